Context: an optimization exercise on an open-source flow, tuned for small area. The choices shown serve that exercise and are no tape-out recipe.
In this exercise RTL edits were held to simulation tests only and were not proved equivalent to the original.
The runs stand in the order in which they began. Some may have run side by side, so a run need not build on the results above it, and the first need not be the original design.
Some runs may be left out. An edit can pass the tests and still lose a function that they never use.
Power is estimated from default activity; no workload was simulated. The clock port is modelled as an ideal driver; clocking choices that lean on that would not hold on a real chip.

<file path="flow/config.mk">
export PLATFORM = sky130hd
export DESIGN_NAME = led_matrix
export DESIGN_NICKNAME = led_matrix
export VERILOG_FILES = /design/flow/design.v
export SDC_FILE = /design/flow/constraint.sdc
export NUM_CORES = 4
export LEC_CHECK = 0
export CAP_MARGIN = 20
export CORE_MARGIN = 2
export CORE_UTILIZATION = 40
export SLEW_MARGIN = 20
</file>
<file path="flow/constraint.sdc">
create_clock -name core_clock -period 10.0 [get_ports {clk}]
set_input_delay 2.0000 -clock core_clock [delete_from_list [all_inputs] [get_ports {clk}]]
set_output_delay 2.0000 -clock core_clock [all_outputs]
set_load 0.01 [all_outputs]
</file>
<file path="flow/design.v">
module led_index (
    input  wire [2:0] row,
    input  wire [2:0] col,
    output wire [4:0] idx
);
    wire [4:0] row5   = {2'b00, row} * 5'd5;
    wire [4:0] col_eff = row[0] ? (5'd4 - {2'b00, col}) : {2'b00, col};
    assign idx = 5'd24 - (row5 + col_eff);
endmodule
module led_glyph_rom (
    input  wire [3:0]  id,
    output reg  [24:0] bitmap
);
    always @(*) begin
        case (id)
            4'd0:    bitmap = 25'h04255C4;   
            4'd1:    bitmap = 25'h011531E;   
            4'd2:    bitmap = 25'h0447D04;   
            4'd3:    bitmap = 25'h1EC5041;   
            4'd4:    bitmap = 25'h0475484;   
            4'd5:    bitmap = 25'h0F19510;   
            4'd6:    bitmap = 25'h0417C44;   
            4'd7:    bitmap = 25'h104146F;   
            4'd8:    bitmap = 25'h118FE2E;   
            4'd9:    bitmap = 25'h0F8BE2F;   
            4'd10:   bitmap = 25'h1E0843E;   
            default: bitmap = 25'h0000000;   
        endcase
    end
endmodule
module led_matrix #(
    parameter integer T_GAP = 256    
) (
    input  wire        clk,
    input  wire        rst,          
    input  wire [31:0] cmd_data,
    input  wire        cmd_valid,
    output wire        cmd_ready,
    input  wire [1:0]  ra,
    output reg  [31:0] rd_data,
    output wire [7:0]  tx_data,
    output wire        tx_valid,
    input  wire        tx_ready
);
    localparam [2:0] OP_MAP   = 3'b001;
    localparam [2:0] OP_SETPX = 3'b010;
    localparam [2:0] OP_FLUSH = 3'b011;
    localparam [2:0] OP_CLEAR = 3'b100;
    localparam [2:0] OP_DRAW  = 3'b101;
    localparam [2:0] F_ILLEGAL  = 3'd1;
    localparam [2:0] F_RESERVED = 3'd2;
    localparam [2:0] F_COORD    = 3'd3;
    localparam [2:0] F_INDEX    = 3'd4;
    localparam [2:0] F_GLYPH    = 3'd5;
    localparam [8:0]  GAP_LAST  = T_GAP - 1;
    localparam [23:0] ON_COLOR  = 24'h0000FF;    
    localparam [23:0] OFF_COLOR = 24'h000000;
    reg [23:0] pb [0:24];         
    reg        busy;              
    reg        fault;
    reg [2:0]  fcode;
    reg [4:0]  last_idx;
    reg [31:0] fault_cmd;
    reg        gap_pending;
    reg [8:0]  gap_cnt;
    reg [4:0]  tx_pix;            
    reg [1:0]  tx_ch;             
    wire [2:0] op    = cmd_data[31:29];
    wire [2:0] row   = cmd_data[5:3];
    wire [2:0] col   = cmd_data[2:0];
    wire [4:0] idx   = cmd_data[28:24];
    wire [3:0] glyph = cmd_data[3:0];
    reg        dec_fault;
    reg [2:0]  dec_fcode;
    always @(*) begin
        dec_fault = 1'b0;
        dec_fcode = 3'd0;
        case (op)
            OP_MAP: begin
                if (cmd_data[28:6] != 23'd0) begin
                    dec_fault = 1'b1; dec_fcode = F_RESERVED;
                end else if (row > 3'd4 || col > 3'd4) begin
                    dec_fault = 1'b1; dec_fcode = F_COORD;
                end
            end
            OP_SETPX: begin
                if (idx > 5'd24) begin
                    dec_fault = 1'b1; dec_fcode = F_INDEX;
                end
            end
            OP_FLUSH, OP_CLEAR: begin
                if (cmd_data[28:0] != 29'd0) begin
                    dec_fault = 1'b1; dec_fcode = F_RESERVED;
                end
            end
            OP_DRAW: begin
                if (cmd_data[28:4] != 25'd0) begin
                    dec_fault = 1'b1; dec_fcode = F_RESERVED;
                end else if (glyph > 4'd10) begin
                    dec_fault = 1'b1; dec_fcode = F_GLYPH;
                end
            end
            default: begin
                dec_fault = 1'b1; dec_fcode = F_ILLEGAL;
            end
        endcase
    end
    wire [4:0] map_idx;
    led_index u_map_index (.row(row), .col(col), .idx(map_idx));
    wire [24:0] glyph_bits;
    led_glyph_rom u_rom (.id(glyph), .bitmap(glyph_bits));
    wire [23:0] glyph_px [0:24];
    genvar gr, gc;
    generate
        for (gr = 0; gr < 5; gr = gr + 1) begin : g_row
            for (gc = 0; gc < 5; gc = gc + 1) begin : g_col
                localparam integer CELL_IDX = (gr % 2 == 0) ? 24 - (5*gr + gc)
                                                            : 24 - (5*gr + (4 - gc));
                assign glyph_px[CELL_IDX] = glyph_bits[5*gr + gc] ? ON_COLOR : OFF_COLOR;
            end
        end
    endgenerate
    assign cmd_ready = !rst && !busy && !fault;
    wire   cmd_fire  = cmd_valid && cmd_ready;
    wire   cmd_ok    = cmd_fire && !dec_fault;
    assign tx_valid  = busy && !gap_pending;
    wire   tx_fire   = tx_valid && tx_ready;
    wire   tx_last   = (tx_pix == 5'd24) && (tx_ch == 2'd2);
    wire [23:0] tx_px = pb[tx_pix];
    assign tx_data = (tx_ch == 2'd0) ? tx_px[23:16] :
                     (tx_ch == 2'd1) ? tx_px[15:8]  :
                                       tx_px[7:0];
    integer i;
    always @(posedge clk) begin
        if (rst) begin
            for (i = 0; i < 25; i = i + 1)
                pb[i] <= OFF_COLOR;
        end else if (cmd_ok) begin
            case (op)
                OP_SETPX: pb[idx] <= cmd_data[23:0];
                OP_CLEAR: for (i = 0; i < 25; i = i + 1) pb[i] <= OFF_COLOR;
                OP_DRAW:  for (i = 0; i < 25; i = i + 1) pb[i] <= glyph_px[i];
                default: ;
            endcase
        end
    end
    always @(posedge clk) begin
        if (rst) begin
            busy        <= 1'b0;
            fault       <= 1'b0;
            fcode       <= 3'd0;
            last_idx    <= 5'd0;
            fault_cmd   <= 32'd0;
            gap_pending <= 1'b1;
            gap_cnt     <= 9'd0;
            tx_pix      <= 5'd0;
            tx_ch       <= 2'd0;
        end else begin
            if (gap_pending) begin
                if (gap_cnt == GAP_LAST)
                    gap_pending <= 1'b0;
                gap_cnt <= gap_cnt + 9'd1;
            end
            if (cmd_fire) begin
                if (dec_fault) begin
                    fault     <= 1'b1;
                    fcode     <= dec_fcode;
                    fault_cmd <= cmd_data;
                end else begin
                    case (op)
                        OP_MAP:                     last_idx <= map_idx;
                        OP_FLUSH, OP_CLEAR, OP_DRAW: busy    <= 1'b1;
                        default: ;
                    endcase
                end
            end
            if (tx_fire) begin
                if (tx_last) begin
                    busy        <= 1'b0;
                    gap_pending <= 1'b1;
                    gap_cnt     <= 9'd0;
                    tx_pix      <= 5'd0;
                    tx_ch       <= 2'd0;
                end else if (tx_ch == 2'd2) begin
                    tx_ch  <= 2'd0;
                    tx_pix <= tx_pix + 5'd1;
                end else begin
                    tx_ch  <= tx_ch + 2'd1;
                end
            end
        end
    end
    always @(*) begin
        case (ra)
            2'd0:    rd_data = {27'd0, fcode, fault, busy};
            2'd1:    rd_data = {27'd0, last_idx};
            2'd2:    rd_data = fault_cmd;
            default: rd_data = 32'd0;
        endcase
    end
endmodule
</file>
<file path="flow/run.sh">
#!/bin/bash
# synth_recipe.tcl (not shown) runs the flow's synth.tcl, then flattens the netlist and writes it again
# the make line also repeats each setting of config.mk as NAME=value (left out here)
make -C /OpenROAD-flow-scripts/flow DESIGN_CONFIG=/design/flow/config.mk WORK_HOME=/design/flow/orfs CLKGATE_MAP_FILE= SYNTH_SCRIPT=/design/flow/synth_recipe.tcl finish
</file>
==> results of run 1 <==
stage by stage:
stage	instances	worst slack (ns)	total power [W]	utilization [%]	area, sq um
after floorplan	2718	4.167	0.004267	-	37880
after global placement	3904	2.986	0.004449	43.65	40130
after detailed placement	3904	2.911	0.004467	43.65	40130
after CTS	4062	2.650	0.007626	46.66	42900
after global routing	4066	2.561	0.007808	46.79	43020
final	4066	3.000	0.007606	46.79	43020
layer usage:
metal	global-route usage (%)	wire [um]	part of all wire [%]	vias up
met5	0	0	0	-
met4	8.794	4299	3.8	0
met3	5.214	10680	9.5	229
met2	38.20	53830	48	1349
met1	31.69	43780	39	12260
li1	-	-	-	9984
registers in the layout (all words and copies together), names as in the netlist, named ones only:
name / flops
fault: 1
gap_pending: 1
fault_cmd: 32
gap_cnt: 9
fcode: 3
last_idx: 5
tx_ch: 2
busy: 1
tx_pix: 5
pb: 768
cell usage in the layout (no fill, tap or decap), types with 67 or more instances in the layout:
cell	instances
sky130_fd_sc_hd__clkdlybuf4s50_1	78
sky130_fd_sc_hd__buf_4	75
sky130_fd_sc_hd__clkbuf_16	91
sky130_fd_sc_hd__mux4_2	194
sky130_fd_sc_hd__a21oi_1	67
sky130_fd_sc_hd__nand2_1	121
sky130_fd_sc_hd__conb_1	168
sky130_fd_sc_hd__o21ai_0	191
sky130_fd_sc_hd__and2_1	144
sky130_fd_sc_hd__edfxtp_1	768
sky130_fd_sc_hd__nor2_1	286
final timing paths:
path | cells past startpoint | slack, ns | start | end
max | 8 | 3.00 | flip-flop | tx_data[1]
min | 2 | 0.46 | last_idx[2]$_SDFFE_PP0P_ | last_idx[2]$_SDFFE_PP0P_
max reg2reg | 7 | 6.20 | busy$_SDFF_PP0_ | pb[12][10]$_SDFFCE_PN0P_
min reg2reg | 2 | 0.46 | last_idx[2]$_SDFFE_PP0P_ | last_idx[2]$_SDFFE_PP0P_
Yosys cell counts, types with 9 or more instances:
library cell and n:
sky130_fd_sc_hd__nand4_1 9, sky130_fd_sc_hd__nand3b_1 10, sky130_fd_sc_hd__a21oi_1 67, sky130_fd_sc_hd__edfxtp_1 768
sky130_fd_sc_hd__inv_1 12, sky130_fd_sc_hd__nand2b_1 20, sky130_fd_sc_hd__nand2_1 124, sky130_fd_sc_hd__a22oi_1 25
sky130_fd_sc_hd__nor2_2 36, sky130_fd_sc_hd__o21ai_0 200, sky130_fd_sc_hd__buf_2 47, sky130_fd_sc_hd__nor2_4 10
sky130_fd_sc_hd__a21o_1 34, sky130_fd_sc_hd__dfxtp_1 64, sky130_fd_sc_hd__nor3_1 15, sky130_fd_sc_hd__buf_6 11
sky130_fd_sc_hd__nor2b_1 15, sky130_fd_sc_hd__nor2_1 287, sky130_fd_sc_hd__a31o_2 24, sky130_fd_sc_hd__nand3_1 60
sky130_fd_sc_hd__buf_1 24, sky130_fd_sc_hd__o22ai_1 13, sky130_fd_sc_hd__mux4_2 194, sky130_fd_sc_hd__mux2_2 15
sky130_fd_sc_hd__o221ai_1 12, sky130_fd_sc_hd__and2_1 144, sky130_fd_sc_hd__mux2i_1 37, sky130_fd_sc_hd__o21ai_1 13
sky130_fd_sc_hd__clkbuf_1 128, sky130_fd_sc_hd__ha_1 19
critical path, delay by kind of cell (launching register included):
| family | cells | cell delay [ns] |
|---|---|---|
| AOI/OAI and AO/OA | 2 | 0.97 |
| buffers and inverters | 4 | 1.92 |
| DFF | 1 | 0.80 |
| muxes | 2 | 0.43 |
report_power, final:
part / leakage, nW / internal (W) / switching (W) / total [W]
Combinational: 4.88 / 0.000119 / 0.000282 / 0.000402
Clock: 1.35 / 0.00183 / 0.00137 / 0.00320
Sequential: 8.30 / 0.00396 / 0.0000459 / 0.00400
Total: 14.5 / 0.00591 / 0.00169 / 0.00761
layout make-up:
| class | instances | area, sq um |
|---|---|---|
| Sequential cell | 832 | 24360 |
| Clock inverter | 43 | 379.1 |
| Multi-Input combinational cell | 1659 | 12790 |
| Fill cell | 8121 | 48920 |
| Tap cell | 1243 | 1555 |
| Inverter | 13 | 48.80 |
| Clock buffer | 115 | 2387 |
| Timing Repair Buffer | 161 | 1503 |
kinds of logic after synthesis:
logic type,Yosys count
other,1
buffers and inverters,227
AOI/OAI and AO/OA,437
DFF,832
and+or+nand+nor,774
adders and majority gates,21
xor gates and xnor gates,13
muxes,246
==> results by group, run 1 <==
Global routing
  • Global-route usage over all layers: 23.74%
  • Number of antenna violations at the first check in global routing: 0
  • Via count of the first global-routing pass: 23810
  • Global-route wire length before repair: 163800 um
  • Pin count of the biggest net entering global routing: 86
  • Remaining global-route overflow: 0

STA
  • Worst-Margin Slew: 1.185 ns
  • Fin Hold WS: 0.4563 ns
  • Fin crit period: 7.000 ns
  • Count of final max-slew check failures: 0
  • Top achievable clock speed: 142.8 MHz
  • Final total negative setup slack: 0 ns
  • Setup clock skew after layout: 0.02329 ns
  • Count of final setup violators: 0
  • Relative slew slack: 20.18%
  • Final hold violation count: 0
  • Unrepaired setup endpoints after global routing: no
  • Tcrit/Tclk final: 70.00%

Floorplan
  • Overall die area: 95580 sq um
  • Number of rows in the core area: 111
  • Die width: 309.2 um
  • CORE AREA: 91940 sq um
  • IO Pins: 80
  • Effective utilization at floorplan: 40.51%
  • Height of the die: 309.2 um

Clock network
  • Post-CTS Setup Bufs: 0
  • Sinks on the clock net: 832
  • Deepest level of the CTS H-tree: 3
  • Hold_buf cts: 0
  • Worst-Skew Late Latency: 0.66 ns
  • Clock transition at the registers of the reported paths: 0.06 ns
  • Clock tree root driver cell: sky130_fd_sc_hd__clkbuf_16
  • Buffer depth of the longest clock path: 3
  • CTS tree: built
  • Total CTS buffers: 88
  • Gates resized, CTS repair: 0

Job
  • Number of violations of the max-capacitance limit: 0

Logic synthesis
  • Yosys warns: 2
  • Fraction of synthesis flops using an asynchronous set or reset pin: 0%
  • Synth Register Bits: 832
  • Compound-cell area share of the yosys netlist: 7.165%
  • Number of unique standard cell types used by synthesis: 77
  • Fraction of synthesized cell area in xor and xnor cells: 0.3057%
  • Most common flop cell mapped by yosys: sky130_fd_sc_hd__edfxtp_1
  • Sequential fraction of the synthesis area: 65.35%
  • Multiplexer area fraction after synthesis: 13.18%
  • Yosys top cell by area: sky130_fd_sc_hd__edfxtp_1
  • Post-synthesis share of cell area spent on full adders, half adders and majority gates: 0.7457%
  • Cell area after synthesis: 37250 sq um
  • Main combinational cell family by area after synthesis: multiplexers
  • Per-instance average area after synthesis: 14.60 sq um
  • Top area cells in the synthesized netlist: sky130_fd_sc_hd__edfxtp_1 62%, sky130_fd_sc_hd__mux4_2 12%, sky130_fd_sc_hd__dfxtp_1 3.4%
  • Number of enable-type register cells in the synthesized netlist: 768
  • Fraction of the mapped netlist area in simple logic gates: 10.52%
  • Top cell type's share of synthesized area: 61.91%
  • Gate count after technology mapping: 2551

Critical path
  • Most repeated library cell on the critical path: sky130_fd_sc_hd__buf_4
  • Worst path slowest cell: sky130_fd_sc_hd__dfxtp_4
  • Type of element launching the critical path: flip-flop
  • Slowest cell delay on critical path: 0.80 ns
  • Crit path kind: reg -> out
  • Worst Path Required: 8.00 ns
  • Max FO, Critical Path: 67
  • Ordered list of cells on the worst path: buf_12, buf_4, mux4_2, mux2i_1, a22o_1, o311ai_1, buf_4, clkdlybuf4s50_1
  • CP endpoint kind: primary output
  • Signal arrival time at the worst endpoint: 5.00 ns

Final layout
  • Number of nets in the layout: 2814
  • Share of cells above drive strength 1: 19.13%
  • Antenna diode count: 0
  • Synth-to-Final Area Change: 15.48%

Placed design
  • Post-DP HPWL: 71400 um
  • Placer congestion estimate: 0.8932
  • Port bufs: 79

Route
  • Drt wl/cell: 27.69 um
  • Avg Vias per Cell: 5.859
  • Post-route ant nets: 0
  • Total number of vias: 23820
  • Aggregate routed wire length: 112600 um
  • DRT iter0 DRCs: 3261
  • Number of detailed-route iterations in the first pass: 5
  • DRC violations left: 0

Power and ir drop
  • Leakage: 14.52 nW
  • Pwr per Cell Area: 176.8 nW/um^2
  • Maximum VDD drop: 147.1 uV

Hold path
  • Type of the most critical hold path: reg -> reg

Run status
  • Status: no timing/DRC/antenna violations
==> run 2: changes to the inputs <==
==> flow/design.v (replaced) <==
module led_index (
    input  wire [2:0] row,
    input  wire [2:0] col,
    output wire [4:0] idx
);
    wire [4:0] row5   = {2'b00, row} * 5'd5;
    wire [4:0] col_eff = row[0] ? (5'd4 - {2'b00, col}) : {2'b00, col};
    assign idx = 5'd24 - (row5 + col_eff);
endmodule
module led_glyph_rom (
    input  wire [3:0]  id,
    output reg  [24:0] bitmap
);
    always @(*) begin
        case (id)
            4'd0:    bitmap = 25'h04255C4;   
            4'd1:    bitmap = 25'h011531E;   
            4'd2:    bitmap = 25'h0447D04;   
            4'd3:    bitmap = 25'h1EC5041;   
            4'd4:    bitmap = 25'h0475484;   
            4'd5:    bitmap = 25'h0F19510;   
            4'd6:    bitmap = 25'h0417C44;   
            4'd7:    bitmap = 25'h104146F;   
            4'd8:    bitmap = 25'h118FE2E;   
            4'd9:    bitmap = 25'h0F8BE2F;   
            4'd10:   bitmap = 25'h1E0843E;   
            default: bitmap = 25'h0000000;   
        endcase
    end
endmodule
module led_matrix #(
    parameter integer T_GAP = 256    
) (
    input  wire        clk,
    input  wire        rst,          
    input  wire [31:0] cmd_data,
    input  wire        cmd_valid,
    output wire        cmd_ready,
    input  wire [1:0]  ra,
    output reg  [31:0] rd_data,
    output wire [7:0]  tx_data,
    output wire        tx_valid,
    input  wire        tx_ready
);
    localparam [2:0] OP_MAP   = 3'b001;
    localparam [2:0] OP_SETPX = 3'b010;
    localparam [2:0] OP_FLUSH = 3'b011;
    localparam [2:0] OP_CLEAR = 3'b100;
    localparam [2:0] OP_DRAW  = 3'b101;
    localparam [2:0] F_ILLEGAL  = 3'd1;
    localparam [2:0] F_RESERVED = 3'd2;
    localparam [2:0] F_COORD    = 3'd3;
    localparam [2:0] F_INDEX    = 3'd4;
    localparam [2:0] F_GLYPH    = 3'd5;
    localparam integer GAP_WRAPS = (T_GAP - 2 + 24) / 25 + 1;
    localparam [3:0]   GAP_DONE  = GAP_WRAPS;
    reg [599:0] ring;             
    reg [4:0]   ph;               
    reg         clr;              
    reg [31:0]  cmd_q;            
    reg         busy;
    reg         fault;
    reg [4:0]   last_idx;
    reg [3:0]   gap;              
    reg         txv;              
    reg [7:0]   txd;
    reg [4:0]   nk_m;             
    reg [1:0]   nk_q;             
    reg [1:0]   nk_c;             
    wire [2:0] op    = cmd_q[31:29];
    wire [2:0] row   = cmd_q[5:3];
    wire [2:0] col   = cmd_q[2:0];
    wire [4:0] idx   = cmd_q[28:24];
    wire [3:0] glyph = cmd_q[3:0];
    reg        dec_fault;
    reg [2:0]  dec_fcode;
    always @(*) begin
        dec_fault = 1'b0;
        dec_fcode = 3'd0;
        case (op)
            OP_MAP: begin
                if (cmd_q[28:6] != 23'd0) begin
                    dec_fault = 1'b1; dec_fcode = F_RESERVED;
                end else if (row > 3'd4 || col > 3'd4) begin
                    dec_fault = 1'b1; dec_fcode = F_COORD;
                end
            end
            OP_SETPX: begin
                if (idx > 5'd24) begin
                    dec_fault = 1'b1; dec_fcode = F_INDEX;
                end
            end
            OP_FLUSH, OP_CLEAR: begin
                if (cmd_q[28:0] != 29'd0) begin
                    dec_fault = 1'b1; dec_fcode = F_RESERVED;
                end
            end
            OP_DRAW: begin
                if (cmd_q[28:4] != 25'd0) begin
                    dec_fault = 1'b1; dec_fcode = F_RESERVED;
                end else if (glyph > 4'd10) begin
                    dec_fault = 1'b1; dec_fcode = F_GLYPH;
                end
            end
            default: begin
                dec_fault = 1'b1; dec_fcode = F_ILLEGAL;
            end
        endcase
    end
    wire run       = busy && !dec_fault;
    wire do_map    = run && (op == OP_MAP);
    wire do_setpx  = run && (op == OP_SETPX);
    wire do_clear  = run && (op == OP_CLEAR);
    wire do_draw   = run && (op == OP_DRAW);
    wire do_frame  = run && (op == OP_FLUSH || op == OP_CLEAR || op == OP_DRAW);
    wire [4:0] map_idx;
    led_index u_map_index (.row(row), .col(col), .idx(map_idx));
    wire [24:0] glyph_bits;
    led_glyph_rom u_rom (.id(glyph), .bitmap(glyph_bits));
    wire [24:0] glyph_by_ph;
    genvar gp;
    generate
        for (gp = 0; gp < 25; gp = gp + 1) begin : g_ph
            localparam integer PIX  = (17 * gp) % 25;
            localparam integer LIN  = 24 - PIX;              
            localparam integer GROW = LIN / 5;
            localparam integer GCOL = (GROW % 2 == 0) ? LIN % 5 : 4 - LIN % 5;
            assign glyph_by_ph[gp] = glyph_bits[5*GROW + GCOL];
        end
    endgenerate
    wire glyph_on = glyph_by_ph[ph];
    reg [4:0] idx_ph;
    always @(*) begin
        case (idx)
            5'd0:  idx_ph = 5'd0;   5'd1:  idx_ph = 5'd3;   5'd2:  idx_ph = 5'd6;
            5'd3:  idx_ph = 5'd9;   5'd4:  idx_ph = 5'd12;  5'd5:  idx_ph = 5'd15;
            5'd6:  idx_ph = 5'd18;  5'd7:  idx_ph = 5'd21;  5'd8:  idx_ph = 5'd24;
            5'd9:  idx_ph = 5'd2;   5'd10: idx_ph = 5'd5;   5'd11: idx_ph = 5'd8;
            5'd12: idx_ph = 5'd11;  5'd13: idx_ph = 5'd14;  5'd14: idx_ph = 5'd17;
            5'd15: idx_ph = 5'd20;  5'd16: idx_ph = 5'd23;  5'd17: idx_ph = 5'd1;
            5'd18: idx_ph = 5'd4;   5'd19: idx_ph = 5'd7;   5'd20: idx_ph = 5'd10;
            5'd21: idx_ph = 5'd13;  5'd22: idx_ph = 5'd16;  5'd23: idx_ph = 5'd19;
            default: idx_ph = 5'd22;
        endcase
    end
    wire setpx_hit = do_setpx && (ph == idx_ph);
    assign cmd_ready = !rst && !busy && !fault;
    wire   cmd_fire  = cmd_valid && cmd_ready;
    assign tx_valid = txv;
    assign tx_data  = txd;
    wire   tx_fire  = txv && tx_ready;
    wire   gap_done = (gap == GAP_DONE);
    wire   wrap     = (ph == 5'd24);
    wire [23:0] head = ring[23:0];
    wire [23:0] ins  = setpx_hit ? cmd_q[23:0] :
                       do_draw   ? {16'd0, {8{glyph_on}}} :
                       (do_clear || clr) ? 24'd0 : head;
    always @(posedge clk)
        ring <= {ins, ring[599:24]};
    wire [7:0] tap = (nk_c == 2'd0) ? ins[23:16] :
                     (nk_c == 2'd1) ? ring[591:584] :
                                      ring[559:552];
    wire load = do_frame && gap_done && (nk_q != 2'd3) && (ph == nk_m) &&
                (!txv || tx_ready);
    wire frame_end = tx_fire && (nk_q == 2'd3);
    always @(posedge clk) begin
        if (!busy && !fault)
            cmd_q <= cmd_data;
        if (load)
            txd <= tap;
    end
    always @(posedge clk) begin
        if (rst) begin
            ph       <= 5'd0;
            clr      <= 1'b1;
            busy     <= 1'b0;
            fault    <= 1'b0;
            last_idx <= 5'd0;
            gap      <= 4'd0;
            txv      <= 1'b0;
            nk_m     <= 5'd0;
            nk_q     <= 2'd0;
            nk_c     <= 2'd0;
        end else begin
            ph <= wrap ? 5'd0 : ph + 5'd1;
            if (wrap)
                clr <= 1'b0;
            if (wrap && !gap_done)
                gap <= gap + 4'd1;
            if (cmd_fire)
                busy <= 1'b1;
            if (busy && dec_fault) begin
                busy  <= 1'b0;
                fault <= 1'b1;
            end
            if (do_map) begin
                busy     <= 1'b0;
                last_idx <= map_idx;
            end
            if (setpx_hit)
                busy <= 1'b0;
            if (load) begin
                txv  <= 1'b1;
                nk_c <= (nk_c == 2'd2) ? 2'd0 : nk_c + 2'd1;
                if (nk_m == 5'd24) begin
                    nk_m <= 5'd0;
                    nk_q <= nk_q + 2'd1;
                end else begin
                    nk_m <= nk_m + 5'd1;
                end
            end else if (tx_fire) begin
                txv <= 1'b0;
            end
            if (frame_end) begin
                busy <= 1'b0;
                gap  <= 4'd0;
                nk_q <= 2'd0;
            end
        end
    end
    always @(*) begin
        case (ra)
            2'd0:    rd_data = {27'd0, fault ? dec_fcode : 3'd0, fault, busy};
            2'd1:    rd_data = {27'd0, last_idx};
            2'd2:    rd_data = fault ? cmd_q : 32'd0;
            default: rd_data = 32'd0;
        endcase
    end
endmodule
==> results by group, run 2 <==
Run status
  • Status: no timing/DRC/antenna violations

Critical path
  • Type of element launching the critical path: input pin
  • Worst R2R Path Depth: 14 (+7)
  • Max FO, Critical Path: 31 (-54%)
  • Crit path kind: in -> out
  • Ordered list of cells on the worst path: clkdlybuf4s50_1, nor2b_2, and2_1, a22oi_1, o21ai_0, clkdlybuf4s50_1
  • Slowest cell delay on critical path: 0.82 ns (+0.02 ns)
  • Reg-to-Reg Start: cmd_q[0]$_DFFE_PP_
  • Top Family by Delay on Critical Path: simple AND/OR/NAND/NOR gates
  • Worst Path Required: 8.00 ns (about the same)
  • Most repeated library cell on the critical path: sky130_fd_sc_hd__clkdlybuf4s50_1
  • CP endpoint kind: primary output
  • Worst path slowest cell: sky130_fd_sc_hd__nor2b_2
  • Worst path buffer plus inverter count: 2 (-2)
  • Minimum setup slack among reg-to-reg paths: 6.70 ns (+0.50 ns)
  • Signal arrival time at the worst endpoint: 4.35 ns (-0.65 ns)
  • End of the worst register-to-register path: last_idx[4]$_SDFFE_PP0P_

Power and ir drop
  • Pwr per Cell Area: 256.9 nW/um^2 (+45%)
  • Net switching fraction of the power: 20.71% (-1.6 points)
  • Internal power: 0.004224 W (-29%)
  • Sw power: 0.001103 W (-35%)
  • Relative contribution of the clock network to total power: 43.1% (+1.0 points)
  • Part of the power in combinational logic: 3.0% (-2.3 points)
  • Sequential cell fraction of total power: 53.9% (+1.2 points)
  • Maximum VDD drop: 249.3 uV (+69%)
  • Leakage: 8.297 nW (-43%)

Global routing
  • Number of antenna violations at the first check in global routing: 2 (+2)
  • Remaining global-route overflow: 0 (unchanged)
  • Pin count of the biggest net entering global routing: 34 (-60%)
  • Global-route wire length before repair: 44860 um (-73%)
  • Via count of the first global-routing pass: 8137 (-66%)
  • Global-route usage over all layers: 13.11% (-11 points)

STA
  • Tcrit/Tclk final: 63.47% (-6.5 points)
  • Fin crit period: 6.347 ns (-0.6538 ns)
  • Final total negative setup slack: 0 ns (unchanged)
  • Count of final max-slew check failures: 0 (unchanged)
  • Count of final setup violators: 0 (unchanged)
  • Setup clock skew after layout: 0.03706 ns (+0.01377 ns)
  • Worst-Margin Slew: 1.062 ns (-0.1233 ns)
  • Top achievable clock speed: 157.6 MHz (+10%)
  • Final hold violation count: 0 (unchanged)
  • Relative slew slack: 29.23% (+9.1 points)
  • Unrepaired setup endpoints after global routing: no

Route
  • DRT iter0 DRCs: 385 (-88%)
  • Aggregate routed wire length: 28770 um (-74%)
  • DRC violations left: 0 (unchanged)
  • Drt wl/cell: 15.30 um (-45%)
  • Avg Vias per Cell: 4.385 (-25%)
  • Total number of vias: 8244 (-65%)
  • Post-route ant nets: 0 (unchanged)
  • Number of detailed-route iterations in the first pass: 4 (-1)

Clock network
  • Total CTS buffers: 61 (-31%)
  • Worst-Skew Late Latency: 0.62 ns (-0.04 ns)
  • Clock transition at the registers of the reported paths: 0.06 ns (about the same)
  • Post-CTS Setup Bufs: 0 (unchanged)
  • Clock tree root driver cell: sky130_fd_sc_hd__clkbuf_16
  • CTS tree: built
  • Sinks on the clock net: 693 (-17%)
  • Buffer depth of the longest clock path: 3 (unchanged)
  • Deepest level of the CTS H-tree: 2 (-1)
  • Hold_buf cts: 0 (unchanged)
  • Gates resized, CTS repair: 0 (unchanged)

Hold path
  • Launch instance of the worst min-delay path: ring[345]$_DFF_P_
  • Type of the most critical hold path: reg -> reg
  • Hold Path Stages: 0 (-2)
  • Hold Path End: ring[321]$_DFF_P_

Placed design
  • Port bufs: 79 (unchanged)
  • Placed cells: 1771 (-55%)
  • Post-DP HPWL: 18390 um (-74%)
  • Placer congestion estimate: 0.8014 (-10%)

Logic synthesis
  • Per-instance average area after synthesis: 15.21 sq um (+4.2%)
  • Yosys top cell by area: sky130_fd_sc_hd__dfxtp_1
  • Cell types with the highest counts after synthesis: 653 x sky130_fd_sc_hd__dfxtp_1, 40 x sky130_fd_sc_hd__edfxtp_1, 40 x sky130_fd_sc_hd__nand2_1
  • Fraction of synthesis flops using an asynchronous set or reset pin: 0% (unchanged)
  • Yosys warns: 2 (unchanged)
  • Most numerous cell in the Yosys netlist: sky130_fd_sc_hd__dfxtp_1
  • Number of unique standard cell types used by synthesis: 61 (-21%)
  • Cell area after synthesis: 17320 sq um (-53%)
  • Synth Register Bits: 693 (-17%)
  • Top area cells in the synthesized netlist: sky130_fd_sc_hd__dfxtp_1 75%, sky130_fd_sc_hd__edfxtp_1 6.9%, sky130_fd_sc_hd__ha_1 2.0%
  • Sequential fraction of the synthesis area: 82.39% (+17 points)
  • Top cell type's share of synthesized area: 75.46% (+14 points)
  • Most common flop cell mapped by yosys: sky130_fd_sc_hd__dfxtp_1
  • Gate count after technology mapping: 1139 (-55%)
  • Number of enable-type register cells in the synthesized netlist: 40 (-95%)

Floorplan
  • IO Pins: 80 (unchanged)
  • Die width: 212.1 um (-31%)
  • Number of rows in the core area: 76 (-32%)
  • Overall die area: 44990 sq um (-53%)
  • Height of the die: 212.1 um (-31%)
  • Effective utilization at floorplan: 40.40% (-0.12 points)
  • CORE AREA: 42890 sq um (-53%)

Final layout
  • Antenna diode count: 0 (unchanged)
  • Share of cells above drive strength 1: 8.649% (-10 points)
  • Synth-to-Final Area Change: 19.72%
  • Number of filler instances in the final layout: 3698 (-54%)
  • Largest reg by FF count: ring
  • Post-route insts no fill: 1880 (-54%)
  • Most common cell after layout, fill and taps aside: sky130_fd_sc_hd__dfxtp_1
  • Max reg flops: 600 (-22%)
  • Number of nets in the layout: 1316 (-53%)
  • Commonest cells after routing, fill and taps aside: 653 x sky130_fd_sc_hd__dfxtp_1, 79 x sky130_fd_sc_hd__clkdlybuf4s50_1, 62 x sky130_fd_sc_hd__clkbuf_16
  • Register area: 14270 sq um (-41%)
  • Area of combinational cells with multiple inputs: 2828 sq um (-78%)

Job
  • Number of violations of the max-capacitance limit: 0 (unchanged)
[run 2: changes by cell type after synthesis, moves of 39 or more]
| cell | change |
|---|---|
| sky130_fd_sc_hd__edfxtp_1 | -728 |
| sky130_fd_sc_hd__dfxtp_1 | +589 |
| sky130_fd_sc_hd__nor2_1 | -258 |
| sky130_fd_sc_hd__mux4_2 | -191 |
| sky130_fd_sc_hd__o21ai_0 | -175 |
| sky130_fd_sc_hd__and2_1 | -139 |
| sky130_fd_sc_hd__clkbuf_1 | -104 |
| sky130_fd_sc_hd__nand2_1 | -84 |
| sky130_fd_sc_hd__nand3_1 | -48 |
| sky130_fd_sc_hd__a21oi_1 | -42 |
| sky130_fd_sc_hd__buf_2 | -39 |
[run 2: area by class of cell]
cell class                 instances  share of cell area, %
sequential                       693                  68.82
clock buffer                      81                  8.162
inverter                          26                 0.4706
tap                              585                  3.529
multi-input combinational        387                  13.63
clock inverter                    28                  1.532
timing repair buffer              80                  3.849
[run 2: metal layers]
layer,up-vias,share of wire (%),GRT usage (%)
met3,72,5.1,3.235
met1,3917,50,18.58
met2,180,41,19.11
met4,0,3.2,5.537
met5,-,0,0
li1,4075,-,-
[run 2: metrics by stage]
stage	power (W)	utilization [%]	worst slack [ns]	hold slack (ns)	instance area (sq um)
after global placement	0.003092	43.67	3.781	0.3100	18730
after global routing	0.005526	48.36	3.463	0.3000	20740
after floorplan	0.003021	-	5.221	0.3096	17320
after detailed placement	0.003095	43.67	3.677	0.3121	18730
after CTS	0.005395	48.36	3.677	0.3034	20740
final	0.005328	48.36	3.653	0.2982	20740
[run 2: worst reg2reg max path: stages, from the launching register on]
cell and delay [ns]:
sky130_fd_sc_hd__edfxtp_1 0.54, sky130_fd_sc_hd__inv_1 0.20, sky130_fd_sc_hd__ha_1 0.19, sky130_fd_sc_hd__inv_1 0.05, sky130_fd_sc_hd__ha_1 0.29, sky130_fd_sc_hd__mux2i_1 0.10
sky130_fd_sc_hd__fa_1 0.54, sky130_fd_sc_hd__ha_1 0.14, sky130_fd_sc_hd__inv_1 0.05, sky130_fd_sc_hd__fa_1 0.37, sky130_fd_sc_hd__xor2_1 0.18, sky130_fd_sc_hd__xnor2_1 0.22
sky130_fd_sc_hd__xnor2_1 0.11, sky130_fd_sc_hd__mux2i_1 0.14, sky130_fd_sc_hd__nor2_1 0.06
[run 2: worst max-delay path by stage]
stage / start / to / slack (ns) / cells after the start
floorplan: ra[0] / rd_data[2] / 5.22 / 4
global placement: ra[0] / rd_data[4] / 3.78 / 6
detailed placement: ra[0] / rd_data[4] / 3.68 / 6
CTS: ra[0] / rd_data[4] / 3.68 / 6
global route: ra[0] / rd_data[4] / 3.46 / 6
finish: ra[0] / rd_data[4] / 3.65 / 6
[run 2: cells by family after synthesis]
group	Yosys count	synth area share, %
AND/OR/NAND/NOR	179	5.742
AO/OA/AOI/OAI	130	5.410
multiplexers	28	1.856
XOR/XNOR	21	1.062
adder cells (fa/ha/maj)	29	2.181
flip-flops	693	82.39
buffers and inverters	59	1.358
[run 2: power groups by stage]
stage	clock [W]	sequential, W	combinational, W
global route	0.00247	0.00288	0.000180
CTS	0.00236	0.00287	0.000162
floorplan	0	0.00290	0.000118
detailed placement	0	0.00294	0.000160
finish	0.00229	0.00287	0.000161
global placement	0	0.00294	0.000157
==> run 3: changes to the inputs <==
--- a/flow/config.mk
+++ b/flow/config.mk
@@ -8,4 +8,5 @@
 export CAP_MARGIN = 20
 export CORE_MARGIN = 2
 export CORE_UTILIZATION = 40
+export CTS_BUF_LIST = sky130_fd_sc_hd__clkbuf_2 sky130_fd_sc_hd__clkbuf_4 sky130_fd_sc_hd__clkbuf_8
 export SLEW_MARGIN = 20
==> results by group, run 3 <==
Run status
  • Status: no timing/DRC/antenna violations

Placed design
  • Post-DP HPWL: 18390 um (unchanged)
  • Setup WS pre-CTS: 3.677 ns (unchanged)
  • Dpl cell area: 18730 sq um (unchanged)
  • Port bufs: 79 (unchanged)
  • Placer congestion estimate: 0.8014 (unchanged)

Power and ir drop
  • Pwr per Cell Area: 260.7 nW/um^2 (+1.5%)
  • Maximum VDD drop: 144.7 uV (-42%)
  • Leakage: 8.525 nW (+2.7%)
  • Total design power: 0.005481 W (+2.9%)

Final layout
  • Synth-to-Final Area Change: 21.37%
  • Share of cells above drive strength 1: 14.49% (+5.8 points)
  • Commonest cells after routing, fill and taps aside: 653 x sky130_fd_sc_hd__dfxtp_1, 121 x sky130_fd_sc_hd__clkbuf_8, 79 x sky130_fd_sc_hd__clkdlybuf4s50_1
  • Most common cell after layout, fill and taps aside: sky130_fd_sc_hd__dfxtp_1
  • Number of filler instances in the final layout: 3671 (-0.73%)
  • Summed area of non-filler cells in the final layout: 21030 sq um (+1.4%)
  • Max reg flops: 600 (unchanged)
  • Largest reg by FF count: ring
  • Number of nets in the layout: 1353 (+2.8%)

Critical path
  • CP endpoint kind: primary output
  • Most repeated library cell on the critical path: sky130_fd_sc_hd__clkdlybuf4s50_1
  • Worst Path Required: 8.00 ns (about the same)
  • Slowest cell delay on critical path: 0.81 ns (about the same)
  • Worst path slowest cell: sky130_fd_sc_hd__nor2b_2
  • Type of element launching the critical path: input pin
  • Setup crit start: ra[0]
  • Max FO, Critical Path: 31 (unchanged)
  • Reg-to-Reg Start: cmd_q[0]$_DFFE_PP_
  • Crit path kind: in -> out
  • Signal arrival time at the worst endpoint: 4.34 ns (about the same)
  • Ordered list of cells on the worst path: clkdlybuf4s50_1, nor2b_2, and2_1, a22oi_1, o21ai_0, clkdlybuf4s50_1

Logic synthesis
  • Yosys warns: 2 (unchanged)
  • Sequential fraction of the synthesis area: 82.39% (unchanged)
  • Top cell type's share of synthesized area: 75.46% (unchanged)
  • Synth Register Bits: 693 (unchanged)
  • Most common flop cell mapped by yosys: sky130_fd_sc_hd__dfxtp_1
  • Gate count after technology mapping: 1139 (unchanged)
  • Top area cells in the synthesized netlist: sky130_fd_sc_hd__dfxtp_1 75%, sky130_fd_sc_hd__edfxtp_1 6.9%, sky130_fd_sc_hd__ha_1 2.0%
  • Yosys top cell by area: sky130_fd_sc_hd__dfxtp_1
  • Number of enable-type register cells in the synthesized netlist: 40 (unchanged)
  • Cell area after synthesis: 17320 sq um (unchanged)
  • Fraction of synthesis flops using an asynchronous set or reset pin: 0% (unchanged)
  • Most numerous cell in the Yosys netlist: sky130_fd_sc_hd__dfxtp_1
  • Number of unique standard cell types used by synthesis: 61 (unchanged)
  • Cell types with the highest counts after synthesis: 653 x sky130_fd_sc_hd__dfxtp_1, 40 x sky130_fd_sc_hd__edfxtp_1, 40 x sky130_fd_sc_hd__nand2_1
  • Per-instance average area after synthesis: 15.21 sq um (unchanged)

Global routing
  • Global Route met2 Usage: 19.50% (+0.40 points)
  • Pin count of the biggest net entering global routing: 34 (unchanged)
  • Busiest layer in global routing: met2
  • Global-route usage over all layers: 13.38% (+0.27 points)
  • Remaining global-route overflow: 0 (unchanged)
  • Via count of the first global-routing pass: 8529 (+4.8%)
  • Global-route wire length before repair: 45910 um (+2.3%)
  • Met1 Track Usage GR: 18.43% (-0.15 points)
  • Met3 track demand over resource in global routing: 4.298% (+1.1 points)
  • Number of antenna violations at the first check in global routing: 2 (unchanged)

STA
  • Final hold violation count: 0 (unchanged)
  • Final total negative setup slack: 0 ns (unchanged)
  • Relative slew slack: 27.09% (-2.1 points)
  • Count of final max-slew check failures: 0 (unchanged)
  • Fin Hold WS: 0.3067 ns (+0.008488 ns)
  • Slack of the critical path: 3.661 ns (+0.008060 ns)
  • Unrepaired setup endpoints after global routing: no
  • Setup clock skew after layout: 0.03278 ns (-0.004285 ns)
  • Count of final setup violators: 0 (unchanged)
  • Worst-Margin Slew: 1.094 ns (+0.03201 ns)
  • Top achievable clock speed: 157.8 MHz (+0.13%)
  • Fin crit period: 6.339 ns (-0.008060 ns)
  • Tcrit/Tclk final: 63.39% (-0.081 points)

Route
  • Drt wl/cell: 14.95 um (-2.3%)
  • Post-route ant nets: 0 (unchanged)
  • DRT iter0 DRCs: 387 (+0.52%)
  • Avg Vias per Cell: 4.336 (-1.1%)
  • Total number of vias: 8463 (+2.7%)
  • DRC violations left: 0 (unchanged)
  • Aggregate routed wire length: 29180 um (+1.4%)
  • Number of detailed-route iterations in the first pass: 5 (+1)

Clock network
  • Sinks on the clock net: 693 (unchanged)
  • Clock tree root driver cell: sky130_fd_sc_hd__clkbuf_8
  • Hold_buf cts: 0 (unchanged)
  • Post-CTS Setup Bufs: 0 (unchanged)
  • Worst-Skew Late Latency: 0.65 ns (+0.03 ns)
  • Clock transition at the registers of the reported paths: 0.07 ns (about the same)
  • Total CTS buffers: 98 (+61%)
  • Gates resized, CTS repair: 0 (unchanged)
  • CTS tree: built
  • Deepest level of the CTS H-tree: 3 (+1)
  • Buffer depth of the longest clock path: 3 (unchanged)

Floorplan
  • Number of rows in the core area: 76 (unchanged)
  • CORE AREA: 42890 sq um (unchanged)
  • Die width: 212.1 um (unchanged)
  • Effective utilization at floorplan: 40.40% (unchanged)
  • IO Pins: 80 (unchanged)
  • Overall die area: 44990 sq um (unchanged)
  • Height of the die: 212.1 um (unchanged)

Job
  • Number of violations of the max-capacitance limit: 0 (unchanged)

Hold path
  • Type of the most critical hold path: reg -> reg
  • Launch instance of the worst min-delay path: ring[445]$_DFF_P_
## run 3: cell counts after synthesis
Identical to the previous run, type by type.
## run 3: kinds of logic after synthesis
| kind of cell | share of synthesized area (%) |
|---|---|
| buffers and inverters | 1.358 |
| AND/OR/NAND/NOR | 5.742 |
| adder cells (fa/ha/maj) | 2.181 |
| AO/OA/AOI/OAI | 5.410 |
| XOR/XNOR | 1.062 |
| multiplexers | 1.856 |
| flip-flops | 82.39 |
## run 3: report_power, final
group	switching [W]	total, W	internal, W
clock	0.00100	0.00245	0.00145
combinational	0.0000878	0.000161	0.0000733
sequential	0.0000449	0.00287	0.00283
total	0.00113	0.00548	0.00435
## run 3: per-layer routing
| metal | routed length, um | up-vias |
|---|---|---|
| met2 | 12240 | 205 |
| met3 | 1718 | 52 |
| met1 | 14580 | 4037 |
| li1 | - | 4169 |
| met5 | 0 | - |
| met4 | 639 | 0 |
## run 3: metrics by stage
step,utilization (%),std cells
floorplan,-,1139
global placement,43.67,1771
detailed placement,43.67,1771
CTS,49.02,1951
global route,49.02,1951
finish,49.03,1952
## run 3: worst paths after layout
kind	endpoint	slack, ns	depth (start not counted)
max	rd_data[4]	3.66	6
min	ring[421]$_DFF_P_	0.31	0
max reg2reg	last_idx[4]$_SDFFE_PP0P_	6.71	14
min reg2reg	ring[421]$_DFF_P_	0.31	0
## run 3: layout make-up
cell class / instances / area, sq um / area share, %
antenna: 1 / 2.502 / 0.01190
sequential: 693 / 14270 / 67.88
multi-input combinational: 387 / 2828 / 13.45
clock inverter: 30 / 411.6 / 1.958
clock buffer: 150 / 1883 / 8.956
inverter: 26 / 97.59 / 0.4641
tap: 585 / 732.0 / 3.481
timing repair buffer: 80 / 798.3 / 3.796
## run 3: worst max-delay path: cells and delay by family
family | cells | cell delay [ns]
buffers and inverters | 2 | 1.03
and+or+nand+nor | 2 | 1.09
AOI/OAI and AO/OA | 2 | 0.21
==> run 4: changes to the inputs <==
==> flow/design.v (replaced) <==
module led_index (
    input  wire [2:0] row,
    input  wire [2:0] col,
    output wire [4:0] idx
);
    wire [4:0] row5   = {2'b00, row} * 5'd5;
    wire [4:0] col_eff = row[0] ? (5'd4 - {2'b00, col}) : {2'b00, col};
    assign idx = 5'd24 - (row5 + col_eff);
endmodule
module led_glyph_rom (
    input  wire [3:0]  id,
    output wire [24:0] bitmap
);
    assign bitmap = ({25{id == 4'd0}}  & 25'h04255C4)     
                  | ({25{id == 4'd1}}  & 25'h011531E)     
                  | ({25{id == 4'd2}}  & 25'h0447D04)     
                  | ({25{id == 4'd3}}  & 25'h1EC5041)     
                  | ({25{id == 4'd4}}  & 25'h0475484)     
                  | ({25{id == 4'd5}}  & 25'h0F19510)     
                  | ({25{id == 4'd6}}  & 25'h0417C44)     
                  | ({25{id == 4'd7}}  & 25'h104146F)     
                  | ({25{id == 4'd8}}  & 25'h118FE2E)     
                  | ({25{id == 4'd9}}  & 25'h0F8BE2F)     
                  | ({25{id == 4'd10}} & 25'h1E0843E);    
endmodule
module led_matrix #(
    parameter integer T_GAP = 256    
) (
    input  wire        clk,
    input  wire        rst,          
    input  wire [31:0] cmd_data,
    input  wire        cmd_valid,
    output wire        cmd_ready,
    input  wire [1:0]  ra,
    output reg  [31:0] rd_data,
    output wire [7:0]  tx_data,
    output wire        tx_valid,
    input  wire        tx_ready
);
    localparam [2:0] OP_MAP   = 3'b001;
    localparam [2:0] OP_SETPX = 3'b010;
    localparam [2:0] OP_FLUSH = 3'b011;
    localparam [2:0] OP_CLEAR = 3'b100;
    localparam [2:0] OP_DRAW  = 3'b101;
    localparam [2:0] F_ILLEGAL  = 3'd1;
    localparam [2:0] F_RESERVED = 3'd2;
    localparam [2:0] F_COORD    = 3'd3;
    localparam [2:0] F_INDEX    = 3'd4;
    localparam [2:0] F_GLYPH    = 3'd5;
    localparam [4:0] PIX_LAST = 5'd8;
    localparam integer GAP_TURNS = (T_GAP - 2 + 24) / 25 + 1;
    localparam [4:0]   GAP_END   = ((GAP_TURNS - 1) * 17) % 25;
    reg [599:0] ring;             
    reg [4:0]   pix;              
    reg         clr;              
    reg [31:0]  cmd_q;            
    reg         busy;
    reg         fault;
    reg [4:0]   last_idx;
    reg         txv;              
    reg [7:0]   txd;
    reg [4:0]   tq;               
    reg [1:0]   kq;               
    reg [1:0]   kc;               
    wire [2:0] op    = cmd_q[31:29];
    wire [2:0] row   = cmd_q[5:3];
    wire [2:0] col   = cmd_q[2:0];
    wire [4:0] idx   = cmd_q[28:24];
    wire [3:0] glyph = cmd_q[3:0];
    reg        dec_fault;
    reg [2:0]  dec_fcode;
    always @(*) begin
        dec_fault = 1'b0;
        dec_fcode = 3'd0;
        case (op)
            OP_MAP: begin
                if (cmd_q[28:6] != 23'd0) begin
                    dec_fault = 1'b1; dec_fcode = F_RESERVED;
                end else if (row > 3'd4 || col > 3'd4) begin
                    dec_fault = 1'b1; dec_fcode = F_COORD;
                end
            end
            OP_SETPX: begin
                if (idx > 5'd24) begin
                    dec_fault = 1'b1; dec_fcode = F_INDEX;
                end
            end
            OP_FLUSH, OP_CLEAR: begin
                if (cmd_q[28:0] != 29'd0) begin
                    dec_fault = 1'b1; dec_fcode = F_RESERVED;
                end
            end
            OP_DRAW: begin
                if (cmd_q[28:4] != 25'd0) begin
                    dec_fault = 1'b1; dec_fcode = F_RESERVED;
                end else if (glyph > 4'd10) begin
                    dec_fault = 1'b1; dec_fcode = F_GLYPH;
                end
            end
            default: begin
                dec_fault = 1'b1; dec_fcode = F_ILLEGAL;
            end
        endcase
    end
    wire run       = busy && !dec_fault;
    wire do_map    = run && (op == OP_MAP);
    wire do_setpx  = run && (op == OP_SETPX);
    wire do_clear  = run && (op == OP_CLEAR);
    wire do_draw   = run && (op == OP_DRAW);
    wire do_frame  = run && (op == OP_FLUSH || op == OP_CLEAR || op == OP_DRAW);
    wire [4:0] map_idx;
    led_index u_map_index (.row(row), .col(col), .idx(map_idx));
    wire [24:0] glyph_bits;
    led_glyph_rom u_rom (.id(glyph), .bitmap(glyph_bits));
    wire [24:0] glyph_by_pix;
    genvar gp;
    generate
        for (gp = 0; gp < 25; gp = gp + 1) begin : g_pix
            localparam integer LIN  = 24 - gp;               
            localparam integer GROW = LIN / 5;
            localparam integer GCOL = (GROW % 2 == 0) ? LIN % 5 : 4 - LIN % 5;
            assign glyph_by_pix[gp] = glyph_bits[5*GROW + GCOL];
        end
    endgenerate
    wire glyph_on = glyph_by_pix[pix];
    wire setpx_hit = do_setpx && (pix == idx);
    assign cmd_ready = !rst && !busy && !fault;
    wire   cmd_fire  = cmd_valid && cmd_ready;
    assign tx_valid = txv;
    assign tx_data  = txd;
    wire   tx_fire  = txv && tx_ready;
    wire   turn     = (pix == PIX_LAST);
    wire   in_gap   = (kq == 2'd3) && !txv;
    wire [4:0] tq_next = (tq >= 5'd8) ? tq - 5'd8 : tq + 5'd17;
    wire [23:0] head = ring[23:0];
    wire [23:0] ins  = setpx_hit ? cmd_q[23:0] :
                       do_draw   ? {16'd0, {8{glyph_on}}} :
                       (do_clear || clr) ? 24'd0 : head;
    always @(posedge clk)
        ring <= {ins, ring[599:24]};
    wire [7:0] tap = (kc == 2'd0) ? ins[23:16] :
                     (kc == 2'd1) ? ring[591:584] :
                                    ring[559:552];
    wire load = do_frame && (kq != 2'd3) && (pix == tq) && (!txv || tx_ready);
    wire frame_end = tx_fire && (kq == 2'd3);
    always @(posedge clk) begin
        if (!busy && !fault)
            cmd_q <= cmd_data;
        if (load)
            txd <= tap;
    end
    always @(posedge clk) begin
        if (rst) begin
            pix      <= 5'd0;
            clr      <= 1'b1;
            busy     <= 1'b0;
            fault    <= 1'b0;
            last_idx <= 5'd0;
            txv      <= 1'b0;
            tq       <= 5'd0;
            kq       <= 2'd3;
            kc       <= 2'd0;
        end else begin
            pix <= (pix >= 5'd8) ? pix - 5'd8 : pix + 5'd17;
            if (turn)
                clr <= 1'b0;
            if (cmd_fire)
                busy <= 1'b1;
            if (busy && dec_fault) begin
                busy  <= 1'b0;
                fault <= 1'b1;
            end
            if (do_map) begin
                busy     <= 1'b0;
                last_idx <= map_idx;
            end
            if (setpx_hit)
                busy <= 1'b0;
            if (load) begin
                txv <= 1'b1;
                kc  <= (kc == 2'd2) ? 2'd0 : kc + 2'd1;
                tq  <= tq_next;
                if (tq == 5'd8)
                    kq <= kq + 2'd1;
            end else if (tx_fire) begin
                txv <= 1'b0;
            end
            if (frame_end)
                busy <= 1'b0;
            if (in_gap && turn) begin
                if (tq == GAP_END) begin
                    tq <= 5'd0;
                    kq <= 2'd0;
                end else begin
                    tq <= tq_next;
                end
            end
        end
    end
    always @(*) begin
        case (ra)
            2'd0:    rd_data = {27'd0, fault ? dec_fcode : 3'd0, fault, busy};
            2'd1:    rd_data = {27'd0, last_idx};
            2'd2:    rd_data = fault ? cmd_q : 32'd0;
            default: rd_data = 32'd0;
        endcase
    end
endmodule
--- a/flow/config.mk
+++ b/flow/config.mk
@@ -8,5 +8,7 @@
 export CAP_MARGIN = 20
 export CORE_MARGIN = 2
 export CORE_UTILIZATION = 40
-export CTS_BUF_LIST = sky130_fd_sc_hd__clkbuf_2 sky130_fd_sc_hd__clkbuf_4 sky130_fd_sc_hd__clkbuf_8
+export CTS_BUF_LIST = sky130_fd_sc_hd__clkbuf_4
+export CTS_CLUSTER_DIAMETER = 40
+export CTS_CLUSTER_SIZE = 12
 export SLEW_MARGIN = 20
==> results by group, run 4 <==
Logic synthesis
  • Gate count after technology mapping: 1079 (-5.3%)
  • Top cell type's share of synthesized area: 75.52% (about the same)
  • Number of unique standard cell types used by synthesis: 80 (+31%)
  • Most common flop cell mapped by yosys: sky130_fd_sc_hd__dfxtp_1
  • Top area cells in the synthesized netlist: sky130_fd_sc_hd__dfxtp_1 76%, sky130_fd_sc_hd__edfxtp_1 7.3%, sky130_fd_sc_hd__ha_1 1.4%
  • Cell area after synthesis: 16510 sq um (-4.7%)
  • Yosys warns: 1 (-1)
  • Yosys top cell by area: sky130_fd_sc_hd__dfxtp_1
  • Most numerous cell in the Yosys netlist: sky130_fd_sc_hd__dfxtp_1
  • Multiplexer area fraction after synthesis: 0.6288% (-1.2 points)
  • Fraction of synthesized cell area in xor and xnor cells: 0.9546% (-0.11 points)
  • Fraction of synthesis flops using an asynchronous set or reset pin: 0% (unchanged)
  • Synth Register Bits: 663 (-4.3%)
  • Cell types with the highest counts after synthesis: 623 x sky130_fd_sc_hd__dfxtp_1, 40 x sky130_fd_sc_hd__edfxtp_1, 38 x sky130_fd_sc_hd__nand2_1
  • Compound-cell area share of the yosys netlist: 6.114% (+0.70 points)
  • Number of enable-type register cells in the synthesized netlist: 40 (unchanged)
  • Sequential fraction of the synthesis area: 82.79% (+0.40 points)
  • Fraction of the mapped netlist area in simple logic gates: 5.978% (+0.24 points)
  • Post-synthesis share of cell area spent on full adders, half adders and majority gates: 1.606% (-0.57 points)
  • Main combinational cell family by area after synthesis: compound AO/OA/AOI/OAI gates
  • Per-instance average area after synthesis: 15.31 sq um (+0.63%)

Final layout
  • Post-route insts no fill: 1768 (-9.4%)
  • Most common cell after layout, fill and taps aside: sky130_fd_sc_hd__dfxtp_1
  • Register area: 13670 sq um (-4.2%)
  • Commonest cells after routing, fill and taps aside: 623 x sky130_fd_sc_hd__dfxtp_1, 89 x sky130_fd_sc_hd__clkbuf_4, 78 x sky130_fd_sc_hd__clkdlybuf4s50_1
  • Number of filler instances in the final layout: 3596 (-2.0%)
  • Share of cells above drive strength 1: 10.86% (-3.6 points)
  • Synth-to-Final Area Change: 12.97%
  • Number of nets in the layout: 1257 (-7.1%)
  • Fraction of the core area covered by cells at the end of the flow: 45.69% (-3.3 points)
  • Largest reg by FF count: ring
  • Area of combinational cells with multiple inputs: 2536 sq um (-10%)
  • Max reg flops: 600 (unchanged)

Placed design
  • Placer congestion estimate: 0.7893 (-1.5%)
  • Placed cells: 1659 (-6.3%)
  • Port bufs: 79 (unchanged)
  • Post-DP HPWL: 18760 um (+2.0%)

Global routing
  • Via count of the first global-routing pass: 7978 (-6.5%)
  • Global-route wire length before repair: 45330 um (-1.3%)
  • Pin count of the biggest net entering global routing: 37 (+8.8%)
  • Busiest layer in global routing: met1
  • Met3 track demand over resource in global routing: 3.214% (-1.1 points)
  • Global-route usage over all layers: 13.64% (+0.26 points)
  • Number of antenna violations at the first check in global routing: 4 (+2)
  • Met1 Track Usage GR: 19.77% (+1.3 points)
  • Global Route met2 Usage: 19.37% (-0.13 points)
  • Remaining global-route overflow: 0 (unchanged)

Clock network
  • Gates resized, CTS repair: 0 (unchanged)
  • Hold_buf cts: 0 (unchanged)
  • Deepest level of the CTS H-tree: 3 (unchanged)
  • Clock tree root driver cell: sky130_fd_sc_hd__clkbuf_4
  • Clock transition at the registers of the reported paths: 0.11 ns (+0.04 ns)
  • Buffer depth of the longest clock path: 3 (unchanged)
  • Post-CTS Setup Bufs: 0 (unchanged)
  • Total CTS buffers: 70 (-29%)
  • Worst-Skew Late Latency: 0.75 ns (+0.10 ns)
  • Sinks on the clock net: 663 (-4.3%)
  • CTS tree: built

Critical path
  • Max FO, Critical Path: 22 (-29%)
  • Worst Path Required: 8.00 ns (about the same)
  • Crit path kind: in -> out
  • Type of element launching the critical path: input pin
  • Signal arrival time at the worst endpoint: 4.87 ns (+0.53 ns)
  • CP endpoint kind: primary output
  • Worst R2R Path Depth: 14 (unchanged)

Power and ir drop
  • Sequential cell fraction of total power: 63.5% (+11 points)
  • Net switching fraction of the power: 24.64% (+4.0 points)
  • Part of the power in combinational logic: 7.7% (+4.8 points)
  • Leakage: 7.226 nW (-15%)
  • Sw power: 0.001092 W (-3.7%)
  • Relative contribution of the clock network to total power: 28.8% (-16 points)
  • Maximum VDD drop: 138.3 uV (-4.4%)
  • Pwr per Cell Area: 237.5 nW/um^2 (-8.9%)
  • Internal power: 0.003340 W (-23%)

STA
  • Tcrit/Tclk final: 68.71% (+5.3 points)
  • Top achievable clock speed: 145.5 MHz (-7.7%)
  • Relative slew slack: 37.41% (+10 points)
  • Count of final setup violators: 0 (unchanged)
  • Worst-Margin Slew: 0.9388 ns (-0.1548 ns)
  • Final hold violation count: 0 (unchanged)
  • Final total negative setup slack: 0 ns (unchanged)
  • Setup clock skew after layout: 0.07500 ns (+0.04222 ns)
  • Unrepaired setup endpoints after global routing: no
  • Fin crit period: 6.871 ns (+0.5322 ns)
  • Count of final max-slew check failures: 0 (unchanged)

Route
  • Avg Vias per Cell: 4.559 (+5.1%)
  • DRT iter0 DRCs: 386 (-0.26%)
  • Drt wl/cell: 16.31 um (+9.1%)
  • Aggregate routed wire length: 28840 um (-1.2%)
  • Number of detailed-route iterations in the first pass: 7 (+2)
  • Post-route ant nets: 0 (unchanged)
  • Total number of vias: 8060 (-4.8%)
  • DRC violations left: 0 (unchanged)

Hold path
  • Hold Path Stages: 0 (unchanged)
  • Type of the most critical hold path: reg -> reg

Run status
  • Status: no timing/DRC/antenna violations

Floorplan
  • Height of the die: 207.2 um (-2.3%)
  • Die width: 207.2 um (-2.3%)
  • CORE AREA: 40830 sq um (-4.8%)
  • IO Pins: 80 (unchanged)
  • Number of rows in the core area: 74 (-2.6%)
  • Effective utilization at floorplan: 40.45% (+0.050 points)
  • Overall die area: 42930 sq um (-4.6%)

Job
  • Number of violations of the max-capacitance limit: 0 (unchanged)
[run 4: worst paths after layout]
path | start | endpoint | slack (ns)
worst max-delay path | ra[0] | rd_data[4] | 3.13
worst min-delay path | ring[432]$_DFF_P_ | ring[408]$_DFF_P_ | 0.29
worst max register to register | cmd_q[0]$_DFFE_PP_ | last_idx[4]$_SDFFE_PP0P_ | 6.31
worst min register to register | ring[432]$_DFF_P_ | ring[408]$_DFF_P_ | 0.29
[run 4: layout make-up]
type | instances | share of cell area (%)
antenna | 2 | 0.02683
clock buffer | 89 | 3.581
clock inverter | 18 | 0.9188
inverter | 23 | 0.4627
multi-input combinational | 355 | 13.59
sequential | 663 | 73.29
tap | 532 | 3.568
timing repair buffer | 86 | 4.560
[run 4: power by group through the flow]
stage | clock [W] | sequential [W] | combinational, W
after floorplan | 0 | 0.00280 | 0.000280
after global placement | 0 | 0.00287 | 0.000332
after detailed placement | 0 | 0.00287 | 0.000341
after CTS | 0.00133 | 0.00281 | 0.000345
after global routing | 0.00144 | 0.00282 | 0.000383
final | 0.00128 | 0.00281 | 0.000343
[run 4: through the flow]
step / setup slack, ns / hold WS, ns / total power [W] / cell area [sq um]
5_1_grt: 3.071 / 0.2896 / 0.004641 / 18650
3_5_place_dp: 3.211 / 0.3121 / 0.003212 / 17810
3_3_place_gp: 3.298 / 0.3098 / 0.003204 / 17790
6_report: 3.129 / 0.2906 / 0.004431 / 18660
4_1_cts: 3.186 / 0.2844 / 0.004488 / 18650
2_1_floorplan: 5.172 / 0.3096 / 0.003081 / 16510
[run 4: kinds of logic after synthesis]
kind of cell	count (synthesis)
buf+inv	61
simple gates	179
compound gates	128
fa+ha+maj	20
mux	10
xor+xnor	18
flops	663
[run 4: layer usage]
metal  wire [um]  vias up
met4         861        0
met1       14480     3834
met5           0        -
met2       12060      215
li1            -     3942
met3        1438       69
[run 4: worst max-delay path: stages]
cell	delay (ns)
sky130_fd_sc_hd__clkdlybuf4s50_1	0.60
sky130_fd_sc_hd__nor2_2	0.49
sky130_fd_sc_hd__buf_4	0.36
sky130_fd_sc_hd__and3b_1	0.22
sky130_fd_sc_hd__a21boi_0	0.27
sky130_fd_sc_hd__a31oi_1	0.08
sky130_fd_sc_hd__o22ai_1	0.26
sky130_fd_sc_hd__clkdlybuf4s50_1	0.59
==> run 5: changes to the inputs <==
--- a/flow/config.mk
+++ b/flow/config.mk
@@ -8,7 +8,7 @@
 export CAP_MARGIN = 20
 export CORE_MARGIN = 2
 export CORE_UTILIZATION = 40
-export CTS_BUF_LIST = sky130_fd_sc_hd__clkbuf_4
-export CTS_CLUSTER_DIAMETER = 40
-export CTS_CLUSTER_SIZE = 12
+export CTS_BUF_LIST = sky130_fd_sc_hd__clkbuf_8
+export CTS_CLUSTER_DIAMETER = 60
+export CTS_CLUSTER_SIZE = 20
 export SLEW_MARGIN = 20
==> results by group, run 5 <==
Clock network
  • Clock tree root driver cell: sky130_fd_sc_hd__clkbuf_8
  • Buffer depth of the longest clock path: 3 (unchanged)
  • Deepest level of the CTS H-tree: 2 (-1)
  • Total CTS buffers: 42 (-40%)
  • Sinks on the clock net: 663 (unchanged)
  • Post-CTS Setup Bufs: 0 (unchanged)
  • Worst-Skew Late Latency: 0.61 ns (-0.14 ns)
  • Gates resized, CTS repair: 0 (unchanged)
  • Hold_buf cts: 0 (unchanged)
  • Clock transition at the registers of the reported paths: 0.12 ns (about the same)
  • CTS tree: built

Logic synthesis
  • Fraction of synthesized cell area in xor and xnor cells: 0.9546% (unchanged)
  • Yosys warns: 1 (unchanged)
  • Most common flop cell mapped by yosys: sky130_fd_sc_hd__dfxtp_1
  • Multiplexer area fraction after synthesis: 0.6288% (unchanged)
  • Top area cells in the synthesized netlist: sky130_fd_sc_hd__dfxtp_1 76%, sky130_fd_sc_hd__edfxtp_1 7.3%, sky130_fd_sc_hd__ha_1 1.4%
  • Sequential fraction of the synthesis area: 82.79% (unchanged)
  • Most numerous cell in the Yosys netlist: sky130_fd_sc_hd__dfxtp_1
  • Fraction of synthesis flops using an asynchronous set or reset pin: 0% (unchanged)
  • Number of enable-type register cells in the synthesized netlist: 40 (unchanged)
  • Yosys top cell by area: sky130_fd_sc_hd__dfxtp_1
  • Synth Register Bits: 663 (unchanged)
  • Cell types with the highest counts after synthesis: 623 x sky130_fd_sc_hd__dfxtp_1, 40 x sky130_fd_sc_hd__edfxtp_1, 38 x sky130_fd_sc_hd__nand2_1
  • Gate count after technology mapping: 1079 (unchanged)
  • Top cell type's share of synthesized area: 75.52% (unchanged)
  • Cell area after synthesis: 16510 sq um (unchanged)
  • Fraction of the mapped netlist area in simple logic gates: 5.978% (unchanged)
  • Main combinational cell family by area after synthesis: compound AO/OA/AOI/OAI gates
  • Number of unique standard cell types used by synthesis: 80 (unchanged)
  • Compound-cell area share of the yosys netlist: 6.114% (unchanged)
  • Per-instance average area after synthesis: 15.31 sq um (unchanged)
  • Post-synthesis share of cell area spent on full adders, half adders and majority gates: 1.606% (unchanged)

Hold path
  • Hold Path End: ring[172]$_DFF_P_
  • Launch instance of the worst min-delay path: ring[196]$_DFF_P_
  • Hold Path Stages: 0 (unchanged)
  • Type of the most critical hold path: reg -> reg

Route
  • Drt wl/cell: 16.58 um (+1.6%)
  • Aggregate routed wire length: 28600 um (-0.84%)
  • Number of detailed-route iterations in the first pass: 5 (-2)
  • DRT iter0 DRCs: 434 (+12%)
  • Total number of vias: 7857 (-2.5%)
  • Post-route ant nets: 0 (unchanged)
  • Avg Vias per Cell: 4.555 (about the same)
  • DRC violations left: 0 (unchanged)

Placed design
  • Placed cells: 1659 (unchanged)
  • Port bufs: 79 (unchanged)
  • Placer congestion estimate: 0.7893 (unchanged)
  • Post-DP HPWL: 18760 um (unchanged)

Critical path
  • Slowest cell delay on critical path: 0.60 ns (about the same)
  • Ordered list of cells on the worst path: clkdlybuf4s50_1, nor2_2, buf_4, and3b_1, a21boi_0, a31oi_1, o22ai_1, clkdlybuf4s50_1
  • Minimum setup slack among reg-to-reg paths: 6.32 ns (about the same)
  • Worst R2R Path Depth: 14 (unchanged)
  • Crit path kind: in -> out
  • Top Family by Delay on Critical Path: buffers and inverters
  • Type of element launching the critical path: input pin
  • Worst path buffer plus inverter count: 3 (unchanged)
  • End of the worst register-to-register path: last_idx[4]$_SDFFE_PP0P_
  • Worst Path Required: 8.00 ns (about the same)
  • Worst path slowest cell: sky130_fd_sc_hd__clkdlybuf4s50_1
  • Max FO, Critical Path: 21 (-4.5%)
  • Most repeated library cell on the critical path: sky130_fd_sc_hd__clkdlybuf4s50_1
  • CP endpoint kind: primary output
  • Reg-to-Reg Start: cmd_q[1]$_DFFE_PP_
  • Signal arrival time at the worst endpoint: 4.83 ns (-0.04 ns)

Power and ir drop
  • Leakage: 7.195 nW (-0.43%)
  • Pwr per Cell Area: 238.0 nW/um^2 (+0.21%)
  • Total design power: 0.004436 W (+0.11%)
  • Net switching fraction of the power: 24.31% (-0.32 points)
  • Maximum VDD drop: 128.1 uV (-7.4%)
  • Internal power: 0.003358 W (+0.54%)
  • Relative contribution of the clock network to total power: 28.9% (about the same)
  • Sequential cell fraction of total power: 63.4% (about the same)
  • Sw power: 0.001079 W (-1.2%)
  • Part of the power in combinational logic: 7.8% (about the same)

STA
  • Top achievable clock speed: 146.4 MHz (+0.56%)
  • Relative slew slack: 37.43% (about the same)
  • Worst-Margin Slew: 0.9385 ns (-0.0002581 ns)
  • Unrepaired setup endpoints after global routing: no
  • Final hold violation count: 0 (unchanged)
  • Fin crit period: 6.833 ns (-0.03802 ns)
  • Count of final max-slew check failures: 0 (unchanged)
  • Setup clock skew after layout: 0.03178 ns (-0.04322 ns)
  • Tcrit/Tclk final: 68.33% (-0.38 points)
  • Final total negative setup slack: 0 ns (unchanged)
  • Count of final setup violators: 0 (unchanged)

Floorplan
  • Height of the die: 207.2 um (unchanged)
  • CORE AREA: 40830 sq um (unchanged)
  • IO Pins: 80 (unchanged)
  • Effective utilization at floorplan: 40.45% (unchanged)
  • Number of rows in the core area: 74 (unchanged)
  • Overall die area: 42930 sq um (unchanged)
  • Die width: 207.2 um (unchanged)

Global routing
  • Met3 track demand over resource in global routing: 2.608% (-0.61 points)
  • Global Route met2 Usage: 19.64% (+0.28 points)
  • Met1 Track Usage GR: 19.83% (+0.057 points)
  • Pin count of the biggest net entering global routing: 37 (unchanged)
  • Via count of the first global-routing pass: 7714 (-3.3%)
  • Global-route wire length before repair: 44580 um (-1.6%)
  • Busiest layer in global routing: met1
  • Global-route usage over all layers: 13.36% (-0.27 points)
  • Remaining global-route overflow: 0 (unchanged)
  • Number of antenna violations at the first check in global routing: 4 (unchanged)

Final layout
  • Synth-to-Final Area Change: 12.86%
  • Commonest cells after routing, fill and taps aside: 623 x sky130_fd_sc_hd__dfxtp_1, 78 x sky130_fd_sc_hd__clkdlybuf4s50_1, 43 x sky130_fd_sc_hd__clkbuf_8
  • Share of cells above drive strength 1: 7.041% (-3.8 points)
  • Area of combinational cells with multiple inputs: 2536 sq um (unchanged)
  • Antenna diode count: 0 (-2)
  • Post-route insts no fill: 1725 (-2.4%)
  • Number of nets in the layout: 1229 (-2.2%)
  • Largest reg by FF count: ring
  • Most common cell after layout, fill and taps aside: sky130_fd_sc_hd__dfxtp_1
  • Register area: 13670 sq um (unchanged)
  • Number of filler instances in the final layout: 3547 (-1.4%)
  • Max reg flops: 600 (unchanged)

Run status
  • Status: no timing/DRC/antenna violations

Job
  • Number of violations of the max-capacitance limit: 0 (unchanged)
-- run 5: cells by family after synthesis --
logic type,after synthesis
and+or+nand+nor,179
AOI/OAI and AO/OA,128
buffers and inverters,61
muxes,10
DFF,663
adders and majority gates,20
xor gates and xnor gates,18
-- run 5: power groups by stage --
stage | registers, W | logic [W] | clock network (W)
2_1_floorplan | 0.00280 | 0.000280 | 0
3_3_place_gp | 0.00287 | 0.000332 | 0
3_5_place_dp | 0.00287 | 0.000341 | 0
4_1_cts | 0.00281 | 0.000345 | 0.00133
5_1_grt | 0.00282 | 0.000383 | 0.00142
6_report | 0.00281 | 0.000345 | 0.00128
-- run 5: worst register-to-register path, stage by stage (launching register included) --
cell	delay, ns
sky130_fd_sc_hd__edfxtp_1	0.51
sky130_fd_sc_hd__inv_1	0.19
sky130_fd_sc_hd__ha_1	0.54
sky130_fd_sc_hd__inv_1	0.10
sky130_fd_sc_hd__ha_1	0.34
sky130_fd_sc_hd__mux2i_1	0.11
sky130_fd_sc_hd__fa_1	0.57
sky130_fd_sc_hd__ha_1	0.15
sky130_fd_sc_hd__inv_1	0.05
sky130_fd_sc_hd__fa_1	0.37
sky130_fd_sc_hd__xor2_1	0.17
sky130_fd_sc_hd__xnor2_1	0.20
sky130_fd_sc_hd__xnor2_1	0.09
sky130_fd_sc_hd__mux2i_1	0.14
sky130_fd_sc_hd__nor2_1	0.05
-- run 5: area by class of cell --
cell class	instances	area share [%]
Sequential cell	663	73.36
Tap cell	532	3.571
Multi-Input combinational cell	355	13.61
Timing Repair Buffer	86	4.565
Clock buffer	43	3.175
Inverter	23	0.4632
Clock inverter	23	1.255
-- run 5: how the worst max path moves through the flow --
stage                from         end  depth (start not counted)  slack (ns)
finish              ra[0]  rd_data[4]                          8        3.17
global route        ra[0]  rd_data[4]                          8        3.07
CTS                 ra[0]  rd_data[4]                          8        3.19
detailed placement  ra[0]  rd_data[4]                          8        3.21
global placement    ra[0]  rd_data[4]                          8        3.30
floorplan           ra[0]  rd_data[4]                          5        5.17
-- run 5: metrics by stage --
step | setup slack (ns) | utilization [%] | cell area, sq um | hold slack [ns]
floorplan | 5.172 | - | 16510 | 0.3096
global placement | 3.298 | 43.58 | 17790 | 0.3098
detailed placement | 3.211 | 43.62 | 17810 | 0.3121
CTS | 3.186 | 45.64 | 18640 | 0.3212
global route | 3.071 | 45.65 | 18640 | 0.3224
finish | 3.167 | 45.65 | 18640 | 0.3158
-- run 5: per-layer routing --
layer  part of all wire, %  wire (um)  vias up
met5                     0          0        -
met4                   2.2        637        0
met3                   4.9       1399       46
met2                    42      12050      199
met1                    51      14510     3765
li1                      -          -     3847
==> run 6: changes to the inputs <==
==> flow/flow/run.sh (new file) <==
#!/bin/bash
set -euo pipefail
cd "$(dirname "$0")/.."
export BUFFER_PORTS_ARGS="-buffer_cell sky130_fd_sc_hd__buf_1"
export CTS_ARGS="-sink_clustering_enable -repair_clock_nets -dont_use_dummy_load -buf_list sky130_fd_sc_hd__clkbuf_8 -sink_clustering_size 20 -sink_clustering_max_diameter 60"
bash standard.sh > standard_flow.log 2>&1
==> flow/standard.sh (new file) <==
#!/bin/bash
# synth_recipe.tcl (not shown) runs the flow's synth.tcl, then flattens the netlist and writes it again
# the make line also repeats each setting of config.mk as NAME=value (left out here)
make -C /OpenROAD-flow-scripts/flow DESIGN_CONFIG=/design/flow/config.mk WORK_HOME=/design/flow/orfs CLKGATE_MAP_FILE= SYNTH_SCRIPT=/design/flow/synth_recipe.tcl "${@:-finish}"
--- a/flow/config.mk
+++ b/flow/config.mk
@@ -8,7 +8,4 @@
 export CAP_MARGIN = 20
 export CORE_MARGIN = 2
 export CORE_UTILIZATION = 40
-export CTS_BUF_LIST = sky130_fd_sc_hd__clkbuf_8
-export CTS_CLUSTER_DIAMETER = 60
-export CTS_CLUSTER_SIZE = 20
 export SLEW_MARGIN = 20
removed: flow/run.sh
==> results by group, run 6 <==
Clock network
  • Post-CTS Setup Bufs: 0 (unchanged)
  • Worst-Skew Late Latency: 0.58 ns (-0.03 ns)
  • Clock transition at the registers of the reported paths: 0.11 ns (about the same)
  • Deepest level of the CTS H-tree: 2 (unchanged)
  • Sinks on the clock net: 663 (unchanged)
  • Hold_buf cts: 0 (unchanged)
  • CTS tree: built
  • Clock tree root driver cell: sky130_fd_sc_hd__clkbuf_8
  • Total CTS buffers: 40 (-4.8%)
  • Buffer depth of the longest clock path: 3 (unchanged)
  • Gates resized, CTS repair: 0 (unchanged)

Hold path
  • Hold Path Stages: 0 (unchanged)
  • Launch instance of the worst min-delay path: ring[290]$_DFF_P_
  • Hold Path End: ring[266]$_DFF_P_
  • Type of the most critical hold path: reg -> reg

STA
  • Top achievable clock speed: 167.0 MHz (+14%)
  • Tcrit/Tclk final: 59.87% (-8.5 points)
  • Relative slew slack: 39.96% (+2.5 points)
  • Setup clock skew after layout: 0.07245 ns (+0.04068 ns)
  • Fin crit period: 5.987 ns (-0.8461 ns)
  • Final hold violation count: 0 (unchanged)
  • Slack of the critical path: 4.013 ns (+0.8461 ns)
  • Count of final setup violators: 0 (unchanged)
  • Final total negative setup slack: 0 ns (unchanged)
  • Count of final max-slew check failures: 0 (unchanged)
  • Unrepaired setup endpoints after global routing: no
  • Worst-Margin Slew: 0.9006 ns (-0.03796 ns)

Route
  • Avg Vias per Cell: 4.604 (+1.1%)
  • Drt wl/cell: 16.46 um (-0.69%)
  • DRC violations left: 0 (unchanged)
  • Number of detailed-route iterations in the first pass: 4 (-1)
  • Aggregate routed wire length: 28020 um (-2.0%)
  • DRT iter0 DRCs: 448 (+3.2%)
  • Post-route ant nets: 0 (unchanged)
  • Total number of vias: 7836 (-0.27%)

Logic synthesis
  • Per-instance average area after synthesis: 15.31 sq um (unchanged)
  • Multiplexer area fraction after synthesis: 0.6288% (unchanged)
  • Number of unique standard cell types used by synthesis: 80 (unchanged)
  • Synth Register Bits: 663 (unchanged)
  • Fraction of the mapped netlist area in simple logic gates: 5.978% (unchanged)
  • Top cell type's share of synthesized area: 75.52% (unchanged)
  • Main combinational cell family by area after synthesis: compound AO/OA/AOI/OAI gates
  • Cell area after synthesis: 16510 sq um (unchanged)
  • Yosys top cell by area: sky130_fd_sc_hd__dfxtp_1
  • Cell types with the highest counts after synthesis: 623 x sky130_fd_sc_hd__dfxtp_1, 40 x sky130_fd_sc_hd__edfxtp_1, 38 x sky130_fd_sc_hd__nand2_1
  • Post-synthesis share of cell area spent on full adders, half adders and majority gates: 1.606% (unchanged)
  • Most numerous cell in the Yosys netlist: sky130_fd_sc_hd__dfxtp_1
  • Gate count after technology mapping: 1079 (unchanged)
  • Top area cells in the synthesized netlist: sky130_fd_sc_hd__dfxtp_1 76%, sky130_fd_sc_hd__edfxtp_1 7.3%, sky130_fd_sc_hd__ha_1 1.4%
  • Most common flop cell mapped by yosys: sky130_fd_sc_hd__dfxtp_1
  • Yosys warns: 1 (unchanged)
  • Number of enable-type register cells in the synthesized netlist: 40 (unchanged)
  • Fraction of synthesized cell area in xor and xnor cells: 0.9546% (unchanged)
  • Compound-cell area share of the yosys netlist: 6.114% (unchanged)
  • Fraction of synthesis flops using an asynchronous set or reset pin: 0% (unchanged)
  • Sequential fraction of the synthesis area: 82.79% (unchanged)

Critical path
  • Most repeated library cell on the critical path: sky130_fd_sc_hd__buf_1
  • Worst path slowest cell: sky130_fd_sc_hd__nor2_2
  • Slowest cell delay on critical path: 0.44 ns (-0.16 ns)
  • Max FO, Critical Path: 21 (unchanged)
  • Worst Path Required: 8.00 ns (about the same)
  • Worst R2R Path Depth: 14 (unchanged)
  • Reg-to-Reg Start: cmd_q[0]$_DFFE_PP_
  • Ordered list of cells on the worst path: buf_1, nor2_2, buf_4, and3b_1, a21boi_0, a31oi_1, o22ai_1, buf_1
  • Minimum setup slack among reg-to-reg paths: 6.41 ns (+0.09 ns)
  • Type of element launching the critical path: input pin
  • Top Family by Delay on Critical Path: buffers and inverters
  • End of the worst register-to-register path: last_idx[4]$_SDFFE_PP0P_
  • Crit path kind: in -> out
  • CP endpoint kind: primary output
  • Signal arrival time at the worst endpoint: 3.99 ns (-0.84 ns)
  • Worst path buffer plus inverter count: 3 (unchanged)

Global routing
  • Remaining global-route overflow: 0 (unchanged)
  • Number of antenna violations at the first check in global routing: 3 (-1)
  • Via count of the first global-routing pass: 7484 (-3.0%)
  • Global-route wire length before repair: 42960 um (-3.6%)
  • Pin count of the biggest net entering global routing: 37 (unchanged)
  • Global-route usage over all layers: 12.89% (-0.48 points)

Floorplan
  • Number of rows in the core area: 74 (unchanged)
  • Effective utilization at floorplan: 40.45% (unchanged)
  • Overall die area: 42930 sq um (unchanged)
  • Die width: 207.2 um (unchanged)
  • CORE AREA: 40830 sq um (unchanged)
  • IO Pins: 80 (unchanged)
  • Height of the die: 207.2 um (unchanged)

Run status
  • Status: no timing/DRC/antenna violations

Final layout
  • Commonest cells after routing, fill and taps aside: 623 x sky130_fd_sc_hd__dfxtp_1, 79 x sky130_fd_sc_hd__buf_1, 40 x sky130_fd_sc_hd__clkbuf_8, 40 x sky130_fd_sc_hd__edfxtp_1, 38 x sky130_fd_sc_hd__nand2_1
  • Max reg flops: 600 (unchanged)
  • Largest reg by FF count: ring
  • Share of cells above drive strength 1: 5.908% (-1.1 points)
  • Number of nets in the layout: 1228 (-0.081%)
  • Number of filler instances in the final layout: 3607 (+1.7%)
  • Synth-to-Final Area Change: 8.349%
  • Most common cell after layout, fill and taps aside: sky130_fd_sc_hd__dfxtp_1

Placed design
  • Post-DP HPWL: 18630 um (-0.70%)
  • Placer congestion estimate: 0.7951 (+0.73%)
  • Port bufs: 79 (unchanged)
  • Setup WS pre-CTS: 4.047 ns (+0.8369 ns)

Power and ir drop
  • Internal power: 0.003211 W (-4.4%)
  • Relative contribution of the clock network to total power: 25.5% (-3.4 points)
  • Net switching fraction of the power: 23.76% (-0.55 points)
  • Part of the power in combinational logic: 7.8% (about the same)
  • Pwr per Cell Area: 235.4 nW/um^2 (-1.1%)
  • Maximum VDD drop: 137.1 uV (+7.0%)
  • Total design power: 0.004211 W (-5.1%)
  • Sw power: 0.001001 W (-7.2%)
  • Leakage: 6.847 nW (-4.8%)
  • Sequential cell fraction of total power: 66.7% (+3.3 points)

Job
  • Number of violations of the max-capacitance limit: 0 (unchanged)
-- run 6: cell count changes in the layout (fill, tap and decap cells not counted), sizes merged --
| cell | change |
|---|---|
| buf | +79 |
| bufinv | -3 |
| clkbuf | -3 |
| clkdlybuf4s50 | -78 |
| clkinv | -2 |
| clkinvlp | -3 |
| diode | +2 |
| inv | -15 |
-- run 6: stage by stage --
stage               hold WS (ns)  instances  area (sq um)  utilization [%]
floorplan                 0.3096       1079         16510                -
global placement          0.3100       1659         17310            42.39
detailed placement        0.3121       1660         17340            42.46
CTS                       0.3084       1700         17890            43.80
global route              0.3062       1700         17890            43.81
finish                    0.3051       1702         17890            43.82
-- run 6: kinds of logic (layout without fill, tap and decap cells) --
group	Yosys count	in the layout
XOR/XNOR	18	18
buffers and inverters	61	150
other	0	2
AND/OR/NAND/NOR	179	179
adder cells (fa/ha/maj)	20	20
flip-flops	663	663
AO/OA/AOI/OAI	128	128
multiplexers	10	10
-- run 6: final cells by class --
class	instances	area (sq um)	share of cell area, %
clock buffer	40	550.5	3.077
timing repair buffer	87	376.6	2.105
antenna	2	5.005	0.02797
tap	532	665.6	3.720
inverter	23	86.33	0.4825
multi-input combinational	355	2536	14.17
sequential	663	13670	76.41
-- run 6: metal layers --
layer / track usage [%] / vias to the layer above / wire length, um
li1: - / 3817 / -
met4: 4.680 / 0 / 865
met1: 19.28 / 3775 / 14450
met5: 0 / - / 0
met3: 2.668 / 62 / 1247
met2: 18.34 / 182 / 11460
-- run 6: worst max-delay path by stage --
stage	endpoint	start	cells past startpoint
finish	rd_data[4]	ra[0]	8
global route	rd_data[4]	ra[0]	8
CTS	rd_data[4]	ra[0]	8
detailed placement	rd_data[4]	ra[0]	8
global placement	rd_data[4]	ra[0]	8
floorplan	rd_data[4]	ra[0]	5
-- run 6: power groups by stage --
stage	registers, W	logic [W]	clock network [W]
2_1_floorplan	0.00280	0.000280	0
3_3_place_gp	0.00287	0.000315	0
3_5_place_dp	0.00287	0.000328	0
4_1_cts	0.00281	0.000330	0.00112
5_1_grt	0.00282	0.000367	0.00121
6_report	0.00281	0.000329	0.00107
==> run 7: changes to the inputs <==
==> flow/flow/run.sh (replaced) <==
#!/bin/bash
set -euo pipefail
cd "$(dirname "$0")/.."
export BUFFER_PORTS_ARGS="-buffer_cell sky130_fd_sc_hd__buf_1"
export CTS_ARGS="-sink_clustering_enable -repair_clock_nets -dont_use_dummy_load -buf_list sky130_fd_sc_hd__clkbuf_16 -sink_clustering_size 36 -sink_clustering_max_diameter 80"
bash standard.sh > standard_flow.log 2>&1
==> results by group, run 7 <==
Final layout
  • Largest reg by FF count: ring
  • Post-route insts no fill: 1684 (-1.1%)
  • Number of nets in the layout: 1212 (-1.3%)
  • Antenna diode count: 0 (-2)
  • Max reg flops: 600 (unchanged)
  • Most common cell after layout, fill and taps aside: sky130_fd_sc_hd__dfxtp_1
  • Number of filler instances in the final layout: 3579 (-0.78%)
  • Synth-to-Final Area Change: 8.622%
  • Commonest cells after routing, fill and taps aside: 623 x sky130_fd_sc_hd__dfxtp_1, 79 x sky130_fd_sc_hd__buf_1, 40 x sky130_fd_sc_hd__edfxtp_1
  • Summed area of non-filler cells in the final layout: 17940 sq um (+0.25%)
  • Share of cells above drive strength 1: 4.601% (-1.3 points)

STA
  • Relative slew slack: 39.18% (-0.78 points)
  • Final hold violation count: 0 (unchanged)
  • Fin crit period: 6.009 ns (+0.02209 ns)
  • Worst-Margin Slew: 0.9000 ns (-0.0005562 ns)
  • Tcrit/Tclk final: 60.09% (+0.22 points)
  • Fin Hold WS: 0.2831 ns (-0.02206 ns)
  • Count of final setup violators: 0 (unchanged)
  • Count of final max-slew check failures: 0 (unchanged)
  • Final total negative setup slack: 0 ns (unchanged)
  • Unrepaired setup endpoints after global routing: no
  • Setup clock skew after layout: 0.09720 ns (+0.02475 ns)
  • Top achievable clock speed: 166.4 MHz (-0.37%)

Logic synthesis
  • Fraction of synthesized cell area in xor and xnor cells: 0.9546% (unchanged)
  • Top area cells in the synthesized netlist: sky130_fd_sc_hd__dfxtp_1 76%, sky130_fd_sc_hd__edfxtp_1 7.3%, sky130_fd_sc_hd__ha_1 1.4%
  • Main combinational cell family by area after synthesis: compound AO/OA/AOI/OAI gates
  • Number of unique standard cell types used by synthesis: 80 (unchanged)
  • Number of enable-type register cells in the synthesized netlist: 40 (unchanged)
  • Fraction of synthesis flops using an asynchronous set or reset pin: 0% (unchanged)
  • Yosys top cell by area: sky130_fd_sc_hd__dfxtp_1
  • Top cell type's share of synthesized area: 75.52% (unchanged)
  • Cell types with the highest counts after synthesis: 623 x sky130_fd_sc_hd__dfxtp_1, 40 x sky130_fd_sc_hd__edfxtp_1, 38 x sky130_fd_sc_hd__nand2_1
  • Yosys warns: 1 (unchanged)
  • Post-synthesis share of cell area spent on full adders, half adders and majority gates: 1.606% (unchanged)
  • Compound-cell area share of the yosys netlist: 6.114% (unchanged)
  • Most common flop cell mapped by yosys: sky130_fd_sc_hd__dfxtp_1
  • Sequential fraction of the synthesis area: 82.79% (unchanged)
  • Multiplexer area fraction after synthesis: 0.6288% (unchanged)
  • Most numerous cell in the Yosys netlist: sky130_fd_sc_hd__dfxtp_1
  • Fraction of the mapped netlist area in simple logic gates: 5.978% (unchanged)
  • Cell area after synthesis: 16510 sq um (unchanged)
  • Synth Register Bits: 663 (unchanged)
  • Gate count after technology mapping: 1079 (unchanged)
  • Per-instance average area after synthesis: 15.31 sq um (unchanged)

Floorplan
  • CORE AREA: 40830 sq um (unchanged)
  • Overall die area: 42930 sq um (unchanged)
  • IO Pins: 80 (unchanged)
  • Effective utilization at floorplan: 40.45% (unchanged)
  • Height of the die: 207.2 um (unchanged)
  • Die width: 207.2 um (unchanged)
  • Number of rows in the core area: 74 (unchanged)

Global routing
  • Pin count of the biggest net entering global routing: 37 (unchanged)
  • Global-route wire length before repair: 42750 um (-0.48%)
  • Busiest layer in global routing: met1
  • Met3 track demand over resource in global routing: 2.213% (-0.45 points)
  • Global-route usage over all layers: 12.79% (-0.10 points)
  • Global Route met2 Usage: 18.61% (+0.26 points)
  • Remaining global-route overflow: 0 (unchanged)
  • Met1 Track Usage GR: 19.26% (-0.024 points)
  • Via count of the first global-routing pass: 7327 (-2.1%)
  • Number of antenna violations at the first check in global routing: 3 (unchanged)

Clock network
  • Worst-Skew Late Latency: 0.58 ns (about the same)
  • Clock transition at the registers of the reported paths: 0.11 ns (about the same)
  • Post-CTS Setup Bufs: 0 (unchanged)
  • Buffer depth of the longest clock path: 3 (unchanged)
  • Clock tree root driver cell: sky130_fd_sc_hd__clkbuf_16
  • Total CTS buffers: 24 (-40%)
  • Sinks on the clock net: 663 (unchanged)
  • Hold_buf cts: 0 (unchanged)
  • CTS tree: built
  • Deepest level of the CTS H-tree: 1 (-1)
  • Gates resized, CTS repair: 0 (unchanged)

Job
  • Number of violations of the max-capacitance limit: 0 (unchanged)

Route
  • DRC violations left: 0 (unchanged)
  • Drt wl/cell: 16.58 um (+0.73%)
  • DRT iter0 DRCs: 426 (-4.9%)
  • Number of detailed-route iterations in the first pass: 4 (unchanged)
  • Avg Vias per Cell: 4.578 (-0.57%)
  • Total number of vias: 7709 (-1.6%)
  • Aggregate routed wire length: 27930 um (-0.34%)
  • Post-route ant nets: 0 (unchanged)

Critical path
  • End of the worst register-to-register path: last_idx[4]$_SDFFE_PP0P_
  • Signal arrival time at the worst endpoint: 4.01 ns (+0.02 ns)
  • Type of element launching the critical path: input pin
  • Max FO, Critical Path: 21 (unchanged)
  • Minimum setup slack among reg-to-reg paths: 6.38 ns (-0.03 ns)
  • CP endpoint kind: primary output
  • Worst R2R Path Depth: 14 (unchanged)
  • Crit path kind: in -> out
  • Worst Path Required: 8.00 ns (about the same)
  • Reg-to-Reg Start: cmd_q[0]$_DFFE_PP_

Run status
  • Status: no timing/DRC/antenna violations

Hold path
  • Type of the most critical hold path: reg -> reg
  • Hold Path Stages: 0 (unchanged)
  • Hold Path End: ring[462]$_DFF_P_
  • Launch instance of the worst min-delay path: ring[486]$_DFF_P_

Placed design
  • Placer congestion estimate: 0.7951 (unchanged)
  • Port bufs: 79 (unchanged)
  • Placed cells: 1660 (unchanged)
  • Dpl cell area: 17340 sq um (unchanged)
  • Post-DP HPWL: 18630 um (unchanged)

Power and ir drop
  • Maximum VDD drop: 134.6 uV (-1.8%)
  • Pwr per Cell Area: 238.5 nW/um^2 (+1.3%)
  • Leakage: 6.856 nW (+0.12%)
[run 7: worst max path at each step]
stage / slack, ns / startpoint / cells after the start / end
floorplan: 5.17 / ra[0] / 5 / rd_data[4]
finish: 3.99 / ra[0] / 8 / rd_data[4]
global route: 3.90 / ra[0] / 8 / rd_data[4]
global placement: 4.10 / ra[0] / 8 / rd_data[4]
detailed placement: 4.05 / ra[0] / 8 / rd_data[4]
CTS: 4.04 / ra[0] / 8 / rd_data[4]
[run 7: area by class of cell]
class	instances	area (sq um)	area share (%)
clock buffers	24	600.6	3.348
multi-input cells	355	2536	14.14
repair buffers	87	376.6	2.099
flip-flops and latches	663	13670	76.22
inverters	23	86.33	0.4813
well taps	532	665.6	3.711
[run 7: metrics by stage]
step / total power, W / setup WS [ns] / utilization (%)
after floorplan: 0.003081 / 5.172 / -
after global placement: 0.003184 / 4.096 / 42.39
after detailed placement: 0.003195 / 4.047 / 42.46
after CTS: 0.004323 / 4.041 / 43.93
after global routing: 0.004451 / 3.899 / 43.93
final: 0.004278 / 3.991 / 43.93
[run 7: routing by layer]
layer | up-vias | part of all wire, %
met3 | 47 | 4.1
met2 | 163 | 41
met1 | 3717 | 52
met5 | - | 0
li1 | 3782 | -
met4 | 0 | 2.9
[run 7: where the power goes]
part	leakage [nW]	switching [W]	internal, W
clock network	0.296	0.000708	0.000435
logic	1.13	0.000194	0.000133
registers	5.43	0.0000941	0.00271
[run 7: cells by family after synthesis]
group	Yosys count
AND/OR/NAND/NOR	179
flip-flops	663
adder cells (fa/ha/maj)	20
AO/OA/AOI/OAI	128
XOR/XNOR	18
multiplexers	10
buffers and inverters	61
[run 7: critical path: stages]
cell                       delay (ns)
sky130_fd_sc_hd__buf_1           0.19
sky130_fd_sc_hd__nor2_2          0.44
sky130_fd_sc_hd__buf_4           0.37
sky130_fd_sc_hd__and3b_1         0.22
sky130_fd_sc_hd__a21boi_0        0.26
sky130_fd_sc_hd__a31oi_1         0.07
sky130_fd_sc_hd__o22ai_1         0.26
sky130_fd_sc_hd__buf_1           0.18
==> run 8: changes to the inputs <==
--- a/flow/design.v
+++ b/flow/design.v
@@ -3,25 +3,16 @@
     input  wire [2:0] col,
     output wire [4:0] idx
 );
-    wire [4:0] row5   = {2'b00, row} * 5'd5;
-    wire [4:0] col_eff = row[0] ? (5'd4 - {2'b00, col}) : {2'b00, col};
-    assign idx = 5'd24 - (row5 + col_eff);
+    localparam [319:0] TABLE = 320'h41cc941cc55b1aa5b1ae946139460f088600886441cc941cc55b1aa5b1ae946139460fadaf4adaf8;
+    assign idx = TABLE[{row, col} * 5 +: 5];
 endmodule
 module led_glyph_rom (
-    input  wire [3:0]  id,
-    output wire [24:0] bitmap
+    input  wire [3:0] id,
+    input  wire [4:0] pix,
+    output wire       on
 );
-    assign bitmap = ({25{id == 4'd0}}  & 25'h04255C4)     
-                  | ({25{id == 4'd1}}  & 25'h011531E)     
-                  | ({25{id == 4'd2}}  & 25'h0447D04)     
-                  | ({25{id == 4'd3}}  & 25'h1EC5041)     
-                  | ({25{id == 4'd4}}  & 25'h0475484)     
-                  | ({25{id == 4'd5}}  & 25'h0F19510)     
-                  | ({25{id == 4'd6}}  & 25'h0417C44)     
-                  | ({25{id == 4'd7}}  & 25'h104146F)     
-                  | ({25{id == 4'd8}}  & 25'h118FE2E)     
-                  | ({25{id == 4'd9}}  & 25'h0F8BE2F)     
-                  | ({25{id == 4'd10}} & 25'h1E0843E);    
+    localparam [511:0] TABLE = 512'h0000000000f0c02f01e8fa3e00e8fe3101e1d10100f0c02f01e8fa3e00e8fe3101e1d10100417c440014507e004255c40101170f00447d0400fc145000475484;
+    assign on = TABLE[{id, pix}];
 endmodule
 module led_matrix #(
     parameter integer T_GAP = 256    
@@ -54,14 +45,15 @@
     reg [4:0]   pix;              
     reg         clr;              
     reg [31:0]  cmd_q;            
-    reg         busy;
+    reg         busy;             
+    reg         fr;               
     reg         fault;
     reg [4:0]   last_idx;
     reg         txv;              
-    reg [7:0]   txd;
     reg [4:0]   tq;               
     reg [1:0]   kq;               
-    reg [1:0]   kc;               
+    wire [7:0]  txd = cmd_q[28:21];   
+    wire [1:0]  kc  = cmd_q[20:19];   
     wire [2:0] op    = cmd_q[31:29];
     wire [2:0] row   = cmd_q[5:3];
     wire [2:0] col   = cmd_q[2:0];
@@ -102,27 +94,16 @@
             end
         endcase
     end
-    wire run       = busy && !dec_fault;
-    wire do_map    = run && (op == OP_MAP);
-    wire do_setpx  = run && (op == OP_SETPX);
-    wire do_clear  = run && (op == OP_CLEAR);
-    wire do_draw   = run && (op == OP_DRAW);
-    wire do_frame  = run && (op == OP_FLUSH || op == OP_CLEAR || op == OP_DRAW);
+    wire check     = busy && !fr;
+    wire do_map    = check && !dec_fault && (op == OP_MAP);
+    wire do_setpx  = check && (op == OP_SETPX);   
+    wire start     = check && !dec_fault && (op == OP_FLUSH || op == OP_CLEAR || op == OP_DRAW);
+    wire zero_rg   = fr && op[2];                 
+    wire do_draw   = fr && op[2] && op[0];
     wire [4:0] map_idx;
     led_index u_map_index (.row(row), .col(col), .idx(map_idx));
-    wire [24:0] glyph_bits;
-    led_glyph_rom u_rom (.id(glyph), .bitmap(glyph_bits));
-    wire [24:0] glyph_by_pix;
-    genvar gp;
-    generate
-        for (gp = 0; gp < 25; gp = gp + 1) begin : g_pix
-            localparam integer LIN  = 24 - gp;               
-            localparam integer GROW = LIN / 5;
-            localparam integer GCOL = (GROW % 2 == 0) ? LIN % 5 : 4 - LIN % 5;
-            assign glyph_by_pix[gp] = glyph_bits[5*GROW + GCOL];
-        end
-    endgenerate
-    wire glyph_on = glyph_by_pix[pix];
+    wire glyph_on;
+    led_glyph_rom u_rom (.id(glyph), .pix(pix), .on(glyph_on));
     wire setpx_hit = do_setpx && (pix == idx);
     assign cmd_ready = !rst && !busy && !fault;
     wire   cmd_fire  = cmd_valid && cmd_ready;
@@ -133,40 +114,43 @@
     wire   in_gap   = (kq == 2'd3) && !txv;
     wire [4:0] tq_next = (tq >= 5'd8) ? tq - 5'd8 : tq + 5'd17;
     wire [23:0] head = ring[23:0];
-    wire [23:0] ins  = setpx_hit ? cmd_q[23:0] :
-                       do_draw   ? {16'd0, {8{glyph_on}}} :
-                       (do_clear || clr) ? 24'd0 : head;
+    wire        keep = !setpx_hit && !zero_rg && !clr;
+    wire [23:0] ins  = ({24{setpx_hit}} & cmd_q[23:0]) |
+                       ({24{keep}} & head) |
+                       {16'd0, {8{do_draw && glyph_on}}};
     always @(posedge clk)
         ring <= {ins, ring[599:24]};
     wire [7:0] tap = (kc == 2'd0) ? ins[23:16] :
                      (kc == 2'd1) ? ring[591:584] :
                                     ring[559:552];
-    wire load = do_frame && (kq != 2'd3) && (pix == tq) && (!txv || tx_ready);
+    wire load = fr && (kq != 2'd3) && (pix == tq) && (!txv || tx_ready);
     wire frame_end = tx_fire && (kq == 2'd3);
     always @(posedge clk) begin
-        if (!busy && !fault)
+        if (!busy && !fault) begin
             cmd_q <= cmd_data;
-        if (load)
-            txd <= tap;
+        end else if (load) begin
+            cmd_q[28:21] <= tap;
+            cmd_q[20:19] <= (kc == 2'd2) ? 2'd0 : kc + 2'd1;
+        end
     end
     always @(posedge clk) begin
         if (rst) begin
             pix      <= 5'd0;
             clr      <= 1'b1;
             busy     <= 1'b0;
+            fr       <= 1'b0;
             fault    <= 1'b0;
             last_idx <= 5'd0;
             txv      <= 1'b0;
             tq       <= 5'd0;
             kq       <= 2'd3;
-            kc       <= 2'd0;
         end else begin
             pix <= (pix >= 5'd8) ? pix - 5'd8 : pix + 5'd17;
             if (turn)
                 clr <= 1'b0;
             if (cmd_fire)
                 busy <= 1'b1;
-            if (busy && dec_fault) begin
+            if (check && dec_fault) begin
                 busy  <= 1'b0;
                 fault <= 1'b1;
             end
@@ -176,17 +160,20 @@
             end
             if (setpx_hit)
                 busy <= 1'b0;
+            if (start)
+                fr <= 1'b1;
             if (load) begin
                 txv <= 1'b1;
-                kc  <= (kc == 2'd2) ? 2'd0 : kc + 2'd1;
                 tq  <= tq_next;
                 if (tq == 5'd8)
                     kq <= kq + 2'd1;
             end else if (tx_fire) begin
                 txv <= 1'b0;
             end
-            if (frame_end)
+            if (frame_end) begin
                 busy <= 1'b0;
+                fr   <= 1'b0;
+            end
             if (in_gap && turn) begin
                 if (tq == GAP_END) begin
                     tq <= 5'd0;
==> results by group, run 8 <==
Run status
  • Status: no timing/DRC/antenna violations

Critical path
  • Type of element launching the critical path: input pin
  • Max FO, Critical Path: 22 (+4.8%)
  • Crit path kind: in -> out
  • Ordered list of cells on the worst path: buf_1, nor3_2, buf_4, a222oi_1, inv_1, buf_1
  • Slowest cell delay on critical path: 0.55 ns (+0.11 ns)
  • Signal arrival time at the worst endpoint: 3.53 ns (-0.48 ns)
  • Worst Path Required: 8.00 ns (about the same)
  • CP endpoint kind: primary output
  • Worst path slowest cell: sky130_fd_sc_hd__buf_1
  • Most repeated library cell on the critical path: sky130_fd_sc_hd__buf_1

Logic synthesis
  • Yosys top cell by area: sky130_fd_sc_hd__dfxtp_1
  • Per-instance average area after synthesis: 14.52 sq um (-5.1%)
  • Number of unique standard cell types used by synthesis: 59 (-26%)
  • Top cell type's share of synthesized area: 77.20% (+1.7 points)
  • Fraction of synthesis flops using an asynchronous set or reset pin: 0% (unchanged)
  • Cell types with the highest counts after synthesis: 622 x sky130_fd_sc_hd__dfxtp_1, 68 x sky130_fd_sc_hd__nand2_1, 38 x sky130_fd_sc_hd__a21oi_1
  • Gate count after technology mapping: 1111 (+3.0%)
  • Synth Register Bits: 654 (-1.4%)
  • Yosys warns: 1 (unchanged)
  • Sequential fraction of the synthesis area: 83.16% (+0.36 points)
  • Most common flop cell mapped by yosys: sky130_fd_sc_hd__dfxtp_1
  • Top area cells in the synthesized netlist: sky130_fd_sc_hd__dfxtp_1 77%, sky130_fd_sc_hd__edfxtp_1 6.0%, sky130_fd_sc_hd__nand2_1 1.6%
  • Number of enable-type register cells in the synthesized netlist: 32 (-20%)
  • Cell area after synthesis: 16130 sq um (-2.3%)
  • Most numerous cell in the Yosys netlist: sky130_fd_sc_hd__dfxtp_1

Power and ir drop
  • Internal power: 0.003250 W (-1.0%)
  • Maximum VDD drop: 124.4 uV (-7.5%)
  • Sw power: 0.001006 W (+0.99%)
  • Pwr per Cell Area: 243.0 nW/um^2 (+1.9%)
  • Total design power: 0.004255 W (-0.54%)
  • Part of the power in combinational logic: 8.1% (+0.4 points)
  • Sequential cell fraction of total power: 65.5% (-0.2 points)
  • Relative contribution of the clock network to total power: 26.3% (-0.4 points)
  • Net switching fraction of the power: 23.63% (+0.36 points)
  • Leakage: 6.679 nW (-2.6%)

STA
  • Top achievable clock speed: 180.8 MHz (+8.6%)
  • Setup clock skew after layout: 0.05587 ns (-0.04133 ns)
  • Worst-Margin Slew: 1.091 ns (+0.1914 ns)
  • Tcrit/Tclk final: 55.31% (-4.8 points)
  • Count of final max-slew check failures: 0 (unchanged)
  • Final hold violation count: 0 (unchanged)
  • Fin crit period: 5.531 ns (-0.4775 ns)
  • Count of final setup violators: 0 (unchanged)
  • Relative slew slack: 26.92% (-12 points)
  • Unrepaired setup endpoints after global routing: no
  • Final total negative setup slack: 0 ns (unchanged)

Global routing
  • Global-route usage over all layers: 12.88% (+0.097 points)
  • Via count of the first global-routing pass: 7187 (-1.9%)
  • Pin count of the biggest net entering global routing: 37 (unchanged)
  • Number of antenna violations at the first check in global routing: 0 (-3)
  • Remaining global-route overflow: 0 (unchanged)
  • Global-route wire length before repair: 41410 um (-3.1%)

Clock network
  • CTS tree: built
  • Clock transition at the registers of the reported paths: 0.12 ns (about the same)
  • Post-CTS Setup Bufs: 0 (unchanged)
  • Deepest level of the CTS H-tree: 1 (unchanged)
  • Total CTS buffers: 24 (unchanged)
  • Worst-Skew Late Latency: 0.57 ns (about the same)
  • Hold_buf cts: 0 (unchanged)
  • Clock tree root driver cell: sky130_fd_sc_hd__clkbuf_16
  • Buffer depth of the longest clock path: 3 (unchanged)
  • Gates resized, CTS repair: 0 (unchanged)
  • Sinks on the clock net: 654 (-1.4%)

Job
  • Number of violations of the max-capacitance limit: 0 (unchanged)

Final layout
  • Commonest cells after routing, fill and taps aside: 622 x sky130_fd_sc_hd__dfxtp_1, 79 x sky130_fd_sc_hd__buf_1, 68 x sky130_fd_sc_hd__nand2_1
  • Register area: 13410 sq um (-1.9%)
  • Largest reg by FF count: ring
  • Number of filler instances in the final layout: 3590 (+0.31%)
  • Area of combinational cells with multiple inputs: 2379 sq um (-6.2%)
  • Most common cell after layout, fill and taps aside: sky130_fd_sc_hd__dfxtp_1
  • Share of cells above drive strength 1: 3.820% (-0.78 points)
  • Synth-to-Final Area Change: 8.564% (about the same)
  • Number of nets in the layout: 1232 (+1.7%)
  • Max reg flops: 600 (unchanged)
  • Antenna diode count: 0 (unchanged)

Hold path
  • Type of the most critical hold path: reg -> reg

Floorplan
  • Die width: 204.8 um (-1.2%)
  • Overall die area: 41950 sq um (-2.3%)
  • Effective utilization at floorplan: 40.60% (+0.15 points)
  • Height of the die: 204.8 um (-1.2%)
  • CORE AREA: 39730 sq um (-2.7%)
  • Number of rows in the core area: 73 (-1.4%)
  • IO Pins: 80 (unchanged)

Route
  • Total number of vias: 7485 (-2.9%)
  • DRT iter0 DRCs: 544 (+28%)
  • Number of detailed-route iterations in the first pass: 7 (+3)
  • Post-route ant nets: 0 (unchanged)
  • Avg Vias per Cell: 4.395 (-4.0%)
  • Drt wl/cell: 15.78 um (-4.9%)
  • Aggregate routed wire length: 26870 um (-3.8%)
  • DRC violations left: 0 (unchanged)

Placed design
  • Placer congestion estimate: 0.8117 (+2.1%)
  • Post-DP HPWL: 17670 um (-5.1%)
  • Port bufs: 79 (unchanged)
==> run 8: cell count changes after synthesis, sizes merged, moves of 12 or more <==
cell / change
and2: +21
and3: -23
o21ai: +24
nand2: +32
a21oi: +22
inv: +12
a22o: -14
==> run 8: through the flow <==
stage | setup slack [ns] | utilization [%] | instance area (sq um) | std cells | hold WS, ns
floorplan | 5.274 | - | 16130 | 1111 | 0.3096
global placement | 4.551 | 42.56 | 16910 | 1679 | 0.3098
detailed placement | 4.481 | 42.56 | 16910 | 1679 | 0.3121
CTS | 4.471 | 44.07 | 17510 | 1703 | 0.2713
global route | 4.323 | 44.07 | 17510 | 1703 | 0.2623
finish | 4.469 | 44.07 | 17510 | 1703 | 0.2708
==> run 8: layout make-up <==
cell class / count / share of cell area, %
multi-input cells: 382 / 13.58
inverters: 34 / 0.7288
clock buffers: 24 / 3.430
flip-flops and latches: 654 / 76.60
repair buffers: 84 / 1.908
well taps: 525 / 3.751
==> run 8: layer usage <==
metal	wire [um]	GRT usage, %
met1	13280	18.65
met2	11750	20.08
met3	1402	2.291
met4	437	3.002
met5	0	0
==> run 8: worst paths after layout <==
kind	endpoint	cells past startpoint	slack (ns)	startpoint
worst max-delay path	rd_data[3]	6	4.47	ra[0]
worst min-delay path	ring[267]$_DFF_P_	0	0.27	ring[291]$_DFF_P_
worst max register to register	cmd_q[24]$_DFFE_PP_	7	6.92	cmd_q[29]$_DFFE_PP_
worst min register to register	ring[267]$_DFF_P_	0	0.27	ring[291]$_DFF_P_
==> run 8: cells by family (layout without fill, tap and decap cells) <==
logic type	after synthesis	in the layout	synth area share [%]
flip-flops	654	654	83.16
AND/OR/NAND/NOR	207	207	6.695
AO/OA/AOI/OAI	125	125	4.779
buffers and inverters	75	142	2.195
XOR/XNOR	20	20	1.086
multiplexers	16	16	1.001
adder cells (fa/ha/maj)	14	14	1.086
==> run 8: worst max-delay path: cells and delay by family <==
| kind | cells | cell delay, ns |
|---|---|---|
| buffers and inverters | 4 | 1.00 |
| AO/OA/AOI/OAI | 1 | 0.43 |
| AND/OR/NAND/NOR | 1 | 0.09 |
==> run 8: power by group through the flow <==
stage | sequential (W) | combinational [W] | clock (W)
finish | 0.00279 | 0.000346 | 0.00112
global route | 0.00280 | 0.000384 | 0.00125
CTS | 0.00279 | 0.000346 | 0.00116
detailed placement | 0.00285 | 0.000344 | 0
global placement | 0.00285 | 0.000344 | 0
floorplan | 0.00277 | 0.000302 | 0
==> run 9: changes to the inputs <==
--- a/flow/design.v
+++ b/flow/design.v
@@ -38,9 +38,8 @@
     localparam [2:0] F_COORD    = 3'd3;
     localparam [2:0] F_INDEX    = 3'd4;
     localparam [2:0] F_GLYPH    = 3'd5;
-    localparam [4:0] PIX_LAST = 5'd8;
     localparam integer GAP_TURNS = (T_GAP - 2 + 24) / 25 + 1;
-    localparam [4:0]   GAP_END   = ((GAP_TURNS - 1) * 17) % 25;
+    localparam [4:0]   GAP_LAST  = GAP_TURNS - 1;
     reg [599:0] ring;             
     reg [4:0]   pix;              
     reg         clr;              
@@ -50,8 +49,8 @@
     reg         fault;
     reg [4:0]   last_idx;
     reg         txv;              
-    reg [4:0]   tq;               
-    reg [1:0]   kq;               
+    reg [4:0]   ti;               
+    reg         gp;               
     wire [7:0]  txd = cmd_q[28:21];   
     wire [1:0]  kc  = cmd_q[20:19];   
     wire [2:0] op    = cmd_q[31:29];
@@ -110,9 +109,8 @@
     assign tx_valid = txv;
     assign tx_data  = txd;
     wire   tx_fire  = txv && tx_ready;
-    wire   turn     = (pix == PIX_LAST);
-    wire   in_gap   = (kq == 2'd3) && !txv;
-    wire [4:0] tq_next = (tq >= 5'd8) ? tq - 5'd8 : tq + 5'd17;
+    wire   turn     = (pix == 5'd24);
+    wire   in_gap   = gp && !txv;
     wire [23:0] head = ring[23:0];
     wire        keep = !setpx_hit && !zero_rg && !clr;
     wire [23:0] ins  = ({24{setpx_hit}} & cmd_q[23:0]) |
@@ -120,11 +118,12 @@
                        {16'd0, {8{do_draw && glyph_on}}};
     always @(posedge clk)
         ring <= {ins, ring[599:24]};
-    wire [7:0] tap = (kc == 2'd0) ? ins[23:16] :
-                     (kc == 2'd1) ? ring[591:584] :
-                                    ring[559:552];
-    wire load = fr && (kq != 2'd3) && (pix == tq) && (!txv || tx_ready);
-    wire frame_end = tx_fire && (kq == 2'd3);
+    wire [7:0] tap_old = (kc == 2'd0) ? head[23:16] :
+                         (kc == 2'd1) ? head[15:8] :
+                                        head[7:0];
+    wire [7:0] tap = zero_rg ? {8{do_draw && glyph_on && kc == 2'd2}} : tap_old;
+    wire load      = fr && !gp && (pix == ti) && (!txv || tx_ready);
+    wire frame_end = tx_fire && gp;
     always @(posedge clk) begin
         if (!busy && !fault) begin
             cmd_q <= cmd_data;
@@ -142,10 +141,10 @@
             fault    <= 1'b0;
             last_idx <= 5'd0;
             txv      <= 1'b0;
-            tq       <= 5'd0;
-            kq       <= 2'd3;
+            ti       <= 5'd0;
+            gp       <= 1'b1;
         end else begin
-            pix <= (pix >= 5'd8) ? pix - 5'd8 : pix + 5'd17;
+            pix <= turn ? 5'd0 : pix + 5'd1;
             if (turn)
                 clr <= 1'b0;
             if (cmd_fire)
@@ -164,9 +163,14 @@
                 fr <= 1'b1;
             if (load) begin
                 txv <= 1'b1;
-                tq  <= tq_next;
-                if (tq == 5'd8)
-                    kq <= kq + 2'd1;
+                if (kc == 2'd2) begin
+                    if (ti == 5'd24) begin
+                        ti <= 5'd0;
+                        gp <= 1'b1;
+                    end else begin
+                        ti <= ti + 5'd1;
+                    end
+                end
             end else if (tx_fire) begin
                 txv <= 1'b0;
             end
@@ -175,11 +179,11 @@
                 fr   <= 1'b0;
             end
             if (in_gap && turn) begin
-                if (tq == GAP_END) begin
-                    tq <= 5'd0;
-                    kq <= 2'd0;
+                if (ti == GAP_LAST) begin
+                    ti <= 5'd0;
+                    gp <= 1'b0;
                 end else begin
-                    tq <= tq_next;
+                    ti <= ti + 5'd1;
                 end
             end
         end
==> results by group, run 9 <==
Route
  • DRT iter0 DRCs: 382 (-30%)
  • DRC violations left: 0 (unchanged)
  • Avg Vias per Cell: 4.423 (+0.63%)
  • Drt wl/cell: 15.55 um (-1.5%)
  • Aggregate routed wire length: 25480 um (-5.2%)
  • Number of detailed-route iterations in the first pass: 5 (-2)
  • Total number of vias: 7249 (-3.2%)
  • Post-route ant nets: 0 (unchanged)

STA
  • Final total negative setup slack: 0 ns (unchanged)
  • Worst-Margin Slew: 1.098 ns (+0.006895 ns)
  • Fin crit period: 5.713 ns (+0.1817 ns)
  • Top achievable clock speed: 175.0 MHz (-3.2%)
  • Relative slew slack: 26.45% (-0.47 points)
  • Tcrit/Tclk final: 57.13% (+1.8 points)
  • Unrepaired setup endpoints after global routing: no
  • Final hold violation count: 0 (unchanged)
  • Setup clock skew after layout: 0.09687 ns (+0.04100 ns)
  • Count of final setup violators: 0 (unchanged)
  • Count of final max-slew check failures: 0 (unchanged)

Hold path
  • Hold Path Stages: 0 (unchanged)
  • Hold Path End: ring[77]$_DFF_P_
  • Launch instance of the worst min-delay path: ring[101]$_DFF_P_
  • Type of the most critical hold path: reg -> reg

Placed design
  • Port bufs: 79 (unchanged)
  • Placer congestion estimate: 0.8306 (+2.3%)
  • Placed cells: 1614 (-3.9%)
  • Post-DP HPWL: 16600 um (-6.1%)

Floorplan
  • Overall die area: 41400 sq um (-1.3%)
  • Height of the die: 203.5 um (-0.65%)
  • IO Pins: 80 (unchanged)
  • CORE AREA: 39460 sq um (-0.69%)
  • Number of rows in the core area: 73 (unchanged)
  • Effective utilization at floorplan: 40.34% (-0.26 points)
  • Die width: 203.5 um (-0.65%)

Global routing
  • Global-route wire length before repair: 39390 um (-4.9%)
  • Via count of the first global-routing pass: 7143 (-0.61%)
  • Remaining global-route overflow: 0 (unchanged)
  • Global-route usage over all layers: 12.35% (-0.53 points)
  • Number of antenna violations at the first check in global routing: 2 (+2)
  • Pin count of the biggest net entering global routing: 37 (unchanged)

Logic synthesis
  • Synth Register Bits: 653 (-0.15%)
  • Cell area after synthesis: 15920 sq um (-1.3%)
  • Top area cells in the synthesized netlist: sky130_fd_sc_hd__dfxtp_1 78%, sky130_fd_sc_hd__edfxtp_1 6.0%, sky130_fd_sc_hd__mux2i_1 1.2%
  • Most common flop cell mapped by yosys: sky130_fd_sc_hd__dfxtp_1
  • Yosys top cell by area: sky130_fd_sc_hd__dfxtp_1
  • Top cell type's share of synthesized area: 78.11% (+0.91 points)
  • Cell types with the highest counts after synthesis: 621 x sky130_fd_sc_hd__dfxtp_1, 32 x sky130_fd_sc_hd__edfxtp_1, 31 x sky130_fd_sc_hd__nor2_1
  • Most numerous cell in the Yosys netlist: sky130_fd_sc_hd__dfxtp_1
  • Fraction of synthesis flops using an asynchronous set or reset pin: 0% (unchanged)
  • Per-instance average area after synthesis: 15.20 sq um (+4.7%)
  • Sequential fraction of the synthesis area: 84.14% (+0.99 points)
  • Gate count after technology mapping: 1047 (-5.8%)
  • Number of enable-type register cells in the synthesized netlist: 32 (unchanged)
  • Number of unique standard cell types used by synthesis: 60 (+1.7%)
  • Yosys warns: 1 (unchanged)

Clock network
  • Buffer depth of the longest clock path: 3 (unchanged)
  • Clock transition at the registers of the reported paths: 0.12 ns (about the same)
  • Gates resized, CTS repair: 0 (unchanged)
  • Sinks on the clock net: 653 (-0.15%)
  • Worst-Skew Late Latency: 0.59 ns (+0.02 ns)
  • Post-CTS Setup Bufs: 0 (unchanged)
  • Deepest level of the CTS H-tree: 1 (unchanged)
  • CTS tree: built
  • Hold_buf cts: 0 (unchanged)
  • Total CTS buffers: 24 (unchanged)
  • Clock tree root driver cell: sky130_fd_sc_hd__clkbuf_16

Critical path
  • Crit path kind: in -> out
  • Most repeated library cell on the critical path: sky130_fd_sc_hd__buf_1
  • Signal arrival time at the worst endpoint: 3.71 ns (+0.18 ns)
  • Type of element launching the critical path: input pin
  • End of the worst register-to-register path: ring[578]$_DFF_P_
  • CP endpoint kind: primary output
  • Worst Path Required: 8.00 ns (about the same)
  • Minimum setup slack among reg-to-reg paths: 7.00 ns (+0.08 ns)
  • Reg-to-Reg Start: pix[0]$_SDFF_PP0_
  • Max FO, Critical Path: 31 (+41%)
  • Slowest cell delay on critical path: 0.87 ns (+0.32 ns)
  • Worst R2R Path Depth: 9 (+2)
  • Ordered list of cells on the worst path: buf_1, nor2b_2, nand3_1, a2bb2oi_1, o21ai_1, buf_1
  • Worst path slowest cell: sky130_fd_sc_hd__nor2b_2

Run status
  • Status: no timing/DRC/antenna violations

Power and ir drop
  • Pwr per Cell Area: 230.5 nW/um^2 (-5.1%)
  • Total design power: 0.003995 W (-6.1%)
  • Leakage: 6.704 nW (+0.37%)
  • Maximum VDD drop: 105.8 uV (-15%)

Final layout
  • Number of nets in the layout: 1164 (-5.5%)
  • Register area: 13390 sq um (-0.15%)
  • Most common cell after layout, fill and taps aside: sky130_fd_sc_hd__dfxtp_1
  • Largest reg by FF count: ring
  • Synth-to-Final Area Change: 8.883%
  • Number of filler instances in the final layout: 3540 (-1.4%)
  • Post-route insts no fill: 1639 (-3.8%)
  • Max reg flops: 600 (unchanged)
  • Commonest cells after routing, fill and taps aside: 621 x sky130_fd_sc_hd__dfxtp_1, 79 x sky130_fd_sc_hd__buf_1, 32 x sky130_fd_sc_hd__edfxtp_1
  • Share of cells above drive strength 1: 3.684% (-0.14 points)
  • Area of combinational cells with multiple inputs: 2310 sq um (-2.9%)

Job
  • Number of violations of the max-capacitance limit: 0 (unchanged)
## run 9: changes by cell type after synthesis, sizes merged, moves of 11 or more
cell,before,now
inv,34,11
and2,22,4
and3,4,30
clkbuf,15,26
a22o,3,17
nand2,70,30
buf,26,15
a21oi,38,22
## run 9: kinds of logic (layout without fill, tap and decap cells)
family	after synthesis	count (layout)	share of synthesized area (%)
AND/OR/NAND/NOR	169	169	5.935
adder cells (fa/ha/maj)	11	11	0.8647
AO/OA/AOI/OAI	125	125	5.330
multiplexers	20	20	1.266
flip-flops	653	653	84.14
buffers and inverters	52	118	1.525
other	0	1	0
XOR/XNOR	17	17	0.9354
## run 9: worst max-delay path: cells and delay by family
kind | cells | cell delay, ns
simple gates | 2 | 1.07
buf+inv | 2 | 0.29
compound gates | 2 | 0.35
## run 9: per-stage QoR
step	cell area (sq um)	utilization [%]	setup slack, ns	hold WS [ns]
after floorplan	15920	-	5.150	0.3096
after CTS	17330	43.91	4.314	0.2791
after global routing	17330	43.91	4.190	0.2905
after detailed placement	16730	42.39	4.313	0.3121
after global placement	16730	42.39	4.407	0.3101
final	17330	43.92	4.287	0.2778
## run 9: per-layer routing
| metal | vias up | global-route usage (%) | routed length (um) |
|---|---|---|---|
| met5 | - | 0 | 13 |
| met3 | 62 | 2.189 | 1106 |
| li1 | 3613 | - | - |
| met4 | 2 | 6.152 | 1160 |
| met2 | 150 | 18.41 | 10520 |
| met1 | 3422 | 17.35 | 12680 |
## run 9: worst max path at each step
stage,to,slack [ns],from,cells past startpoint
detailed placement,rd_data[4],4.31,ra[0],6
CTS,rd_data[4],4.31,ra[0],6
floorplan,rd_data[3],5.15,ra[0],4
global placement,rd_data[4],4.41,ra[0],6
global route,rd_data[4],4.19,ra[0],6
finish,rd_data[4],4.29,ra[0],6
## run 9: power by group
group	switching (W)	internal, W
Sequential	0.0000630	0.00266
Combinational	0.0000916	0.0000537
Clock	0.000691	0.000434
Total	0.000845	0.00315
## run 9: final cells by class
| class | count | share of cell area (%) |
|---|---|---|
| inverter | 11 | 0.2382 |
| tap | 525 | 3.790 |
| antenna | 1 | 0.01444 |
| sequential | 653 | 77.28 |
| timing repair buffer | 83 | 1.884 |
| multi-input combinational | 342 | 13.33 |
| clock buffer | 24 | 3.465 |
==> run 10: changes to the inputs <==
--- a/flow/config.mk
+++ b/flow/config.mk
@@ -7,5 +7,5 @@
 export LEC_CHECK = 0
 export CAP_MARGIN = 20
 export CORE_MARGIN = 2
-export CORE_UTILIZATION = 40
+export CORE_UTILIZATION = 65
 export SLEW_MARGIN = 20
==> results by group, run 10 <==
Floorplan
  • CORE AREA: 24180 sq um (-39%)
  • Overall die area: 25760 sq um (-38%)
  • Height of the die: 160.5 um (-21%)
  • Effective utilization at floorplan: 65.83% (+25 points)
  • Die width: 160.5 um (-21%)
  • Number of rows in the core area: 57 (-22%)
  • IO Pins: 80 (unchanged)

Logic synthesis
  • Cell types with the highest counts after synthesis: 621 x sky130_fd_sc_hd__dfxtp_1, 32 x sky130_fd_sc_hd__edfxtp_1, 31 x sky130_fd_sc_hd__nor2_1
  • Top cell type's share of synthesized area: 78.11% (unchanged)
  • Yosys top cell by area: sky130_fd_sc_hd__dfxtp_1
  • Cell area after synthesis: 15920 sq um (unchanged)
  • Synth Register Bits: 653 (unchanged)
  • Number of enable-type register cells in the synthesized netlist: 32 (unchanged)
  • Yosys warns: 1 (unchanged)
  • Most numerous cell in the Yosys netlist: sky130_fd_sc_hd__dfxtp_1
  • Sequential fraction of the synthesis area: 84.14% (unchanged)
  • Fraction of synthesis flops using an asynchronous set or reset pin: 0% (unchanged)
  • Gate count after technology mapping: 1047 (unchanged)
  • Number of unique standard cell types used by synthesis: 60 (unchanged)
  • Top area cells in the synthesized netlist: sky130_fd_sc_hd__dfxtp_1 78%, sky130_fd_sc_hd__edfxtp_1 6.0%, sky130_fd_sc_hd__mux2i_1 1.2%
  • Most common flop cell mapped by yosys: sky130_fd_sc_hd__dfxtp_1
  • Per-instance average area after synthesis: 15.20 sq um (unchanged)

Power and ir drop
  • Leakage: 6.688 nW (-0.24%)
  • Maximum VDD drop: 203.8 uV (+93%)
  • Pwr per Cell Area: 231.8 nW/um^2 (+0.53%)

STA
  • Top achievable clock speed: 175.0 MHz (about the same)
  • Setup clock skew after layout: 0.03709 ns (-0.05978 ns)
  • Worst-Margin Slew: 1.120 ns (+0.02133 ns)
  • Final total negative setup slack: 0 ns (unchanged)
  • Tcrit/Tclk final: 57.14% (about the same)
  • Relative slew slack: 25.02% (-1.4 points)
  • Fin crit period: 5.714 ns (+0.001500 ns)
  • Count of final max-slew check failures: 0 (unchanged)
  • Count of final setup violators: 0 (unchanged)
  • Slack of the critical path: 4.286 ns (-0.001500 ns)
  • Final hold violation count: 0 (unchanged)
  • Unrepaired setup endpoints after global routing: no

Global routing
  • Global Route met2 Usage: 30.82% (+12 points)
  • Remaining global-route overflow: 0 (unchanged)
  • Global-route usage over all layers: 20.12% (+7.8 points)
  • Busiest layer in global routing: met2
  • Number of antenna violations at the first check in global routing: 0 (-2)
  • Global-route wire length before repair: 39810 um (+1.1%)
  • Met1 Track Usage GR: 30.43% (+13 points)
  • Via count of the first global-routing pass: 7096 (-0.66%)
  • Met3 track demand over resource in global routing: 2.454% (+0.26 points)
  • Pin count of the biggest net entering global routing: 37 (unchanged)

Final layout
  • Antenna diode count: 0 (-1)
  • Most common cell after layout, fill and taps aside: sky130_fd_sc_hd__dfxtp_1
  • Max reg flops: 600 (unchanged)
  • Number of filler instances in the final layout: 1543 (-56%)
  • Area of combinational cells with multiple inputs: 2310 sq um (unchanged)
  • Share of cells above drive strength 1: 3.687% (about the same)
  • Synth-to-Final Area Change: 7.051%
  • Register area: 13390 sq um (unchanged)
  • Commonest cells after routing, fill and taps aside: 621 x sky130_fd_sc_hd__dfxtp_1, 78 x sky130_fd_sc_hd__buf_1, 32 x sky130_fd_sc_hd__edfxtp_1
  • Number of nets in the layout: 1163 (-0.086%)
  • Largest reg by FF count: ring

Clock network
  • Clock tree root driver cell: sky130_fd_sc_hd__clkbuf_16
  • Buffer depth of the longest clock path: 3 (unchanged)
  • Total CTS buffers: 22 (-8.3%)
  • Gates resized, CTS repair: 0 (unchanged)
  • Worst-Skew Late Latency: 0.55 ns (-0.04 ns)
  • CTS tree: built
  • Clock transition at the registers of the reported paths: 0.12 ns (about the same)
  • Deepest level of the CTS H-tree: 1 (unchanged)
  • Hold_buf cts: 0 (unchanged)
  • Sinks on the clock net: 653 (unchanged)
  • Post-CTS Setup Bufs: 0 (unchanged)

Critical path
  • Worst path slowest cell: sky130_fd_sc_hd__nor2b_2
  • Slowest cell delay on critical path: 0.88 ns (about the same)
  • Max FO, Critical Path: 31 (unchanged)
  • Type of element launching the critical path: input pin
  • Crit path kind: in -> out
  • Most repeated library cell on the critical path: sky130_fd_sc_hd__buf_1
  • Ordered list of cells on the worst path: buf_1, nor2b_2, nand3_1, a2bb2oi_1, o21ai_1, buf_1
  • Signal arrival time at the worst endpoint: 3.71 ns (about the same)
  • Worst Path Required: 8.00 ns (about the same)
  • CP endpoint kind: primary output

Route
  • DRC violations left: 0 (unchanged)
  • Post-route ant nets: 0 (unchanged)
  • Total number of vias: 7177 (-0.99%)
  • Avg Vias per Cell: 4.998 (+13%)
  • Drt wl/cell: 17.95 um (+15%)
  • Aggregate routed wire length: 25780 um (+1.2%)
  • Number of detailed-route iterations in the first pass: 5 (unchanged)
  • DRT iter0 DRCs: 490 (+28%)

Placed design
  • Post-DP HPWL: 15940 um (-3.9%)
  • Port bufs: 79 (unchanged)
  • Placer congestion estimate: 0.8284 (-0.26%)
  • Setup WS pre-CTS: 4.332 ns (+0.01841 ns)

Run status
  • Status: no timing/DRC/antenna violations

Job
  • Number of violations of the max-capacitance limit: 0 (unchanged)

Hold path
  • Type of the most critical hold path: reg -> reg
run 10: cell counts after synthesis:
Identical to the previous run, type by type.
run 10: worst max-delay path, delay by kind of cell:
kind | cells | cell delay (ns)
simple gates | 2 | 1.09
compound gates | 2 | 0.32
buf+inv | 2 | 0.29
run 10: logic make-up after synthesis:
group                    Yosys count  synth area share (%)
AND/OR/NAND/NOR                  169                 5.935
adder cells (fa/ha/maj)           11                0.8647
multiplexers                      20                 1.266
flip-flops                       653                 84.14
AO/OA/AOI/OAI                    125                 5.330
XOR/XNOR                          17                0.9354
buffers and inverters             52                 1.525
run 10: metrics by stage:
step	hold slack [ns]	power [W]	instances	utilization [%]	cell area, sq um
after detailed placement	0.3121	0.002921	1414	68.19	16490
after CTS	0.3197	0.003971	1436	70.47	17040
after global placement	0.3097	0.002920	1413	68.15	16480
after global routing	0.3142	0.004070	1436	70.48	17040
after floorplan	0.3096	0.002861	1047	-	15920
final	0.3162	0.003949	1436	70.48	17040
run 10: report_power, final:
group | switching [W] | internal (W)
clock | 0.000685 | 0.000402
combinational | 0.0000892 | 0.0000545
sequential | 0.0000572 | 0.00266
total | 0.000831 | 0.00312
run 10: layout make-up:
cell class                      count  share of cell area (%)
Sequential cell                   653                   78.60
Multi-Input combinational cell    342                   13.56
Clock buffer                       22                   3.231
Tap cell                          324                   2.379
Timing Repair Buffer               84                   1.990
Inverter                           11                  0.2423
run 10: path summary, 6_finish.rpt:
kind         cells after the start                 to              start  slack [ns]
max                              6         rd_data[4]              ra[0]        4.29
min                              0  ring[481]$_DFF_P_  ring[505]$_DFF_P_        0.32
max reg2reg                      9  ring[576]$_DFF_P_  pix[0]$_SDFF_PP0_        6.95
min reg2reg                      0  ring[481]$_DFF_P_  ring[505]$_DFF_P_        0.32
run 10: per-layer routing:
| metal | wire [um] | up-vias | part of all wire [%] |
|---|---|---|---|
| met5 | 0 | - | 0 |
| met4 | 730 | 0 | 2.8 |
| met3 | 925 | 38 | 3.6 |
| met2 | 11190 | 147 | 43 |
| met1 | 12930 | 3394 | 50 |
| li1 | - | 3598 | - |
==> run 11: changes to the inputs <==
==> flow/flow/run.sh (replaced) <==
#!/bin/bash
set -euo pipefail
cd "$(dirname "$0")/.."
export BUFFER_PORTS_ARGS="-buffer_cell sky130_fd_sc_hd__buf_1"
export CTS_ARGS="-sink_clustering_enable -repair_clock_nets -dont_use_dummy_load -buf_list sky130_fd_sc_hd__clkbuf_16 -sink_clustering_size 36 -sink_clustering_max_diameter 60"
bash standard.sh > standard_flow.log 2>&1
--- a/flow/config.mk
+++ b/flow/config.mk
@@ -7,5 +7,6 @@
 export LEC_CHECK = 0
 export CAP_MARGIN = 20
 export CORE_MARGIN = 2
-export CORE_UTILIZATION = 65
+export CORE_UTILIZATION = 70
+export PLACE_DENSITY = 0.75
 export SLEW_MARGIN = 20
==> results by group, run 11 <==
Logic synthesis
  • Top cell type's share of synthesized area: 78.11% (unchanged)
  • Most numerous cell in the Yosys netlist: sky130_fd_sc_hd__dfxtp_1
  • Yosys top cell by area: sky130_fd_sc_hd__dfxtp_1
  • Fraction of synthesis flops using an asynchronous set or reset pin: 0% (unchanged)
  • Top area cells in the synthesized netlist: sky130_fd_sc_hd__dfxtp_1 78%, sky130_fd_sc_hd__edfxtp_1 6.0%, sky130_fd_sc_hd__mux2i_1 1.2%
  • Sequential fraction of the synthesis area: 84.14% (unchanged)
  • Per-instance average area after synthesis: 15.20 sq um (unchanged)
  • Yosys warns: 1 (unchanged)
  • Cell area after synthesis: 15920 sq um (unchanged)
  • Synth Register Bits: 653 (unchanged)
  • Cell types with the highest counts after synthesis: 621 x sky130_fd_sc_hd__dfxtp_1, 32 x sky130_fd_sc_hd__edfxtp_1, 31 x sky130_fd_sc_hd__nor2_1
  • Gate count after technology mapping: 1047 (unchanged)
  • Number of unique standard cell types used by synthesis: 60 (unchanged)
  • Number of enable-type register cells in the synthesized netlist: 32 (unchanged)
  • Most common flop cell mapped by yosys: sky130_fd_sc_hd__dfxtp_1

STA
  • Setup clock skew after layout: 0.05342 ns (+0.01633 ns)
  • Relative slew slack: 28.02% (+3.0 points)
  • Worst-Margin Slew: 1.075 ns (-0.04481 ns)
  • Final hold violation count: 0 (unchanged)
  • Count of final setup violators: 0 (unchanged)
  • Unrepaired setup endpoints after global routing: no
  • Count of final max-slew check failures: 0 (unchanged)
  • Tcrit/Tclk final: 57.01% (-0.14 points)
  • Top achievable clock speed: 175.4 MHz (+0.24%)
  • Final total negative setup slack: 0 ns (unchanged)
  • Fin crit period: 5.701 ns (-0.01370 ns)

Placed design
  • Placed cells: 1372 (-3.0%)
  • Placer congestion estimate: 0.8841 (+6.7%)
  • Port bufs: 79 (unchanged)
  • Post-DP HPWL: 16810 um (+5.5%)

Global routing
  • Number of antenna violations at the first check in global routing: 1 (+1)
  • Met1 Track Usage GR: 32.65% (+2.2 points)
  • Remaining global-route overflow: 0 (unchanged)
  • Met3 track demand over resource in global routing: 2.718% (+0.26 points)
  • Global Route met2 Usage: 39.41% (+8.6 points)
  • Global-route usage over all layers: 23.35% (+3.2 points)
  • Pin count of the biggest net entering global routing: 37 (unchanged)
  • Busiest layer in global routing: met2
  • Global-route wire length before repair: 42100 um (+5.8%)
  • Via count of the first global-routing pass: 7335 (+3.4%)

Route
  • Drt wl/cell: 19.83 um (+10%)
  • DRT iter0 DRCs: 573 (+17%)
  • Aggregate routed wire length: 27770 um (+7.7%)
  • Avg Vias per Cell: 5.242 (+4.9%)
  • Number of detailed-route iterations in the first pass: 5 (unchanged)
  • DRC violations left: 0 (unchanged)
  • Total number of vias: 7339 (+2.3%)
  • Post-route ant nets: 0 (unchanged)

Final layout
  • Share of cells above drive strength 1: 4.036% (+0.35 points)
  • Commonest cells after routing, fill and taps aside: 620 x sky130_fd_sc_hd__dfxtp_1, 78 x sky130_fd_sc_hd__buf_1, 32 x sky130_fd_sc_hd__edfxtp_1
  • Antenna diode count: 0 (unchanged)
  • Most common cell after layout, fill and taps aside: sky130_fd_sc_hd__dfxtp_1
  • Max reg flops: 600 (unchanged)
  • Synth-to-Final Area Change: 7.444%
  • Largest reg by FF count: ring
  • Number of nets in the layout: 1166 (+0.26%)
  • Post-route insts no fill: 1400 (-2.5%)

Floorplan
  • CORE AREA: 22500 sq um (-6.9%)
  • Overall die area: 23960 sq um (-7.0%)
  • IO Pins: 80 (unchanged)
  • Number of rows in the core area: 55 (-3.5%)
  • Effective utilization at floorplan: 70.73% (+4.9 points)
  • Height of the die: 154.8 um (-3.5%)
  • Die width: 154.8 um (-3.5%)

Critical path
  • Worst Path Required: 8.00 ns (about the same)
  • End of the worst register-to-register path: last_idx[3]$_SDFFE_PP0P_
  • Worst R2R Path Depth: 9 (unchanged)
  • Reg-to-Reg Start: cmd_q[0]$_DFFE_PP_
  • Type of element launching the critical path: input pin
  • Timing endpoint of the critical path: rd_data[4]
  • Max FO, Critical Path: 31 (unchanged)
  • CP endpoint kind: primary output
  • Setup crit start: ra[0]
  • Minimum setup slack among reg-to-reg paths: 7.09 ns (+0.14 ns)
  • Crit path kind: in -> out
  • Signal arrival time at the worst endpoint: 3.70 ns (about the same)

Hold path
  • Type of the most critical hold path: reg -> reg
  • Hold Path Stages: 0 (unchanged)

Power and ir drop
  • Leakage: 6.739 nW (+0.77%)
  • Maximum VDD drop: 179.1 uV (-12%)
  • Relative contribution of the clock network to total power: 29.3% (+1.8 points)
  • Net switching fraction of the power: 20.97% (-0.072 points)
  • Sequential cell fraction of total power: 67.3% (-1.6 points)
  • Internal power: 0.003200 W (+2.6%)
  • Pwr per Cell Area: 236.7 nW/um^2 (+2.1%)
  • Part of the power in combinational logic: 3.3% (-0.3 points)
  • Sw power: 0.0008489 W (+2.2%)

Clock network
  • Hold_buf cts: 0 (unchanged)
  • Buffer depth of the longest clock path: 3 (unchanged)
  • CTS tree: built
  • Worst-Skew Late Latency: 0.57 ns (+0.02 ns)
  • Sinks on the clock net: 653 (unchanged)
  • Clock tree root driver cell: sky130_fd_sc_hd__clkbuf_16
  • Clock transition at the registers of the reported paths: 0.12 ns (about the same)
  • Post-CTS Setup Bufs: 0 (unchanged)
  • Gates resized, CTS repair: 0 (unchanged)
  • Total CTS buffers: 27 (+23%)
  • Deepest level of the CTS H-tree: 1 (unchanged)

Run status
  • Status: no timing/DRC/antenna violations

Job
  • Number of violations of the max-capacitance limit: 0 (unchanged)
run 11: cell counts after synthesis:
No cell type changed its count.
run 11: power groups by stage:
stage                     clock [W]  sequential [W]  combinational [W]
final                       0.00119         0.00273           0.000135
after global routing        0.00130         0.00273           0.000148
after CTS                   0.00121         0.00273           0.000134
after detailed placement          0         0.00278           0.000133
after global placement            0         0.00278           0.000132
after floorplan                   0         0.00274           0.000123
run 11: worst min path at each step:
stage | start | end
after global placement | ring[26]$_DFF_P_ | ring[2]$_DFF_P_
after floorplan | ring[24]$_DFF_P_ | ring[0]$_DFF_P_
after global routing | ring[576]$_DFF_P_ | ring[552]$_DFF_P_
after detailed placement | ring[129]$_DFF_P_ | ring[105]$_DFF_P_
after CTS | ring[576]$_DFF_P_ | ring[552]$_DFF_P_
final | ring[576]$_DFF_P_ | ring[552]$_DFF_P_
run 11: kinds of logic (layout without fill, tap and decap cells):
family / after synthesis / after routing / share of synthesized area (%)
AO/OA/AOI/OAI: 125 / 125 / 5.330
XOR/XNOR: 17 / 17 / 0.9354
adder cells (fa/ha/maj): 11 / 11 / 0.8647
buffers and inverters: 52 / 120 / 1.525
flip-flops: 653 / 653 / 84.14
multiplexers: 20 / 20 / 1.266
AND/OR/NAND/NOR: 169 / 169 / 5.935
run 11: stage by stage:
stage	setup WS (ns)	total power, W	utilization, %	instance area [sq um]	hold WS, ns
after global placement	4.441	0.002916	72.93	16410	0.3099
after detailed placement	4.362	0.002918	72.93	16410	0.3121
after global routing	4.201	0.004175	76.00	17100	0.2659
after CTS	4.365	0.004070	75.94	17090	0.2652
after floorplan	5.150	0.002861	-	15920	0.3096
final	4.299	0.004049	76.00	17100	0.2648
run 11: final cells by class:
class / instances / area, sq um
tap: 285 / 356.6
sequential: 653 / 13390
timing repair buffer: 82 / 324.1
multi-input combinational: 342 / 2310
inverter: 11 / 41.29
clock buffer: 27 / 675.6
fill: 1286 / 5401
run 11: worst max-delay path, cell delays in order:
cell                        delay (ns)
sky130_fd_sc_hd__buf_1            0.13
sky130_fd_sc_hd__nor2b_2          0.85
sky130_fd_sc_hd__nand3_1          0.22
sky130_fd_sc_hd__a2bb2oi_1        0.20
sky130_fd_sc_hd__o21ai_1          0.13
sky130_fd_sc_hd__buf_1            0.17
run 11: routing by layer:
layer	share of wire (%)	routed length [um]
met1	45	12540
met2	49	13510
met3	3.8	1054
met4	2.4	669
met5	0	0
==> run 12: changes to the inputs <==
--- a/flow/design.v
+++ b/flow/design.v
@@ -11,8 +11,8 @@
     input  wire [4:0] pix,
     output wire       on
 );
-    localparam [511:0] TABLE = 512'h0000000000f0c02f01e8fa3e00e8fe3101e1d10100f0c02f01e8fa3e00e8fe3101e1d10100417c440014507e004255c40101170f00447d0400fc145000475484;
-    assign on = TABLE[{id, pix}];
+    localparam [511:0] TABLE = 512'h00000000000000000000000000000288078207d70782042203020027001100c9078007f5034403ff0344015f0308009c00110072072003220628067d06280588;
+    assign on = TABLE[{pix, id}];
 endmodule
 module led_matrix #(
     parameter integer T_GAP = 256    
@@ -38,8 +38,8 @@
     localparam [2:0] F_COORD    = 3'd3;
     localparam [2:0] F_INDEX    = 3'd4;
     localparam [2:0] F_GLYPH    = 3'd5;
-    localparam integer GAP_TURNS = (T_GAP - 2 + 24) / 25 + 1;
-    localparam [4:0]   GAP_LAST  = GAP_TURNS - 1;
+    localparam integer GAP_TURNS = (T_GAP - 2 + 24) / 25 + 1;    
+    localparam [4:0]   GAP_LAST  = GAP_TURNS - 8;                 
     reg [599:0] ring;             
     reg [4:0]   pix;              
     reg         clr;              
@@ -109,7 +109,7 @@
     assign tx_valid = txv;
     assign tx_data  = txd;
     wire   tx_fire  = txv && tx_ready;
-    wire   turn     = (pix == 5'd24);
+    wire   turn     = pix[4] && pix[3];           
     wire   in_gap   = gp && !txv;
     wire [23:0] head = ring[23:0];
     wire        keep = !setpx_hit && !zero_rg && !clr;
@@ -121,7 +121,7 @@
     wire [7:0] tap_old = (kc == 2'd0) ? head[23:16] :
                          (kc == 2'd1) ? head[15:8] :
                                         head[7:0];
-    wire [7:0] tap = zero_rg ? {8{do_draw && glyph_on && kc == 2'd2}} : tap_old;
+    wire [7:0] tap = zero_rg ? {8{do_draw && glyph_on && kc[1]}} : tap_old;
     wire load      = fr && !gp && (pix == ti) && (!txv || tx_ready);
     wire frame_end = tx_fire && gp;
     always @(posedge clk) begin
@@ -129,7 +129,7 @@
             cmd_q <= cmd_data;
         end else if (load) begin
             cmd_q[28:21] <= tap;
-            cmd_q[20:19] <= (kc == 2'd2) ? 2'd0 : kc + 2'd1;
+            cmd_q[20:19] <= {kc[0], !kc[1] && !kc[0]};    
         end
     end
     always @(posedge clk) begin
@@ -141,7 +141,7 @@
             fault    <= 1'b0;
             last_idx <= 5'd0;
             txv      <= 1'b0;
-            ti       <= 5'd0;
+            ti       <= 5'd25;
             gp       <= 1'b1;
         end else begin
             pix <= turn ? 5'd0 : pix + 5'd1;
@@ -163,13 +163,10 @@
                 fr <= 1'b1;
             if (load) begin
                 txv <= 1'b1;
-                if (kc == 2'd2) begin
-                    if (ti == 5'd24) begin
-                        ti <= 5'd0;
+                if (kc[1]) begin
+                    ti <= ti + 5'd1;
+                    if (ti[4] && ti[3])       
                         gp <= 1'b1;
-                    end else begin
-                        ti <= ti + 5'd1;
-                    end
                 end
             end else if (tx_fire) begin
                 txv <= 1'b0;
@@ -179,7 +176,7 @@
                 fr   <= 1'b0;
             end
             if (in_gap && turn) begin
-                if (ti == GAP_LAST) begin
+                if (!ti[4] && ti[2]) begin    
                     ti <= 5'd0;
                     gp <= 1'b0;
                 end else begin
==> flow/flow/run.sh (replaced) <==
#!/bin/bash
set -euo pipefail
cd "$(dirname "$0")/.."
export BUFFER_PORTS_ARGS="-buffer_cell sky130_fd_sc_hd__buf_1"
export CTS_ARGS="-sink_clustering_enable -repair_clock_nets -dont_use_dummy_load -buf_list sky130_fd_sc_hd__clkbuf_16 -sink_clustering_size 36 -sink_clustering_max_diameter 80"
bash standard.sh > standard_flow.log 2>&1
--- a/flow/config.mk
+++ b/flow/config.mk
@@ -7,6 +7,5 @@
 export LEC_CHECK = 0
 export CAP_MARGIN = 20
 export CORE_MARGIN = 2
-export CORE_UTILIZATION = 70
-export PLACE_DENSITY = 0.75
+export CORE_UTILIZATION = 65
 export SLEW_MARGIN = 20
==> results by group, run 12 <==
Run status
  • Status: no timing/DRC/antenna violations

Placed design
  • Port bufs: 79 (unchanged)
  • Post-DP HPWL: 15090 um (-10%)
  • Placer congestion estimate: 0.8125 (-8.1%)
  • Placed cells: 1411 (+2.8%)

Logic synthesis
  • Sequential fraction of the synthesis area: 84.36% (+0.21 points)
  • Number of unique standard cell types used by synthesis: 63 (+5.0%)
  • Most common flop cell mapped by yosys: sky130_fd_sc_hd__dfxtp_1
  • Gate count after technology mapping: 1046 (-0.096%)
  • Fraction of synthesis flops using an asynchronous set or reset pin: 0% (unchanged)
  • Top area cells in the synthesized netlist: sky130_fd_sc_hd__dfxtp_1 78%, sky130_fd_sc_hd__edfxtp_1 6.1%, sky130_fd_sc_hd__and3_1 1.1%
  • Yosys warns: 1 (unchanged)
  • Most numerous cell in the Yosys netlist: sky130_fd_sc_hd__dfxtp_1
  • Synth Register Bits: 653 (unchanged)
  • Cell types with the highest counts after synthesis: 621 x sky130_fd_sc_hd__dfxtp_1, 36 x sky130_fd_sc_hd__nand2_1, 34 x sky130_fd_sc_hd__nor2_1
  • Per-instance average area after synthesis: 15.18 sq um (-0.16%)
  • Number of enable-type register cells in the synthesized netlist: 32 (unchanged)
  • Cell area after synthesis: 15880 sq um (-0.25%)
  • Yosys top cell by area: sky130_fd_sc_hd__dfxtp_1
  • Top cell type's share of synthesized area: 78.30% (+0.20 points)

Global routing
  • Global-route wire length before repair: 37030 um (-12%)
  • Number of antenna violations at the first check in global routing: 0 (-1)
  • Pin count of the biggest net entering global routing: 37 (unchanged)
  • Via count of the first global-routing pass: 6729 (-8.3%)
  • Global-route usage over all layers: 18.61% (-4.7 points)
  • Remaining global-route overflow: 0 (unchanged)

Floorplan
  • Height of the die: 160.3 um (+3.5%)
  • Overall die area: 25690 sq um (+7.2%)
  • CORE AREA: 24180 sq um (+7.4%)
  • Number of rows in the core area: 57 (+3.6%)
  • Effective utilization at floorplan: 65.67% (-5.1 points)
  • IO Pins: 80 (unchanged)
  • Die width: 160.3 um (+3.5%)

Route
  • Total number of vias: 7222 (-1.6%)
  • Aggregate routed wire length: 23940 um (-14%)
  • Drt wl/cell: 16.71 um (-16%)
  • Number of detailed-route iterations in the first pass: 5 (unchanged)
  • DRT iter0 DRCs: 507 (-12%)
  • Avg Vias per Cell: 5.040 (-3.9%)
  • DRC violations left: 0 (unchanged)
  • Post-route ant nets: 0 (unchanged)

STA
  • Worst-Margin Slew: 1.086 ns (+0.01136 ns)
  • Count of final setup violators: 0 (unchanged)
  • Count of final max-slew check failures: 0 (unchanged)
  • Final total negative setup slack: 0 ns (unchanged)
  • Unrepaired setup endpoints after global routing: no
  • Fin Hold WS: 0.2917 ns (+0.02684 ns)
  • Relative slew slack: 27.36% (-0.67 points)
  • Fin crit period: 5.038 ns (-0.6624 ns)
  • Setup clock skew after layout: 0.03930 ns (-0.01412 ns)
  • Top achievable clock speed: 198.5 MHz (+13%)
  • Tcrit/Tclk final: 50.38% (-6.6 points)
  • Final hold violation count: 0 (unchanged)

Critical path
  • Most repeated library cell on the critical path: sky130_fd_sc_hd__buf_1
  • Type of element launching the critical path: input pin
  • CP endpoint kind: primary output
  • Worst path buffer plus inverter count: 3 (+1)
  • Signal arrival time at the worst endpoint: 3.04 ns (-0.66 ns)
  • Top Family by Delay on Critical Path: buffers and inverters
  • Worst path slowest cell: sky130_fd_sc_hd__buf_4
  • Slowest cell delay on critical path: 0.34 ns (-0.51 ns)
  • Crit path kind: in -> out
  • Max FO, Critical Path: 27 (-13%)
  • Ordered list of cells on the worst path: buf_1, nor2b_2, buf_4, and3_1, buf_1
  • Worst Path Required: 8.00 ns (about the same)

Clock network
  • Buffer depth of the longest clock path: 3 (unchanged)
  • Clock tree root driver cell: sky130_fd_sc_hd__clkbuf_16
  • Hold_buf cts: 0 (unchanged)
  • Total CTS buffers: 22 (-19%)
  • Sinks on the clock net: 653 (unchanged)
  • Worst-Skew Late Latency: 0.55 ns (-0.02 ns)
  • CTS tree: built
  • Clock transition at the registers of the reported paths: 0.12 ns (about the same)
  • Gates resized, CTS repair: 0 (unchanged)
  • Post-CTS Setup Bufs: 0 (unchanged)
  • Deepest level of the CTS H-tree: 1 (unchanged)

Power and ir drop
  • Pwr per Cell Area: 253.2 nW/um^2 (+7.0%)
  • Leakage: 6.601 nW (-2.1%)
  • Sequential cell fraction of total power: 67.1% (-0.2 points)
  • Maximum VDD drop: 199.5 uV (+11%)
  • Internal power: 0.003259 W (+1.9%)
  • Relative contribution of the clock network to total power: 24.8% (-4.5 points)
  • Sw power: 0.001038 W (+22%)
  • Net switching fraction of the power: 24.16% (+3.2 points)
  • Total design power: 0.004297 W (+6.1%)
  • Part of the power in combinational logic: 8.1% (+4.8 points)

Final layout
  • Commonest cells after routing, fill and taps aside: 621 x sky130_fd_sc_hd__dfxtp_1, 79 x sky130_fd_sc_hd__buf_1, 36 x sky130_fd_sc_hd__nand2_1
  • Post-route insts no fill: 1433 (+2.4%)
  • Fraction of the core area covered by cells at the end of the flow: 70.20% (-5.8 points)
  • Largest reg by FF count: ring
  • Max reg flops: 600 (unchanged)
  • Synth-to-Final Area Change: 6.903%
  • Number of nets in the layout: 1157 (-0.77%)
  • Share of cells above drive strength 1: 3.427% (-0.61 points)
  • Most common cell after layout, fill and taps aside: sky130_fd_sc_hd__dfxtp_1
  • Antenna diode count: 0 (unchanged)

Job
  • Number of violations of the max-capacitance limit: 0 (unchanged)

Hold path
  • Type of the most critical hold path: reg -> reg
run 12: power groups by stage:
stage | clock, W | combinational, W | sequential [W]
3_5_place_dp | 0 | 0.000348 | 0.00294
4_1_cts | 0.00110 | 0.000349 | 0.00288
5_1_grt | 0.00118 | 0.000384 | 0.00289
2_1_floorplan | 0 | 0.000321 | 0.00283
3_3_place_gp | 0 | 0.000346 | 0.00294
6_report | 0.00107 | 0.000348 | 0.00288
run 12: kinds of logic (layout without fill, tap and decap cells):
group | Yosys count | count (layout) | synth area share (%)
flip-flops | 653 | 653 | 84.36
AO/OA/AOI/OAI | 129 | 129 | 5.824
AND/OR/NAND/NOR | 174 | 174 | 5.982
XOR/XNOR | 13 | 13 | 0.7172
adder cells (fa/ha/maj) | 8 | 8 | 0.6305
multiplexers | 14 | 14 | 0.8905
buffers and inverters | 55 | 118 | 1.600
run 12: area by class of cell:
type                       instances  area (sq um)
fill                            1600          7204
tap                              324         405.4
inverter                          12         45.04
sequential                       653         13390
clock buffer                      22         550.5
multi-input combinational        338          2245
timing repair buffer              84         334.1
run 12: per-stage QoR:
stage / area, sq um / worst slack [ns]
3_5_place_dp: 16420 / 4.973
2_1_floorplan: 15880 / 5.324
6_report: 16970 / 4.962
4_1_cts: 16970 / 4.970
5_1_grt: 16970 / 4.791
3_3_place_gp: 16420 / 5.025
run 12: worst paths after layout:
kind	startpoint	to	slack (ns)	cells after the start
setup reg to reg	cmd_q[3]$_DFFE_PP_	ring[580]$_DFF_P_	7.02	6
hold reg to reg	ring[482]$_DFF_P_	ring[458]$_DFF_P_	0.29	0
setup / recovery	ra[0]	rd_data[9]	4.96	5
hold / removal	ring[482]$_DFF_P_	ring[458]$_DFF_P_	0.29	0
run 12: metal layers:
| metal | vias up | GRT usage (%) | share of wire [%] |
|---|---|---|---|
| li1 | 3606 | - | - |
| met1 | 3445 | 28.58 | 51 |
| met2 | 135 | 27.74 | 42 |
| met3 | 36 | 2.753 | 3.8 |
| met4 | 0 | 5.569 | 2.6 |
| met5 | - | 0 | 0 |
==> run 13: changes to the inputs <==
==> flow/flow/run.sh (replaced) <==
#!/bin/bash
set -euo pipefail
cd "$(dirname "$0")/.."
export BUFFER_PORTS_ARGS="-buffer_cell sky130_fd_sc_hd__buf_1"
export CTS_ARGS="-sink_clustering_enable -repair_clock_nets -dont_use_dummy_load -buf_list sky130_fd_sc_hd__clkbuf_8 -sink_clustering_size 20 -sink_clustering_max_diameter 50"
bash standard.sh > standard_flow.log 2>&1
==> results by group, run 13 <==
Logic synthesis
  • Compound-cell area share of the yosys netlist: 5.824% (unchanged)
  • Synth Register Bits: 653 (unchanged)
  • Gate count after technology mapping: 1046 (unchanged)
  • Top cell type's share of synthesized area: 78.30% (unchanged)
  • Number of enable-type register cells in the synthesized netlist: 32 (unchanged)
  • Most common flop cell mapped by yosys: sky130_fd_sc_hd__dfxtp_1
  • Cell area after synthesis: 15880 sq um (unchanged)
  • Sequential fraction of the synthesis area: 84.36% (unchanged)
  • Number of unique standard cell types used by synthesis: 63 (unchanged)
  • Top area cells in the synthesized netlist: sky130_fd_sc_hd__dfxtp_1 78%, sky130_fd_sc_hd__edfxtp_1 6.1%, sky130_fd_sc_hd__and3_1 1.1%
  • Main combinational cell family by area after synthesis: simple AND/OR/NAND/NOR gates
  • Fraction of synthesis flops using an asynchronous set or reset pin: 0% (unchanged)
  • Cell types with the highest counts after synthesis: 621 x sky130_fd_sc_hd__dfxtp_1, 36 x sky130_fd_sc_hd__nand2_1, 34 x sky130_fd_sc_hd__nor2_1
  • Yosys top cell by area: sky130_fd_sc_hd__dfxtp_1
  • Fraction of the mapped netlist area in simple logic gates: 5.982% (unchanged)
  • Per-instance average area after synthesis: 15.18 sq um (unchanged)
  • Most numerous cell in the Yosys netlist: sky130_fd_sc_hd__dfxtp_1
  • Multiplexer area fraction after synthesis: 0.8905% (unchanged)
  • Post-synthesis share of cell area spent on full adders, half adders and majority gates: 0.6305% (unchanged)
  • Fraction of synthesized cell area in xor and xnor cells: 0.7172% (unchanged)
  • Yosys warns: 1 (unchanged)

Route
  • Number of detailed-route iterations in the first pass: 5 (unchanged)
  • Drt wl/cell: 16.67 um (-0.19%)
  • DRC violations left: 0 (unchanged)
  • DRT iter0 DRCs: 397 (-22%)
  • Total number of vias: 7338 (+1.6%)
  • Aggregate routed wire length: 24210 um (+1.1%)
  • Post-route ant nets: 0 (unchanged)
  • Avg Vias per Cell: 5.054 (+0.28%)

Final layout
  • Largest reg by FF count: ring
  • Area of combinational cells with multiple inputs: 2245 sq um (unchanged)
  • Share of cells above drive strength 1: 5.053% (+1.6 points)
  • Max reg flops: 600 (unchanged)
  • Number of filler instances in the final layout: 1608 (+0.50%)
  • Commonest cells after routing, fill and taps aside: 621 x sky130_fd_sc_hd__dfxtp_1, 79 x sky130_fd_sc_hd__buf_1, 41 x sky130_fd_sc_hd__clkbuf_8
  • Number of nets in the layout: 1176 (+1.6%)
  • Antenna diode count: 0 (unchanged)
  • Register area: 13390 sq um (unchanged)
  • Synth-to-Final Area Change: 6.990% (about the same)
  • Most common cell after layout, fill and taps aside: sky130_fd_sc_hd__dfxtp_1

Clock network
  • Hold_buf cts: 0 (unchanged)
  • Clock tree root driver cell: sky130_fd_sc_hd__clkbuf_8
  • Sinks on the clock net: 653 (unchanged)
  • Deepest level of the CTS H-tree: 2 (+1)
  • Worst-Skew Late Latency: 0.57 ns (+0.02 ns)
  • Gates resized, CTS repair: 0 (unchanged)
  • Buffer depth of the longest clock path: 3 (unchanged)
  • Total CTS buffers: 41 (+86%)
  • Clock transition at the registers of the reported paths: 0.11 ns (about the same)
  • Post-CTS Setup Bufs: 0 (unchanged)
  • CTS tree: built

Global routing
  • Global-route wire length before repair: 37650 um (+1.7%)
  • Global-route usage over all layers: 19.06% (+0.45 points)
  • Remaining global-route overflow: 0 (unchanged)
  • Pin count of the biggest net entering global routing: 35 (-5.4%)
  • Via count of the first global-routing pass: 6992 (+3.9%)
  • Number of antenna violations at the first check in global routing: 0 (unchanged)

STA
  • Fin crit period: 5.046 ns (+0.007150 ns)
  • Count of final max-slew check failures: 0 (unchanged)
  • Worst-Margin Slew: 1.092 ns (+0.006139 ns)
  • Top achievable clock speed: 198.2 MHz (-0.14%)
  • Final hold violation count: 0 (unchanged)
  • Final total negative setup slack: 0 ns (unchanged)
  • Count of final setup violators: 0 (unchanged)
  • Unrepaired setup endpoints after global routing: no
  • Setup clock skew after layout: 0.06782 ns (+0.02852 ns)
  • Relative slew slack: 26.94% (-0.41 points)
  • Tcrit/Tclk final: 50.46% (+0.072 points)

Power and ir drop
  • Maximum VDD drop: 153.7 uV (-23%)
  • Leakage: 6.625 nW (+0.36%)
  • Pwr per Cell Area: 252.3 nW/um^2 (-0.34%)
  • Total design power: 0.004286 W (-0.26%)

Critical path
  • Crit path kind: in -> out
  • Reg-to-Reg Start: cmd_q[3]$_DFFE_PP_
  • CP endpoint kind: primary output
  • Number of cells on the critical path: 5 (unchanged)
  • Slowest cell delay on critical path: 0.34 ns (about the same)
  • Most repeated library cell on the critical path: sky130_fd_sc_hd__buf_1
  • Setup crit start: ra[0]
  • Type of element launching the critical path: input pin
  • Max FO, Critical Path: 27 (unchanged)
  • End of the worst register-to-register path: ring[576]$_DFF_P_
  • Worst path slowest cell: sky130_fd_sc_hd__buf_4
  • Worst R2R Path Depth: 6 (unchanged)
  • Top Family by Delay on Critical Path: buffers and inverters
  • Timing endpoint of the critical path: rd_data[9]
  • Minimum setup slack among reg-to-reg paths: 7.01 ns (about the same)
  • Ordered list of cells on the worst path: buf_1, nor2b_2, buf_4, and3_1, buf_1
  • Signal arrival time at the worst endpoint: 3.05 ns (about the same)
  • Worst Path Required: 8.00 ns (about the same)
  • Worst path buffer plus inverter count: 3 (unchanged)

Floorplan
  • Number of rows in the core area: 57 (unchanged)
  • Overall die area: 25690 sq um (unchanged)
  • IO Pins: 80 (unchanged)
  • Die width: 160.3 um (unchanged)
  • Height of the die: 160.3 um (unchanged)
  • CORE AREA: 24180 sq um (unchanged)
  • Effective utilization at floorplan: 65.67% (unchanged)

Job
  • Number of violations of the max-capacitance limit: 0 (unchanged)

Run status
  • Status: no timing/DRC/antenna violations

Placed design
  • Port bufs: 79 (unchanged)
  • Post-DP HPWL: 15090 um (unchanged)
  • Placer congestion estimate: 0.8125 (unchanged)

Hold path
  • Type of the most critical hold path: reg -> reg
-- run 13: cell counts after synthesis --
No cell type changed its count.
-- run 13: worst register-to-register path: cells and delay by family, from the launching register on --
kind            cells  cell delay [ns]
flops               1             0.89
compound gates      5             1.48
buf+inv             1             0.48
-- run 13: logic make-up after synthesis --
group	Yosys count
DFF	653
and+or+nand+nor	174
AOI/OAI and AO/OA	129
buffers and inverters	55
muxes	14
xor gates and xnor gates	13
adders and majority gates	8
-- run 13: worst min path at each step --
stage	to	cells past startpoint	from	slack [ns]
2_1_floorplan	ring[0]$_DFF_P_	0	ring[24]$_DFF_P_	0.31
3_3_place_gp	ring[389]$_DFF_P_	0	ring[413]$_DFF_P_	0.31
3_5_place_dp	ring[162]$_DFF_P_	0	ring[186]$_DFF_P_	0.31
4_1_cts	ring[575]$_DFF_P_	0	ring[599]$_DFF_P_	0.27
5_1_grt	ring[458]$_DFF_P_	0	ring[482]$_DFF_P_	0.28
6_report	ring[575]$_DFF_P_	0	ring[599]$_DFF_P_	0.27
-- run 13: per-stage QoR --
stage          instances  util (%)  hold WS, ns  worst slack [ns]  area [sq um]
3_5_place_dp        1411     67.92       0.3121             4.973         16420
3_3_place_gp        1411     67.92       0.3096             5.025         16420
5_1_grt             1452     70.26       0.2778             4.774         16990
6_report            1452     70.26       0.2743             4.954         16990
2_1_floorplan       1046         -       0.3096             5.324         15880
4_1_cts             1452     70.26       0.2744             4.970         16990
-- run 13: per-layer routing --
layer | vias up | share of wire (%) | global-route usage, %
met5 | - | 0 | 0
met4 | 0 | 2.4 | 6.429
met3 | 40 | 5.2 | 3.636
met2 | 189 | 43 | 28.34
met1 | 3470 | 50 | 28.48
li1 | 3639 | - | -
-- run 13: final cells by class --
class	instances	share of cell area (%)
Tap cell	324	2.387
Inverter	12	0.2652
Clock buffer	41	3.322
Sequential cell	653	78.84
Multi-Input combinational cell	338	13.21
Timing Repair Buffer	84	1.967
-- run 13: where the power goes --
group / internal [W] / leakage (nW) / switching (W)
Combinational: 0.000134 / 1.00 / 0.000215
Sequential: 0.00272 / 5.33 / 0.000156
Clock: 0.000372 / 0.295 / 0.000686
Total: 0.00323 / 6.62 / 0.00106
==> run 14: changes to the inputs <==
==> flow/flow/run.sh (replaced) <==
#!/bin/bash
# The standard layout with three changes:
#  1. after the standard synthesis, its combinational logic is re-mapped by
#     ABC with an area-oriented script (remap.tcl); every register is kept
#     as the standard synthesis made it (instance name, cell type, nets);
#  2. port buffers use the smallest buffer cell;
#  3. clock tree synthesis uses clkbuf_16 with set sink clusters and no
#     dummy loads.
# Each tool's output goes to a log file of its own in this folder.
set -euo pipefail
cd "$(dirname "$0")/.."
export BUFFER_PORTS_ARGS="-buffer_cell sky130_fd_sc_hd__buf_1"
export CTS_ARGS="-sink_clustering_enable -repair_clock_nets -dont_use_dummy_load -buf_list sky130_fd_sc_hd__clkbuf_16 -sink_clustering_size 36 -sink_clustering_max_diameter 80"

bash standard.sh synth > synth_standard.log 2>&1

RES=orfs/results/${FLOW_PLATFORM}/led_matrix/base
PDIR=${FLOW_HOME}/platforms/${FLOW_PLATFORM}
LIB=${PDIR}/lib/sky130_fd_sc_hd__tt_025C_1v80.lib
YOSYS=$(command -v yosys || echo "${FLOW_HOME}/../tools/install/yosys/bin/yosys")
mkdir -p remap
python3 flow/split_lib.py "$LIB" remap/comb.lib remap/seq.lib > remap/split_lib.log 2>&1
sed -n '/DONT_USE_CELLS/,/^$/p' "${PDIR}/config.mk" | grep -o 'sky130_fd_sc_hd__[A-Za-z0-9_]*' > remap/dont_use.txt
printf 'strash\ndc2\ndch\namap\n' > remap/area.abc
printf 'set_driving_cell sky130_fd_sc_hd__buf_1\nset_load 5\n' > remap/abc.constr
cp "$RES/1_2_yosys.v" remap/standard_synth.v
REMAP_IN=remap/standard_synth.v REMAP_OUT=remap/remapped.v \
REMAP_SEQ_LIB=remap/seq.lib REMAP_COMB_LIB=remap/comb.lib REMAP_LIB="$LIB" \
REMAP_DONT_USE="$(cat remap/dont_use.txt | tr '\n' ' ')" \
REMAP_ABC=remap/area.abc REMAP_CONSTR=remap/abc.constr \
  "$YOSYS" -c flow/remap.tcl > remap_yosys.log 2>&1
cp remap/remapped.v "$RES/1_2_yosys.v"
rm -f "$RES/1_synth.odb"

bash standard.sh > standard_flow.log 2>&1
==> flow/flow/remap.tcl (new file) <==
# Re-map the combinational logic of the standard synthesis netlist for area.
# Every register stays as the standard synthesis made it: same instance
# names, cell types and output nets. Inputs from the environment:
#   REMAP_IN, REMAP_OUT  netlists; REMAP_SEQ_LIB, REMAP_COMB_LIB  the
#   platform library split into sequential and combinational cells;
#   REMAP_LIB  the platform library; REMAP_DONT_USE  cells not to use;
#   REMAP_ABC, REMAP_CONSTR  ABC script and constraints.
yosys read_liberty -lib $::env(REMAP_SEQ_LIB)
yosys read_liberty -wb -ignore_miss_func $::env(REMAP_COMB_LIB)
yosys read_verilog -sv $::env(REMAP_IN)
yosys hierarchy -top $::env(FLOW_TOP)
yosys flatten -wb
yosys rename -hide w:*.*
yosys opt
set du {}
foreach c $::env(REMAP_DONT_USE) { lappend du -dont_use $c }
yosys abc -script $::env(REMAP_ABC) -liberty $::env(REMAP_LIB) {*}$du -constr $::env(REMAP_CONSTR) -D 10000
yosys opt_clean
yosys hilomap -singleton -hicell sky130_fd_sc_hd__conb_1 HI -locell sky130_fd_sc_hd__conb_1 LO
yosys insbuf -buf sky130_fd_sc_hd__buf_1 A X
yosys opt_clean
yosys tee -o $::env(REMAP_OUT).stat stat -liberty $::env(REMAP_LIB)
yosys select -module $::env(FLOW_TOP)
yosys write_verilog -noattr -nohex -nodec -selected $::env(REMAP_OUT)
==> flow/flow/split_lib.py (new file) <==
import re,sys
src=open(sys.argv[1]).read()
# find top-level cell blocks
out_comb=[];out_seq=[]
i=0; n=len(src)
cells=[]
for m in re.finditer(r'\n(\s*)cell\s*\(\s*"?([\w]+)"?\s*\)\s*\{',src):
    cells.append((m.start(),m.end(),m.group(2)))
# brace match each
blocks=[]
for st,en,name in cells:
    depth=1;j=en
    while depth:
        c=src[j]
        if c=='{':depth+=1
        elif c=='}':depth-=1
        j+=1
    blocks.append((st,j,name))
header=src[:blocks[0][0]]
tail=src[blocks[-1][1]:]
comb=[];seq=[]
for st,en,name in blocks:
    b=src[st:en]
    if re.search(r'\b(ff|latch|statetable)\s*\(',b) or 'clock_gate' in b: seq.append(b)
    else: comb.append(b)
open(sys.argv[2],'w').write(header+''.join(comb)+tail)
open(sys.argv[3],'w').write(header+''.join(seq)+tail)
print(len(comb),len(seq))
==> results by group, run 14 <==
Global routing
  • Global-route wire length before repair: 36540 um (-3.0%)
  • Pin count of the biggest net entering global routing: 37 (+5.7%)
  • Global Route met2 Usage: 29.23% (+0.90 points)
  • Remaining global-route overflow: 0 (unchanged)
  • Busiest layer in global routing: met1
  • Number of antenna violations at the first check in global routing: 0 (unchanged)
  • Via count of the first global-routing pass: 6705 (-4.1%)
  • Global-route usage over all layers: 19.32% (+0.26 points)
  • Met1 Track Usage GR: 29.57% (+1.1 points)
  • Met3 track demand over resource in global routing: 2.820% (-0.82 points)

STA
  • Setup clock skew after layout: 0.02913 ns (-0.03869 ns)
  • Relative slew slack: 50.02% (+23 points)
  • Top achievable clock speed: 187.8 MHz (-5.2%)
  • Final hold violation count: 0 (unchanged)
  • Fin Hold WS: 0.3003 ns (+0.02606 ns)
  • Final total negative setup slack: 0 ns (unchanged)
  • Fin crit period: 5.324 ns (+0.2781 ns)
  • Count of final max-slew check failures: 0 (unchanged)
  • Count of final setup violators: 0 (unchanged)
  • Worst-Margin Slew: 0.7429 ns (-0.3494 ns)
  • Tcrit/Tclk final: 53.24% (+2.8 points)
  • Unrepaired setup endpoints after global routing: no

Logic synthesis
  • Cell area after synthesis: 15380 sq um (-3.1%)
  • Per-instance average area after synthesis: 14.63 sq um (-3.6%)
  • Yosys warns: 1 (unchanged)
  • Gate count after technology mapping: 1051 (+0.48%)

Power and ir drop
  • Sw power: 0.0008368 W (-21%)
  • Leakage: 6.257 nW (-5.6%)
  • Net switching fraction of the power: 21.16% (-3.5 points)
  • Relative contribution of the clock network to total power: 27.0% (+2.3 points)
  • Internal power: 0.003117 W (-3.5%)
  • Maximum VDD drop: 177.2 uV (+15%)
  • Pwr per Cell Area: 237.8 nW/um^2 (-5.8%)
  • Sequential cell fraction of total power: 68.3% (+1.1 points)
  • Part of the power in combinational logic: 4.7% (-3.4 points)

Placed design
  • Post-DP HPWL: 15650 um (+3.7%)
  • Port bufs: 79 (unchanged)
  • Placer congestion estimate: 0.8579 (+5.6%)

Final layout
  • Synth-to-Final Area Change: 8.128%
  • Commonest cells after routing, fill and taps aside: 621 x sky130_fd_sc_hd__dfxtp_1, 100 x sky130_fd_sc_hd__nor2_1, 83 x sky130_fd_sc_hd__clkinv_1
  • Register area: 13390 sq um (unchanged)
  • Share of cells above drive strength 1: 2.441% (-2.6 points)
  • Number of nets in the layout: 1187 (+0.94%)
  • Number of filler instances in the final layout: 1587 (-1.3%)
  • Largest reg by FF count: ring
  • Antenna diode count: 0 (unchanged)
  • Most common cell after layout, fill and taps aside: sky130_fd_sc_hd__dfxtp_1
  • Area of combinational cells with multiple inputs: 1655 sq um (-26%)
  • Max reg flops: 600 (unchanged)

Run status
  • Status: no timing/DRC/antenna violations

Clock network
  • CTS tree: built
  • Deepest level of the CTS H-tree: 1 (-1)
  • Post-CTS Setup Bufs: 0 (unchanged)
  • Sinks on the clock net: 653 (unchanged)
  • Worst-Skew Late Latency: 0.54 ns (-0.03 ns)
  • Clock tree root driver cell: sky130_fd_sc_hd__clkbuf_16
  • Clock transition at the registers of the reported paths: 0.11 ns (about the same)
  • Buffer depth of the longest clock path: 3 (unchanged)
  • Total CTS buffers: 22 (-46%)
  • Gates resized, CTS repair: 0 (unchanged)
  • Hold_buf cts: 0 (unchanged)

Route
  • DRC violations left: 0 (unchanged)
  • Post-route ant nets: 0 (unchanged)
  • Drt wl/cell: 16.34 um (-2.0%)
  • DRT iter0 DRCs: 490 (+23%)
  • Total number of vias: 7195 (-1.9%)
  • Avg Vias per Cell: 4.908 (-2.9%)
  • Aggregate routed wire length: 23960 um (-1.0%)
  • Number of detailed-route iterations in the first pass: 5 (unchanged)

Critical path
  • Max FO, Critical Path: 29 (+7.4%)
  • Signal arrival time at the worst endpoint: 3.32 ns (+0.27 ns)
  • Crit path kind: in -> out
  • Worst Path Required: 8.00 ns (about the same)
  • Type of element launching the critical path: input pin
  • CP endpoint kind: primary output

Job
  • Number of violations of the max-capacitance limit: 0 (unchanged)

Floorplan
  • CORE AREA: 23330 sq um (-3.5%)
  • IO Pins: 80 (unchanged)
  • Effective utilization at floorplan: 65.91% (+0.24 points)
  • Overall die area: 24910 sq um (-3.1%)
  • Number of rows in the core area: 56 (-1.8%)
  • Height of the die: 157.8 um (-1.5%)
  • Die width: 157.8 um (-1.5%)

Hold path
  • Type of the most critical hold path: reg -> reg
run 14: power by group through the flow:
stage          Combinational, W  Clock (W)  Sequential [W]
3_3_place_gp           0.000185          0         0.00276
6_report               0.000186    0.00107         0.00270
2_1_floorplan          0.000121          0         0.00274
4_1_cts                0.000185    0.00109         0.00270
3_5_place_dp           0.000184          0         0.00276
5_1_grt                0.000206    0.00118         0.00270
run 14: layer usage:
layer / part of all wire (%) / vias up / wire length [um]
li1: - / 3631 / -
met4: 2.2 / 0 / 529
met1: 51 / 3389 / 12280
met5: 0 / - / 0
met2: 42 / 142 / 10100
met3: 4.4 / 33 / 1046
run 14: path summary, 6_finish.rpt:
kind | from | to | slack [ns] | cells past startpoint
worst min-delay path | ring[576]$_DFF_P_ | ring[552]$_DFF_P_ | 0.30 | 0
worst max-delay path | ra[0] | rd_data[4] | 4.68 | 5
worst min register to register | ring[576]$_DFF_P_ | ring[552]$_DFF_P_ | 0.30 | 0
worst max register to register | cmd_q[3]$_DFFE_PP_ | cmd_q[26]$_DFFE_PP_ | 6.04 | 9
run 14: through the flow:
| step | setup slack [ns] | area (sq um) | std cells | total power [W] | utilization, % |
|---|---|---|---|---|---|
| global route | 4.529 | 16630 | 1466 | 0.004089 | 71.27 |
| finish | 4.676 | 16630 | 1466 | 0.003954 | 71.27 |
| global placement | 4.419 | 16080 | 1444 | 0.002943 | 68.90 |
| detailed placement | 4.296 | 16080 | 1444 | 0.002943 | 68.90 |
| floorplan | 5.021 | 15380 | 1051 | 0.002865 | - |
| CTS | 4.292 | 16630 | 1466 | 0.003979 | 71.26 |
run 14: area by class of cell:
type                            count  share of cell area (%)
Tap cell                          319                   2.400
Sequential cell                   653                   80.54
Clock buffer                       22                   3.311
Multi-Input combinational cell    307                   9.955
Inverter                           83                   1.874
Timing Repair Buffer               82                   1.919
run 14: critical path, cell delays in order:
cell,delay (ns)
sky130_fd_sc_hd__buf_1,0.12
sky130_fd_sc_hd__nor2b_1,0.25
sky130_fd_sc_hd__nand2_2,0.43
sky130_fd_sc_hd__o221ai_1,0.34
sky130_fd_sc_hd__buf_1,0.18
==> run 15: changes to the inputs <==
--- a/flow/flow/run.sh
+++ b/flow/flow/run.sh
@@ -4,13 +4,13 @@
 #     ABC with an area-oriented script (remap.tcl); every register is kept
 #     as the standard synthesis made it (instance name, cell type, nets);
 #  2. port buffers use the smallest buffer cell;
-#  3. clock tree synthesis uses clkbuf_16 with set sink clusters and no
+#  3. clock tree synthesis uses clkbuf_8 with set sink clusters and no
 #     dummy loads.
 # Each tool's output goes to a log file of its own in this folder.
 set -euo pipefail
 cd "$(dirname "$0")/.."
 export BUFFER_PORTS_ARGS="-buffer_cell sky130_fd_sc_hd__buf_1"
-export CTS_ARGS="-sink_clustering_enable -repair_clock_nets -dont_use_dummy_load -buf_list sky130_fd_sc_hd__clkbuf_16 -sink_clustering_size 36 -sink_clustering_max_diameter 80"
+export CTS_ARGS="-sink_clustering_enable -repair_clock_nets -dont_use_dummy_load -buf_list sky130_fd_sc_hd__clkbuf_8 -sink_clustering_size 20 -sink_clustering_max_diameter 50"
 
 bash standard.sh synth > synth_standard.log 2>&1
 
==> results by group, run 15 <==
Run status
  • Status: no timing/DRC/antenna violations

Floorplan
  • Die width: 157.8 um (unchanged)
  • IO Pins: 80 (unchanged)
  • CORE AREA: 23330 sq um (unchanged)
  • Number of rows in the core area: 56 (unchanged)
  • Effective utilization at floorplan: 65.91% (unchanged)
  • Height of the die: 157.8 um (unchanged)
  • Overall die area: 24910 sq um (unchanged)

Final layout
  • Commonest cells after routing, fill and taps aside: 621 x sky130_fd_sc_hd__dfxtp_1, 100 x sky130_fd_sc_hd__nor2_1, 83 x sky130_fd_sc_hd__clkinv_1
  • Synth-to-Final Area Change: 8.217% (about the same)
  • Area of combinational cells with multiple inputs: 1655 sq um (unchanged)
  • Number of filler instances in the final layout: 1586 (-0.063%)
  • Fraction of the core area covered by cells at the end of the flow: 71.33% (about the same)
  • Share of cells above drive strength 1: 4.031% (+1.6 points)
  • Max reg flops: 600 (unchanged)
  • Most common cell after layout, fill and taps aside: sky130_fd_sc_hd__dfxtp_1
  • Register area: 13390 sq um (unchanged)
  • Number of nets in the layout: 1206 (+1.6%)
  • Largest reg by FF count: ring
  • Antenna diode count: 0 (unchanged)

Route
  • Avg Vias per Cell: 4.935 (+0.56%)
  • Drt wl/cell: 16.20 um (-0.90%)
  • DRC violations left: 0 (unchanged)
  • DRT iter0 DRCs: 483 (-1.4%)
  • Total number of vias: 7329 (+1.9%)
  • Number of detailed-route iterations in the first pass: 5 (unchanged)
  • Post-route ant nets: 0 (unchanged)
  • Aggregate routed wire length: 24050 um (+0.38%)

Global routing
  • Number of antenna violations at the first check in global routing: 0 (unchanged)
  • Pin count of the biggest net entering global routing: 30 (-19%)
  • Global-route usage over all layers: 19.67% (+0.35 points)
  • Global-route wire length before repair: 36750 um (+0.57%)
  • Via count of the first global-routing pass: 6838 (+2.0%)
  • Remaining global-route overflow: 0 (unchanged)

STA
  • Count of final max-slew check failures: 0 (unchanged)
  • Final total negative setup slack: 0 ns (unchanged)
  • Relative slew slack: 48.45% (-1.6 points)
  • Setup clock skew after layout: 0.1047 ns (+0.07559 ns)
  • Tcrit/Tclk final: 53.32% (+0.080 points)
  • Final hold violation count: 0 (unchanged)
  • Top achievable clock speed: 187.6 MHz (-0.15%)
  • Unrepaired setup endpoints after global routing: no
  • Fin crit period: 5.332 ns (+0.007960 ns)
  • Count of final setup violators: 0 (unchanged)
  • Worst-Margin Slew: 0.7661 ns (+0.02321 ns)

Critical path
  • Top Family by Delay on Critical Path: simple AND/OR/NAND/NOR gates
  • Ordered list of cells on the worst path: buf_1, nor2b_1, nand2_2, o221ai_1, buf_1
  • Worst R2R Path Depth: 9 (unchanged)
  • Most repeated library cell on the critical path: sky130_fd_sc_hd__buf_1
  • CP endpoint kind: primary output
  • Max FO, Critical Path: 29 (unchanged)
  • End of the worst register-to-register path: cmd_q[24]$_DFFE_PP_
  • Minimum setup slack among reg-to-reg paths: 6.05 ns (about the same)
  • Worst path slowest cell: sky130_fd_sc_hd__nand2_2
  • Type of element launching the critical path: input pin
  • Worst Path Required: 8.00 ns (about the same)
  • Reg-to-Reg Start: cmd_q[3]$_DFFE_PP_
  • Slowest cell delay on critical path: 0.43 ns (about the same)
  • Crit path kind: in -> out
  • Worst path buffer plus inverter count: 2 (unchanged)
  • Signal arrival time at the worst endpoint: 3.33 ns (about the same)

Hold path
  • Hold Path Stages: 0 (unchanged)
  • Type of the most critical hold path: reg -> reg
  • Launch instance of the worst min-delay path: ring[576]$_DFF_P_
  • Hold Path End: ring[552]$_DFF_P_

Clock network
  • Hold_buf cts: 0 (unchanged)
  • Deepest level of the CTS H-tree: 2 (+1)
  • Post-CTS Setup Bufs: 0 (unchanged)
  • Total CTS buffers: 41 (+86%)
  • CTS tree: built
  • Gates resized, CTS repair: 0 (unchanged)
  • Sinks on the clock net: 653 (unchanged)
  • Clock tree root driver cell: sky130_fd_sc_hd__clkbuf_8
  • Worst-Skew Late Latency: 0.58 ns (+0.04 ns)
  • Clock transition at the registers of the reported paths: 0.11 ns (about the same)
  • Buffer depth of the longest clock path: 3 (unchanged)

Power and ir drop
  • Sw power: 0.0008518 W (+1.8%)
  • Internal power: 0.003086 W (-1.0%)
  • Part of the power in combinational logic: 4.7% (about the same)
  • Relative contribution of the clock network to total power: 26.8% (-0.2 points)
  • Pwr per Cell Area: 236.6 nW/um^2 (-0.49%)
  • Maximum VDD drop: 170.4 uV (-3.9%)
  • Sequential cell fraction of total power: 68.5% (+0.2 points)
  • Leakage: 6.280 nW (+0.38%)
  • Net switching fraction of the power: 21.63% (+0.47 points)

Placed design
  • Port bufs: 79 (unchanged)
  • Post-DP HPWL: 15650 um (unchanged)
  • Placer congestion estimate: 0.8579 (unchanged)

Job
  • Number of violations of the max-capacitance limit: 0 (unchanged)

Logic synthesis
  • Gate count after technology mapping: 1051 (unchanged)
  • Cell area after synthesis: 15380 sq um (unchanged)
  • Per-instance average area after synthesis: 14.63 sq um (unchanged)
  • Yosys warns: 1 (unchanged)
-- run 15: final cells by class --
cell class                 instances  area share, %
sequential                       653          80.47
multi-input combinational        307          9.947
clock buffer                      41          3.391
tap                              319          2.398
timing repair buffer              82          1.917
inverter                          83          1.872
-- run 15: metrics by stage --
| stage | worst slack (ns) | instances | area (sq um) | hold slack, ns | power (W) |
|---|---|---|---|---|---|
| final | 4.668 | 1485 | 16640 | 0.2624 | 0.003938 |
| after global routing | 4.529 | 1485 | 16640 | 0.2585 | 0.004090 |
| after CTS | 4.292 | 1485 | 16640 | 0.2505 | 0.003976 |
| after detailed placement | 4.296 | 1444 | 16080 | 0.3121 | 0.002943 |
| after global placement | 4.419 | 1444 | 16080 | 0.3096 | 0.002943 |
| after floorplan | 5.021 | 1051 | 15380 | 0.3096 | 0.002865 |
-- run 15: power groups by stage --
stage | logic [W] | registers, W | clock network (W)
2_1_floorplan | 0.000121 | 0.00274 | 0
3_3_place_gp | 0.000185 | 0.00276 | 0
3_5_place_dp | 0.000184 | 0.00276 | 0
4_1_cts | 0.000185 | 0.00270 | 0.00109
5_1_grt | 0.000206 | 0.00270 | 0.00118
6_report | 0.000185 | 0.00270 | 0.00105
-- run 15: worst max-delay path by stage --
stage / startpoint / endpoint / slack [ns] / cells past startpoint
CTS: ra[0] / rd_data[4] / 4.29 / 5
global placement: ra[0] / rd_data[3] / 4.42 / 5
global route: ra[0] / rd_data[4] / 4.53 / 5
finish: ra[0] / rd_data[4] / 4.67 / 5
floorplan: ra[0] / rd_data[3] / 5.02 / 3
detailed placement: ra[0] / rd_data[4] / 4.30 / 5
-- run 15: per-layer routing --
layer  track usage (%)  up-vias  share of wire [%]
met5                 0        -                  0
met4             6.753        0                2.7
met2             28.99      172                 42
li1                  -     3670                  -
met1             28.96     3440                 50
met3             4.435       47                5.4
==> run 16: changes to the inputs <==
--- a/flow/design.v
+++ b/flow/design.v
@@ -39,7 +39,7 @@
     localparam [2:0] F_INDEX    = 3'd4;
     localparam [2:0] F_GLYPH    = 3'd5;
     localparam integer GAP_TURNS = (T_GAP - 2 + 24) / 25 + 1;    
-    localparam [4:0]   GAP_LAST  = GAP_TURNS - 8;                 
+    localparam [4:0]   GAP_INIT  = GAP_TURNS - 1;
     reg [599:0] ring;             
     reg [4:0]   pix;              
     reg         clr;              
@@ -49,7 +49,7 @@
     reg         fault;
     reg [4:0]   last_idx;
     reg         txv;              
-    reg [4:0]   ti;               
+    reg [4:0]   d;                
     reg         gp;               
     wire [7:0]  txd = cmd_q[28:21];   
     wire [1:0]  kc  = cmd_q[20:19];   
@@ -118,11 +118,10 @@
                        {16'd0, {8{do_draw && glyph_on}}};
     always @(posedge clk)
         ring <= {ins, ring[599:24]};
-    wire [7:0] tap_old = (kc == 2'd0) ? head[23:16] :
-                         (kc == 2'd1) ? head[15:8] :
-                                        head[7:0];
-    wire [7:0] tap = zero_rg ? {8{do_draw && glyph_on && kc[1]}} : tap_old;
-    wire load      = fr && !gp && (pix == ti) && (!txv || tx_ready);
+    wire [7:0] tap = kc[1] ? ins[7:0] :
+                     ({8{keep}} & (kc[0] ? head[15:8] : head[23:16]));
+    wire d0        = (d == 5'd0);
+    wire load      = fr && !gp && d0 && (!txv || tx_ready);
     wire frame_end = tx_fire && gp;
     always @(posedge clk) begin
         if (!busy && !fault) begin
@@ -141,7 +140,7 @@
             fault    <= 1'b0;
             last_idx <= 5'd0;
             txv      <= 1'b0;
-            ti       <= 5'd25;
+            d        <= GAP_INIT;
             gp       <= 1'b1;
         end else begin
             pix <= turn ? 5'd0 : pix + 5'd1;
@@ -161,12 +160,13 @@
                 busy <= 1'b0;
             if (start)
                 fr <= 1'b1;
+            if (!gp && !(load && kc[1]))
+                d <= d0 ? 5'd24 : d - 5'd1;
             if (load) begin
                 txv <= 1'b1;
-                if (kc[1]) begin
-                    ti <= ti + 5'd1;
-                    if (ti[4] && ti[3])       
-                        gp <= 1'b1;
+                if (kc[1] && turn) begin      
+                    gp <= 1'b1;
+                    d  <= GAP_INIT;
                 end
             end else if (tx_fire) begin
                 txv <= 1'b0;
@@ -176,12 +176,10 @@
                 fr   <= 1'b0;
             end
             if (in_gap && turn) begin
-                if (!ti[4] && ti[2]) begin    
-                    ti <= 5'd0;
+                if (d0)
                     gp <= 1'b0;
-                end else begin
-                    ti <= ti + 5'd1;
-                end
+                else
+                    d <= d - 5'd1;
             end
         end
     end
==> results by group, run 16 <==
Critical path
  • Slowest cell delay on critical path: 0.25 ns (-0.18 ns)
  • Crit path kind: in -> out
  • Worst path slowest cell: sky130_fd_sc_hd__buf_4
  • Max FO, Critical Path: 29 (unchanged)
  • CP endpoint kind: primary output
  • Worst Path Required: 8.00 ns (about the same)
  • Most repeated library cell on the critical path: sky130_fd_sc_hd__o21ai_0
  • Signal arrival time at the worst endpoint: 3.28 ns (-0.05 ns)
  • Ordered list of cells on the worst path: buf_1, nor2_1, nand2_1, buf_4, o21ai_0, o21ai_0, o21ai_0, buf_1
  • Type of element launching the critical path: input pin

Route
  • Highest metal used: met4
  • DRC violations left: 0 (unchanged)
  • DRT iter0 DRCs: 337 (-30%)
  • Post-route ant nets: 0 (unchanged)
  • Total number of vias: 7284 (-0.61%)
  • Met3 WL post-DR: 1167 um (-11%)
  • Avg Vias per Cell: 4.928 (-0.14%)
  • Number of detailed-route iterations in the first pass: 5 (unchanged)
  • Aggregate routed wire length: 25530 um (+6.2%)
  • Drt wl/cell: 17.28 um (+6.7%)
  • Total routed wire length on the met1 layer: 12060 um (-0.13%)
  • Length of routed met2 wiring: 11540 um (+15%)

Floorplan
  • Overall die area: 24790 sq um (-0.46%)
  • Die width: 157.5 um (-0.23%)
  • CORE AREA: 23260 sq um (-0.30%)
  • Height of the die: 157.5 um (-0.23%)
  • Effective utilization at floorplan: 65.80% (-0.11 points)
  • Number of rows in the core area: 56 (unchanged)
  • IO Pins: 80 (unchanged)

Global routing
  • Remaining global-route overflow: 0 (unchanged)
  • Via count of the first global-routing pass: 7177 (+5.0%)
  • Global-route usage over all layers: 21.02% (+1.3 points)
  • Global-route wire length before repair: 38910 um (+5.9%)
  • Pin count of the biggest net entering global routing: 34 (+13%)
  • Number of antenna violations at the first check in global routing: 0 (unchanged)

Power and ir drop
  • Leakage: 6.295 nW (+0.23%)
  • Relative contribution of the clock network to total power: 27.3% (+0.5 points)
  • Pwr per Cell Area: 236.1 nW/um^2 (-0.23%)
  • Maximum VDD drop: 179.9 uV (+5.6%)
  • Sequential cell fraction of total power: 68.8% (+0.3 points)
  • Internal power: 0.003080 W (-0.21%)
  • Sw power: 0.0008379 W (-1.6%)
  • Net switching fraction of the power: 21.39% (-0.24 points)
  • Part of the power in combinational logic: 3.9% (-0.8 points)

Final layout
  • Antenna diode count: 0 (unchanged)
  • Largest reg by FF count: ring
  • Summed area of non-filler cells in the final layout: 16590 sq um (-0.29%)
  • Share of cells above drive strength 1: 4.142% (+0.11 points)
  • Max reg flops: 600 (unchanged)
  • Most common cell after layout, fill and taps aside: sky130_fd_sc_hd__dfxtp_1
  • Synth-to-Final Area Change: 8.420%
  • Post-route insts no fill: 1478 (-0.47%)
  • Commonest cells after routing, fill and taps aside: 621 x sky130_fd_sc_hd__dfxtp_1, 110 x sky130_fd_sc_hd__nor2_1, 86 x sky130_fd_sc_hd__clkinv_1
  • Number of nets in the layout: 1199 (-0.58%)

Clock network
  • Sinks on the clock net: 653 (unchanged)
  • Clock tree root driver cell: sky130_fd_sc_hd__clkbuf_8
  • Deepest level of the CTS H-tree: 2 (unchanged)
  • Worst-Skew Late Latency: 0.59 ns (about the same)
  • Hold_buf cts: 0 (unchanged)
  • CTS tree: built
  • Gates resized, CTS repair: 0 (unchanged)
  • Buffer depth of the longest clock path: 3 (unchanged)
  • Total CTS buffers: 42 (+2.4%)
  • Post-CTS Setup Bufs: 0 (unchanged)
  • Clock transition at the registers of the reported paths: 0.10 ns (about the same)

STA
  • Top achievable clock speed: 189.2 MHz (+0.90%)
  • Worst-Margin Slew: 1.095 ns (+0.3289 ns)
  • Count of final setup violators: 0 (unchanged)
  • Final hold violation count: 0 (unchanged)
  • Slack of the critical path: 4.716 ns (+0.04735 ns)
  • Fin Hold WS: 0.2964 ns (+0.03393 ns)
  • Unrepaired setup endpoints after global routing: no
  • Final total negative setup slack: 0 ns (unchanged)
  • Relative slew slack: 26.51% (-22 points)
  • Count of final max-slew check failures: 0 (unchanged)
  • Tcrit/Tclk final: 52.84% (-0.47 points)
  • Fin crit period: 5.284 ns (-0.04735 ns)
  • Setup clock skew after layout: 0.1143 ns (+0.009633 ns)

Placed design
  • Placed cells: 1436 (-0.55%)
  • Placer congestion estimate: 0.8559 (-0.23%)
  • Dpl cell area: 16020 sq um (-0.37%)
  • Setup WS pre-CTS: 4.727 ns (+0.4307 ns)
  • Post-DP HPWL: 16660 um (+6.5%)
  • Port bufs: 79 (unchanged)

Job
  • Number of violations of the max-capacitance limit: 0 (unchanged)

Logic synthesis
  • Yosys warns: 1 (unchanged)
  • Per-instance average area after synthesis: 14.70 sq um (+0.48%)
  • Gate count after technology mapping: 1041 (-0.95%)
  • Cell area after synthesis: 15310 sq um (-0.47%)

Run status
  • Status: no timing/DRC/antenna violations

Hold path
  • Type of the most critical hold path: reg -> reg
-- run 16: area by class of cell --
type | instances | area (sq um)
Clock buffer | 42 | 578.1
Fill cell | 1569 | 6668
Inverter | 86 | 322.8
Multi-Input combinational cell | 294 | 1568
Sequential cell | 653 | 13390
Tap cell | 319 | 399.1
Timing Repair Buffer | 84 | 334.1
-- run 16: final timing paths --
check | cells after the start | endpoint | startpoint | slack [ns]
worst max-delay path | 8 | rd_data[3] | ra[0] | 4.72
worst min-delay path | 0 | ring[193]$_DFF_P_ | ring[217]$_DFF_P_ | 0.30
worst max register to register | 13 | cmd_q[24]$_DFFE_PP_ | cmd_q[0]$_DFFE_PP_ | 6.01
worst min register to register | 0 | ring[193]$_DFF_P_ | ring[217]$_DFF_P_ | 0.30
-- run 16: per-layer routing --
| metal | vias to the layer above | track usage [%] |
|---|---|---|
| met5 | - | 0 |
| met3 | 70 | 4.130 |
| met4 | 0 | 7.403 |
| met1 | 3419 | 29.31 |
| li1 | 3620 | - |
| met2 | 175 | 33.23 |
-- run 16: power groups by stage --
stage               sequential, W  combinational (W)  clock, W
floorplan                 0.00274          0.0000937         0
global placement          0.00276           0.000153         0
detailed placement        0.00275           0.000150         0
CTS                       0.00270           0.000151   0.00110
global route              0.00270           0.000165   0.00119
finish                    0.00270           0.000151   0.00107
-- run 16: stage by stage --
| step | total power, W | util, % |
|---|---|---|
| detailed placement | 0.002905 | 68.85 |
| global placement | 0.002908 | 68.85 |
| CTS | 0.003951 | 71.34 |
| global route | 0.004056 | 71.34 |
| floorplan | 0.002831 | - |
| finish | 0.003918 | 71.34 |
-- run 16: worst max-delay path, delay by kind of cell --
family	cells	cell delay, ns
AOI/OAI and AO/OA	3	0.42
buffers and inverters	3	0.56
and+or+nand+nor	2	0.30
==> run 17: changes to the inputs <==
--- a/flow/flow/remap.tcl
+++ b/flow/flow/remap.tcl
@@ -17,7 +17,6 @@
 yosys abc -script $::env(REMAP_ABC) -liberty $::env(REMAP_LIB) {*}$du -constr $::env(REMAP_CONSTR) -D 10000
 yosys opt_clean
 yosys hilomap -singleton -hicell sky130_fd_sc_hd__conb_1 HI -locell sky130_fd_sc_hd__conb_1 LO
-yosys insbuf -buf sky130_fd_sc_hd__buf_1 A X
 yosys opt_clean
 yosys tee -o $::env(REMAP_OUT).stat stat -liberty $::env(REMAP_LIB)
 yosys select -module $::env(FLOW_TOP)
==> results by group, run 17 <==
Clock network
  • Deepest level of the CTS H-tree: 2 (unchanged)
  • CTS tree: built
  • Worst-Skew Late Latency: 0.56 ns (-0.03 ns)
  • Clock tree root driver cell: sky130_fd_sc_hd__clkbuf_8
  • Buffer depth of the longest clock path: 3 (unchanged)
  • Post-CTS Setup Bufs: 0 (unchanged)
  • Clock transition at the registers of the reported paths: 0.09 ns (about the same)
  • Total CTS buffers: 42 (unchanged)
  • Sinks on the clock net: 653 (unchanged)
  • Gates resized, CTS repair: 0 (unchanged)
  • Hold_buf cts: 0 (unchanged)

STA
  • Fin crit period: 5.238 ns (-0.04598 ns)
  • Count of final max-slew check failures: 0 (unchanged)
  • Unrepaired setup endpoints after global routing: no
  • Setup clock skew after layout: 0.07804 ns (-0.03631 ns)
  • Final total negative setup slack: 0 ns (unchanged)
  • Top achievable clock speed: 190.9 MHz (+0.88%)
  • Tcrit/Tclk final: 52.38% (-0.46 points)
  • Relative slew slack: 25.95% (-0.56 points)
  • Final hold violation count: 0 (unchanged)
  • Count of final setup violators: 0 (unchanged)
  • Worst-Margin Slew: 1.111 ns (+0.01572 ns)
  • Fin Hold WS: 0.2791 ns (-0.01722 ns)

Global routing
  • Global Route met2 Usage: 32.42% (-0.81 points)
  • Via count of the first global-routing pass: 7021 (-2.2%)
  • Remaining global-route overflow: 0 (unchanged)
  • Met1 Track Usage GR: 29.54% (+0.22 points)
  • Met3 track demand over resource in global routing: 3.992% (-0.14 points)
  • Global-route usage over all layers: 20.59% (-0.43 points)
  • Pin count of the biggest net entering global routing: 35 (+2.9%)
  • Busiest layer in global routing: met2
  • Number of antenna violations at the first check in global routing: 1 (+1)
  • Global-route wire length before repair: 38410 um (-1.3%)

Logic synthesis
  • Per-instance average area after synthesis: 14.79 sq um (+0.58%)
  • Cell area after synthesis: 15280 sq um (-0.20%)
  • Yosys warns: 1 (unchanged)
  • Gate count after technology mapping: 1033 (-0.77%)

Floorplan
  • Effective utilization at floorplan: 65.67% (-0.13 points)
  • Height of the die: 157.3 um (about the same)
  • Number of rows in the core area: 56 (unchanged)
  • Die width: 157.3 um (about the same)
  • CORE AREA: 23260 sq um (unchanged)
  • Overall die area: 24740 sq um (-0.19%)
  • IO Pins: 80 (unchanged)

Run status
  • Status: no timing/DRC/antenna violations

Route
  • Drt wl/cell: 17.12 um (-0.89%)
  • Number of detailed-route iterations in the first pass: 5 (unchanged)
  • DRT iter0 DRCs: 450 (+34%)
  • Total number of vias: 7248 (-0.49%)
  • Post-route ant nets: 0 (unchanged)
  • Aggregate routed wire length: 25320 um (-0.82%)
  • DRC violations left: 0 (unchanged)
  • Avg Vias per Cell: 4.901 (-0.56%)

Critical path
  • Type of element launching the critical path: input pin
  • CP endpoint kind: primary output
  • Signal arrival time at the worst endpoint: 3.24 ns (-0.04 ns)
  • Crit path kind: in -> out
  • Max FO, Critical Path: 29 (unchanged)
  • Worst Path Required: 8.00 ns (about the same)

Placed design
  • Port bufs: 79 (unchanged)
  • Post-DP HPWL: 16610 um (-0.33%)
  • Placer congestion estimate: 0.8816 (+3.0%)

Power and ir drop
  • Pwr per Cell Area: 236.2 nW/um^2 (about the same)
  • Part of the power in combinational logic: 3.8% (about the same)
  • Maximum VDD drop: 201.8 uV (+12%)
  • Internal power: 0.003081 W (about the same)
  • Leakage: 6.295 nW (about the same)
  • Sw power: 0.0008402 W (+0.28%)
  • Relative contribution of the clock network to total power: 27.4% (about the same)
  • Sequential cell fraction of total power: 68.8% (about the same)
  • Net switching fraction of the power: 21.43% (+0.044 points)

Final layout
  • Number of nets in the layout: 1199 (unchanged)
  • Synth-to-Final Area Change: 8.650%
  • Share of cells above drive strength 1: 4.142% (unchanged)
  • Max reg flops: 600 (unchanged)
  • Most common cell after layout, fill and taps aside: sky130_fd_sc_hd__dfxtp_1
  • Commonest cells after routing, fill and taps aside: 621 x sky130_fd_sc_hd__dfxtp_1, 110 x sky130_fd_sc_hd__nor2_1, 86 x sky130_fd_sc_hd__clkinv_1
  • Largest reg by FF count: ring

Job
  • Number of violations of the max-capacitance limit: 0 (unchanged)

Hold path
  • Type of the most critical hold path: reg -> reg
-- run 17: stage by stage --
| stage | setup WS, ns | area (sq um) | util [%] | power [W] | std cells |
|---|---|---|---|---|---|
| 2_1_floorplan | 4.975 | 15280 | - | 0.002828 | 1033 |
| 3_3_place_gp | 4.829 | 16020 | 68.85 | 0.002907 | 1436 |
| 3_5_place_dp | 4.750 | 16020 | 68.85 | 0.002905 | 1436 |
| 4_1_cts | 4.769 | 16590 | 71.34 | 0.003951 | 1478 |
| 5_1_grt | 4.649 | 16590 | 71.34 | 0.004059 | 1478 |
| 6_report | 4.762 | 16600 | 71.35 | 0.003921 | 1479 |
-- run 17: power groups by stage --
stage | registers, W | clock network, W | logic (W)
5_1_grt | 0.00270 | 0.00119 | 0.000165
2_1_floorplan | 0.00274 | 0 | 0.0000862
4_1_cts | 0.00270 | 0.00110 | 0.000150
3_3_place_gp | 0.00276 | 0 | 0.000151
6_report | 0.00270 | 0.00107 | 0.000151
3_5_place_dp | 0.00276 | 0 | 0.000149
-- run 17: path summary, 6_finish.rpt --
kind / start / to / slack (ns) / cells after the start
max: ra[0] / rd_data[3] / 4.76 / 8
max reg2reg: pix[0]$_SDFF_PP0_ / cmd_q[28]$_DFFE_PP_ / 6.14 / 9
min: ring[247]$_DFF_P_ / ring[223]$_DFF_P_ / 0.28 / 0
min reg2reg: ring[247]$_DFF_P_ / ring[223]$_DFF_P_ / 0.28 / 0
-- run 17: final cells by class --
| type | count | area [sq um] |
|---|---|---|
| fill | 1579 | 6665 |
| clock buffer | 42 | 578.1 |
| inverter | 86 | 322.8 |
| timing repair buffer | 84 | 334.1 |
| tap | 319 | 399.1 |
| antenna | 1 | 2.502 |
| sequential | 653 | 13390 |
| multi-input combinational | 294 | 1568 |
-- run 17: per-layer routing --
layer	share of wire [%]	routed length, um
met5	0	0
met1	48	12250
met3	4.7	1194
met2	45	11410
met4	1.9	470
-- run 17: critical path: stages --
cell and delay (ns):
sky130_fd_sc_hd__buf_1 0.21, sky130_fd_sc_hd__nor2_1 0.11, sky130_fd_sc_hd__nand2_1 0.08, sky130_fd_sc_hd__buf_4 0.38, sky130_fd_sc_hd__o21ai_0 0.14, sky130_fd_sc_hd__o21ai_0 0.08, sky130_fd_sc_hd__o21ai_0 0.09, sky130_fd_sc_hd__buf_1 0.13
==> run 18: changes to the inputs <==
--- a/flow/flow/run.sh
+++ b/flow/flow/run.sh
@@ -10,7 +10,7 @@
 set -euo pipefail
 cd "$(dirname "$0")/.."
 export BUFFER_PORTS_ARGS="-buffer_cell sky130_fd_sc_hd__buf_1"
-export CTS_ARGS="-sink_clustering_enable -repair_clock_nets -dont_use_dummy_load -buf_list sky130_fd_sc_hd__clkbuf_8 -sink_clustering_size 20 -sink_clustering_max_diameter 50"
+export CTS_ARGS="-sink_clustering_enable -repair_clock_nets -dont_use_dummy_load -buf_list sky130_fd_sc_hd__clkbuf_8 -sink_clustering_size 21 -sink_clustering_max_diameter 35"
 
 bash standard.sh synth > synth_standard.log 2>&1
 
--- a/flow/flow/remap.tcl
+++ b/flow/flow/remap.tcl
@@ -17,6 +17,7 @@
 yosys abc -script $::env(REMAP_ABC) -liberty $::env(REMAP_LIB) {*}$du -constr $::env(REMAP_CONSTR) -D 10000
 yosys opt_clean
 yosys hilomap -singleton -hicell sky130_fd_sc_hd__conb_1 HI -locell sky130_fd_sc_hd__conb_1 LO
+yosys insbuf -buf sky130_fd_sc_hd__buf_1 A X
 yosys opt_clean
 yosys tee -o $::env(REMAP_OUT).stat stat -liberty $::env(REMAP_LIB)
 yosys select -module $::env(FLOW_TOP)
==> results by group, run 18 <==
Floorplan
  • Die width: 157.5 um (about the same)
  • Effective utilization at floorplan: 65.80% (+0.13 points)
  • Overall die area: 24790 sq um (+0.19%)
  • CORE AREA: 23260 sq um (unchanged)
  • Height of the die: 157.5 um (about the same)
  • IO Pins: 80 (unchanged)
  • Number of rows in the core area: 56 (unchanged)

Global routing
  • Remaining global-route overflow: 0 (unchanged)
  • Via count of the first global-routing pass: 7230 (+3.0%)
  • Pin count of the biggest net entering global routing: 34 (-2.9%)
  • Global-route wire length before repair: 38800 um (+1.0%)
  • Number of antenna violations at the first check in global routing: 0 (-1)
  • Global-route usage over all layers: 20.93% (+0.34 points)

STA
  • Final hold violation count: 0 (unchanged)
  • Count of final setup violators: 0 (unchanged)
  • Count of final max-slew check failures: 0 (unchanged)
  • Setup clock skew after layout: 0.1189 ns (+0.04082 ns)
  • Unrepaired setup endpoints after global routing: no
  • Final total negative setup slack: 0 ns (unchanged)
  • Relative slew slack: 26.47% (+0.52 points)
  • Tcrit/Tclk final: 52.76% (+0.38 points)
  • Worst-Margin Slew: 1.096 ns (-0.01517 ns)
  • Top achievable clock speed: 189.5 MHz (-0.72%)
  • Fin crit period: 5.276 ns (+0.03804 ns)

Placed design
  • Placer congestion estimate: 0.8559 (-2.9%)
  • Post-DP HPWL: 16660 um (+0.33%)
  • Port bufs: 79 (unchanged)

Clock network
  • Deepest level of the CTS H-tree: 2 (unchanged)
  • Worst-Skew Late Latency: 0.62 ns (+0.06 ns)
  • Sinks on the clock net: 653 (unchanged)
  • Post-CTS Setup Bufs: 0 (unchanged)
  • Buffer depth of the longest clock path: 3 (unchanged)
  • Clock transition at the registers of the reported paths: 0.07 ns (-0.02 ns)
  • Hold_buf cts: 0 (unchanged)
  • CTS tree: built
  • Total CTS buffers: 56 (+33%)
  • Gates resized, CTS repair: 0 (unchanged)
  • Clock tree root driver cell: sky130_fd_sc_hd__clkbuf_8

Route
  • Aggregate routed wire length: 25340 um (about the same)
  • DRC violations left: 0 (unchanged)
  • Avg Vias per Cell: 4.903 (about the same)
  • Post-route ant nets: 0 (unchanged)
  • Number of detailed-route iterations in the first pass: 5 (unchanged)
  • Drt wl/cell: 16.98 um (-0.81%)
  • Total number of vias: 7316 (+0.94%)
  • DRT iter0 DRCs: 388 (-14%)

Critical path
  • Ordered list of cells on the worst path: buf_1, nor2_1, nand2_1, buf_4, o21ai_0, o21ai_0, o21ai_0, buf_1
  • Signal arrival time at the worst endpoint: 3.28 ns (+0.04 ns)
  • Crit path kind: in -> out
  • Most repeated library cell on the critical path: sky130_fd_sc_hd__o21ai_0
  • Worst Path Required: 8.00 ns (about the same)
  • Minimum setup slack among reg-to-reg paths: 6.00 ns (-0.14 ns)
  • Timing endpoint of the critical path: rd_data[3]
  • Type of element launching the critical path: input pin
  • Max FO, Critical Path: 29 (unchanged)
  • Setup crit start: ra[0]
  • End of the worst register-to-register path: cmd_q[24]$_DFFE_PP_
  • Worst path slowest cell: sky130_fd_sc_hd__buf_4
  • Slowest cell delay on critical path: 0.25 ns (-0.13 ns)
  • Reg-to-Reg Start: cmd_q[0]$_DFFE_PP_
  • CP endpoint kind: primary output
  • Worst R2R Path Depth: 13 (+4)

Run status
  • Status: no timing/DRC/antenna violations

Power and ir drop
  • Leakage: 6.395 nW (+1.6%)
  • Maximum VDD drop: 185.1 uV (-8.3%)
  • Pwr per Cell Area: 241.8 nW/um^2 (+2.4%)

Logic synthesis
  • Cell area after synthesis: 15310 sq um (+0.20%)
  • Gate count after technology mapping: 1041 (+0.77%)
  • Yosys warns: 1 (unchanged)
  • Per-instance average area after synthesis: 14.70 sq um (-0.57%)

Job
  • Number of violations of the max-capacitance limit: 0 (unchanged)

Final layout
  • Synth-to-Final Area Change: 9.679%
  • Share of cells above drive strength 1: 5.286% (+1.1 points)
  • Fraction of the core area covered by cells at the end of the flow: 72.17% (+0.82 points)
  • Most common cell after layout, fill and taps aside: sky130_fd_sc_hd__dfxtp_1
  • Antenna diode count: 0 (-1)
  • Max reg flops: 600 (unchanged)
  • Largest reg by FF count: ring
  • Commonest cells after routing, fill and taps aside: 621 x sky130_fd_sc_hd__dfxtp_1, 110 x sky130_fd_sc_hd__nor2_1, 86 x sky130_fd_sc_hd__clkinv_1
  • Number of nets in the layout: 1213 (+1.2%)
  • Number of filler instances in the final layout: 1560 (-1.2%)

Hold path
  • Type of the most critical hold path: reg -> reg
run 18: layer usage:
metal / vias up / track usage, % / share of wire [%]
met5: - / 0 / 0
met3: 53 / 4.020 / 4.5
li1: 3661 / - / -
met4: 0 / 7.749 / 2.4
met1: 3422 / 29.24 / 47
met2: 180 / 32.92 / 46
run 18: cell type report:
| cell class | instances | area (sq um) | area share, % |
|---|---|---|---|
| Multi-Input combinational cell | 294 | 1568 | 9.339 |
| Timing Repair Buffer | 84 | 334.1 | 1.990 |
| Sequential cell | 653 | 13390 | 79.78 |
| Inverter | 86 | 322.8 | 1.923 |
| Tap cell | 319 | 399.1 | 2.378 |
| Clock buffer | 56 | 770.7 | 4.591 |
run 18: stage by stage:
| stage | instance area [sq um] | cells | power, W | setup WS [ns] | hold WS [ns] |
|---|---|---|---|---|---|
| global placement | 16020 | 1436 | 0.002908 | 4.840 | 0.3101 |
| global route | 16790 | 1492 | 0.004205 | 4.622 | 0.2713 |
| detailed placement | 16020 | 1436 | 0.002905 | 4.727 | 0.3121 |
| floorplan | 15310 | 1041 | 0.002831 | 4.975 | 0.3096 |
| finish | 16790 | 1492 | 0.004059 | 4.724 | 0.2559 |
| CTS | 16790 | 1492 | 0.004093 | 4.717 | 0.2576 |
run 18: where the power goes:
part	leakage, nW	internal (W)	switching [W]
clock network	0.403	0.000497	0.000716
logic	0.662	0.0000411	0.000109
registers	5.33	0.00266	0.0000363
total	6.40	0.00320	0.000861
run 18: worst min-delay path by stage:
stage                            from           endpoint  slack [ns]  cells past startpoint
global route        ring[508]$_DFF_P_  ring[484]$_DFF_P_        0.27                      0
global placement    ring[354]$_DFF_P_  ring[330]$_DFF_P_        0.31                      0
floorplan            ring[24]$_DFF_P_    ring[0]$_DFF_P_        0.31                      0
detailed placement  ring[568]$_DFF_P_  ring[544]$_DFF_P_        0.31                      0
finish              ring[316]$_DFF_P_  ring[292]$_DFF_P_        0.26                      0
CTS                 ring[316]$_DFF_P_  ring[292]$_DFF_P_        0.26                      0
run 18: critical path, delay by kind of cell:
kind / cells / cell delay (ns)
simple gates: 2 / 0.30
compound gates: 3 / 0.41
buf+inv: 3 / 0.56
==> run 19: changes to the inputs <==
--- a/flow/flow/run.sh
+++ b/flow/flow/run.sh
@@ -10,7 +10,7 @@
 set -euo pipefail
 cd "$(dirname "$0")/.."
 export BUFFER_PORTS_ARGS="-buffer_cell sky130_fd_sc_hd__buf_1"
-export CTS_ARGS="-sink_clustering_enable -repair_clock_nets -dont_use_dummy_load -buf_list sky130_fd_sc_hd__clkbuf_8 -sink_clustering_size 21 -sink_clustering_max_diameter 35"
+export CTS_ARGS="-sink_clustering_enable -repair_clock_nets -dont_use_dummy_load -buf_list sky130_fd_sc_hd__clkbuf_16 -sink_clustering_size 36 -sink_clustering_max_diameter 120"
 
 bash standard.sh synth > synth_standard.log 2>&1
 
==> results by group, run 19 <==
Route
  • Number of detailed-route iterations in the first pass: 5 (unchanged)
  • Total number of vias: 7210 (-1.4%)
  • DRC violations left: 0 (unchanged)
  • DRT iter0 DRCs: 401 (+3.4%)
  • Post-route ant nets: 0 (unchanged)
  • Aggregate routed wire length: 26370 um (+4.0%)
  • Avg Vias per Cell: 4.945 (+0.85%)
  • Drt wl/cell: 18.08 um (+6.5%)

Power and ir drop
  • Sw power: 0.0008322 W (-3.4%)
  • Sequential cell fraction of total power: 68.5% (+2.1 points)
  • Net switching fraction of the power: 21.15% (-0.071 points)
  • Relative contribution of the clock network to total power: 27.6% (-2.3 points)
  • Internal power: 0.003102 W (-3.0%)
  • Leakage: 6.264 nW (-2.1%)
  • Pwr per Cell Area: 237.5 nW/um^2 (-1.8%)
  • Part of the power in combinational logic: 3.9% (+0.2 points)
  • Maximum VDD drop: 186.4 uV (+0.69%)

Clock network
  • Worst-Skew Late Latency: 0.57 ns (-0.05 ns)
  • Clock tree root driver cell: sky130_fd_sc_hd__clkbuf_16
  • CTS tree: built
  • Gates resized, CTS repair: 0 (unchanged)
  • Deepest level of the CTS H-tree: 1 (-1)
  • Hold_buf cts: 0 (unchanged)
  • Total CTS buffers: 22 (-61%)
  • Post-CTS Setup Bufs: 0 (unchanged)
  • Sinks on the clock net: 653 (unchanged)
  • Clock transition at the registers of the reported paths: 0.12 ns (+0.05 ns)
  • Buffer depth of the longest clock path: 3 (unchanged)

Floorplan
  • Overall die area: 24790 sq um (unchanged)
  • Die width: 157.5 um (unchanged)
  • IO Pins: 80 (unchanged)
  • Number of rows in the core area: 56 (unchanged)
  • Effective utilization at floorplan: 65.80% (unchanged)
  • Height of the die: 157.5 um (unchanged)
  • CORE AREA: 23260 sq um (unchanged)

Critical path
  • Most repeated library cell on the critical path: sky130_fd_sc_hd__o21ai_0
  • Worst path slowest cell: sky130_fd_sc_hd__buf_4
  • Worst path buffer plus inverter count: 3 (unchanged)
  • Max FO, Critical Path: 29 (unchanged)
  • Top Family by Delay on Critical Path: buffers and inverters
  • Ordered list of cells on the worst path: buf_1, nor2_1, nand2_1, buf_4, o21ai_0, o21ai_0, o21ai_0, buf_1
  • Type of element launching the critical path: input pin
  • Worst Path Required: 8.00 ns (about the same)
  • Crit path kind: in -> out
  • Signal arrival time at the worst endpoint: 3.28 ns (about the same)
  • CP endpoint kind: primary output
  • Slowest cell delay on critical path: 0.25 ns (about the same)

Global routing
  • Pin count of the biggest net entering global routing: 37 (+8.8%)
  • Global-route usage over all layers: 21.39% (+0.46 points)
  • Global-route wire length before repair: 39730 um (+2.4%)
  • Number of antenna violations at the first check in global routing: 0 (unchanged)
  • Remaining global-route overflow: 0 (unchanged)
  • Via count of the first global-routing pass: 7125 (-1.5%)

Final layout
  • Max reg flops: 600 (unchanged)
  • Antenna diode count: 0 (unchanged)
  • Number of nets in the layout: 1179 (-2.8%)
  • Share of cells above drive strength 1: 2.458% (-2.8 points)
  • Synth-to-Final Area Change: 8.240%
  • Commonest cells after routing, fill and taps aside: 621 x sky130_fd_sc_hd__dfxtp_1, 110 x sky130_fd_sc_hd__nor2_1, 86 x sky130_fd_sc_hd__clkinv_1
  • Most common cell after layout, fill and taps aside: sky130_fd_sc_hd__dfxtp_1
  • Largest reg by FF count: ring

STA
  • Count of final setup violators: 0 (unchanged)
  • Tcrit/Tclk final: 52.78% (about the same)
  • Relative slew slack: 23.30% (-3.2 points)
  • Fin crit period: 5.278 ns (+0.001500 ns)
  • Worst-Margin Slew: 1.143 ns (+0.04733 ns)
  • Top achievable clock speed: 189.5 MHz (about the same)
  • Final total negative setup slack: 0 ns (unchanged)
  • Fin Hold WS: 0.2663 ns (+0.01040 ns)
  • Final hold violation count: 0 (unchanged)
  • Count of final max-slew check failures: 0 (unchanged)
  • Unrepaired setup endpoints after global routing: no
  • Setup clock skew after layout: 0.06752 ns (-0.05133 ns)

Hold path
  • Type of the most critical hold path: reg -> reg

Placed design
  • Post-DP HPWL: 16660 um (unchanged)
  • Placer congestion estimate: 0.8559 (unchanged)
  • Port bufs: 79 (unchanged)

Run status
  • Status: no timing/DRC/antenna violations

Logic synthesis
  • Gate count after technology mapping: 1041 (unchanged)
  • Cell area after synthesis: 15310 sq um (unchanged)
  • Per-instance average area after synthesis: 14.70 sq um (unchanged)
  • Yosys warns: 1 (unchanged)

Job
  • Number of violations of the max-capacitance limit: 0 (unchanged)
## run 19: worst reg2reg max path: cells and delay by family (launching register included)
kind,cells,cell delay (ns)
AND/OR/NAND/NOR,6,1.03
flip-flops,1,0.63
buffers and inverters,3,0.68
AO/OA/AOI/OAI,4,1.42
## run 19: cell type report
class / instances / area [sq um]
fill: 1547 / 6695
sequential: 653 / 13390
multi-input combinational: 294 / 1568
timing repair buffer: 84 / 334.1
inverter: 86 / 322.8
clock buffer: 22 / 550.5
tap: 319 / 399.1
## run 19: per-stage QoR
stage	std cells	utilization (%)	worst slack, ns	cell area, sq um	total power (W)
2_1_floorplan	1041	-	4.975	15310	0.002831
3_3_place_gp	1436	68.85	4.840	16020	0.002908
3_5_place_dp	1436	68.85	4.727	16020	0.002905
4_1_cts	1458	71.22	4.715	16570	0.003955
5_1_grt	1458	71.22	4.619	16570	0.004053
6_report	1458	71.22	4.722	16570	0.003935
## run 19: power by group through the flow
stage                     sequential [W]  combinational [W]  clock, W
after detailed placement         0.00275           0.000150         0
after floorplan                  0.00274          0.0000937         0
final                            0.00270           0.000152   0.00109
after global placement           0.00276           0.000153         0
after CTS                        0.00270           0.000152   0.00111
after global routing             0.00270           0.000166   0.00119
## run 19: path summary, 6_finish.rpt
kind                           start                  end  slack [ns]  depth (start not counted)
hold reg to reg    ring[239]$_DFF_P_    ring[215]$_DFF_P_        0.27                          0
hold / removal     ring[239]$_DFF_P_    ring[215]$_DFF_P_        0.27                          0
setup / recovery               ra[0]           rd_data[3]        4.72                          8
setup reg to reg  cmd_q[0]$_DFFE_PP_  cmd_q[24]$_DFFE_PP_        6.02                         13
## run 19: routing by layer
layer | part of all wire (%) | global-route usage, %
met3 | 4.1 | 2.946
met4 | 2.4 | 5.541
met5 | 0 | 0
met2 | 46 | 35.16
met1 | 47 | 30.35
==> run 20: changes to the inputs <==
--- a/flow/flow/run.sh
+++ b/flow/flow/run.sh
@@ -10,7 +10,7 @@
 set -euo pipefail
 cd "$(dirname "$0")/.."
 export BUFFER_PORTS_ARGS="-buffer_cell sky130_fd_sc_hd__buf_1"
-export CTS_ARGS="-sink_clustering_enable -repair_clock_nets -dont_use_dummy_load -buf_list sky130_fd_sc_hd__clkbuf_16 -sink_clustering_size 36 -sink_clustering_max_diameter 120"
+export CTS_ARGS="-sink_clustering_enable -repair_clock_nets -dont_use_dummy_load -buf_list sky130_fd_sc_hd__clkbuf_8 -sink_clustering_size 20 -sink_clustering_max_diameter 80"
 
 bash standard.sh synth > synth_standard.log 2>&1
 
==> results by group, run 20 <==
Run status
  • Status: no timing/DRC/antenna violations

Final layout
  • Antenna diode count: 0 (unchanged)
  • Summed area of non-filler cells in the final layout: 16550 sq um (about the same)
  • Most common cell after layout, fill and taps aside: sky130_fd_sc_hd__dfxtp_1
  • Post-route insts no fill: 1475 (+1.2%)
  • Share of cells above drive strength 1: 3.893% (+1.4 points)
  • Synth-to-Final Area Change: 8.150% (about the same)
  • Largest reg by FF count: ring
  • Max reg flops: 600 (unchanged)
  • Commonest cells after routing, fill and taps aside: 621 x sky130_fd_sc_hd__dfxtp_1, 110 x sky130_fd_sc_hd__nor2_1, 86 x sky130_fd_sc_hd__clkinv_1
  • Number of nets in the layout: 1196 (+1.4%)

Floorplan
  • IO Pins: 80 (unchanged)
  • Effective utilization at floorplan: 65.80% (unchanged)
  • Number of rows in the core area: 56 (unchanged)
  • Overall die area: 24790 sq um (unchanged)
  • Height of the die: 157.5 um (unchanged)
  • Die width: 157.5 um (unchanged)
  • CORE AREA: 23260 sq um (unchanged)

Clock network
  • Clock transition at the registers of the reported paths: 0.10 ns (-0.02 ns)
  • Gates resized, CTS repair: 0 (unchanged)
  • Sinks on the clock net: 653 (unchanged)
  • Total CTS buffers: 39 (+77%)
  • Deepest level of the CTS H-tree: 2 (+1)
  • Buffer depth of the longest clock path: 3 (unchanged)
  • CTS tree: built
  • Worst-Skew Late Latency: 0.56 ns (about the same)
  • Clock tree root driver cell: sky130_fd_sc_hd__clkbuf_8
  • Post-CTS Setup Bufs: 0 (unchanged)
  • Hold_buf cts: 0 (unchanged)

STA
  • Slack of the critical path: 4.718 ns (-0.004660 ns)
  • Setup clock skew after layout: 0.06422 ns (-0.003302 ns)
  • Worst-Margin Slew: 1.139 ns (-0.003979 ns)
  • Tcrit/Tclk final: 52.82% (about the same)
  • Fin crit period: 5.282 ns (+0.004660 ns)
  • Count of final max-slew check failures: 0 (unchanged)
  • Relative slew slack: 23.56% (+0.27 points)
  • Final total negative setup slack: 0 ns (unchanged)
  • Unrepaired setup endpoints after global routing: no
  • Final hold violation count: 0 (unchanged)
  • Top achievable clock speed: 189.3 MHz (about the same)
  • Count of final setup violators: 0 (unchanged)

Placed design
  • Placer congestion estimate: 0.8559 (unchanged)
  • Post-DP HPWL: 16660 um (unchanged)
  • Placed cells: 1436 (unchanged)
  • Port bufs: 79 (unchanged)
  • Dpl cell area: 16020 sq um (unchanged)
  • Setup WS pre-CTS: 4.727 ns (unchanged)

Critical path
  • Crit path kind: in -> out
  • Worst Path Required: 8.00 ns (about the same)
  • Type of element launching the critical path: input pin
  • Max FO, Critical Path: 29 (unchanged)
  • End of the worst register-to-register path: cmd_q[22]$_DFFE_PP_
  • Worst R2R Path Depth: 13 (unchanged)
  • CP endpoint kind: primary output
  • Minimum setup slack among reg-to-reg paths: 6.03 ns (about the same)
  • Reg-to-Reg Start: cmd_q[0]$_DFFE_PP_
  • Signal arrival time at the worst endpoint: 3.28 ns (about the same)

Route
  • DRC violations left: 0 (unchanged)
  • Post-route ant nets: 0 (unchanged)
  • Aggregate routed wire length: 25280 um (-4.1%)
  • Number of detailed-route iterations in the first pass: 5 (unchanged)
  • Avg Vias per Cell: 4.940 (-0.11%)
  • Total number of vias: 7286 (+1.1%)
  • Drt wl/cell: 17.14 um (-5.2%)
  • DRT iter0 DRCs: 403 (+0.50%)

Job
  • Number of violations of the max-capacitance limit: 0 (unchanged)

Hold path
  • Hold Path End: ring[215]$_DFF_P_
  • Hold Path Stages: 0 (unchanged)
  • Launch instance of the worst min-delay path: ring[239]$_DFF_P_
  • Type of the most critical hold path: reg -> reg

Power and ir drop
  • Leakage: 6.273 nW (+0.15%)
  • Total design power: 0.003889 W (-1.2%)
  • Maximum VDD drop: 192.9 uV (+3.5%)
  • Pwr per Cell Area: 234.9 nW/um^2 (-1.1%)

Global routing
  • Pin count of the biggest net entering global routing: 34 (-8.1%)
  • Remaining global-route overflow: 0 (unchanged)
  • Global-route wire length before repair: 38510 um (-3.1%)
  • Number of antenna violations at the first check in global routing: 0 (unchanged)
  • Global-route usage over all layers: 20.77% (-0.62 points)
  • Via count of the first global-routing pass: 7130 (+0.070%)

Logic synthesis
  • Cell area after synthesis: 15310 sq um (unchanged)
  • Gate count after technology mapping: 1041 (unchanged)
  • Per-instance average area after synthesis: 14.70 sq um (unchanged)
  • Yosys warns: 1 (unchanged)
==> run 20: how the worst max path moves through the flow <==
stage,from,endpoint,slack (ns),cells past startpoint
after global placement,ra[0],rd_data[3],4.84,8
after floorplan,ra[0],rd_data[3],4.98,5
final,ra[0],rd_data[3],4.72,8
after CTS,ra[0],rd_data[3],4.72,8
after detailed placement,ra[0],rd_data[3],4.73,8
after global routing,ra[0],rd_data[3],4.62,8
==> run 20: final cells by class <==
| type | instances | area [sq um] |
|---|---|---|
| clock buffers | 39 | 536.8 |
| fillers | 1575 | 6709 |
| inverters | 86 | 322.8 |
| multi-input cells | 294 | 1568 |
| flip-flops and latches | 653 | 13390 |
| well taps | 319 | 399.1 |
| repair buffers | 84 | 334.1 |
==> run 20: worst max-delay path, stage by stage <==
cell,delay [ns]
sky130_fd_sc_hd__buf_1,0.14
sky130_fd_sc_hd__nor2_1,0.21
sky130_fd_sc_hd__nand2_1,0.09
sky130_fd_sc_hd__buf_4,0.25
sky130_fd_sc_hd__o21ai_0,0.22
sky130_fd_sc_hd__o21ai_0,0.11
sky130_fd_sc_hd__o21ai_0,0.08
sky130_fd_sc_hd__buf_1,0.17
==> run 20: stage by stage <==
step	hold WS (ns)	util, %
after floorplan	0.3096	-
after detailed placement	0.3121	68.85
after CTS	0.2541	71.16
after global routing	0.2554	71.16
final	0.2497	71.16
after global placement	0.3101	68.85
==> run 20: power by group <==
part	internal [W]	switching [W]
Combinational	0.0000411	0.000110
Sequential	0.00266	0.0000362
Clock	0.000354	0.000688
==> run 20: metal layers <==
layer	routed length [um]	part of all wire, %	GRT usage (%)
met3	1176	4.7	3.882
met2	11480	45	32.81
met5	0	0	0
met1	11940	47	29.12
met4	679	2.7	7.359
==> run 21: changes to the inputs <==
--- a/flow/config.mk
+++ b/flow/config.mk
@@ -5,7 +5,7 @@
 export SDC_FILE = /design/flow/constraint.sdc
 export NUM_CORES = 4
 export LEC_CHECK = 0
-export CAP_MARGIN = 20
+export CAP_MARGIN = 0
 export CORE_MARGIN = 2
 export CORE_UTILIZATION = 65
-export SLEW_MARGIN = 20
+export SLEW_MARGIN = 0
==> results by group, run 21 <==
Run status
  • Status: no timing/DRC/antenna violations

Route
  • DRT iter0 DRCs: 403 (unchanged)
  • Number of detailed-route iterations in the first pass: 5 (unchanged)
  • Post-route ant nets: 0 (unchanged)
  • DRC violations left: 0 (unchanged)
  • Avg Vias per Cell: 4.940 (unchanged)
  • Total number of vias: 7286 (unchanged)
  • Drt wl/cell: 17.14 um (unchanged)
  • Aggregate routed wire length: 25280 um (unchanged)

Floorplan
  • Overall die area: 24790 sq um (unchanged)
  • Die width: 157.5 um (unchanged)
  • Number of rows in the core area: 56 (unchanged)
  • Effective utilization at floorplan: 65.80% (unchanged)
  • Height of the die: 157.5 um (unchanged)
  • IO Pins: 80 (unchanged)
  • CORE AREA: 23260 sq um (unchanged)

Global routing
  • Via count of the first global-routing pass: 7130 (unchanged)
  • Number of antenna violations at the first check in global routing: 0 (unchanged)
  • Pin count of the biggest net entering global routing: 34 (unchanged)
  • Global-route wire length before repair: 38510 um (unchanged)
  • Global-route usage over all layers: 20.77% (unchanged)
  • Remaining global-route overflow: 0 (unchanged)

Power and ir drop
  • Maximum VDD drop: 192.9 uV (unchanged)
  • Pwr per Cell Area: 234.9 nW/um^2 (unchanged)
  • Total design power: 0.003889 W (unchanged)
  • Leakage: 6.273 nW (unchanged)

Critical path
  • Reg-to-Reg Start: cmd_q[0]$_DFFE_PP_
  • Crit path kind: in -> out
  • Max FO, Critical Path: 29 (unchanged)
  • Ordered list of cells on the worst path: buf_1, nor2_1, nand2_1, buf_4, o21ai_0, o21ai_0, o21ai_0, buf_1
  • Worst Path Required: 8.00 ns (about the same)
  • Worst path slowest cell: sky130_fd_sc_hd__buf_4
  • Most repeated library cell on the critical path: sky130_fd_sc_hd__o21ai_0
  • Minimum setup slack among reg-to-reg paths: 6.03 ns (about the same)
  • End of the worst register-to-register path: cmd_q[22]$_DFFE_PP_
  • Type of element launching the critical path: input pin
  • Slowest cell delay on critical path: 0.25 ns (about the same)
  • CP endpoint kind: primary output
  • Signal arrival time at the worst endpoint: 3.28 ns (about the same)
  • Worst path buffer plus inverter count: 3 (unchanged)
  • Top Family by Delay on Critical Path: buffers and inverters
  • Worst R2R Path Depth: 13 (unchanged)

Hold path
  • Hold Path Stages: 0 (unchanged)
  • Type of the most critical hold path: reg -> reg
  • Launch instance of the worst min-delay path: ring[239]$_DFF_P_
  • Hold Path End: ring[215]$_DFF_P_

Clock network
  • Clock transition at the registers of the reported paths: 0.10 ns (about the same)
  • Total CTS buffers: 39 (unchanged)
  • Post-CTS Setup Bufs: 0 (unchanged)
  • CTS tree: built
  • Buffer depth of the longest clock path: 3 (unchanged)
  • Gates resized, CTS repair: 0 (unchanged)
  • Deepest level of the CTS H-tree: 2 (unchanged)
  • Sinks on the clock net: 653 (unchanged)
  • Worst-Skew Late Latency: 0.56 ns (about the same)
  • Clock tree root driver cell: sky130_fd_sc_hd__clkbuf_8
  • Hold_buf cts: 0 (unchanged)

Final layout
  • Share of cells above drive strength 1: 3.893% (unchanged)
  • Synth-to-Final Area Change: 8.150% (unchanged)
  • Antenna diode count: 0 (unchanged)
  • Largest reg by FF count: ring
  • Summed area of non-filler cells in the final layout: 16550 sq um (unchanged)
  • Commonest cells after routing, fill and taps aside: 621 x sky130_fd_sc_hd__dfxtp_1, 110 x sky130_fd_sc_hd__nor2_1, 86 x sky130_fd_sc_hd__clkinv_1
  • Number of nets in the layout: 1196 (unchanged)
  • Most common cell after layout, fill and taps aside: sky130_fd_sc_hd__dfxtp_1
  • Number of filler instances in the final layout: 1575 (unchanged)
  • Max reg flops: 600 (unchanged)

STA
  • Worst-Margin Slew: 1.139 ns (unchanged)
  • Final hold violation count: 0 (unchanged)
  • Relative slew slack: 23.56% (unchanged)
  • Slack of the critical path: 4.718 ns (unchanged)
  • Setup clock skew after layout: 0.06422 ns (unchanged)
  • Unrepaired setup endpoints after global routing: no
  • Count of final max-slew check failures: 0 (unchanged)
  • Final total negative setup slack: 0 ns (unchanged)
  • Tcrit/Tclk final: 52.82% (unchanged)
  • Fin crit period: 5.282 ns (unchanged)
  • Top achievable clock speed: 189.3 MHz (unchanged)
  • Count of final setup violators: 0 (unchanged)

Placed design
  • Setup WS pre-CTS: 4.727 ns (unchanged)
  • Dpl cell area: 16020 sq um (unchanged)
  • Placer congestion estimate: 0.8559 (unchanged)
  • Port bufs: 79 (unchanged)
  • Post-DP HPWL: 16660 um (unchanged)

Logic synthesis
  • Per-instance average area after synthesis: 14.70 sq um (unchanged)
  • Yosys warns: 1 (unchanged)
  • Cell area after synthesis: 15310 sq um (unchanged)
  • Gate count after technology mapping: 1041 (unchanged)

Job
  • Number of violations of the max-capacitance limit: 0 (unchanged)
## run 21: per-stage QoR
| stage | utilization [%] | instances | hold WS (ns) |
|---|---|---|---|
| after global routing | 71.16 | 1475 | 0.2554 |
| after global placement | 68.85 | 1436 | 0.3101 |
| after detailed placement | 68.85 | 1436 | 0.3121 |
| final | 71.16 | 1475 | 0.2497 |
| after CTS | 71.16 | 1475 | 0.2541 |
| after floorplan | - | 1041 | 0.3096 |
## run 21: how the worst max path moves through the flow
stage                     slack (ns)  start          to  cells past startpoint
final                           4.72  ra[0]  rd_data[3]                      8
after CTS                       4.72  ra[0]  rd_data[3]                      8
after global routing            4.62  ra[0]  rd_data[3]                      8
after floorplan                 4.98  ra[0]  rd_data[3]                      5
after detailed placement        4.73  ra[0]  rd_data[3]                      8
after global placement          4.84  ra[0]  rd_data[3]                      8
## run 21: area by class of cell
type | count | area [sq um] | area share, %
timing repair buffer | 84 | 334.1 | 2.018
multi-input combinational | 294 | 1568 | 9.471
inverter | 86 | 322.8 | 1.950
sequential | 653 | 13390 | 80.91
tap | 319 | 399.1 | 2.411
clock buffer | 39 | 536.8 | 3.243
## run 21: where the power goes
part / switching, W / internal, W / total, W
registers: 0.0000362 / 0.00266 / 0.00270
clock network: 0.000688 / 0.000354 / 0.00104
logic: 0.000110 / 0.0000411 / 0.000151
total: 0.000834 / 0.00305 / 0.00389
## run 21: layer usage
metal	share of wire (%)	up-vias	global-route usage, %
met5	0	-	0
met4	2.7	0	7.359
met3	4.7	60	3.882
met2	45	190	32.81
met1	47	3425	29.12
li1	-	3611	-
==> run 22: changes to the inputs <==
--- a/flow/config.mk
+++ b/flow/config.mk
@@ -5,7 +5,8 @@
 export SDC_FILE = /design/flow/constraint.sdc
 export NUM_CORES = 4
 export LEC_CHECK = 0
-export CAP_MARGIN = 0
+export CAP_MARGIN = 20
 export CORE_MARGIN = 2
 export CORE_UTILIZATION = 65
-export SLEW_MARGIN = 0
+export GPL_TIMING_DRIVEN = 0
+export SLEW_MARGIN = 20
==> results by group, run 22 <==
Global routing
  • Number of antenna violations at the first check in global routing: 0 (unchanged)
  • Global-route wire length before repair: 38230 um (-0.72%)
  • Via count of the first global-routing pass: 6997 (-1.9%)
  • Pin count of the biggest net entering global routing: 30 (-12%)
  • Global-route usage over all layers: 20.72% (-0.046 points)
  • Remaining global-route overflow: 0 (unchanged)

Critical path
  • Type of element launching the critical path: input pin
  • Signal arrival time at the worst endpoint: 3.58 ns (+0.30 ns)
  • Worst Path Required: 8.00 ns (about the same)
  • Crit path kind: in -> out
  • Worst R2R Path Depth: 11 (-2)
  • Max FO, Critical Path: 29 (unchanged)
  • CP endpoint kind: primary output

Clock network
  • Hold_buf cts: 0 (unchanged)
  • Worst-Skew Late Latency: 0.58 ns (+0.02 ns)
  • CTS tree: built
  • Clock tree root driver cell: sky130_fd_sc_hd__clkbuf_8
  • Gates resized, CTS repair: 0 (unchanged)
  • Buffer depth of the longest clock path: 3 (unchanged)
  • Deepest level of the CTS H-tree: 2 (unchanged)
  • Clock transition at the registers of the reported paths: 0.10 ns (about the same)
  • Total CTS buffers: 39 (unchanged)
  • Sinks on the clock net: 653 (unchanged)
  • Post-CTS Setup Bufs: 0 (unchanged)

Floorplan
  • Height of the die: 157.5 um (unchanged)
  • CORE AREA: 23260 sq um (unchanged)
  • IO Pins: 80 (unchanged)
  • Number of rows in the core area: 56 (unchanged)
  • Overall die area: 24790 sq um (unchanged)
  • Die width: 157.5 um (unchanged)
  • Effective utilization at floorplan: 65.80% (unchanged)

Power and ir drop
  • Leakage: 6.285 nW (+0.19%)
  • Relative contribution of the clock network to total power: 26.8% (about the same)
  • Part of the power in combinational logic: 3.9% (about the same)
  • Maximum VDD drop: 221.3 uV (+15%)
  • Sw power: 0.0008330 W (-0.12%)
  • Net switching fraction of the power: 21.40% (-0.045 points)
  • Internal power: 0.003059 W (+0.15%)
  • Sequential cell fraction of total power: 69.3% (about the same)
  • Pwr per Cell Area: 234.4 nW/um^2 (-0.21%)

STA
  • Fin crit period: 5.576 ns (+0.2937 ns)
  • Final total negative setup slack: 0 ns (unchanged)
  • Unrepaired setup endpoints after global routing: no
  • Worst-Margin Slew: 0.7666 ns (-0.3723 ns)
  • Top achievable clock speed: 179.3 MHz (-5.3%)
  • Count of final setup violators: 0 (unchanged)
  • Slack of the critical path: 4.424 ns (-0.2937 ns)
  • Relative slew slack: 48.58% (+25 points)
  • Setup clock skew after layout: 0.05934 ns (-0.004874 ns)
  • Count of final max-slew check failures: 0 (unchanged)
  • Final hold violation count: 0 (unchanged)
  • Tcrit/Tclk final: 55.76% (+2.9 points)

Placed design
  • Post-DP HPWL: 16930 um (+1.6%)
  • Placer congestion estimate: 0.8586 (+0.32%)
  • Dpl cell area: 16070 sq um (+0.32%)
  • Setup WS pre-CTS: 4.439 ns (-0.2881 ns)
  • Port bufs: 79 (unchanged)
  • Placed cells: 1443 (+0.49%)

Final layout
  • Synth-to-Final Area Change: 8.485%
  • Max reg flops: 600 (unchanged)
  • Summed area of non-filler cells in the final layout: 16600 sq um (+0.31%)
  • Fraction of the core area covered by cells at the end of the flow: 71.38% (+0.22 points)
  • Post-route insts no fill: 1482 (+0.47%)
  • Antenna diode count: 0 (unchanged)
  • Number of nets in the layout: 1203 (+0.59%)
  • Largest reg by FF count: ring
  • Share of cells above drive strength 1: 4.041% (+0.15 points)
  • Number of filler instances in the final layout: 1626 (+3.2%)
  • Most common cell after layout, fill and taps aside: sky130_fd_sc_hd__dfxtp_1
  • Commonest cells after routing, fill and taps aside: 621 x sky130_fd_sc_hd__dfxtp_1, 110 x sky130_fd_sc_hd__nor2_1, 87 x sky130_fd_sc_hd__buf_1

Hold path
  • Type of the most critical hold path: reg -> reg
  • Hold Path Stages: 0 (unchanged)

Logic synthesis
  • Per-instance average area after synthesis: 14.70 sq um (unchanged)
  • Yosys warns: 1 (unchanged)
  • Gate count after technology mapping: 1041 (unchanged)
  • Cell area after synthesis: 15310 sq um (unchanged)

Job
  • Number of violations of the max-capacitance limit: 0 (unchanged)

Route
  • Post-route ant nets: 0 (unchanged)
  • DRC violations left: 0 (unchanged)
  • Number of detailed-route iterations in the first pass: 5 (unchanged)
  • Length of routed met2 wiring: 11150 um (-2.9%)
  • Drt wl/cell: 16.89 um (-1.4%)
  • DRT iter0 DRCs: 426 (+5.7%)
  • Total routed wire length on the met1 layer: 12030 um (+0.70%)
  • Aggregate routed wire length: 25030 um (-0.97%)
  • Total number of vias: 7359 (+1.0%)
  • Highest metal used: met4
  • Met3 WL post-DR: 1157 um (-1.6%)
  • Avg Vias per Cell: 4.966 (+0.52%)

Run status
  • Status: no timing/DRC/antenna violations
==> run 22: area by class of cell <==
cell class | instances | area (sq um) | area share, %
Inverter | 86 | 322.8 | 1.944
Timing Repair Buffer | 83 | 346.6 | 2.087
Clock buffer | 39 | 536.8 | 3.233
Buffer | 8 | 30.03 | 0.1808
Tap cell | 319 | 399.1 | 2.404
Multi-Input combinational cell | 294 | 1577 | 9.494
Sequential cell | 653 | 13390 | 80.66
==> run 22: per-stage QoR <==
step | hold slack, ns | power [W]
detailed placement | 0.3121 | 0.002908
global placement | 0.3095 | 0.002906
finish | 0.2528 | 0.003892
floorplan | 0.3096 | 0.002831
global route | 0.2499 | 0.004037
CTS | 0.2509 | 0.003927
==> run 22: path summary, 6_finish.rpt <==
path / startpoint / to / slack (ns)
max: ra[0] / rd_data[3] / 4.42
min: ring[527]$_DFF_P_ / ring[503]$_DFF_P_ / 0.25
max reg2reg: cmd_q[0]$_DFFE_PP_ / cmd_q[21]$_DFFE_PP_ / 5.77
min reg2reg: ring[527]$_DFF_P_ / ring[503]$_DFF_P_ / 0.25
==> run 22: worst max-delay path, cell delays in order <==
cell and delay (ns):
sky130_fd_sc_hd__buf_1 0.14, sky130_fd_sc_hd__nor2_1 0.25, sky130_fd_sc_hd__nand2_2 0.45, sky130_fd_sc_hd__o21ai_0 0.33, sky130_fd_sc_hd__o21ai_0 0.11, sky130_fd_sc_hd__o21ai_0 0.11, sky130_fd_sc_hd__buf_1 0.17
==> run 22: routing by layer <==
metal	up-vias	global-route usage (%)
met5	-	0
met4	0	6.926
met3	55	3.497
met2	190	32.09
met1	3477	30.07
li1	3637	-
==> run 22: power groups by stage <==
stage	registers, W	clock network (W)	logic (W)
after global routing	0.00270	0.00117	0.000170
after CTS	0.00270	0.00108	0.000154
after global placement	0.00276	0	0.000150
after floorplan	0.00274	0	0.0000937
after detailed placement	0.00276	0	0.000153
final	0.00270	0.00104	0.000154
==> run 23: changes to the inputs <==
==> flow/flow/run.sh (replaced) <==
#!/bin/bash
# The standard layout with three changes:
#  1. after the standard synthesis, its combinational logic is re-mapped by
#     ABC for area (remap.tcl): a plain area mapping and four runs of ABC's
#     &deepsyn (60 s each, seeds 1-4) followed by the same mapping; the
#     smallest result is kept. Every register stays as the standard
#     synthesis made it (instance name, cell type, nets);
#  2. port buffers use the smallest buffer cell;
#  3. clock tree synthesis uses clkbuf_8 with set sink clusters and no
#     dummy loads.
# Each tool's output goes to a log file of its own in this folder.
set -euo pipefail
cd "$(dirname "$0")/.."
export BUFFER_PORTS_ARGS="-buffer_cell sky130_fd_sc_hd__buf_1"
export CTS_ARGS="-sink_clustering_enable -repair_clock_nets -dont_use_dummy_load -buf_list sky130_fd_sc_hd__clkbuf_8 -sink_clustering_size 20 -sink_clustering_max_diameter 80"

bash standard.sh synth > synth_standard.log 2>&1

RES=orfs/results/${FLOW_PLATFORM}/led_matrix/base
PDIR=${FLOW_HOME}/platforms/${FLOW_PLATFORM}
LIB=${PDIR}/lib/sky130_fd_sc_hd__tt_025C_1v80.lib
YOSYS=$(command -v yosys || echo "${FLOW_HOME}/../tools/install/yosys/bin/yosys")
mkdir -p remap
python3 flow/split_lib.py "$LIB" remap/comb.lib remap/seq.lib > remap/split_lib.log 2>&1
sed -n '/DONT_USE_CELLS/,/^$/p' "${PDIR}/config.mk" | grep -o 'sky130_fd_sc_hd__[A-Za-z0-9_]*' > remap/dont_use.txt
printf 'set_driving_cell sky130_fd_sc_hd__buf_1\nset_load 5\n' > remap/abc.constr
cp "$RES/1_2_yosys.v" remap/standard_synth.v

printf 'strash\ndc2\ndch\namap\n' > remap/abc0.script
for s in 1 2 3 4; do
  printf 'strash\n&get -n\n&deepsyn -T 60 -S %d\n&put\ndch\namap\n' "$s" > remap/abc$s.script
done
for s in 0 1 2 3 4; do
  REMAP_IN=remap/standard_synth.v REMAP_OUT=remap/remapped$s.v \
  REMAP_SEQ_LIB=remap/seq.lib REMAP_COMB_LIB=remap/comb.lib REMAP_LIB="$LIB" \
  REMAP_DONT_USE="$(tr '\n' ' ' < remap/dont_use.txt)" \
  REMAP_ABC=remap/abc$s.script REMAP_CONSTR=remap/abc.constr \
    "$YOSYS" -c flow/remap.tcl > remap_yosys_$s.log 2>&1 &
done
wait
best=""; best_area=""
for s in 0 1 2 3 4; do
  a=$(grep -o "Chip area for module '.led_matrix': [0-9.]*" remap/remapped$s.v.stat 2>/dev/null | awk '{print $NF}' || true)
  [[ -n "$a" ]] || continue
  if [[ -z "$best" ]] || awk -v a="$a" -v b="$best_area" 'BEGIN{exit !(a < b)}'; then
    best=$s; best_area=$a
  fi
done
echo "remap: kept run $best, area $best_area" > remap_choice.log
cp remap/remapped$best.v "$RES/1_2_yosys.v"
rm -f "$RES/1_synth.odb"

bash standard.sh > standard_flow.log 2>&1
--- a/flow/config.mk
+++ b/flow/config.mk
@@ -8,5 +8,4 @@
 export CAP_MARGIN = 20
 export CORE_MARGIN = 2
 export CORE_UTILIZATION = 65
-export GPL_TIMING_DRIVEN = 0
 export SLEW_MARGIN = 20
==> results by group, run 23 <==
Final layout
  • Largest reg by FF count: ring
  • Number of nets in the layout: 1175 (-2.3%)
  • Share of cells above drive strength 1: 3.789% (-0.25 points)
  • Max reg flops: 600 (unchanged)
  • Synth-to-Final Area Change: 8.017%
  • Antenna diode count: 0 (unchanged)
  • Most common cell after layout, fill and taps aside: sky130_fd_sc_hd__dfxtp_1
  • Commonest cells after routing, fill and taps aside: 621 x sky130_fd_sc_hd__dfxtp_1, 85 x sky130_fd_sc_hd__nor2_1, 82 x sky130_fd_sc_hd__clkinv_1

Clock network
  • Clock tree root driver cell: sky130_fd_sc_hd__clkbuf_8
  • Total CTS buffers: 38 (-2.6%)
  • Hold_buf cts: 0 (unchanged)
  • Clock transition at the registers of the reported paths: 0.11 ns (about the same)
  • Post-CTS Setup Bufs: 0 (unchanged)
  • Sinks on the clock net: 653 (unchanged)
  • Worst-Skew Late Latency: 0.56 ns (-0.02 ns)
  • Gates resized, CTS repair: 0 (unchanged)
  • Deepest level of the CTS H-tree: 2 (unchanged)
  • CTS tree: built
  • Buffer depth of the longest clock path: 3 (unchanged)

Critical path
  • Signal arrival time at the worst endpoint: 3.45 ns (-0.13 ns)
  • Setup crit start: ra[0]
  • CP endpoint kind: primary output
  • Type of element launching the critical path: input pin
  • Minimum setup slack among reg-to-reg paths: 6.51 ns (+0.74 ns)
  • End of the worst register-to-register path: cmd_q[21]$_DFFE_PP_
  • Worst Path Required: 8.00 ns (about the same)
  • Reg-to-Reg Start: cmd_q[0]$_DFFE_PP_
  • Timing endpoint of the critical path: rd_data[3]
  • Max FO, Critical Path: 24 (-17%)
  • Worst R2R Path Depth: 10 (-1)
  • Crit path kind: in -> out

Hold path
  • Hold Path Stages: 0 (unchanged)
  • Type of the most critical hold path: reg -> reg

Floorplan
  • Height of the die: 156.9 um (-0.34%)
  • Effective utilization at floorplan: 66.73% (+0.93 points)
  • IO Pins: 80 (unchanged)
  • CORE AREA: 22780 sq um (-2.1%)
  • Number of rows in the core area: 55 (-1.8%)
  • Die width: 156.9 um (-0.34%)
  • Overall die area: 24620 sq um (-0.67%)

Route
  • DRC violations left: 0 (unchanged)
  • Avg Vias per Cell: 4.846 (-2.4%)
  • DRT iter0 DRCs: 434 (+1.9%)
  • Drt wl/cell: 16.80 um (-0.56%)
  • Aggregate routed wire length: 24320 um (-2.8%)
  • Post-route ant nets: 0 (unchanged)
  • Total number of vias: 7017 (-4.6%)
  • Number of detailed-route iterations in the first pass: 6 (+1)

STA
  • Worst-Margin Slew: 1.046 ns (+0.2794 ns)
  • Tcrit/Tclk final: 54.47% (-1.3 points)
  • Fin crit period: 5.447 ns (-0.1289 ns)
  • Final hold violation count: 0 (unchanged)
  • Count of final setup violators: 0 (unchanged)
  • Fin Hold WS: 0.3194 ns (+0.06654 ns)
  • Final total negative setup slack: 0 ns (unchanged)
  • Top achievable clock speed: 183.6 MHz (+2.4%)
  • Setup clock skew after layout: 0.03164 ns (-0.02770 ns)
  • Count of final max-slew check failures: 0 (unchanged)
  • Unrepaired setup endpoints after global routing: no
  • Relative slew slack: 30.19% (-18 points)

Run status
  • Status: no timing/DRC/antenna violations

Power and ir drop
  • Sw power: 0.0008180 W (-1.8%)
  • Internal power: 0.003050 W (-0.31%)
  • Maximum VDD drop: 223.2 uV (+0.85%)
  • Pwr per Cell Area: 235.6 nW/um^2 (+0.50%)
  • Leakage: 6.238 nW (-0.75%)
  • Relative contribution of the clock network to total power: 26.5% (-0.3 points)
  • Sequential cell fraction of total power: 69.7% (+0.4 points)
  • Part of the power in combinational logic: 3.9% (about the same)
  • Net switching fraction of the power: 21.15% (-0.25 points)

Placed design
  • Port bufs: 79 (unchanged)
  • Placer congestion estimate: 0.9175 (+6.9%)
  • Post-DP HPWL: 16330 um (-3.5%)

Global routing
  • Global-route usage over all layers: 20.26% (-0.46 points)
  • Pin count of the biggest net entering global routing: 33 (+10%)
  • Global-route wire length before repair: 37090 um (-3.0%)
  • Via count of the first global-routing pass: 6867 (-1.9%)
  • Number of antenna violations at the first check in global routing: 0 (unchanged)
  • Remaining global-route overflow: 0 (unchanged)

Logic synthesis
  • Cell area after synthesis: 15200 sq um (-0.69%)
  • Yosys warns: 1 (unchanged)
  • Per-instance average area after synthesis: 14.87 sq um (+1.2%)
  • Gate count after technology mapping: 1022 (-1.8%)

Job
  • Number of violations of the max-capacitance limit: 0 (unchanged)
## run 23: cell count changes in the layout (fill, tap and decap cells not counted), sizes merged, moves of 9 or more
cell / change
or2: +10
o22ai: -9
a221oi: -9
nor3: -15
o21ai: +9
nor2: -25
nand2: +16
a221o: -9
## run 23: through the flow
step	utilization (%)	setup WS [ns]	power [W]	std cells	instance area, sq um
after global routing	72.08	4.427	0.004009	1448	16420
after CTS	72.08	4.589	0.003906	1448	16420
after detailed placement	69.78	4.597	0.002903	1410	15900
after global placement	69.78	4.657	0.002904	1410	15900
final	72.08	4.553	0.003868	1448	16420
after floorplan	-	5.030	0.002832	1022	15200
## run 23: worst min-delay path by stage
stage	start	to	slack, ns
after floorplan	ring[24]$_DFF_P_	ring[0]$_DFF_P_	0.31
after global placement	ring[349]$_DFF_P_	ring[325]$_DFF_P_	0.31
after detailed placement	ring[476]$_DFF_P_	ring[452]$_DFF_P_	0.31
after CTS	ring[26]$_DFF_P_	ring[2]$_DFF_P_	0.31
after global routing	ring[26]$_DFF_P_	ring[2]$_DFF_P_	0.33
final	ring[26]$_DFF_P_	ring[2]$_DFF_P_	0.32
## run 23: critical path, cell delays in order
cell                       delay [ns]
sky130_fd_sc_hd__buf_1           0.13
sky130_fd_sc_hd__clkinv_1        0.10
sky130_fd_sc_hd__nand2_1         0.11
sky130_fd_sc_hd__clkinv_1        0.09
sky130_fd_sc_hd__nand2_1         0.33
sky130_fd_sc_hd__buf_4           0.40
sky130_fd_sc_hd__o21ai_0         0.14
sky130_fd_sc_hd__buf_1           0.15
## run 23: power groups by stage
stage | Clock, W | Sequential (W) | Combinational [W]
2_1_floorplan | 0 | 0.00274 | 0.0000888
3_3_place_gp | 0 | 0.00275 | 0.000150
3_5_place_dp | 0 | 0.00275 | 0.000149
4_1_cts | 0.00106 | 0.00270 | 0.000149
5_1_grt | 0.00114 | 0.00270 | 0.000164
6_report | 0.00102 | 0.00270 | 0.000149
## run 23: layout make-up
class                   count  area (sq um)
well taps                 313         391.6
repair buffers             83         326.6
multi-input cells         279          1476
inverters                  82         307.8
fillers                  1475          6360
flip-flops and latches    653         13390
clock buffers              38         523.0
## run 23: routing by layer
metal,track usage [%],share of wire (%),vias up
li1,-,-,3500
met1,28.78,48,3282
met2,31.33,44,186
met3,3.937,5.3,49
met4,7.558,3.0,0
met5,0,0,-

==> what the ideal ports hide <==
No port has a modelled driver above. Below, the same layouts with a new extraction and two added sets of constraints. Step 1 sets driving cells, clkbuf_16 on the clock port and buf_2 on the other inputs (assumed; they add their load-dependent delay and slew). Step 2, shift: input delay + t, output delay - t, t = (earliest + latest rising clock arrival at the registers) / 2. This alone moves slack from input paths to output paths. Three values: no drivers, after step 1, after step 2; two values: the first two.
run | t (ns) | slack for setup (ns) | clock arrival spread, ns | pins driven straight from the clock port
run 1 | 0.716 | 3.000 / 2.932 / 2.970 | 0.029 / 0.030 | 1
run 2 | 0.649 | 3.653 / 3.630 / 3.630 | 0.038 / 0.039 | 1
run 3 | 0.675 | 3.661 / 3.638 / 3.638 | 0.042 / 0.042 | 1
run 4 | 0.760 | 3.129 / 3.106 / 3.106 | 0.075 / 0.075 | 1
run 5 | 0.641 | 3.167 / 3.144 / 3.144 | 0.032 / 0.032 | 1
run 6 | 0.588 | 4.013 / 3.987 / 3.987 | 0.076 / 0.075 | 1
run 7 | 0.585 | 3.991 / 3.965 / 3.965 | 0.098 / 0.098 | 1
run 8 | 0.579 | 4.469 / 4.441 / 4.441 | 0.080 / 0.081 | 1
run 9 | 0.586 | 4.287 / 4.264 / 4.264 | 0.097 / 0.097 | 1
run 10 | 0.587 | 4.286 / 4.263 / 4.263 | 0.039 / 0.039 | 1
run 11 | 0.594 | 4.299 / 4.277 / 4.277 | 0.054 / 0.054 | 1
run 12 | 0.579 | 4.962 / 4.942 / 4.942 | 0.042 / 0.042 | 1
run 13 | 0.583 | 4.954 / 4.935 / 4.935 | 0.068 / 0.068 | 1
run 14 | 0.574 | 4.676 / 4.656 / 4.656 | 0.030 / 0.030 | 1
run 15 | 0.578 | 4.668 / 4.648 / 4.648 | 0.108 / 0.108 | 1
run 16 | 0.578 | 4.716 / 4.695 / 4.695 | 0.114 / 0.115 | 1
run 17 | 0.571 | 4.762 / 4.738 / 4.738 | 0.084 / 0.084 | 1
run 18 | 0.604 | 4.724 / 4.703 / 4.703 | 0.121 / 0.120 | 1
run 19 | 0.589 | 4.722 / 4.702 / 4.702 | 0.071 / 0.071 | 1
run 20 | 0.576 | 4.718 / 4.697 / 4.697 | 0.071 / 0.071 | 1
run 21 | 0.576 | 4.718 / 4.697 / 4.697 | 0.071 / 0.071 | 1
run 22 | 0.589 | 4.424 / 4.397 / 4.397 | 0.064 / 0.063 | 1
run 23 | 0.591 | 4.553 / 4.522 / 4.522 | 0.036 / 0.035 | 1
After both steps every run listed still meets setup and hold. The setup slack of run 23, which loses most, moves by -0.031 ns with the drivers and by -0.031 ns with both steps.
